Background: an optimization exercise with open tools, aiming at small area, a short achievable clock period and few clock cycles. Do not read the settings as production practice.
RTL that was checked went through simulation tests only; none was proved equivalent to the original.
Order is by start time. A run may have started before the one above it ended, and the first run may already hold edits.
Not every run is shown, and edits may drop behaviour that the tests do not exercise.
The RTL of runs 2 and 19 was laid out without a check of its function.
Power figures rest on the tool's default switching activity, not on a simulated workload.

==> flow/run.sh <==
#!/bin/bash
# synth_recipe.tcl (not shown) runs the flow's synth.tcl, then flattens the netlist and writes it again
# the make line also repeats each setting of config.mk as NAME=value (left out here)
make -C /OpenROAD-flow-scripts/flow DESIGN_CONFIG=/design/flow/config.mk WORK_HOME=/design/flow/orfs CLKGATE_MAP_FILE= SYNTH_SCRIPT=/design/flow/synth_recipe.tcl finish
==> flow/config.mk <==
export PLATFORM = sky130hd
export DESIGN_NAME = ssdv_recoder
export DESIGN_NICKNAME = ssdv_recoder
export VERILOG_FILES = /design/flow/design.v
export SDC_FILE = /design/flow/constraint.sdc
export NUM_CORES = 4
export LEC_CHECK = 0
export CAP_MARGIN = 20
export CORE_MARGIN = 2
export CORE_UTILIZATION = 40
export PLACE_DENSITY = 0.6
export SLEW_MARGIN = 20
export SYNTH_MEMORY_MAX_BITS = 65536
==> flow/constraint.sdc <==
create_clock -name core_clock -period 8.0 [get_ports {clk}]
set_input_delay 1.6000 -clock core_clock [delete_from_list [all_inputs] [get_ports {clk}]]
set_output_delay 1.6000 -clock core_clock [all_outputs]
set_load 0.01 [all_outputs]
==> flow/design.v <==
module ssdv_huff_rom (
    input  wire        ac,
    input  wire        chroma,
    input  wire [7:0]  sym,
    output reg  [4:0]  len,
    output reg  [15:0] code
);
    always @(*) begin
        case ({ac, chroma, sym})
            10'h000: begin len = 5'd2; code = 16'h0000; end
            10'h001: begin len = 5'd3; code = 16'h0002; end
            10'h002: begin len = 5'd3; code = 16'h0003; end
            10'h003: begin len = 5'd3; code = 16'h0004; end
            10'h004: begin len = 5'd3; code = 16'h0005; end
            10'h005: begin len = 5'd3; code = 16'h0006; end
            10'h006: begin len = 5'd4; code = 16'h000e; end
            10'h007: begin len = 5'd5; code = 16'h001e; end
            10'h008: begin len = 5'd6; code = 16'h003e; end
            10'h009: begin len = 5'd7; code = 16'h007e; end
            10'h00a: begin len = 5'd8; code = 16'h00fe; end
            10'h00b: begin len = 5'd9; code = 16'h01fe; end
            10'h100: begin len = 5'd2; code = 16'h0000; end
            10'h101: begin len = 5'd2; code = 16'h0001; end
            10'h102: begin len = 5'd2; code = 16'h0002; end
            10'h103: begin len = 5'd3; code = 16'h0006; end
            10'h104: begin len = 5'd4; code = 16'h000e; end
            10'h105: begin len = 5'd5; code = 16'h001e; end
            10'h106: begin len = 5'd6; code = 16'h003e; end
            10'h107: begin len = 5'd7; code = 16'h007e; end
            10'h108: begin len = 5'd8; code = 16'h00fe; end
            10'h109: begin len = 5'd9; code = 16'h01fe; end
            10'h10a: begin len = 5'd10; code = 16'h03fe; end
            10'h10b: begin len = 5'd11; code = 16'h07fe; end
            10'h200: begin len = 5'd4; code = 16'h000a; end
            10'h201: begin len = 5'd2; code = 16'h0000; end
            10'h202: begin len = 5'd2; code = 16'h0001; end
            10'h203: begin len = 5'd3; code = 16'h0004; end
            10'h204: begin len = 5'd4; code = 16'h000b; end
            10'h205: begin len = 5'd5; code = 16'h001a; end
            10'h206: begin len = 5'd7; code = 16'h0078; end
            10'h207: begin len = 5'd8; code = 16'h00f8; end
            10'h208: begin len = 5'd10; code = 16'h03f6; end
            10'h209: begin len = 5'd16; code = 16'hff82; end
            10'h20a: begin len = 5'd16; code = 16'hff83; end
            10'h211: begin len = 5'd4; code = 16'h000c; end
            10'h212: begin len = 5'd5; code = 16'h001b; end
            10'h213: begin len = 5'd7; code = 16'h0079; end
            10'h214: begin len = 5'd9; code = 16'h01f6; end
            10'h215: begin len = 5'd11; code = 16'h07f6; end
            10'h216: begin len = 5'd16; code = 16'hff84; end
            10'h217: begin len = 5'd16; code = 16'hff85; end
            10'h218: begin len = 5'd16; code = 16'hff86; end
            10'h219: begin len = 5'd16; code = 16'hff87; end
            10'h21a: begin len = 5'd16; code = 16'hff88; end
            10'h221: begin len = 5'd5; code = 16'h001c; end
            10'h222: begin len = 5'd8; code = 16'h00f9; end
            10'h223: begin len = 5'd10; code = 16'h03f7; end
            10'h224: begin len = 5'd12; code = 16'h0ff4; end
            10'h225: begin len = 5'd16; code = 16'hff89; end
            10'h226: begin len = 5'd16; code = 16'hff8a; end
            10'h227: begin len = 5'd16; code = 16'hff8b; end
            10'h228: begin len = 5'd16; code = 16'hff8c; end
            10'h229: begin len = 5'd16; code = 16'hff8d; end
            10'h22a: begin len = 5'd16; code = 16'hff8e; end
            10'h231: begin len = 5'd6; code = 16'h003a; end
            10'h232: begin len = 5'd9; code = 16'h01f7; end
            10'h233: begin len = 5'd12; code = 16'h0ff5; end
            10'h234: begin len = 5'd16; code = 16'hff8f; end
            10'h235: begin len = 5'd16; code = 16'hff90; end
            10'h236: begin len = 5'd16; code = 16'hff91; end
            10'h237: begin len = 5'd16; code = 16'hff92; end
            10'h238: begin len = 5'd16; code = 16'hff93; end
            10'h239: begin len = 5'd16; code = 16'hff94; end
            10'h23a: begin len = 5'd16; code = 16'hff95; end
            10'h241: begin len = 5'd6; code = 16'h003b; end
            10'h242: begin len = 5'd10; code = 16'h03f8; end
            10'h243: begin len = 5'd16; code = 16'hff96; end
            10'h244: begin len = 5'd16; code = 16'hff97; end
            10'h245: begin len = 5'd16; code = 16'hff98; end
            10'h246: begin len = 5'd16; code = 16'hff99; end
            10'h247: begin len = 5'd16; code = 16'hff9a; end
            10'h248: begin len = 5'd16; code = 16'hff9b; end
            10'h249: begin len = 5'd16; code = 16'hff9c; end
            10'h24a: begin len = 5'd16; code = 16'hff9d; end
            10'h251: begin len = 5'd7; code = 16'h007a; end
            10'h252: begin len = 5'd11; code = 16'h07f7; end
            10'h253: begin len = 5'd16; code = 16'hff9e; end
            10'h254: begin len = 5'd16; code = 16'hff9f; end
            10'h255: begin len = 5'd16; code = 16'hffa0; end
            10'h256: begin len = 5'd16; code = 16'hffa1; end
            10'h257: begin len = 5'd16; code = 16'hffa2; end
            10'h258: begin len = 5'd16; code = 16'hffa3; end
            10'h259: begin len = 5'd16; code = 16'hffa4; end
            10'h25a: begin len = 5'd16; code = 16'hffa5; end
            10'h261: begin len = 5'd7; code = 16'h007b; end
            10'h262: begin len = 5'd12; code = 16'h0ff6; end
            10'h263: begin len = 5'd16; code = 16'hffa6; end
            10'h264: begin len = 5'd16; code = 16'hffa7; end
            10'h265: begin len = 5'd16; code = 16'hffa8; end
            10'h266: begin len = 5'd16; code = 16'hffa9; end
            10'h267: begin len = 5'd16; code = 16'hffaa; end
            10'h268: begin len = 5'd16; code = 16'hffab; end
            10'h269: begin len = 5'd16; code = 16'hffac; end
            10'h26a: begin len = 5'd16; code = 16'hffad; end
            10'h271: begin len = 5'd8; code = 16'h00fa; end
            10'h272: begin len = 5'd12; code = 16'h0ff7; end
            10'h273: begin len = 5'd16; code = 16'hffae; end
            10'h274: begin len = 5'd16; code = 16'hffaf; end
            10'h275: begin len = 5'd16; code = 16'hffb0; end
            10'h276: begin len = 5'd16; code = 16'hffb1; end
            10'h277: begin len = 5'd16; code = 16'hffb2; end
            10'h278: begin len = 5'd16; code = 16'hffb3; end
            10'h279: begin len = 5'd16; code = 16'hffb4; end
            10'h27a: begin len = 5'd16; code = 16'hffb5; end
            10'h281: begin len = 5'd9; code = 16'h01f8; end
            10'h282: begin len = 5'd15; code = 16'h7fc0; end
            10'h283: begin len = 5'd16; code = 16'hffb6; end
            10'h284: begin len = 5'd16; code = 16'hffb7; end
            10'h285: begin len = 5'd16; code = 16'hffb8; end
            10'h286: begin len = 5'd16; code = 16'hffb9; end
            10'h287: begin len = 5'd16; code = 16'hffba; end
            10'h288: begin len = 5'd16; code = 16'hffbb; end
            10'h289: begin len = 5'd16; code = 16'hffbc; end
            10'h28a: begin len = 5'd16; code = 16'hffbd; end
            10'h291: begin len = 5'd9; code = 16'h01f9; end
            10'h292: begin len = 5'd16; code = 16'hffbe; end
            10'h293: begin len = 5'd16; code = 16'hffbf; end
            10'h294: begin len = 5'd16; code = 16'hffc0; end
            10'h295: begin len = 5'd16; code = 16'hffc1; end
            10'h296: begin len = 5'd16; code = 16'hffc2; end
            10'h297: begin len = 5'd16; code = 16'hffc3; end
            10'h298: begin len = 5'd16; code = 16'hffc4; end
            10'h299: begin len = 5'd16; code = 16'hffc5; end
            10'h29a: begin len = 5'd16; code = 16'hffc6; end
            10'h2a1: begin len = 5'd9; code = 16'h01fa; end
            10'h2a2: begin len = 5'd16; code = 16'hffc7; end
            10'h2a3: begin len = 5'd16; code = 16'hffc8; end
            10'h2a4: begin len = 5'd16; code = 16'hffc9; end
            10'h2a5: begin len = 5'd16; code = 16'hffca; end
            10'h2a6: begin len = 5'd16; code = 16'hffcb; end
            10'h2a7: begin len = 5'd16; code = 16'hffcc; end
            10'h2a8: begin len = 5'd16; code = 16'hffcd; end
            10'h2a9: begin len = 5'd16; code = 16'hffce; end
            10'h2aa: begin len = 5'd16; code = 16'hffcf; end
            10'h2b1: begin len = 5'd10; code = 16'h03f9; end
            10'h2b2: begin len = 5'd16; code = 16'hffd0; end
            10'h2b3: begin len = 5'd16; code = 16'hffd1; end
            10'h2b4: begin len = 5'd16; code = 16'hffd2; end
            10'h2b5: begin len = 5'd16; code = 16'hffd3; end
            10'h2b6: begin len = 5'd16; code = 16'hffd4; end
            10'h2b7: begin len = 5'd16; code = 16'hffd5; end
            10'h2b8: begin len = 5'd16; code = 16'hffd6; end
            10'h2b9: begin len = 5'd16; code = 16'hffd7; end
            10'h2ba: begin len = 5'd16; code = 16'hffd8; end
            10'h2c1: begin len = 5'd10; code = 16'h03fa; end
            10'h2c2: begin len = 5'd16; code = 16'hffd9; end
            10'h2c3: begin len = 5'd16; code = 16'hffda; end
            10'h2c4: begin len = 5'd16; code = 16'hffdb; end
            10'h2c5: begin len = 5'd16; code = 16'hffdc; end
            10'h2c6: begin len = 5'd16; code = 16'hffdd; end
            10'h2c7: begin len = 5'd16; code = 16'hffde; end
            10'h2c8: begin len = 5'd16; code = 16'hffdf; end
            10'h2c9: begin len = 5'd16; code = 16'hffe0; end
            10'h2ca: begin len = 5'd16; code = 16'hffe1; end
            10'h2d1: begin len = 5'd11; code = 16'h07f8; end
            10'h2d2: begin len = 5'd16; code = 16'hffe2; end
            10'h2d3: begin len = 5'd16; code = 16'hffe3; end
            10'h2d4: begin len = 5'd16; code = 16'hffe4; end
            10'h2d5: begin len = 5'd16; code = 16'hffe5; end
            10'h2d6: begin len = 5'd16; code = 16'hffe6; end
            10'h2d7: begin len = 5'd16; code = 16'hffe7; end
            10'h2d8: begin len = 5'd16; code = 16'hffe8; end
            10'h2d9: begin len = 5'd16; code = 16'hffe9; end
            10'h2da: begin len = 5'd16; code = 16'hffea; end
            10'h2e1: begin len = 5'd16; code = 16'hffeb; end
            10'h2e2: begin len = 5'd16; code = 16'hffec; end
            10'h2e3: begin len = 5'd16; code = 16'hffed; end
            10'h2e4: begin len = 5'd16; code = 16'hffee; end
            10'h2e5: begin len = 5'd16; code = 16'hffef; end
            10'h2e6: begin len = 5'd16; code = 16'hfff0; end
            10'h2e7: begin len = 5'd16; code = 16'hfff1; end
            10'h2e8: begin len = 5'd16; code = 16'hfff2; end
            10'h2e9: begin len = 5'd16; code = 16'hfff3; end
            10'h2ea: begin len = 5'd16; code = 16'hfff4; end
            10'h2f0: begin len = 5'd11; code = 16'h07f9; end
            10'h2f1: begin len = 5'd16; code = 16'hfff5; end
            10'h2f2: begin len = 5'd16; code = 16'hfff6; end
            10'h2f3: begin len = 5'd16; code = 16'hfff7; end
            10'h2f4: begin len = 5'd16; code = 16'hfff8; end
            10'h2f5: begin len = 5'd16; code = 16'hfff9; end
            10'h2f6: begin len = 5'd16; code = 16'hfffa; end
            10'h2f7: begin len = 5'd16; code = 16'hfffb; end
            10'h2f8: begin len = 5'd16; code = 16'hfffc; end
            10'h2f9: begin len = 5'd16; code = 16'hfffd; end
            10'h2fa: begin len = 5'd16; code = 16'hfffe; end
            10'h300: begin len = 5'd2; code = 16'h0000; end
            10'h301: begin len = 5'd2; code = 16'h0001; end
            10'h302: begin len = 5'd3; code = 16'h0004; end
            10'h303: begin len = 5'd4; code = 16'h000a; end
            10'h304: begin len = 5'd5; code = 16'h0018; end
            10'h305: begin len = 5'd5; code = 16'h0019; end
            10'h306: begin len = 5'd6; code = 16'h0038; end
            10'h307: begin len = 5'd7; code = 16'h0078; end
            10'h308: begin len = 5'd9; code = 16'h01f4; end
            10'h309: begin len = 5'd10; code = 16'h03f6; end
            10'h30a: begin len = 5'd12; code = 16'h0ff4; end
            10'h311: begin len = 5'd4; code = 16'h000b; end
            10'h312: begin len = 5'd6; code = 16'h0039; end
            10'h313: begin len = 5'd8; code = 16'h00f6; end
            10'h314: begin len = 5'd9; code = 16'h01f5; end
            10'h315: begin len = 5'd11; code = 16'h07f6; end
            10'h316: begin len = 5'd12; code = 16'h0ff5; end
            10'h317: begin len = 5'd16; code = 16'hff88; end
            10'h318: begin len = 5'd16; code = 16'hff89; end
            10'h319: begin len = 5'd16; code = 16'hff8a; end
            10'h31a: begin len = 5'd16; code = 16'hff8b; end
            10'h321: begin len = 5'd5; code = 16'h001a; end
            10'h322: begin len = 5'd8; code = 16'h00f7; end
            10'h323: begin len = 5'd10; code = 16'h03f7; end
            10'h324: begin len = 5'd12; code = 16'h0ff6; end
            10'h325: begin len = 5'd15; code = 16'h7fc2; end
            10'h326: begin len = 5'd16; code = 16'hff8c; end
            10'h327: begin len = 5'd16; code = 16'hff8d; end
            10'h328: begin len = 5'd16; code = 16'hff8e; end
            10'h329: begin len = 5'd16; code = 16'hff8f; end
            10'h32a: begin len = 5'd16; code = 16'hff90; end
            10'h331: begin len = 5'd5; code = 16'h001b; end
            10'h332: begin len = 5'd8; code = 16'h00f8; end
            10'h333: begin len = 5'd10; code = 16'h03f8; end
            10'h334: begin len = 5'd12; code = 16'h0ff7; end
            10'h335: begin len = 5'd16; code = 16'hff91; end
            10'h336: begin len = 5'd16; code = 16'hff92; end
            10'h337: begin len = 5'd16; code = 16'hff93; end
            10'h338: begin len = 5'd16; code = 16'hff94; end
            10'h339: begin len = 5'd16; code = 16'hff95; end
            10'h33a: begin len = 5'd16; code = 16'hff96; end
            10'h341: begin len = 5'd6; code = 16'h003a; end
            10'h342: begin len = 5'd9; code = 16'h01f6; end
            10'h343: begin len = 5'd16; code = 16'hff97; end
            10'h344: begin len = 5'd16; code = 16'hff98; end
            10'h345: begin len = 5'd16; code = 16'hff99; end
            10'h346: begin len = 5'd16; code = 16'hff9a; end
            10'h347: begin len = 5'd16; code = 16'hff9b; end
            10'h348: begin len = 5'd16; code = 16'hff9c; end
            10'h349: begin len = 5'd16; code = 16'hff9d; end
            10'h34a: begin len = 5'd16; code = 16'hff9e; end
            10'h351: begin len = 5'd6; code = 16'h003b; end
            10'h352: begin len = 5'd10; code = 16'h03f9; end
            10'h353: begin len = 5'd16; code = 16'hff9f; end
            10'h354: begin len = 5'd16; code = 16'hffa0; end
            10'h355: begin len = 5'd16; code = 16'hffa1; end
            10'h356: begin len = 5'd16; code = 16'hffa2; end
            10'h357: begin len = 5'd16; code = 16'hffa3; end
            10'h358: begin len = 5'd16; code = 16'hffa4; end
            10'h359: begin len = 5'd16; code = 16'hffa5; end
            10'h35a: begin len = 5'd16; code = 16'hffa6; end
            10'h361: begin len = 5'd7; code = 16'h0079; end
            10'h362: begin len = 5'd11; code = 16'h07f7; end
            10'h363: begin len = 5'd16; code = 16'hffa7; end
            10'h364: begin len = 5'd16; code = 16'hffa8; end
            10'h365: begin len = 5'd16; code = 16'hffa9; end
            10'h366: begin len = 5'd16; code = 16'hffaa; end
            10'h367: begin len = 5'd16; code = 16'hffab; end
            10'h368: begin len = 5'd16; code = 16'hffac; end
            10'h369: begin len = 5'd16; code = 16'hffad; end
            10'h36a: begin len = 5'd16; code = 16'hffae; end
            10'h371: begin len = 5'd7; code = 16'h007a; end
            10'h372: begin len = 5'd11; code = 16'h07f8; end
            10'h373: begin len = 5'd16; code = 16'hffaf; end
            10'h374: begin len = 5'd16; code = 16'hffb0; end
            10'h375: begin len = 5'd16; code = 16'hffb1; end
            10'h376: begin len = 5'd16; code = 16'hffb2; end
            10'h377: begin len = 5'd16; code = 16'hffb3; end
            10'h378: begin len = 5'd16; code = 16'hffb4; end
            10'h379: begin len = 5'd16; code = 16'hffb5; end
            10'h37a: begin len = 5'd16; code = 16'hffb6; end
            10'h381: begin len = 5'd8; code = 16'h00f9; end
            10'h382: begin len = 5'd16; code = 16'hffb7; end
            10'h383: begin len = 5'd16; code = 16'hffb8; end
            10'h384: begin len = 5'd16; code = 16'hffb9; end
            10'h385: begin len = 5'd16; code = 16'hffba; end
            10'h386: begin len = 5'd16; code = 16'hffbb; end
            10'h387: begin len = 5'd16; code = 16'hffbc; end
            10'h388: begin len = 5'd16; code = 16'hffbd; end
            10'h389: begin len = 5'd16; code = 16'hffbe; end
            10'h38a: begin len = 5'd16; code = 16'hffbf; end
            10'h391: begin len = 5'd9; code = 16'h01f7; end
            10'h392: begin len = 5'd16; code = 16'hffc0; end
            10'h393: begin len = 5'd16; code = 16'hffc1; end
            10'h394: begin len = 5'd16; code = 16'hffc2; end
            10'h395: begin len = 5'd16; code = 16'hffc3; end
            10'h396: begin len = 5'd16; code = 16'hffc4; end
            10'h397: begin len = 5'd16; code = 16'hffc5; end
            10'h398: begin len = 5'd16; code = 16'hffc6; end
            10'h399: begin len = 5'd16; code = 16'hffc7; end
            10'h39a: begin len = 5'd16; code = 16'hffc8; end
            10'h3a1: begin len = 5'd9; code = 16'h01f8; end
            10'h3a2: begin len = 5'd16; code = 16'hffc9; end
            10'h3a3: begin len = 5'd16; code = 16'hffca; end
            10'h3a4: begin len = 5'd16; code = 16'hffcb; end
            10'h3a5: begin len = 5'd16; code = 16'hffcc; end
            10'h3a6: begin len = 5'd16; code = 16'hffcd; end
            10'h3a7: begin len = 5'd16; code = 16'hffce; end
            10'h3a8: begin len = 5'd16; code = 16'hffcf; end
            10'h3a9: begin len = 5'd16; code = 16'hffd0; end
            10'h3aa: begin len = 5'd16; code = 16'hffd1; end
            10'h3b1: begin len = 5'd9; code = 16'h01f9; end
            10'h3b2: begin len = 5'd16; code = 16'hffd2; end
            10'h3b3: begin len = 5'd16; code = 16'hffd3; end
            10'h3b4: begin len = 5'd16; code = 16'hffd4; end
            10'h3b5: begin len = 5'd16; code = 16'hffd5; end
            10'h3b6: begin len = 5'd16; code = 16'hffd6; end
            10'h3b7: begin len = 5'd16; code = 16'hffd7; end
            10'h3b8: begin len = 5'd16; code = 16'hffd8; end
            10'h3b9: begin len = 5'd16; code = 16'hffd9; end
            10'h3ba: begin len = 5'd16; code = 16'hffda; end
            10'h3c1: begin len = 5'd9; code = 16'h01fa; end
            10'h3c2: begin len = 5'd16; code = 16'hffdb; end
            10'h3c3: begin len = 5'd16; code = 16'hffdc; end
            10'h3c4: begin len = 5'd16; code = 16'hffdd; end
            10'h3c5: begin len = 5'd16; code = 16'hffde; end
            10'h3c6: begin len = 5'd16; code = 16'hffdf; end
            10'h3c7: begin len = 5'd16; code = 16'hffe0; end
            10'h3c8: begin len = 5'd16; code = 16'hffe1; end
            10'h3c9: begin len = 5'd16; code = 16'hffe2; end
            10'h3ca: begin len = 5'd16; code = 16'hffe3; end
            10'h3d1: begin len = 5'd11; code = 16'h07f9; end
            10'h3d2: begin len = 5'd16; code = 16'hffe4; end
            10'h3d3: begin len = 5'd16; code = 16'hffe5; end
            10'h3d4: begin len = 5'd16; code = 16'hffe6; end
            10'h3d5: begin len = 5'd16; code = 16'hffe7; end
            10'h3d6: begin len = 5'd16; code = 16'hffe8; end
            10'h3d7: begin len = 5'd16; code = 16'hffe9; end
            10'h3d8: begin len = 5'd16; code = 16'hffea; end
            10'h3d9: begin len = 5'd16; code = 16'hffeb; end
            10'h3da: begin len = 5'd16; code = 16'hffec; end
            10'h3e1: begin len = 5'd14; code = 16'h3fe0; end
            10'h3e2: begin len = 5'd16; code = 16'hffed; end
            10'h3e3: begin len = 5'd16; code = 16'hffee; end
            10'h3e4: begin len = 5'd16; code = 16'hffef; end
            10'h3e5: begin len = 5'd16; code = 16'hfff0; end
            10'h3e6: begin len = 5'd16; code = 16'hfff1; end
            10'h3e7: begin len = 5'd16; code = 16'hfff2; end
            10'h3e8: begin len = 5'd16; code = 16'hfff3; end
            10'h3e9: begin len = 5'd16; code = 16'hfff4; end
            10'h3ea: begin len = 5'd16; code = 16'hfff5; end
            10'h3f0: begin len = 5'd10; code = 16'h03fa; end
            10'h3f1: begin len = 5'd15; code = 16'h7fc3; end
            10'h3f2: begin len = 5'd16; code = 16'hfff6; end
            10'h3f3: begin len = 5'd16; code = 16'hfff7; end
            10'h3f4: begin len = 5'd16; code = 16'hfff8; end
            10'h3f5: begin len = 5'd16; code = 16'hfff9; end
            10'h3f6: begin len = 5'd16; code = 16'hfffa; end
            10'h3f7: begin len = 5'd16; code = 16'hfffb; end
            10'h3f8: begin len = 5'd16; code = 16'hfffc; end
            10'h3f9: begin len = 5'd16; code = 16'hfffd; end
            10'h3fa: begin len = 5'd16; code = 16'hfffe; end
            default: begin len = 5'd0; code = 16'h0000; end
        endcase
    end
endmodule
module ssdv_recoder (
    input  wire        clk,
    input  wire        rst,
    input  wire        in_valid,
    output wire        in_ready,
    input  wire [1:0]  in_op,
    input  wire [11:0] in_coef,
    input  wire [7:0]  in_qs,
    input  wire [7:0]  in_qd,
    input  wire [1:0]  in_comp,
    input  wire        in_rb,
    input  wire        in_dec,
    output reg         out_valid,
    input  wire        out_ready,
    output reg  [7:0]  out_byte
);
    localparam OP_COEF = 2'd0, OP_EOB = 2'd1, OP_SYNC = 2'd2, OP_INIT = 2'd3;
    localparam ST_IDLE = 4'd0, ST_DIV = 4'd1, ST_POST = 4'd2, ST_ZRL = 4'd3,
               ST_CODE = 4'd4, ST_VAL = 4'd5, ST_EOB = 4'd6, ST_SYNC = 4'd7,
               ST_INIT = 4'd8, ST_MUL = 4'd9;
    localparam ACC_W = 32;
    reg  [3:0]  state;
    reg         init_dec;      
    reg         dec;           
    reg  [15:0] dc_src [0:2];  
    reg  [11:0] dc_dst [0:2];  
    reg  [6:0]  k;             
    reg  [6:0]  run;           
    reg  [1:0]  comp;          
    reg         rb;            
    reg         neg;           
    reg  [15:0] xr;            
    reg  [7:0]  qs;
    reg  [7:0]  qd;
    reg  [23:0] quo;           
    reg  [8:0]  rem;
    reg  [4:0]  it;
    reg  [11:0] val;           
    reg  [3:0]  size;
    reg  [ACC_W-1:0] acc;
    reg  [5:0]  cnt;
    reg         zpend;
    wire        chroma = (comp != 2'd0);
    assign in_ready = (state == ST_IDLE);
    wire        take = in_valid && in_ready;
    wire        is_dc    = (k == 7'd0);
    wire [15:0] v16      = {{4{in_coef[11]}}, in_coef};
    wire [15:0] dc_sum   = dc_src[in_comp] + v16;
    wire [15:0] dc_abs   = (dec && in_rb) ? v16 : dc_sum;
    wire [15:0] x        = is_dc ? dc_abs : v16;
    wire [15:0] x_mag    = xr[15] ? (~xr + 16'd1) : xr;
    wire [23:0] prod     = x_mag * qs;
    wire [23:0] num      = prod + {17'd0, qd[7:1]};
    wire [8:0]  rem_sh   = {rem[7:0], quo[23]};
    wire        ge       = (rem_sh >= {1'b0, qd});
    wire [8:0]  rem_nx   = ge ? (rem_sh - {1'b0, qd}) : rem_sh;
    wire        is_dc_blk = (k == 7'd0);
    wire [23:0] lim      = (is_dc_blk && neg) ? 24'd1024 : 24'd1023;
    wire [10:0] mag_c    = (quo > lim) ? lim[10:0] : quo[10:0];
    wire [11:0] rq       = neg ? (~{1'b0, mag_c} + 12'd1) : {1'b0, mag_c};
    wire [11:0] dc_diff  = (!dec && rb) ? rq : (rq - dc_dst[comp]);
    function [3:0] size_of;
        input [11:0] v;
        reg   [11:0] m;
        integer i;
        begin
            m = v[11] ? (~v + 12'd1) : v;
            size_of = 4'd0;
            for (i = 0; i < 12; i = i + 1)
                if (m[i]) size_of = i + 1;
        end
    endfunction
    wire [11:0] fold = val[11] ? (val - 12'd1) : val;
    wire [15:0] fold_mask = (16'd1 << size) - 16'd1;
    reg         rom_ac;
    reg  [7:0]  rom_sym;
    wire [4:0]  rom_len;
    wire [15:0] rom_code;
    ssdv_huff_rom u_rom (.ac(rom_ac), .chroma(chroma), .sym(rom_sym),
                         .len(rom_len), .code(rom_code));
    always @(*) begin
        rom_ac  = 1'b1;
        rom_sym = 8'h00;
        case (state)
            ST_ZRL:  rom_sym = 8'hF0;
            ST_CODE: begin
                rom_ac  = (k != 7'd0);
                rom_sym = (k == 7'd0) ? {4'd0, size} : {run[3:0], size};
            end
            default: rom_sym = 8'h00;
        endcase
    end
    reg  [4:0]  push_len;
    reg  [15:0] push_bits;
    always @(*) begin
        push_len  = 5'd0;
        push_bits = 16'd0;
        case (state)
            ST_ZRL:  if (run >= 7'd16) begin push_len = rom_len; push_bits = rom_code; end
            ST_CODE: begin push_len = rom_len; push_bits = rom_code; end
            ST_VAL:  begin push_len = {1'b0, size}; push_bits = {4'd0, fold} & fold_mask; end
            ST_EOB:  begin push_len = rom_len; push_bits = rom_code; end
            ST_SYNC: begin
                push_len  = {2'd0, (3'd0 - cnt[2:0])};
                push_bits = (16'd1 << push_len) - 16'd1;
            end
            default: ;
        endcase
    end
    wire        room = ({1'b0, cnt} + {2'd0, push_len}) <= ACC_W;
    wire        out_free = !out_valid || out_ready;
    wire        pop      = out_free && !zpend && (cnt >= 6'd8);
    wire [7:0]  top_byte = acc >> (cnt - 6'd8);
    wire        do_push  = room && (state == ST_ZRL || state == ST_CODE || state == ST_VAL ||
                                    state == ST_EOB || state == ST_SYNC);
    always @(posedge clk) begin
        if (rst) begin
            state     <= ST_IDLE;
            dec       <= 1'b0;
            init_dec  <= 1'b0;
            dc_src[0] <= 16'd0; dc_src[1] <= 16'd0; dc_src[2] <= 16'd0;
            dc_dst[0] <= 12'd0; dc_dst[1] <= 12'd0; dc_dst[2] <= 12'd0;
            k         <= 7'd0;
            run       <= 7'd0;
            comp      <= 2'd0;
            rb        <= 1'b0;
            neg       <= 1'b0;
            xr        <= 16'd0;
            qs        <= 8'd1;
            qd        <= 8'd1;
            quo       <= 24'd0;
            rem       <= 9'd0;
            it        <= 5'd0;
            val       <= 12'd0;
            size      <= 4'd0;
            acc       <= {ACC_W{1'b0}};
            cnt       <= 6'd0;
            zpend     <= 1'b0;
            out_valid <= 1'b0;
            out_byte  <= 8'd0;
        end else begin
            if (out_free) begin
                if (zpend) begin
                    out_valid <= 1'b1;
                    out_byte  <= 8'h00;
                    zpend     <= 1'b0;
                end else if (cnt >= 6'd8) begin
                    out_valid <= 1'b1;
                    out_byte  <= top_byte;
                    if (dec && top_byte == 8'hFF) zpend <= 1'b1;
                end else begin
                    out_valid <= 1'b0;
                end
            end
            if (do_push)
                acc <= (acc << push_len) | {16'd0, push_bits};
            cnt <= cnt - (pop ? 6'd8 : 6'd0) + (do_push ? {1'b0, push_len} : 6'd0);
            case (state)
                ST_IDLE: if (take) begin
                    case (in_op)
                        OP_COEF: begin
                            if (is_dc) begin
                                comp <= in_comp;
                                rb   <= in_rb;
                                dc_src[in_comp] <= dc_abs;
                            end
                            neg   <= x[15];
                            xr    <= x;
                            qs    <= in_qs;
                            qd    <= in_qd;
                            state <= ST_MUL;
                        end
                        OP_EOB:  state <= ST_EOB;
                        OP_SYNC: state <= ST_SYNC;
                        default: begin  
                            init_dec <= in_dec;
                            state    <= ST_INIT;
                        end
                    endcase
                end
                ST_MUL: begin
                    quo   <= num;
                    rem   <= 9'd0;
                    it    <= 5'd0;
                    state <= ST_DIV;
                end
                ST_DIV: begin
                    rem <= rem_nx;
                    quo <= {quo[22:0], ge};
                    it  <= it + 5'd1;
                    if (it == 5'd23) state <= ST_POST;
                end
                ST_POST: begin
                    if (k == 7'd0) begin
                        dc_dst[comp] <= rq;
                        val   <= dc_diff;
                        size  <= size_of(dc_diff);
                        state <= ST_CODE;
                    end else if (rq == 12'd0) begin
                        run <= run + 7'd1;
                        k   <= k + 7'd1;
                        if (k == 7'd63) state <= ST_EOB;
                        else            state <= ST_IDLE;
                    end else begin
                        val   <= rq;
                        size  <= size_of(rq);
                        state <= ST_ZRL;
                    end
                end
                ST_ZRL: begin
                    if (run < 7'd16)
                        state <= ST_CODE;
                    else if (room)
                        run <= run - 7'd16;
                end
                ST_CODE: if (room) begin
                    if (size == 4'd0) begin
                        k     <= 7'd1;
                        run   <= 7'd0;
                        state <= ST_IDLE;
                    end else begin
                        state <= ST_VAL;
                    end
                end
                ST_VAL: if (room) begin
                    run <= 7'd0;
                    k   <= k + 7'd1;
                    if (k == 7'd63) begin
                        k     <= 7'd0;
                    end
                    state <= ST_IDLE;
                end
                ST_EOB: if (room) begin
                    k     <= 7'd0;
                    run   <= 7'd0;
                    state <= ST_IDLE;
                end
                ST_SYNC: if (room) state <= ST_IDLE;
                ST_INIT: if (cnt < 6'd8 && !zpend) begin
                    dec       <= init_dec;
                    dc_src[0] <= 16'd0; dc_src[1] <= 16'd0; dc_src[2] <= 16'd0;
                    dc_dst[0] <= 12'd0; dc_dst[1] <= 12'd0; dc_dst[2] <= 12'd0;
                    state     <= ST_IDLE;
                end
                default: state <= ST_IDLE;
            endcase
        end
    end
endmodule
==> out/qor.csv, run 1 <==
metric;value;unit
ir_worst_vdd;169;uV
antenna_found_initial;3;
dp_hpwl;70800;microns
slew_headroom;27.1;%
rsz0062_at_grt;no;
synthesis.area;0.0277;sq mm
core-area;0.0686;sq mm
synth_area_per_cell;7.87;sq um
synth_edf_count;112;
synth.area.top_cells;edfxtp_1 12%, dfxtp_1 11%, fa_1 6.9%;
die_area;0.0715;sq mm
ys_seq_area_share;23.5;%
ios;48;
dr.pass1.iters;9;
finalHoldViolCount;0;
place.gp.congestion;0.973;
dpl_worst_slack;0.424;ns
cts_tree;built;
critPathSlowestCell;or4_4;
syn_inst;3524;
path_delay_family;simple AND/OR/NAND/NOR gates;
grt_pass1_wl;152000;microns
crit_fanout;8;
holdCritPathClass;reg2reg;
fill_cells;6952;
antenna_left;0;
ys_ff_latch;270;
status;complete, no violations;
clk_pin_slew;0.06;ns
setup_tns;0;ns
fin_ws;0.485;ns
finalCritPeriodShare;93.9;%
cts_root_buf;clkbuf_16;
routed_wirelength;97300;microns
ys.flop_type;dfxtp_1;
die_w;267;microns
maxSlewViolCount;0;
finalSetupViolCount;0;
std_cell_rows;96;
overflow;0;
power.leakage;0.0122;uW
dr.first_iter.drc_count;3036;
critPathArrivalTime;7.93;ns
h-tree-depth;2;
slowest_delay;0.53;ns
endpoint_kind;flop;
grt_pass1_vias;26000;
rrSetupSlack;0.49;ns
wl_per_cell;21.8;microns
vias;27400;
placed_cells_incl_taps;4390;
critPathKind;reg2reg;
p_per_area;252;mW/mm^2
cp-start-kind;flop;
synthDistinctLibCells;104;
grt_max_degree;87;
drive_gt1_share;9.03;%
clock_skew;0.0184;ns
clk_path_buf_depth;3;
syn_nets;3807;
die_h;267;microns
clock-sinks;270;
initial_utilization;40.4;%
io_buffers;47;
grt.total_usage;26.9;%
netlist.top_cell.by_area;edfxtp_1;
crit_top_cell;ha_1;
numCtsBuffers;35;
clk_latency;0.56;ns
worstPathBufferInverterCount;4;
synth_top_area_share;12.1;%
maxCapViolations;0;
final_cells;4454;
fin_crit;7.51;ns
final_nets;3780;
crit_required;8.41;ns
async_reset_ff_share;0;%
viasPerCell;6.16;
drc;0;
worstMarginPinSlew;1.09;ns
fmax;0.133;GHz
area_growth;10.3;%
synth_warnings;2;
==> layout by cell type (no fill, tap or decap), types with 30 or more instances in the layout <==
cell type	instances
nor2_1	407
nand2_1	396
a21oi_1	273
inv_1	232
o21ai_0	232
dfxtp_1	157
ha_1	149
buf_4	135
mux2i_1	113
edfxtp_1	112
fa_1	96
nor3_1	78
and2_1	77
xnor2_1	70
a211oi_1	68
nand3_1	67
o211ai_1	49
mux4_2	48
a31oi_1	48
clkdlybuf4s50_1	46
a22oi_1	36
clkbuf_16	35
or3_1	32
xor2_1	31
nor2b_1	30
==> where the power goes <==
part / switching, uW / internal, uW
Sequential: 245 / 1630
Clock: 652 / 893
Combinational: 2730 / 1570
==> synthesized netlist by cell type (49+ instances only) <==
cell,n
a211oi_1,69
a21oi_1,274
and2_1,77
clkbuf_1,205
dfxtp_1,158
edfxtp_1,112
fa_1,96
ha_1,149
inv_1,232
mux2i_1,113
nand2_1,396
nand3_1,68
nor2_1,411
nor3_1,82
o211ai_1,49
o21ai_0,233
xnor2_1,70
==> per-layer routing <==
metal / GRT usage [%] / routed length (microns)
met1: 38.0 / 43200
met3: 5.63 / 9360
met2: 40.6 / 41500
met4: 9.02 / 3220
met5: 0 / 16
==> state kept, by name, indices dropped and copies added (netlist names), 8 cells and up, named ones only <==
| register | flops |
|---|---|
| acc | 32 |
| xr | 15 |
| dc_src | 64 |
| out_byte | 8 |
| rem | 8 |
| qs | 8 |
| val | 12 |
| quo | 24 |
| qd | 8 |
| dc_dst | 48 |
==> layout make-up <==
type,instances,area (sq um),share of cell area (%)
Tap cell,931,1160,3.81
Sequential cell,270,6530,21.3
Clock buffer,43,926,3.03
Multi-Input combinational cell,2772,19400,63.6
Inverter,237,892,2.92
Timing Repair Buffer,181,1470,4.82
Clock inverter,18,163,0.532
Antenna cell,2,5.00,0.0164
==> final timing paths <==
| check | depth (start not counted) | to | start |
|---|---|---|---|
| worst max register to register | 32 | size[3] | k[0] |
| worst min register to register | 2 | qd[7] | qd[7] |
| worst min-delay path | 2 | qd[7] | qd[7] |
| worst max-delay path | 32 | size[3] | k[0] |
==> tightest hold or removal path: stages, from the launching register on <==
cell	delay (ns)
dfxtp_1	0.31
nand2_1	0.05
a21oi_1	0.05
==> through the flow <==
step                area [sq um]  util, %  power [uW]  hold WS, ns
floorplan                  27700        -        4840        0.436
global placement           29500     43.0        6090        0.449
detailed placement         29500     43.0        6080        0.451
CTS                        30600     44.6        7650        0.460
global route               30600     44.6        8210        0.474
finish                     30600     44.6        7720        0.457
==> timing repair <==
action	4_1_cts	5_1_grt
hold buffers	0	0
resized for setup	0	2
setup buffers	0	1
endpoints found under the setup margin	0	4
==> kinds of logic after synthesis <==
logic type / count (synthesis) / synth area share, %
compound gates: 981 / 23.0
xor+xnor: 101 / 3.19
fa+ha+maj: 245 / 13.7
buf+inv: 482 / 6.67
flops: 270 / 23.5
mux: 185 / 8.96
simple gates: 1260 / 21.0
Testbench counts, summed over its fixed seeds: cycles 591,543.
==> run 2, diff against run 1 <==
--- a/flow/design.v
+++ b/flow/design.v
@@ -377,128 +377,293 @@
 );
     localparam OP_COEF = 2'd0, OP_EOB = 2'd1, OP_SYNC = 2'd2, OP_INIT = 2'd3;
-    localparam ST_IDLE = 4'd0, ST_DIV = 4'd1, ST_POST = 4'd2, ST_ZRL = 4'd3,
-               ST_CODE = 4'd4, ST_VAL = 4'd5, ST_EOB = 4'd6, ST_SYNC = 4'd7,
-               ST_INIT = 4'd8, ST_MUL = 4'd9;
-    localparam ACC_W = 32;
-    reg  [3:0]  state;
-    reg         init_dec;      
-    reg         dec;           
-    reg  [15:0] dc_src [0:2];  
-    reg  [11:0] dc_dst [0:2];  
-    reg  [6:0]  k;             
-    reg  [6:0]  run;           
-    reg  [1:0]  comp;          
-    reg         rb;            
-    reg         neg;           
-    reg  [15:0] xr;            
-    reg  [7:0]  qs;
-    reg  [7:0]  qd;
-    reg  [23:0] quo;           
-    reg  [8:0]  rem;
-    reg  [4:0]  it;
-    reg  [11:0] val;           
-    reg  [3:0]  size;
-    reg  [ACC_W-1:0] acc;
-    reg  [5:0]  cnt;
-    reg         zpend;
-    wire        chroma = (comp != 2'd0);
-    assign in_ready = (state == ST_IDLE);
-    wire        take = in_valid && in_ready;
-    wire        is_dc    = (k == 7'd0);
-    wire [15:0] v16      = {{4{in_coef[11]}}, in_coef};
-    wire [15:0] dc_sum   = dc_src[in_comp] + v16;
-    wire [15:0] dc_abs   = (dec && in_rb) ? v16 : dc_sum;
-    wire [15:0] x        = is_dc ? dc_abs : v16;
-    wire [15:0] x_mag    = xr[15] ? (~xr + 16'd1) : xr;
-    wire [23:0] prod     = x_mag * qs;
-    wire [23:0] num      = prod + {17'd0, qd[7:1]};
-    wire [8:0]  rem_sh   = {rem[7:0], quo[23]};
-    wire        ge       = (rem_sh >= {1'b0, qd});
-    wire [8:0]  rem_nx   = ge ? (rem_sh - {1'b0, qd}) : rem_sh;
-    wire        is_dc_blk = (k == 7'd0);
-    wire [23:0] lim      = (is_dc_blk && neg) ? 24'd1024 : 24'd1023;
-    wire [10:0] mag_c    = (quo > lim) ? lim[10:0] : quo[10:0];
-    wire [11:0] rq       = neg ? (~{1'b0, mag_c} + 12'd1) : {1'b0, mag_c};
-    wire [11:0] dc_diff  = (!dec && rb) ? rq : (rq - dc_dst[comp]);
+    localparam W = 40;             
+    localparam CSTEPS = 6;         
+    localparam T_AC = 3'd0, T_DC = 3'd1, T_EOB = 3'd2, T_SYNC = 3'd3,
+               T_INIT = 3'd4, T_ACL = 3'd5;  
+    wire stall;
+    assign in_ready = !stall;
+    wire take = in_valid && !stall;
+    reg  [5:0]  k;
+    reg         deca;
+    reg  [15:0] dcs0, dcs1, dcs2;
+    wire        is_dc  = (k == 6'd0);
+    wire [15:0] v16    = {{4{in_coef[11]}}, in_coef};
+    wire [15:0] dcs_c  = (in_comp == 2'd0) ? dcs0 : (in_comp == 2'd1) ? dcs1 : dcs2;
+    wire [15:0] dc_abs = (deca && in_rb) ? v16 : (dcs_c + v16);
+    wire [15:0] xa     = is_dc ? dc_abs : v16;
+    reg  [2:0]  a_kind;
+    always @(*) begin
+        case (in_op)
+            OP_COEF: a_kind = is_dc ? T_DC : (k == 6'd63) ? T_ACL : T_AC;
+            OP_EOB:  a_kind = T_EOB;
+            OP_SYNC: a_kind = T_SYNC;
+            default: a_kind = T_INIT;
+        endcase
+    end
+    reg         av;
+    reg  [2:0]  akind;
+    reg  [15:0] ax;
+    reg  [7:0]  aqs, aqd;
+    reg  [1:0]  acomp;
+    reg         arb;
+    always @(posedge clk) begin
+        if (rst) begin
+            k <= 6'd0; deca <= 1'b0;
+            dcs0 <= 16'd0; dcs1 <= 16'd0; dcs2 <= 16'd0;
+            av <= 1'b0;
+        end else if (!stall) begin
+            av <= in_valid;
+            if (in_valid) begin
+                case (in_op)
+                    OP_COEF: begin
+                        k <= k + 6'd1;
+                        if (is_dc) begin
+                            if (in_comp == 2'd0) dcs0 <= dc_abs;
+                            if (in_comp == 2'd1) dcs1 <= dc_abs;
+                            if (in_comp == 2'd2) dcs2 <= dc_abs;
+                        end
+                    end
+                    OP_EOB: k <= 6'd0;
+                    OP_INIT: begin
+                        deca <= in_dec;
+                        dcs0 <= 16'd0; dcs1 <= 16'd0; dcs2 <= 16'd0;
+                    end
+                    default: ;
+                endcase
+            end
+        end
+    end
+    always @(posedge clk) begin
+        if (!stall) begin
+            akind <= a_kind;
+            ax    <= xa;
+            aqs   <= in_qs;
+            aqd   <= in_qd;
+            acomp <= in_comp;
+            arb   <= (in_op == OP_INIT) ? in_dec : in_rb;
+        end
+    end
+    wire        bs   = ax[15];
+    wire [15:0] bx   = ax ^ {16{bs}};
+    wire [22:0] bn   = bx * aqs + (bs ? {15'd0, aqs} : 23'd0) + {16'd0, aqd[7:1]};
+    reg         bv;
+    reg  [2:0]  bkind;
+    reg  [22:0] bnr;
+    reg  [7:0]  bqd;
+    reg  [1:0]  bcomp;
+    reg         brb, bneg;
+    always @(posedge clk) begin
+        if (rst) bv <= 1'b0;
+        else if (!stall) bv <= av;
+        if (!stall) begin
+            bkind <= akind; bnr <= bn; bqd <= aqd; bcomp <= acomp; brb <= arb; bneg <= bs;
+        end
+    end
+    wire        covf = (bnr[22:11] >= {4'd0, bqd});
+    reg  [8:0]  cr [0:CSTEPS];
+    reg  [CSTEPS-1:0] cq;
+    integer ci;
+    always @(*) begin
+        cr[0] = {1'b0, bnr[18:11]};
+        for (ci = 0; ci < CSTEPS; ci = ci + 1) begin : cdiv
+            reg [8:0] sh;
+            reg [9:0] df;
+            sh = {cr[ci][7:0], bnr[10-ci]};
+            df = {1'b0, sh} - {2'b0, bqd};
+            cq[CSTEPS-1-ci] = !df[9];
+            cr[ci+1] = df[9] ? sh : df[8:0];
+        end
+    end
+    reg         cv;
+    reg  [2:0]  ckind;
+    reg  [7:0]  crem;
+    reg  [10-CSTEPS:0] clo;
+    reg  [CSTEPS-1:0]  cqr;
+    reg         covr;
+    reg  [7:0]  cqd;
+    reg  [1:0]  ccomp;
+    reg         crb, cneg;
+    always @(posedge clk) begin
+        if (rst) cv <= 1'b0;
+        else if (!stall) cv <= bv;
+        if (!stall) begin
+            ckind <= bkind; crem <= cr[CSTEPS][7:0]; clo <= bnr[10-CSTEPS:0];
+            cqr <= cq; covr <= covf; cqd <= bqd; ccomp <= bcomp; crb <= brb; cneg <= bneg;
+        end
+    end
+    localparam DSTEPS = 11 - CSTEPS;
+    reg  [8:0]  dr [0:DSTEPS];
+    reg  [DSTEPS-1:0] dq;
+    integer di;
+    always @(*) begin
+        dr[0] = {1'b0, crem};
+        for (di = 0; di < DSTEPS; di = di + 1) begin : ddiv
+            reg [8:0] sh;
+            reg [9:0] df;
+            sh = {dr[di][7:0], clo[DSTEPS-1-di]};
+            df = {1'b0, sh} - {2'b0, cqd};
+            dq[DSTEPS-1-di] = !df[9];
+            dr[di+1] = df[9] ? sh : df[8:0];
+        end
+    end
+    wire [10:0] dquo  = {cqr, dq};
+    wire        d_dc  = (ckind == T_DC);
+    wire        dsat  = covr || (dquo[10] && !(d_dc && cneg && dquo[9:0] == 10'd0));
+    wire [10:0] dmag  = dsat ? ((d_dc && cneg) ? 11'd1024 : 11'd1023) : dquo;
+    reg         ev;
+    reg  [2:0]  ekind;
+    reg  [10:0] emag;
+    reg         eneg;
+    reg  [1:0]  ecomp;
+    reg         erb;
+    wire        e_done;
+    always @(posedge clk) begin
+        if (rst) ev <= 1'b0;
+        else if (!stall) ev <= cv;
+        if (!stall) begin
+            ekind <= ckind; emag <= dmag; eneg <= cneg; ecomp <= ccomp; erb <= crb;
+        end
+    end
+    reg         dece;
+    reg         g;             
+    reg  [5:0]  run;
+    reg  [11:0] dcd0, dcd1, dcd2;
     function [3:0] size_of;
-        input [11:0] v;
-        reg   [11:0] m;
+        input [10:0] m;
         integer i;
         begin
-            m = v[11] ? (~v + 12'd1) : v;
             size_of = 4'd0;
-            for (i = 0; i < 12; i = i + 1)
+            for (i = 0; i < 11; i = i + 1)
                 if (m[i]) size_of = i + 1;
         end
     endfunction
-    wire [11:0] fold = val[11] ? (val - 12'd1) : val;
-    wire [15:0] fold_mask = (16'd1 << size) - 16'd1;
-    reg         rom_ac;
-    reg  [7:0]  rom_sym;
+    wire [11:0] ed     = eneg ? (12'd0 - {1'b0, emag}) : {1'b0, emag};
+    wire [11:0] edst   = (ecomp == 2'd0) ? dcd0 : (ecomp == 2'd1) ? dcd1 : dcd2;
+    wire [11:0] ediff  = (!dece && erb) ? ed : (ed - edst);
+    wire [10:0] edabs  = ediff[11] ? (11'd0 - ediff[10:0]) : ediff[10:0];
+    wire        e_isdc = (ekind == T_DC);
+    wire [10:0] e_m    = e_isdc ? edabs : emag;
+    wire        e_n    = e_isdc ? ediff[11] : eneg;
+    wire [3:0]  e_size = size_of(e_m);
+    wire [10:0] e_vb   = (e_n ? ~e_m : e_m) & ~(11'h7FF << e_size);
+    wire        e_zero = (emag == 11'd0);
+    wire        e_ac   = (ekind == T_AC) || (ekind == T_ACL);
+    wire        e_zrl  = e_ac && !e_zero && (run >= 6'd16);
+    wire        e_g    = e_isdc ? (ecomp != 2'd0) : g;
     wire [4:0]  rom_len;
     wire [15:0] rom_code;
-    ssdv_huff_rom u_rom (.ac(rom_ac), .chroma(chroma), .sym(rom_sym),
+    ssdv_huff_rom u_rom (.ac(!e_isdc), .chroma(e_g),
+                         .sym(e_isdc ? {4'd0, e_size} : {run[3:0], e_size}),
                          .len(rom_len), .code(rom_code));
+    reg         e_push;
+    reg  [4:0]  e_len;
+    reg  [25:0] e_bits;
+    reg         e_sync;
     always @(*) begin
-        rom_ac  = 1'b1;
-        rom_sym = 8'h00;
-        case (state)
-            ST_ZRL:  rom_sym = 8'hF0;
-            ST_CODE: begin
-                rom_ac  = (k != 7'd0);
-                rom_sym = (k == 7'd0) ? {4'd0, size} : {run[3:0], size};
+        e_push = 1'b0; e_len = 5'd0; e_bits = 26'd0; e_sync = 1'b0;
+        case (ekind)
+            T_DC: begin
+                e_push = 1'b1;
+                e_len  = rom_len + {1'b0, e_size};
+                e_bits = ({10'd0, rom_code} << e_size) | {15'd0, e_vb};
             end
-            default: rom_sym = 8'h00;
-        endcase
-    end
-    reg  [4:0]  push_len;
-    reg  [15:0] push_bits;
-    always @(*) begin
-        push_len  = 5'd0;
-        push_bits = 16'd0;
-        case (state)
-            ST_ZRL:  if (run >= 7'd16) begin push_len = rom_len; push_bits = rom_code; end
-            ST_CODE: begin push_len = rom_len; push_bits = rom_code; end
-            ST_VAL:  begin push_len = {1'b0, size}; push_bits = {4'd0, fold} & fold_mask; end
-            ST_EOB:  begin push_len = rom_len; push_bits = rom_code; end
-            ST_SYNC: begin
-                push_len  = {2'd0, (3'd0 - cnt[2:0])};
-                push_bits = (16'd1 << push_len) - 16'd1;
+            T_AC, T_ACL: begin
+                if (e_zero) begin
+                    if (ekind == T_ACL) begin
+                        e_push = 1'b1;
+                        e_len  = g ? 5'd2 : 5'd4;
+                        e_bits = g ? 26'd0 : 26'd10;
+                    end
+                end else if (e_zrl) begin
+                    e_push = 1'b1;
+                    e_len  = g ? 5'd10 : 5'd11;
+                    e_bits = g ? 26'h3FA : 26'h7F9;
+                end else begin
+                    e_push = 1'b1;
+                    e_len  = rom_len + {1'b0, e_size};
+                    e_bits = ({10'd0, rom_code} << e_size) | {15'd0, e_vb};
+                end
+            end
+            T_EOB: begin
+                e_push = 1'b1;
+                e_len  = g ? 5'd2 : 5'd4;
+                e_bits = g ? 26'd0 : 26'd10;
+            end
+            T_SYNC: begin
+                e_push = 1'b1;
+                e_sync = 1'b1;
             end
             default: ;
         endcase
     end
-    wire        room = ({1'b0, cnt} + {2'd0, push_len}) <= ACC_W;
+    reg         pv;
+    reg         psync;
+    reg  [4:0]  plen;
+    reg  [25:0] pbits;
+    reg  [W-1:0] acc;
+    reg  [5:0]  cnt;
+    reg         zpend;
+    wire [4:0]  pad     = {2'd0, 3'd0 - cnt[2:0]};
+    wire [4:0]  p_len   = psync ? pad : plen;
+    wire        room    = ({1'b0, cnt} + {2'd0, p_len}) <= W;
+    wire        p_hold  = pv && !room;
+    wire        init_ok = !pv && (cnt < 6'd8);
+    assign e_done = !ev || (ekind == T_INIT ? init_ok :
+                            (e_zrl ? 1'b0 : (!e_push || !p_hold)));
+    assign stall  = !e_done;
+    always @(posedge clk) begin
+        if (rst) begin
+            dece <= 1'b0; g <= 1'b0; run <= 6'd0;
+            dcd0 <= 12'd0; dcd1 <= 12'd0; dcd2 <= 12'd0;
+        end else if (ev) begin
+            case (ekind)
+                T_DC: if (!p_hold) begin
+                    g   <= (ecomp != 2'd0);
+                    run <= 6'd0;
+                    if (ecomp == 2'd0) dcd0 <= ed;
+                    if (ecomp == 2'd1) dcd1 <= ed;
+                    if (ecomp == 2'd2) dcd2 <= ed;
+                end
+                T_AC, T_ACL: begin
+                    if (e_zero) begin
+                        if (ekind == T_ACL) begin
+                            if (!p_hold) run <= 6'd0;
+                        end else begin
+                            run <= run + 6'd1;
+                        end
+                    end else if (!p_hold) begin
+                        if (e_zrl) run <= run - 6'd16;
+                        else       run <= 6'd0;
+                    end
+                end
+                T_EOB: if (!p_hold) run <= 6'd0;
+                T_INIT: if (init_ok) begin
+                    dece <= erb;
+                    dcd0 <= 12'd0; dcd1 <= 12'd0; dcd2 <= 12'd0;
+                end
+                default: ;
+            endcase
+        end
+    end
     wire        out_free = !out_valid || out_ready;
     wire        pop      = out_free && !zpend && (cnt >= 6'd8);
-    wire [7:0]  top_byte = acc >> (cnt - 6'd8);
-    wire        do_push  = room && (state == ST_ZRL || state == ST_CODE || state == ST_VAL ||
-                                    state == ST_EOB || state == ST_SYNC);
+    wire        p_take   = pv && room;
+    wire [5:0]  amt      = W[5:0] - cnt - {1'b0, p_len};
+    wire [25:0] p_bits   = psync ? {19'd0, ~(7'h7F << pad[2:0])} : pbits;
+    wire [W+25:0] placed = {{W{1'b0}}, p_bits} << amt;
+    wire [W-1:0] acc_or  = p_take ? (acc | placed[W-1:0]) : acc;
     always @(posedge clk) begin
         if (rst) begin
-            state     <= ST_IDLE;
-            dec       <= 1'b0;
-            init_dec  <= 1'b0;
-            dc_src[0] <= 16'd0; dc_src[1] <= 16'd0; dc_src[2] <= 16'd0;
-            dc_dst[0] <= 12'd0; dc_dst[1] <= 12'd0; dc_dst[2] <= 12'd0;
-            k         <= 7'd0;
-            run       <= 7'd0;
-            comp      <= 2'd0;
-            rb        <= 1'b0;
-            neg       <= 1'b0;
-            xr        <= 16'd0;
-            qs        <= 8'd1;
-            qd        <= 8'd1;
-            quo       <= 24'd0;
-            rem       <= 9'd0;
-            it        <= 5'd0;
-            val       <= 12'd0;
-            size      <= 4'd0;
-            acc       <= {ACC_W{1'b0}};
-            cnt       <= 6'd0;
-            zpend     <= 1'b0;
-            out_valid <= 1'b0;
-            out_byte  <= 8'd0;
+            pv <= 1'b0; acc <= {W{1'b0}}; cnt <= 6'd0; zpend <= 1'b0;
+            out_valid <= 1'b0; out_byte <= 8'd0;
         end else begin
+            if (!p_hold) begin
+                pv    <= ev && e_push && !(ekind == T_INIT);
+                psync <= e_sync;
+                plen  <= e_len;
+                pbits <= e_bits;
+            end
+            acc <= pop ? {acc_or[W-9:0], 8'd0} : acc_or;
+            cnt <= cnt - (pop ? 6'd8 : 6'd0) + (p_take ? {1'b0, p_len} : 6'd0);
             if (out_free) begin
                 if (zpend) begin
@@ -508,102 +673,10 @@
                 end else if (cnt >= 6'd8) begin
                     out_valid <= 1'b1;
-                    out_byte  <= top_byte;
-                    if (dec && top_byte == 8'hFF) zpend <= 1'b1;
+                    out_byte  <= acc[W-1:W-8];
+                    if (dece && acc[W-1:W-8] == 8'hFF) zpend <= 1'b1;
                 end else begin
                     out_valid <= 1'b0;
                 end
             end
-            if (do_push)
-                acc <= (acc << push_len) | {16'd0, push_bits};
-            cnt <= cnt - (pop ? 6'd8 : 6'd0) + (do_push ? {1'b0, push_len} : 6'd0);
-            case (state)
-                ST_IDLE: if (take) begin
-                    case (in_op)
-                        OP_COEF: begin
-                            if (is_dc) begin
-                                comp <= in_comp;
-                                rb   <= in_rb;
-                                dc_src[in_comp] <= dc_abs;
-                            end
-                            neg   <= x[15];
-                            xr    <= x;
-                            qs    <= in_qs;
-                            qd    <= in_qd;
-                            state <= ST_MUL;
-                        end
-                        OP_EOB:  state <= ST_EOB;
-                        OP_SYNC: state <= ST_SYNC;
-                        default: begin  
-                            init_dec <= in_dec;
-                            state    <= ST_INIT;
-                        end
-                    endcase
-                end
-                ST_MUL: begin
-                    quo   <= num;
-                    rem   <= 9'd0;
-                    it    <= 5'd0;
-                    state <= ST_DIV;
-                end
-                ST_DIV: begin
-                    rem <= rem_nx;
-                    quo <= {quo[22:0], ge};
-                    it  <= it + 5'd1;
-                    if (it == 5'd23) state <= ST_POST;
-                end
-                ST_POST: begin
-                    if (k == 7'd0) begin
-                        dc_dst[comp] <= rq;
-                        val   <= dc_diff;
-                        size  <= size_of(dc_diff);
-                        state <= ST_CODE;
-                    end else if (rq == 12'd0) begin
-                        run <= run + 7'd1;
-                        k   <= k + 7'd1;
-                        if (k == 7'd63) state <= ST_EOB;
-                        else            state <= ST_IDLE;
-                    end else begin
-                        val   <= rq;
-                        size  <= size_of(rq);
-                        state <= ST_ZRL;
-                    end
-                end
-                ST_ZRL: begin
-                    if (run < 7'd16)
-                        state <= ST_CODE;
-                    else if (room)
-                        run <= run - 7'd16;
-                end
-                ST_CODE: if (room) begin
-                    if (size == 4'd0) begin
-                        k     <= 7'd1;
-                        run   <= 7'd0;
-                        state <= ST_IDLE;
-                    end else begin
-                        state <= ST_VAL;
-                    end
-                end
-                ST_VAL: if (room) begin
-                    run <= 7'd0;
-                    k   <= k + 7'd1;
-                    if (k == 7'd63) begin
-                        k     <= 7'd0;
-                    end
-                    state <= ST_IDLE;
-                end
-                ST_EOB: if (room) begin
-                    k     <= 7'd0;
-                    run   <= 7'd0;
-                    state <= ST_IDLE;
-                end
-                ST_SYNC: if (room) state <= ST_IDLE;
-                ST_INIT: if (cnt < 6'd8 && !zpend) begin
-                    dec       <= init_dec;
-                    dc_src[0] <= 16'd0; dc_src[1] <= 16'd0; dc_src[2] <= 16'd0;
-                    dc_dst[0] <= 12'd0; dc_dst[1] <= 12'd0; dc_dst[2] <= 12'd0;
-                    state     <= ST_IDLE;
-                end
-                default: state <= ST_IDLE;
-            endcase
         end
     end
==> run 2 against run 1 <==
Global-route usage increased by 0.91 points. Final cell count is 22% higher. Via count is 16% higher. Area after synthesis increased by 16%. Non-clock buffer count rose by 487. The layout now fails its checks (setup timing). Count of clock-buffer cells in the layout increased by 4. Critical path depth is 33 higher. Flip-flop and latch count up 51. Clock skew up 0.015 ns. Setup slack got worse by 3.6 ns. Synthesized cell count up 10%. Critical endpoint is now crem[4]. Die area increased by 16%.
==> out/qor.csv, run 2 <==
metric;value;unit;change
status;failed layout checks;;
check-failures;setup timing;;
synthDistinctLibCells;114;;+9.6%
die_h;287;microns;+7.5%
synthMuxAreaShare;7.75;%;-1.2 points
synth_area_per_cell;8.25;sq um;+4.8%
maxCapViolations;0;;unchanged
top_register;acc;;
drive_gt1_share;22.6;%;+14 points
endpoint_kind;flop;;
synth_edf_count;161;;+44%
rsz0062_at_grt;yes;;
clock-sinks;321;;+19%
core-area;0.0793;sq mm;+16%
cts_tree;built;;
dr.first_iter.drc_count;2704;;-11%
worstMarginPinSlew;1.15;ns;+0.0542 ns
dp_hpwl;86600;microns;+22%
clock_skew;0.0332;ns;+0.0148 ns
finalCritPeriodShare;139;%;+45 points
critPathSlowestCell;a311o_2;;
numCtsBuffers;39;;+11%
layout_common_cells;600 x buf_4, 380 x nand2_1, 347 x nor2_1;;
overflow;0;;unchanged
path_delay_family;compound AO/OA/AOI/OAI gates;;
fin_ws;-3.08;ns;-3.57 ns
place.gp.congestion;1.06;;+8.7%
clk_latency;0.58;ns;+0.02 ns
final_area;0.0401;sq mm;+31%
finalSetupViolCount;18;;+18
ys.flop_type;edfxtp_1;;
synthesis.area;0.0321;sq mm;+16%
io_buffers;47;;unchanged
area_growth;24.8;%;
routed_wirelength;118000;microns;+22%
dr.pass1.iters;6;;-3
fin_crit;11.08;ns;+3.57 ns
finalHoldViolCount;0;;unchanged
crit_required;8.30;ns;-0.11 ns
clk_path_buf_depth;3;;unchanged
ys_ff_latch;321;;+19%
clk_pin_slew;0.06;ns;about the same
netlist.top_cell.by_area;edfxtp_1;;
largest_register_ffs;40;;-38%
slew_headroom;22.9;%;-4.3 points
holdCritPathClass;reg2reg;;
wl_per_cell;21.8;microns;about the same
synth_top_area_share;15.1;%;+2.9 points
synth-xor-area-share;3.79;%;+0.60 points
viasPerCell;5.87;;-4.8%
antenna_found_initial;1;;-2
synth_common_cells;391 x nand2_1, 364 x nor2_1, 314 x a21oi_1;;
antenna_left;0;;unchanged
synth_simple_gate_area_share;18.0;%;-3.0 points
cts_root_buf;clkbuf_16;;
die_w;287;microns;+7.5%
fmax;0.0902;GHz;-32%
ys_seq_area_share;25.0;%;+1.5 points
synth_warnings;4;;+2
grt.total_usage;27.8;%;+0.91 points
syn_nets;4283;;+13%
drc;0;;unchanged
final_common_cell;buf_4;;
critPathArrivalTime;11.39;ns;+3.46 ns
worstPathBufferInverterCount;6;;+2
place_area;0.0371;sq mm;+26%
maxSlewViolCount;0;;unchanged
synth_fa_ha_area_share;16.3;%;+2.6 points
reg.largest.list;acc x40, pbits x26, bnr x23;;
final_nets;4734;;+25%
grt_pass1_vias;30600;;+18%
initial_utilization;40.5;%;+0.073 points
crit_fanout;6;;-2
async_reset_ff_share;0;%;unchanged
synth_comb_area_leader;compound AO/OA/AOI/OAI gates;;
ctsHoldBuffers;0;;unchanged
dpl_worst_slack;-3.51;ns;-3.93 ns
slowest_delay;0.46;ns;-0.07 ns
cp-start-kind;flop;;
grt_max_degree;93;;+6.9%
grt_pass1_wl;180000;microns;+18%
die_area;0.0825;sq mm;+16%
vias;31800;;+16%
syn_inst;3892;;+10%
critPathKind;reg2reg;;
synth.area.top_cells;edfxtp_1 15%, dfxtp_1 10%, ha_1 9.6%;;
ios;48;;unchanged
std_cell_rows;103;;+7.3%
synth.most_common_cell;nand2_1;;
h-tree-depth;2;;unchanged
synth_compound_area_share;22.5;%;-0.43 points
==> run 2: cells by family (layout without fill, tap and decap cells) <==
group                      Yosys count  count (layout)
and+or+nand+nor                   1234            1234
AOI/OAI and AO/OA                 1090            1090
buffers and inverters              529            1011
adders and majority gates          354             354
DFF                                321             321
muxes                              226             226
xor gates and xnor gates           138             138
other                                0               1
==> run 2: worst paths after layout <==
kind / from / to / slack (ns) / depth (start not counted)
min reg2reg: arb / brb / 0.40 / 0
max: bqd[1] / crem[4] / -3.08 / 65
max reg2reg: bqd[1] / crem[4] / -3.08 / 65
min: arb / brb / 0.40 / 0
==> run 2: cell type report <==
type	instances	area (sq um)
Antenna cell	1	2.50
Clock buffer	47	1040
Clock inverter	25	308
Fill cell	7548	39200
Inverter	271	1030
Multi-Input combinational cell	3042	23100
Sequential cell	321	8040
Tap cell	1050	1310
Timing Repair Buffer	668	5270
==> run 2: routing by layer <==
metal | track usage (%) | vias up | wire length, microns
li1 | - | 14900 | -
met1 | 36.1 | 15200 | 49500
met2 | 44.7 | 1357 | 53200
met5 | 0 | - | 0
met3 | 5.51 | 358 | 9910
met4 | 12.4 | 0 | 5890
==> run 2: worst reg2reg max path: cells and delay by family, from the launching register on <==
family,cells,cell delay [ns]
fa+ha+maj,6,1.34
mux,4,1.30
simple gates,9,1.08
compound gates,40,6.08
flops,1,0.40
buf+inv,6,0.63
==> run 2: stage by stage <==
stage | util (%) | cells | TNS, ns | hold slack [ns]
after floorplan | - | 3892 | -41.10 | 0.400
after global placement | 46.8 | 5250 | -45.05 | 0.401
after detailed placement | 46.8 | 5250 | -47.33 | 0.405
after CTS | 49.6 | 5395 | -39.33 | 0.401
after global routing | 50.6 | 5424 | -50.31 | 0.416
final | 50.6 | 5425 | -39.82 | 0.404
==> run 2: repair_timing <==
item	4_1_cts	5_1_grt
endpoints found under the setup margin	34	49
gates resized for setup	58	122
setup buffers	73	30
pin swaps	65	103
Power of run 2 is left out: the tool's default activity adds up to more than one toggle a clock period on the data nets, which glitch-free logic cannot reach.
==> run 3, diff against run 2 <==
==> flow/design.v (replaced) <==
module ssdv_huff_rom (
    input  wire        ac,
    input  wire        chroma,
    input  wire [3:0]  run,
    input  wire [3:0]  size,
    output reg  [4:0]  len,
    output reg  [15:0] code
);
    reg  [3:0] first16;
    reg  [7:0] base;
    always @(*) begin
        case ({chroma, run})
            5'h00: begin first16 = 4'd9; base = 8'h79; end
            5'h01: begin first16 = 4'd6; base = 8'h7e; end
            5'h02: begin first16 = 4'd5; base = 8'h84; end
            5'h03: begin first16 = 4'd4; base = 8'h8b; end
            5'h04: begin first16 = 4'd3; base = 8'h93; end
            5'h05: begin first16 = 4'd3; base = 8'h9b; end
            5'h06: begin first16 = 4'd3; base = 8'ha3; end
            5'h07: begin first16 = 4'd3; base = 8'hab; end
            5'h08: begin first16 = 4'd3; base = 8'hb3; end
            5'h09: begin first16 = 4'd2; base = 8'hbc; end
            5'h0a: begin first16 = 4'd2; base = 8'hc5; end
            5'h0b: begin first16 = 4'd2; base = 8'hce; end
            5'h0c: begin first16 = 4'd2; base = 8'hd7; end
            5'h0d: begin first16 = 4'd2; base = 8'he0; end
            5'h0e: begin first16 = 4'd1; base = 8'hea; end
            5'h0f: begin first16 = 4'd1; base = 8'hf4; end
            5'h10: begin first16 = 4'd11; base = 8'h00; end
            5'h11: begin first16 = 4'd7; base = 8'h81; end
            5'h12: begin first16 = 4'd6; base = 8'h86; end
            5'h13: begin first16 = 4'd5; base = 8'h8c; end
            5'h14: begin first16 = 4'd3; base = 8'h94; end
            5'h15: begin first16 = 4'd3; base = 8'h9c; end
            5'h16: begin first16 = 4'd3; base = 8'ha4; end
            5'h17: begin first16 = 4'd3; base = 8'hac; end
            5'h18: begin first16 = 4'd2; base = 8'hb5; end
            5'h19: begin first16 = 4'd2; base = 8'hbe; end
            5'h1a: begin first16 = 4'd2; base = 8'hc7; end
            5'h1b: begin first16 = 4'd2; base = 8'hd0; end
            5'h1c: begin first16 = 4'd2; base = 8'hd9; end
            5'h1d: begin first16 = 4'd2; base = 8'he2; end
            5'h1e: begin first16 = 4'd2; base = 8'heb; end
            5'h1f: begin first16 = 4'd2; base = 8'hf4; end
            default: begin first16 = 4'd11; base = 8'h00; end
        endcase
    end
    wire [7:0] lo16 = base + {4'd0, size};
    always @(*) begin
        len = 5'd0; code = 16'h0000;
        if (ac && size >= first16) begin
            len = 5'd16; code = {8'hFF, lo16};
        end else begin
            case ({ac, chroma, run, size})
                10'h000: begin len = 5'd2; code = 16'h0000; end
                10'h001: begin len = 5'd3; code = 16'h0002; end
                10'h002: begin len = 5'd3; code = 16'h0003; end
                10'h003: begin len = 5'd3; code = 16'h0004; end
                10'h004: begin len = 5'd3; code = 16'h0005; end
                10'h005: begin len = 5'd3; code = 16'h0006; end
                10'h006: begin len = 5'd4; code = 16'h000e; end
                10'h007: begin len = 5'd5; code = 16'h001e; end
                10'h008: begin len = 5'd6; code = 16'h003e; end
                10'h009: begin len = 5'd7; code = 16'h007e; end
                10'h00a: begin len = 5'd8; code = 16'h00fe; end
                10'h00b: begin len = 5'd9; code = 16'h01fe; end
                10'h100: begin len = 5'd2; code = 16'h0000; end
                10'h101: begin len = 5'd2; code = 16'h0001; end
                10'h102: begin len = 5'd2; code = 16'h0002; end
                10'h103: begin len = 5'd3; code = 16'h0006; end
                10'h104: begin len = 5'd4; code = 16'h000e; end
                10'h105: begin len = 5'd5; code = 16'h001e; end
                10'h106: begin len = 5'd6; code = 16'h003e; end
                10'h107: begin len = 5'd7; code = 16'h007e; end
                10'h108: begin len = 5'd8; code = 16'h00fe; end
                10'h109: begin len = 5'd9; code = 16'h01fe; end
                10'h10a: begin len = 5'd10; code = 16'h03fe; end
                10'h10b: begin len = 5'd11; code = 16'h07fe; end
                10'h200: begin len = 5'd4; code = 16'h000a; end
                10'h201: begin len = 5'd2; code = 16'h0000; end
                10'h202: begin len = 5'd2; code = 16'h0001; end
                10'h203: begin len = 5'd3; code = 16'h0004; end
                10'h204: begin len = 5'd4; code = 16'h000b; end
                10'h205: begin len = 5'd5; code = 16'h001a; end
                10'h206: begin len = 5'd7; code = 16'h0078; end
                10'h207: begin len = 5'd8; code = 16'h00f8; end
                10'h208: begin len = 5'd10; code = 16'h03f6; end
                10'h211: begin len = 5'd4; code = 16'h000c; end
                10'h212: begin len = 5'd5; code = 16'h001b; end
                10'h213: begin len = 5'd7; code = 16'h0079; end
                10'h214: begin len = 5'd9; code = 16'h01f6; end
                10'h215: begin len = 5'd11; code = 16'h07f6; end
                10'h221: begin len = 5'd5; code = 16'h001c; end
                10'h222: begin len = 5'd8; code = 16'h00f9; end
                10'h223: begin len = 5'd10; code = 16'h03f7; end
                10'h224: begin len = 5'd12; code = 16'h0ff4; end
                10'h231: begin len = 5'd6; code = 16'h003a; end
                10'h232: begin len = 5'd9; code = 16'h01f7; end
                10'h233: begin len = 5'd12; code = 16'h0ff5; end
                10'h241: begin len = 5'd6; code = 16'h003b; end
                10'h242: begin len = 5'd10; code = 16'h03f8; end
                10'h251: begin len = 5'd7; code = 16'h007a; end
                10'h252: begin len = 5'd11; code = 16'h07f7; end
                10'h261: begin len = 5'd7; code = 16'h007b; end
                10'h262: begin len = 5'd12; code = 16'h0ff6; end
                10'h271: begin len = 5'd8; code = 16'h00fa; end
                10'h272: begin len = 5'd12; code = 16'h0ff7; end
                10'h281: begin len = 5'd9; code = 16'h01f8; end
                10'h282: begin len = 5'd15; code = 16'h7fc0; end
                10'h291: begin len = 5'd9; code = 16'h01f9; end
                10'h2a1: begin len = 5'd9; code = 16'h01fa; end
                10'h2b1: begin len = 5'd10; code = 16'h03f9; end
                10'h2c1: begin len = 5'd10; code = 16'h03fa; end
                10'h2d1: begin len = 5'd11; code = 16'h07f8; end
                10'h2f0: begin len = 5'd11; code = 16'h07f9; end
                10'h300: begin len = 5'd2; code = 16'h0000; end
                10'h301: begin len = 5'd2; code = 16'h0001; end
                10'h302: begin len = 5'd3; code = 16'h0004; end
                10'h303: begin len = 5'd4; code = 16'h000a; end
                10'h304: begin len = 5'd5; code = 16'h0018; end
                10'h305: begin len = 5'd5; code = 16'h0019; end
                10'h306: begin len = 5'd6; code = 16'h0038; end
                10'h307: begin len = 5'd7; code = 16'h0078; end
                10'h308: begin len = 5'd9; code = 16'h01f4; end
                10'h309: begin len = 5'd10; code = 16'h03f6; end
                10'h30a: begin len = 5'd12; code = 16'h0ff4; end
                10'h311: begin len = 5'd4; code = 16'h000b; end
                10'h312: begin len = 5'd6; code = 16'h0039; end
                10'h313: begin len = 5'd8; code = 16'h00f6; end
                10'h314: begin len = 5'd9; code = 16'h01f5; end
                10'h315: begin len = 5'd11; code = 16'h07f6; end
                10'h316: begin len = 5'd12; code = 16'h0ff5; end
                10'h321: begin len = 5'd5; code = 16'h001a; end
                10'h322: begin len = 5'd8; code = 16'h00f7; end
                10'h323: begin len = 5'd10; code = 16'h03f7; end
                10'h324: begin len = 5'd12; code = 16'h0ff6; end
                10'h325: begin len = 5'd15; code = 16'h7fc2; end
                10'h331: begin len = 5'd5; code = 16'h001b; end
                10'h332: begin len = 5'd8; code = 16'h00f8; end
                10'h333: begin len = 5'd10; code = 16'h03f8; end
                10'h334: begin len = 5'd12; code = 16'h0ff7; end
                10'h341: begin len = 5'd6; code = 16'h003a; end
                10'h342: begin len = 5'd9; code = 16'h01f6; end
                10'h351: begin len = 5'd6; code = 16'h003b; end
                10'h352: begin len = 5'd10; code = 16'h03f9; end
                10'h361: begin len = 5'd7; code = 16'h0079; end
                10'h362: begin len = 5'd11; code = 16'h07f7; end
                10'h371: begin len = 5'd7; code = 16'h007a; end
                10'h372: begin len = 5'd11; code = 16'h07f8; end
                10'h381: begin len = 5'd8; code = 16'h00f9; end
                10'h391: begin len = 5'd9; code = 16'h01f7; end
                10'h3a1: begin len = 5'd9; code = 16'h01f8; end
                10'h3b1: begin len = 5'd9; code = 16'h01f9; end
                10'h3c1: begin len = 5'd9; code = 16'h01fa; end
                10'h3d1: begin len = 5'd11; code = 16'h07f9; end
                10'h3e1: begin len = 5'd14; code = 16'h3fe0; end
                10'h3f0: begin len = 5'd10; code = 16'h03fa; end
                10'h3f1: begin len = 5'd15; code = 16'h7fc3; end
                default: ;
            endcase
        end
    end
endmodule
module ssdv_recoder (
    input  wire        clk,
    input  wire        rst,
    input  wire        in_valid,
    output wire        in_ready,
    input  wire [1:0]  in_op,
    input  wire [11:0] in_coef,
    input  wire [7:0]  in_qs,
    input  wire [7:0]  in_qd,
    input  wire [1:0]  in_comp,
    input  wire        in_rb,
    input  wire        in_dec,
    output reg         out_valid,
    input  wire        out_ready,
    output reg  [7:0]  out_byte
);
    localparam OP_COEF = 2'd0, OP_EOB = 2'd1, OP_SYNC = 2'd2, OP_INIT = 2'd3;
    localparam W = 40;             
    localparam T_AC = 3'd0, T_DC = 3'd1, T_EOB = 3'd2, T_SYNC = 3'd3,
               T_INIT = 3'd4, T_ACL = 3'd5;  
    wire stall;
    assign in_ready = !stall;
    wire adv = !stall;
    reg  [5:0]  k;
    reg         decb;
    reg  [15:0] dcs0, dcs1, dcs2;
    wire        is_dc  = (k == 6'd0);
    wire [15:0] v16    = {{4{in_coef[11]}}, in_coef};
    wire [15:0] dcs_c  = (in_comp == 2'd0) ? dcs0 : (in_comp == 2'd1) ? dcs1 : dcs2;
    wire [15:0] dc_abs = (decb && in_rb) ? v16 : (dcs_c + v16);
    wire [15:0] xb     = is_dc ? dc_abs : v16;
    reg  [2:0]  b_kind;
    always @(*) begin
        case (in_op)
            OP_COEF: b_kind = is_dc ? T_DC : (k == 6'd63) ? T_ACL : T_AC;
            OP_EOB:  b_kind = T_EOB;
            OP_SYNC: b_kind = T_SYNC;
            default: b_kind = T_INIT;
        endcase
    end
    reg         bv;
    reg  [2:0]  bkind;
    reg  [15:0] bx;            
    reg         bneg;
    reg  [7:0]  bqs, bqd;
    reg  [1:0]  bcomp;
    reg         brb;
    always @(posedge clk) begin
        if (rst) begin
            k <= 6'd0; decb <= 1'b0;
            dcs0 <= 16'd0; dcs1 <= 16'd0; dcs2 <= 16'd0;
            bv <= 1'b0;
        end else if (adv) begin
            bv <= in_valid;
            if (in_valid) begin
                case (in_op)
                    OP_COEF: begin
                        k <= k + 6'd1;
                        if (is_dc) begin
                            if (in_comp == 2'd0) dcs0 <= dc_abs;
                            if (in_comp == 2'd1) dcs1 <= dc_abs;
                            if (in_comp == 2'd2) dcs2 <= dc_abs;
                        end
                    end
                    OP_EOB: k <= 6'd0;
                    OP_INIT: begin
                        decb <= in_dec;
                        dcs0 <= 16'd0; dcs1 <= 16'd0; dcs2 <= 16'd0;
                    end
                    default: ;
                endcase
            end
        end
    end
    always @(posedge clk) begin
        if (adv) begin
            bkind <= b_kind;
            bx    <= xb ^ {16{xb[15]}};
            bneg  <= xb[15];
            bqs   <= in_qs;
            bqd   <= in_qd;
            bcomp <= in_comp;
            brb   <= (in_op == OP_INIT) ? in_dec : in_rb;
        end
    end
    wire [22:0] cn_w = bx * bqs + (bneg ? {15'd0, bqs} : 23'd0) + {16'd0, bqd[7:1]};
    reg         cv;
    reg  [2:0]  ckind;
    reg  [22:0] cn;
    reg  [7:0]  cqd;
    reg  [1:0]  ccomp;
    reg         crb, cneg;
    always @(posedge clk) begin
        if (rst) cv <= 1'b0;
        else if (adv) cv <= bv;
        if (adv) begin
            ckind <= bkind; cn <= cn_w; cqd <= bqd; ccomp <= bcomp; crb <= brb; cneg <= bneg;
        end
    end
    function [8:0] div2;       
        input [7:0] r; input b; input [7:0] d;
        reg [8:0] sh; reg [9:0] t;
        begin
            sh = {r, b};
            t  = {1'b0, sh} - {2'b0, d};
            div2 = t[9] ? {1'b0, sh[7:0]} : {1'b1, t[7:0]};
        end
    endfunction
    function [9:0] div4;       
        input [7:0] r; input [1:0] b; input [7:0] d; input [9:0] d3;
        reg [9:0] sh; reg [10:0] t1, t2, t3;
        begin
            sh = {r, b};
            t1 = {1'b0, sh} - {3'b0, d};
            t2 = {1'b0, sh} - {2'b0, d, 1'b0};
            t3 = {1'b0, sh} - {1'b0, d3};
            if (!t3[10])      div4 = {2'd3, t3[7:0]};
            else if (!t2[10]) div4 = {2'd2, t2[7:0]};
            else if (!t1[10]) div4 = {2'd1, t1[7:0]};
            else              div4 = {2'd0, sh[7:0]};
        end
    endfunction
    wire        d_ovf = (cn[22:11] >= {4'd0, cqd});
    wire [9:0]  d_3   = {2'd0, cqd} + {1'b0, cqd, 1'b0};
    wire [8:0]  d_s0  = div2(cn[18:11], cn[10], cqd);
    wire [9:0]  d_s1  = div4(d_s0[7:0], cn[9:8], cqd, d_3);
    reg         dv;
    reg  [2:0]  dkind;
    reg  [7:0]  drem;
    reg  [7:0]  dlo;
    reg  [2:0]  dq;
    reg         dsat;
    reg  [7:0]  dqd;
    reg  [9:0]  dd3;
    reg  [1:0]  dcomp;
    reg         drb, dneg;
    always @(posedge clk) begin
        if (rst) dv <= 1'b0;
        else if (adv) dv <= cv;
        if (adv) begin
            dkind <= ckind; drem <= d_s1[7:0]; dlo <= cn[7:0];
            dq <= {d_s0[8], d_s1[9:8]};
            dsat <= d_ovf || d_s0[8];
            dqd <= cqd; dd3 <= d_3; dcomp <= ccomp; drb <= crb; dneg <= cneg;
        end
    end
    wire [9:0]  e_s0 = div4(drem, dlo[7:6], dqd, dd3);
    wire [9:0]  e_s1 = div4(e_s0[7:0], dlo[5:4], dqd, dd3);
    reg         ev;
    reg  [2:0]  ekind;
    reg  [7:0]  erem;
    reg  [3:0]  elo;
    reg  [6:0]  eq;
    reg         esat;
    reg  [7:0]  eqd;
    reg  [9:0]  ed3;
    reg  [1:0]  ecomp;
    reg         erb, eneg;
    always @(posedge clk) begin
        if (rst) ev <= 1'b0;
        else if (adv) ev <= dv;
        if (adv) begin
            ekind <= dkind; erem <= e_s1[7:0]; elo <= dlo[3:0];
            eq <= {dq, e_s0[9:8], e_s1[9:8]};
            esat <= dsat; eqd <= dqd; ed3 <= dd3; ecomp <= dcomp; erb <= drb; eneg <= dneg;
        end
    end
    wire [9:0]  f_s0 = div4(erem, elo[3:2], eqd, ed3);
    wire [9:0]  f_s1 = div4(f_s0[7:0], elo[1:0], eqd, ed3);
    wire [10:0] f_q  = {eq, f_s0[9:8], f_s1[9:8]};
    wire [10:0] f_mag = esat ? ((ekind == T_DC && eneg) ? 11'd1024 : 11'd1023) : f_q;
    reg         fv;
    reg  [2:0]  fkind;
    reg  [10:0] fmag;
    reg  [1:0]  fcomp;
    reg         frb, fneg;
    always @(posedge clk) begin
        if (rst) fv <= 1'b0;
        else if (adv) fv <= ev;
        if (adv) begin
            fkind <= ekind; fmag <= f_mag; fcomp <= ecomp; frb <= erb; fneg <= eneg;
        end
    end
    reg         decg;
    reg  [11:0] ndd0, ndd1, ndd2;    
    function [3:0] size_of;
        input [10:0] m;
        integer i;
        begin
            size_of = 4'd0;
            for (i = 0; i < 11; i = i + 1)
                if (m[i]) size_of = i + 1;
        end
    endfunction
    wire [11:0] g_nd   = (fcomp == 2'd0) ? ndd0 : (fcomp == 2'd1) ? ndd1 : ndd2;
    wire [11:0] g_m12  = {1'b0, fmag} ^ {12{fneg}};
    wire [11:0] g_e    = g_m12 + ((!decg && frb) ? 12'd0 : g_nd) + {11'd0, fneg};
    wire [11:0] g_newnd = ({1'b0, fmag} ^ {12{!fneg}}) + {11'd0, !fneg};
    wire        g_isdc = (fkind == T_DC);
    wire [10:0] g_eabs = g_e[10:0] ^ {11{g_e[11]}};
    wire [10:0] g_m    = g_isdc ? (g_eabs + {10'd0, g_e[11]}) : fmag;
    wire        g_n    = g_isdc ? g_e[11] : fneg;
    reg         gv;
    reg  [2:0]  gkind;
    reg  [10:0] gm;
    reg         gn;
    reg  [3:0]  gsize;
    reg         gch;
    reg         grb;
    always @(posedge clk) begin
        if (rst) begin
            gv <= 1'b0; decg <= 1'b0;
            ndd0 <= 12'd0; ndd1 <= 12'd0; ndd2 <= 12'd0;
        end else if (adv) begin
            gv <= fv;
            if (fv && g_isdc) begin
                if (fcomp == 2'd0) ndd0 <= g_newnd;
                if (fcomp == 2'd1) ndd1 <= g_newnd;
                if (fcomp == 2'd2) ndd2 <= g_newnd;
            end
            if (fv && fkind == T_INIT) begin
                decg <= frb;
                ndd0 <= 12'd0; ndd1 <= 12'd0; ndd2 <= 12'd0;
            end
        end
        if (adv) begin
            gkind <= fkind; gm <= g_m; gn <= g_n; gsize <= size_of(g_m);
            gch <= (fcomp != 2'd0); grb <= frb;
        end
    end
    reg         dech;
    reg         g;             
    reg  [5:0]  run;
    wire        h_isdc = (gkind == T_DC);
    wire        h_zero = (gsize == 4'd0);
    wire        h_ac   = (gkind == T_AC) || (gkind == T_ACL);
    wire        h_zrl  = h_ac && !h_zero && (run >= 6'd16);
    wire        h_g    = h_isdc ? gch : g;
    wire [10:0] h_vb   = (gn ? ~gm : gm) & ~(11'h7FF << gsize);
    wire [4:0]  rom_len;
    wire [15:0] rom_code;
    ssdv_huff_rom u_rom (.ac(!h_isdc), .chroma(h_g),
                         .run(h_isdc ? 4'd0 : run[3:0]), .size(gsize),
                         .len(rom_len), .code(rom_code));
    reg         h_push;
    reg  [4:0]  h_len;
    reg  [25:0] h_bits;
    reg         h_sync;
    always @(*) begin
        h_push = 1'b0; h_len = 5'd0; h_bits = 26'd0; h_sync = 1'b0;
        case (gkind)
            T_DC: begin
                h_push = 1'b1;
                h_len  = rom_len + {1'b0, gsize};
                h_bits = ({10'd0, rom_code} << gsize) | {15'd0, h_vb};
            end
            T_AC, T_ACL: begin
                if (h_zero) begin
                    if (gkind == T_ACL) begin
                        h_push = 1'b1;
                        h_len  = g ? 5'd2 : 5'd4;
                        h_bits = g ? 26'd0 : 26'd10;
                    end
                end else if (h_zrl) begin
                    h_push = 1'b1;
                    h_len  = g ? 5'd10 : 5'd11;
                    h_bits = g ? 26'h3FA : 26'h7F9;
                end else begin
                    h_push = 1'b1;
                    h_len  = rom_len + {1'b0, gsize};
                    h_bits = ({10'd0, rom_code} << gsize) | {15'd0, h_vb};
                end
            end
            T_EOB: begin
                h_push = 1'b1;
                h_len  = g ? 5'd2 : 5'd4;
                h_bits = g ? 26'd0 : 26'd10;
            end
            T_SYNC: begin
                h_push = 1'b1;
                h_sync = 1'b1;
            end
            default: ;
        endcase
    end
    reg         pv;
    reg         psync;
    reg  [4:0]  plen;
    reg  [25:0] pbits;
    reg  [W-1:0] acc;
    reg  [5:0]  cnt;
    reg         zpend;
    wire [2:0]  pad     = 3'd0 - cnt[2:0];
    wire [4:0]  p_len   = psync ? {2'd0, pad} : plen;
    wire        room    = ({1'b0, cnt} + {2'd0, p_len}) <= W;
    wire        p_hold  = pv && !room;
    wire        init_ok = !pv && (cnt < 6'd8);
    wire        h_done  = !gv || (gkind == T_INIT ? init_ok :
                                  (h_zrl ? 1'b0 : (!h_push || !p_hold)));
    assign stall = !h_done;
    always @(posedge clk) begin
        if (rst) begin
            dech <= 1'b0; g <= 1'b0; run <= 6'd0;
        end else if (gv) begin
            case (gkind)
                T_DC: if (!p_hold) begin
                    g   <= gch;
                    run <= 6'd0;
                end
                T_AC, T_ACL: begin
                    if (h_zero) begin
                        if (gkind == T_ACL) begin
                            if (!p_hold) run <= 6'd0;
                        end else begin
                            run <= run + 6'd1;
                        end
                    end else if (!p_hold) begin
                        if (h_zrl) run <= run - 6'd16;
                        else       run <= 6'd0;
                    end
                end
                T_EOB: if (!p_hold) run <= 6'd0;
                T_INIT: if (init_ok) dech <= grb;
                default: ;
            endcase
        end
    end
    wire        out_free = !out_valid || out_ready;
    wire        pop      = out_free && !zpend && (cnt >= 6'd8);
    wire        p_take   = pv && room;
    wire [5:0]  amt      = W[5:0] - cnt - {1'b0, p_len};
    wire [25:0] p_bits   = psync ? {19'd0, ~(7'h7F << pad)} : pbits;
    wire [W+25:0] placed = {{W{1'b0}}, p_bits} << amt;
    wire [W-1:0] acc_or  = p_take ? (acc | placed[W-1:0]) : acc;
    always @(posedge clk) begin
        if (rst) begin
            pv <= 1'b0; acc <= {W{1'b0}}; cnt <= 6'd0; zpend <= 1'b0;
            out_valid <= 1'b0; out_byte <= 8'd0;
        end else begin
            if (!p_hold) begin
                pv    <= gv && h_push;
                psync <= h_sync;
                plen  <= h_len;
                pbits <= h_bits;
            end
            acc <= pop ? {acc_or[W-9:0], 8'd0} : acc_or;
            cnt <= cnt - (pop ? 6'd8 : 6'd0) + (p_take ? {1'b0, p_len} : 6'd0);
            if (out_free) begin
                if (zpend) begin
                    out_valid <= 1'b1;
                    out_byte  <= 8'h00;
                    zpend     <= 1'b0;
                end else if (cnt >= 6'd8) begin
                    out_valid <= 1'b1;
                    out_byte  <= acc[W-1:W-8];
                    if (dech && acc[W-1:W-8] == 8'hFF) zpend <= 1'b1;
                end else begin
                    out_valid <= 1'b0;
                end
            end
        end
    end
endmodule
==> run 3 against run 2 <==
Now clean on timing, DRC and antenna. Worst hold slack better by 0.0091 ns. Setup slack better by 4.3 ns. Via count is 13% lower. Global-route usage is 7.5 points lower. Count of clock-buffer cells in the layout is 10 higher. Clock skew is 0.0068 ns lower. Synthesized cell count is 1.4% lower. Final area is 6.7% lower. Core utilization is 6.6 points lower. Area after synthesis is 6.7% higher. Routed wire length is 24% lower. Sequential share of layout area is 7.6 points higher. Highest routed layer is now met5.
==> out/qor.csv, run 3 <==
metric;value;unit;change
std_cell_rows;107;;+3.9%
finalCritPeriodShare;84.8;%;-54 points
clk_latency;0.59;ns;about the same
place.gp.congestion;0.941;;-11%
dr.pass1.iters;5;;-1
r2r-start;dlo[6];;
antenna_found_initial;1;;unchanged
ys.flop_type;edfxtp_1;;
setup_tns;0;ns;+39.82 ns
die_w;297;microns;+3.2%
clk_pin_slew;0.06;ns;about the same
cts_setup_buffers;0;;-100%
status;complete, no violations;;
critPathKind;reg2out;;
numCtsBuffers;46;;+18%
async_reset_ff_share;0;%;unchanged
ys_ff_latch;398;;+24%
clock-sinks;398;;+24%
n_antenna_cell;0;;-1
cts_resized;0;;-100%
synth_area_per_cell;8.92;sq um;+8.1%
synth_top_area_share;20.6;%;+5.5 points
startpoint;psync;;
ios;48;;unchanged
drive_gt1_share;6.04;%;-17 points
maxSlewViolCount;0;;unchanged
seq_area;0.0103;sq mm;+28%
initial_utilization;40.3;%;-0.23 points
dr.first_iter.drc_count;2004;;-26%
grt.total_usage;20.3;%;-7.5 points
maxCapViolations;0;;unchanged
final_nets;4255;;-10%
worstMarginPinSlew;1.07;ns;-0.0790 ns
clk_path_buf_depth;3;;unchanged
grt_pass1_vias;26900;;-12%
synthDistinctLibCells;107;;-6.1%
crit_required;6.40;ns;-1.90 ns
synth.area.top_cells;edfxtp_1 21%, ha_1 11%, dfxtp_1 9.5%;;
fill_cells;8341;;+11%
hp-start;dkind[0];;
die_area;0.0880;sq mm;+6.6%
drc;0;;unchanged
multi_input_area;0.0221;sq mm;-4.3%
viasPerCell;5.54;;-5.5%
area_growth;9.16;%;
wl_per_cell;18.0;microns;-18%
synth_common_cells;346 x nand2_1, 340 x nor2_1, 303 x ha_1;;
syn_inst;3839;;-1.4%
die_h;297;microns;+3.2%
endpoint_kind;output pin;;
rsz0062_at_grt;no;;
largest_register_ffs;40;;unchanged
dp_hpwl;67700;microns;-22%
final_common_cell;nand2_1;;
h-tree-depth;2;;unchanged
grt_max_degree;83;;-11%
syn_nets;4291;;+0.19%
ys_seq_area_share;30.1;%;+5.1 points
finalHoldViolCount;0;;unchanged
synth_edf_count;235;;+46%
final_cells;4983;;-8.1%
netlist.top_cell.by_area;edfxtp_1;;
critPathArrivalTime;5.19;ns;-6.20 ns
reg.largest.list;acc x40, pbits x26, cn x23;;
antenna_left;0;;unchanged
utilization;44.0;%;-6.6 points
placed_cells_incl_taps;4899;;-6.7%
core-area;0.0850;sq mm;+7.3%
crit_fanout;82;;+76
fmax;0.147;GHz;+63%
clock_skew;0.0263;ns;-0.00684 ns
synth.most_common_cell;nand2_1;;
top_register;acc;;
cts_root_buf;clkbuf_16;;
holdCritPathClass;reg2reg;;
cts_tree;built;;
routed_wirelength;89700;microns;-24%
io_buffers;47;;unchanged
slew_headroom;28.6;%;+5.7 points
grt_pass1_wl;145000;microns;-19%
layout_common_cells;346 x nand2_1, 338 x nor2_1, 303 x ha_1;;
synth_warnings;2;;-2
overflow;0;;unchanged
vias;27600;;-13%
finalSetupViolCount;0;;-18
cp-start-kind;flop;;
synthesis.area;0.0342;sq mm;+6.7%
ctsHoldBuffers;0;;unchanged
fin_crit;6.79;ns;-4.30 ns
## run 3: cell types whose count changed in the layout (fill, tap and decap cells not counted), sizes merged, moves of 26 or more
cell,change
ha,+56
inv,+39
a21o,+35
a21oi,-84
mux2,-42
mux2i,+36
buf,-571
nor2b,+27
edfxtp,+74
nand2,-44
nor3,-47
a31oi,-26
xnor2,+33
## run 3: cells by family (layout without fill, tap and decap cells)
kind of cell,after synthesis,in the layout,synth area share (%)
DFF,398,398,30.1
adders and majority gates,415,415,17.6
muxes,222,222,7.07
and+or+nand+nor,1207,1207,17.2
buffers and inverters,490,490,5.52
AOI/OAI and AO/OA,926,926,17.8
xor gates and xnor gates,181,181,4.65
## run 3: metrics by stage
step           worst slack, ns  instance area (sq um)  hold slack (ns)
2_1_floorplan            0.351                  34200            0.400
3_3_place_gp              1.80                  35900            0.401
3_5_place_dp              1.59                  35900            0.405
4_1_cts                   1.10                  37400            0.409
5_1_grt                  0.810                  37400            0.423
6_report                  1.21                  37400            0.413
## run 3: worst max-delay path: stages (launching register included)
cell	delay (ns)
edfxtp_1	1.02
mux2i_1	0.32
inv_1	0.08
ha_1	0.21
fa_1	0.40
a21o_1	0.17
a21oi_1	0.23
and4b_1	0.22
mux2i_1	0.06
and3_1	0.19
and3_1	0.24
o2bb2ai_2	0.14
buf_4	0.20
inv_8	0.39
clkdlybuf4s50_1	0.65
## run 3: final cells by class
type	instances	share of cell area, %
well taps	1144	3.83
repair buffers	97	2.26
clock inverters	27	0.703
clock buffers	57	3.36
inverters	309	3.12
multi-input cells	2951	59.1
flip-flops and latches	398	27.6
## run 3: worst paths after layout
kind	end	cells past startpoint	slack, ns
worst max register to register	erem[1]	22	1.53
worst min register to register	ekind[0]	0	0.41
worst max-delay path	in_ready	14	1.21
worst min-delay path	ekind[0]	0	0.41
## run 3: metal layers
layer | up-vias | GRT usage [%] | share of wire, %
met5 | - | 0 | 0.0078
met4 | 2 | 5.04 | 2.2
met3 | 130 | 2.44 | 4.4
met2 | 618 | 34.5 | 48
met1 | 13200 | 27.5 | 46
li1 | 13600 | - | -
Testbench counts for the RTL of run 3, summed over its fixed seeds: cycles 22,021.
Power of run 3 is not shown: the default activity estimate is doubtful for this run.
==> run 4, diff against run 3 <==
--- a/flow/config.mk
+++ b/flow/config.mk
@@ -10,4 +10,5 @@
 export CORE_UTILIZATION = 40
 export PLACE_DENSITY = 0.6
+export SETUP_SLACK_MARGIN = 4
 export SLEW_MARGIN = 20
 export SYNTH_MEMORY_MAX_BITS = 65536
==> run 4 against run 3 <==
Area after synthesis did not move. Clock skew fell by 0.0095 ns. Die area did not move. Non-clock buffer count rose by 318. Core utilization rose by 6.8 points. Setup slack improved by 1.4 ns. Routed wire length rose by 12%. Count of clock-buffer cells in the layout fell by 2. Final cell count rose by 6.5%. Critical path type is now reg2reg. Highest routed layer is now met4.
==> out/qor.csv, run 4 <==
metric;value;unit;change
crit_fanout;7;;-91%
die_h;297;microns;unchanged
viasPerCell;5.59;;+0.85%
setup_tns;0;ns;unchanged
netlist.top_cell.by_area;edfxtp_1;;
critPathArrivalTime;5.77;ns;+0.58 ns
maxSlewViolCount;0;;unchanged
dr.first_iter.drc_count;2183;;+8.9%
antenna_found_initial;0;;-1
die_w;297;microns;unchanged
ys_ff_latch;398;;unchanged
clock-sinks;398;;unchanged
n_antenna_cell;0;;unchanged
grt_pass1_wl;156000;microns;+7.3%
final_nets;4578;;+7.6%
dp_hpwl;67700;microns;about the same
io_buffers;47;;unchanged
drc;0;;unchanged
cp-start-kind;flop;;
rsz0062_at_grt;yes;;
fmax;0.184;GHz;+25%
syn_nets;4291;;unchanged
crit_required;8.34;ns;+1.94 ns
numCtsBuffers;45;;-2.2%
finalHoldViolCount;0;;unchanged
critPathKind;reg2reg;;
rrSetupSlack;2.58;ns;+1.05 ns
grt_max_degree;159;;+92%
wl_per_cell;18.9;microns;+4.9%
ctsHoldBuffers;0;;unchanged
grt_pass1_vias;28500;;+5.7%
fin_crit;5.42;ns;-1.36 ns
holdCritPathClass;reg2reg;;
ys.flop_type;edfxtp_1;;
synth.most_common_cell;nand2_1;;
synth_warnings;2;;unchanged
initial_utilization;40.3;%;unchanged
synth_area_per_cell;8.92;sq um;unchanged
synth.area.top_cells;edfxtp_1 21%, ha_1 11%, dfxtp_1 9.5%;;
reg.largest.list;acc x40, pbits x26, cn x23;;
clock_skew;0.0169;ns;-0.00947 ns
clk_path_buf_depth;3;;unchanged
min_to;dlo[2];;
routed_wirelength;100000;microns;+12%
overflow;0;;unchanged
endpoint_kind;flop;;
whs_path_depth;0;;unchanged
clk_latency;0.60;ns;about the same
layout_common_cells;323 x nand2_1, 319 x nor2_1, 287 x buf_4;;
synthDistinctLibCells;107;;unchanged
area_growth;26.1;%;
place.gp.congestion;0.967;;+2.7%
clk_pin_slew;0.06;ns;about the same
vias;29700;;+7.4%
r2r_end;cn[22];;
final_common_cell;nand2_1;;
std_cell_rows;107;;unchanged
top_register;acc;;
core-area;0.0850;sq mm;unchanged
ios;48;;unchanged
slew_headroom;34.7;%;+6.1 points
drive_gt1_share;23.2;%;+17 points
grt.total_usage;22.0;%;+1.7 points
synth_edf_count;235;;unchanged
syn_inst;3839;;unchanged
rr_worst_depth;19;;-14%
antenna_left;0;;unchanged
dr.pass1.iters;6;;+1
r2r-start;bqs[1];;
maxCapViolations;0;;unchanged
die_area;0.0880;sq mm;unchanged
fin_ws;2.58;ns;+1.36 ns
worstMarginPinSlew;0.977;ns;-0.0913 ns
dpl_worst_slack;1.79;ns;+0.195 ns
ys_seq_area_share;30.1;%;unchanged
finalCritPeriodShare;67.8;%;-17 points
finalSetupViolCount;0;;unchanged
synth_common_cells;346 x nand2_1, 340 x nor2_1, 303 x ha_1;;
hp-start;cn[2];;
async_reset_ff_share;0;%;unchanged
largest_register_ffs;40;;unchanged
cts_root_buf;clkbuf_16;;
synthesis.area;0.0342;sq mm;unchanged
cts_tree;built;;
synth_top_area_share;20.6;%;unchanged
h-tree-depth;2;;unchanged
status;complete, no violations;;
[run 4: cell types whose count changed in the layout (fill, tap and decap cells not counted), sizes merged]
| cell | before | now |
|---|---|---|
| bufbuf | 0 | 4 |
| dlygate4sd2 | 0 | 5 |
| bufinv | 3 | 2 |
| clkdlybuf4s50 | 46 | 38 |
| and2 | 82 | 84 |
| clkinvlp | 2 | 7 |
| clkdlybuf4s15 | 0 | 1 |
| nand4 | 28 | 29 |
| clkbuf | 57 | 55 |
| nand2 | 347 | 348 |
| buf | 51 | 367 |
[run 4: how the worst max path moves through the flow]
stage | from | endpoint | cells past startpoint
3_3_place_gp | psync | in_ready | 13
4_1_cts | bqs[1] | cn[22] | 19
6_report | bqs[1] | cn[22] | 19
3_5_place_dp | psync | in_ready | 13
5_1_grt | bqs[1] | cn[22] | 19
2_1_floorplan | bqs[2] | cn[22] | 19
[run 4: metal layers]
layer	share of wire [%]	GRT usage (%)	vias up	routed length (microns)
met5	0	0	-	0
li1	-	-	14300	-
met3	5.1	2.82	162	5140
met1	43	29.2	14400	43400
met4	2.5	6.11	0	2530
met2	49	37.6	796	49100
[run 4: timing repair]
item | 4_1_cts | 5_1_grt
setup buffers | 223 | 95
pin swaps | 158 | 149
cloned | 13 | 4
gates resized for setup | 320 | 241
setup endpoints to repair | 451 | 339
[run 4: area by class of cell]
cell class,count,area (sq um)
fill,7789,41800
multi-input combinational,2955,24900
sequential,398,10300
timing repair buffer,415,3800
tap,1144,1430
inverter,309,1210
clock buffer,55,1180
clock inverter,29,248
timing repair inverter,2,17.5
[run 4: kinds of logic (layout without fill, tap and decap cells)]
| logic type | Yosys count | in the layout | synth area share, % |
|---|---|---|---|
| AOI/OAI and AO/OA | 926 | 926 | 17.8 |
| xor gates and xnor gates | 181 | 181 | 4.65 |
| buffers and inverters | 490 | 810 | 5.52 |
| and+or+nand+nor | 1207 | 1211 | 17.2 |
| DFF | 398 | 398 | 30.1 |
| adders and majority gates | 415 | 415 | 17.6 |
| muxes | 222 | 222 | 7.07 |
[run 4: critical path, stage by stage, from the launching register on]
cell and delay, ns:
edfxtp_1 0.52, nand2_2 0.10, fa_2 0.58, inv_2 0.04, fa_1 0.46, ha_1 0.31
inv_2 0.04, fa_1 0.47, inv_1 0.05, fa_1 0.53, ha_4 0.22, o21a_1 0.17
o21a_1 0.21, a2111oi_4 0.30, nor2_2 0.10, a41oi_2 0.26, a31oi_2 0.15, a211o_1 0.30
o31a_1 0.25, xnor2_1 0.12
[run 4: per-stage QoR]
stage / util [%] / area, sq um / cells / hold slack (ns)
6_report: 50.8 / 43200 / 5307 / 0.413
5_1_grt: 50.8 / 43200 / 5307 / 0.413
4_1_cts: 48.6 / 41300 / 5208 / 0.413
3_5_place_dp: 42.9 / 36500 / 4888 / 0.405
3_3_place_gp: 42.9 / 36500 / 4888 / 0.402
2_1_floorplan: - / 35300 / 3839 / 0.400
Power of run 4 is not shown: the default activity estimate is doubtful for this run.
==> run 5, diff against run 4 <==
--- a/flow/config.mk
+++ b/flow/config.mk
@@ -10,5 +10,5 @@
 export CORE_UTILIZATION = 40
 export PLACE_DENSITY = 0.6
-export SETUP_SLACK_MARGIN = 4
+export SETUP_SLACK_MARGIN = 3
 export SLEW_MARGIN = 20
 export SYNTH_MEMORY_MAX_BITS = 65536
==> run 5 against run 4 <==
Non-clock buffer count down 154. Flip-flop and latch count unchanged. Synthesized cell count unchanged. Area after synthesis unchanged. Final area down 7.2%. Global-route usage down 0.83 points. Final cell count down 3.0%. Die area unchanged. Clock skew up 0.029 ns. Setup slack better by 0.024 ns. Fmax up 0.44%. Critical path type unchanged. Highest routed layer unchanged.
==> out/qor.csv, run 5 <==
metric;value;unit;change
die_h;297;microns;unchanged
core-area;0.0850;sq mm;unchanged
drive_gt1_share;14.7;%;-8.5 points
maxCapViolations;0;;unchanged
area_growth;17.0;%;
final_area;0.0401;sq mm;-7.2%
synth.most_common_cell;nand2_1;;
ctsHoldBuffers;0;;unchanged
synthDistinctLibCells;107;;unchanged
maxSlewViolCount;0;;unchanged
grt_max_degree;94;;-41%
std_cell_rows;107;;unchanged
slew_headroom;32.3;%;-2.3 points
holdCritPathClass;reg2reg;;
clk_pin_slew;0.06;ns;about the same
layout_common_cells;334 x nor2_1, 333 x nand2_1, 286 x inv_1;;
finalCritPeriodShare;67.5;%;-0.29 points
grt_pass1_wl;150000;microns;-3.3%
crit_required;8.34;ns;about the same
netlist.top_cell.by_area;edfxtp_1;;
dr.first_iter.drc_count;2015;;-7.7%
initial_utilization;40.3;%;unchanged
cts_root_buf;clkbuf_16;;
endpoint_kind;flop;;
ys_seq_area_share;30.1;%;unchanged
synth_top_area_share;20.6;%;unchanged
antenna_left;0;;unchanged
numCtsBuffers;46;;+2.2%
critPathKind;reg2reg;;
synth_common_cells;346 x nand2_1, 340 x nor2_1, 303 x ha_1;;
ys.flop_type;edfxtp_1;;
ys_ff_latch;398;;unchanged
ios;48;;unchanged
final_nets;4423;;-3.4%
routed_wirelength;95100;microns;-5.1%
synth_area_per_cell;8.92;sq um;unchanged
clock-sinks;398;;unchanged
syn_inst;3839;;unchanged
largest_register_ffs;40;;unchanged
top_register;acc;;
fin_crit;5.40;ns;-0.0235 ns
clk_path_buf_depth;3;;unchanged
antenna_found_initial;1;;+1
clk_latency;0.59;ns;about the same
dr.pass1.iters;6;;unchanged
synthesis.area;0.0342;sq mm;unchanged
io_buffers;47;;unchanged
crit_chain;buf_6, buf_4, and2_1, fa_2, fa_1, ha_1, inv_1, fa_1, inv_2, fa_1, ha_4, o21a_1, o21a_1, a2111oi_4, nor2_2, a41oi_2, a31oi_2, a211o_1, o31a_1, xnor2_1;;
dp_hpwl;67700;microns;about the same
cts_tree;built;;
syn_nets;4291;;unchanged
critPathArrivalTime;5.74;ns;-0.03 ns
worstMarginPinSlew;1.02;ns;+0.0384 ns
overflow;0;;unchanged
final_common_cell;nor2_1;;
vias;28800;;-2.8%
h-tree-depth;2;;unchanged
utilization;47.1;%;-3.7 points
rsz0062_at_grt;yes;;
n_antenna_cell;0;;unchanged
finalSetupViolCount;0;;unchanged
crit_fanout;4;;-3
synth.area.top_cells;edfxtp_1 21%, ha_1 11%, dfxtp_1 9.5%;;
viasPerCell;5.60;;+0.20%
die_area;0.0880;sq mm;unchanged
drc;0;;unchanged
setup_tns;0;ns;unchanged
crit_top_cell;fa_1;;
place.gp.congestion;0.954;;-1.3%
dpl_worst_slack;1.75;ns;-0.0343 ns
async_reset_ff_share;0;%;unchanged
reg.largest.list;acc x40, pbits x26, cn x23;;
die_w;297;microns;unchanged
fmax;0.185;GHz;+0.44%
clock_skew;0.0456;ns;+0.0287 ns
synth_warnings;2;;unchanged
slowest_delay;0.54;ns;-0.04 ns
grt_pass1_vias;27700;;-2.6%
place_area;0.0360;sq mm;-1.5%
grt.total_usage;21.2;%;-0.83 points
status;complete, no violations;;
critPathSlowestCell;fa_1;;
synth_edf_count;235;;unchanged
fin_ws;2.60;ns;+0.0235 ns
finalHoldViolCount;0;;unchanged
wl_per_cell;18.5;microns;-2.2%
cp-start-kind;flop;;
[run 5: cell count changes in the layout (fill, tap and decap cells not counted), moves of 17 or more]
cell,change
ha_4,-19
a21oi_2,-25
a21oi_1,+32
buf_6,-44
xnor2_1,+17
ha_1,+25
buf_4,-92
o21ai_0,+50
o21ai_1,-28
o21ai_2,-18
[run 5: worst paths after layout]
path	from	endpoint	slack (ns)	cells after the start
setup / recovery	bqs[3]	cn[22]	2.60	20
hold / removal	bcomp[1]	ccomp[1]	0.41	0
setup reg to reg	bqs[3]	cn[22]	2.60	20
hold reg to reg	bcomp[1]	ccomp[1]	0.41	0
[run 5: layout make-up]
class,count,area (sq um)
inverters,309,1200
multi-input cells,2952,23300
clock inverters,27,349
clock buffers,56,1230
repair inverters,3,26.3
fillers,8074,45000
repair buffers,261,2210
well taps,1144,1430
flip-flops and latches,398,10300
[run 5: worst max-delay path, delay by kind of cell, from the launching register on]
kind	cells	cell delay [ns]
adders and majority gates	6	2.34
buffers and inverters	4	0.38
AOI/OAI and AO/OA	7	1.64
xor gates and xnor gates	1	0.13
and+or+nand+nor	2	0.23
DFF	1	0.45
[run 5: cells by family after synthesis]
kind of cell	after synthesis	share of synthesized area, %
buffers and inverters	490	5.52
AOI/OAI and AO/OA	926	17.8
xor gates and xnor gates	181	4.65
and+or+nand+nor	1207	17.2
adders and majority gates	415	17.6
muxes	222	7.07
DFF	398	30.1
[run 5: through the flow]
step	instances	hold slack, ns
2_1_floorplan	3839	0.400
3_3_place_gp	4896	0.400
3_5_place_dp	4896	0.405
4_1_cts	5072	0.411
5_1_grt	5150	0.413
6_report	5150	0.412
[run 5: layer usage]
metal,global-route usage (%),up-vias,share of wire (%)
li1,-,14000,-
met1,28.8,13900,45
met2,35.1,795,47
met3,2.44,171,5.0
met4,6.95,0,3.0
met5,0,-,0
[run 5: repair_timing]
item,in CTS,in global routing
setup buffers,89,77
gates cloned,4,1
resized for setup,116,183
pin swaps,50,101
endpoints found under the setup margin,194,87
Power of run 5 is not shown: the default activity estimate is doubtful for this run.
==> run 6, diff against run 5 <==
--- a/flow/design.v
+++ b/flow/design.v
@@ -180,6 +180,6 @@
     localparam OP_COEF = 2'd0, OP_EOB = 2'd1, OP_SYNC = 2'd2, OP_INIT = 2'd3;
     localparam W = 40;             
-    localparam T_AC = 3'd0, T_DC = 3'd1, T_EOB = 3'd2, T_SYNC = 3'd3,
-               T_INIT = 3'd4, T_ACL = 3'd5;  
+    localparam [3:0] T_AC = 4'd0, T_ACL = 4'd1, T_EOB = 4'd2, T_SYNC = 4'd3,
+                     T_INIT = 4'd4;   
     wire stall;
     assign in_ready = !stall;
@@ -193,20 +193,18 @@
     wire [15:0] dc_abs = (decb && in_rb) ? v16 : (dcs_c + v16);
     wire [15:0] xb     = is_dc ? dc_abs : v16;
-    reg  [2:0]  b_kind;
+    reg  [3:0]  b_tag;
     always @(*) begin
         case (in_op)
-            OP_COEF: b_kind = is_dc ? T_DC : (k == 6'd63) ? T_ACL : T_AC;
-            OP_EOB:  b_kind = T_EOB;
-            OP_SYNC: b_kind = T_SYNC;
-            default: b_kind = T_INIT;
+            OP_COEF: b_tag = is_dc ? {1'b1, in_rb, in_comp} : (k == 6'd63) ? T_ACL : T_AC;
+            OP_EOB:  b_tag = T_EOB;
+            OP_SYNC: b_tag = T_SYNC;
+            default: b_tag = T_INIT | {3'd0, in_dec};
         endcase
     end
     reg         bv;
-    reg  [2:0]  bkind;
+    reg  [3:0]  btag;
     reg  [15:0] bx;            
     reg         bneg;
     reg  [7:0]  bqs, bqd;
-    reg  [1:0]  bcomp;
-    reg         brb;
     always @(posedge clk) begin
         if (rst) begin
@@ -238,36 +236,46 @@
     always @(posedge clk) begin
         if (adv) begin
-            bkind <= b_kind;
-            bx    <= xb ^ {16{xb[15]}};
-            bneg  <= xb[15];
-            bqs   <= in_qs;
-            bqd   <= in_qd;
-            bcomp <= in_comp;
-            brb   <= (in_op == OP_INIT) ? in_dec : in_rb;
+            btag <= b_tag;
+            bx   <= xb ^ {16{xb[15]}};
+            bneg <= xb[15];
+            bqs  <= in_qs;
+            bqd  <= in_qd;
         end
     end
-    wire [22:0] cn_w = bx * bqs + (bneg ? {15'd0, bqs} : 23'd0) + {16'd0, bqd[7:1]};
+    function [45:0] csa;       
+        input [22:0] a, b, c;
+        begin
+            csa[22:0]  = a ^ b ^ c;
+            csa[45:23] = {(a[21:0] & b[21:0]) | (a[21:0] & c[21:0]) | (b[21:0] & c[21:0]), 1'b0};
+        end
+    endfunction
+    reg  [22:0] pp [0:9];
+    integer pi;
+    always @(*) begin
+        for (pi = 0; pi < 8; pi = pi + 1)
+            pp[pi] = {7'd0, bx & {16{bqs[pi]}}} << pi;
+        pp[8] = bneg ? {15'd0, bqs} : 23'd0;
+        pp[9] = {16'd0, bqd[7:1]};
+    end
+    wire [45:0] c_l1a = csa(pp[0], pp[1], pp[2]);
+    wire [45:0] c_l1b = csa(pp[3], pp[4], pp[5]);
+    wire [45:0] c_l1c = csa(pp[6], pp[7], pp[8]);
+    wire [45:0] c_l2a = csa(c_l1a[22:0], c_l1a[45:23], c_l1b[22:0]);
+    wire [45:0] c_l2b = csa(c_l1b[45:23], c_l1c[22:0], c_l1c[45:23]);
+    wire [45:0] c_l3  = csa(c_l2a[22:0], c_l2a[45:23], c_l2b[22:0]);
+    wire [45:0] c_l4  = csa(c_l3[22:0], c_l3[45:23], c_l2b[45:23]);
+    wire [45:0] c_l5  = csa(c_l4[22:0], c_l4[45:23], pp[9]);
     reg         cv;
-    reg  [2:0]  ckind;
-    reg  [22:0] cn;
+    reg  [3:0]  ctag;
+    reg  [22:0] cs, cc;
     reg  [7:0]  cqd;
-    reg  [1:0]  ccomp;
-    reg         crb, cneg;
+    reg         cneg;
     always @(posedge clk) begin
         if (rst) cv <= 1'b0;
         else if (adv) cv <= bv;
         if (adv) begin
-            ckind <= bkind; cn <= cn_w; cqd <= bqd; ccomp <= bcomp; crb <= brb; cneg <= bneg;
+            ctag <= btag; cs <= c_l5[22:0]; cc <= c_l5[45:23]; cqd <= bqd; cneg <= bneg;
         end
     end
-    function [8:0] div2;       
-        input [7:0] r; input b; input [7:0] d;
-        reg [8:0] sh; reg [9:0] t;
-        begin
-            sh = {r, b};
-            t  = {1'b0, sh} - {2'b0, d};
-            div2 = t[9] ? {1'b0, sh[7:0]} : {1'b1, t[7:0]};
-        end
-    endfunction
     function [9:0] div4;       
         input [7:0] r; input [1:0] b; input [7:0] d; input [9:0] d3;
@@ -284,26 +292,23 @@
         end
     endfunction
-    wire        d_ovf = (cn[22:11] >= {4'd0, cqd});
+    wire [22:0] d_n   = cs + cc;
+    wire        d_sat = (d_n[22:10] >= {5'd0, cqd});
     wire [9:0]  d_3   = {2'd0, cqd} + {1'b0, cqd, 1'b0};
-    wire [8:0]  d_s0  = div2(cn[18:11], cn[10], cqd);
-    wire [9:0]  d_s1  = div4(d_s0[7:0], cn[9:8], cqd, d_3);
+    wire [9:0]  d_s0  = div4(d_n[17:10], d_n[9:8], cqd, d_3);
     reg         dv;
-    reg  [2:0]  dkind;
+    reg  [3:0]  dtag;
     reg  [7:0]  drem;
     reg  [7:0]  dlo;
-    reg  [2:0]  dq;
+    reg  [1:0]  dq;
     reg         dsat;
     reg  [7:0]  dqd;
     reg  [9:0]  dd3;
-    reg  [1:0]  dcomp;
-    reg         drb, dneg;
+    reg         dneg;
     always @(posedge clk) begin
         if (rst) dv <= 1'b0;
         else if (adv) dv <= cv;
         if (adv) begin
-            dkind <= ckind; drem <= d_s1[7:0]; dlo <= cn[7:0];
-            dq <= {d_s0[8], d_s1[9:8]};
-            dsat <= d_ovf || d_s0[8];
-            dqd <= cqd; dd3 <= d_3; dcomp <= ccomp; drb <= crb; dneg <= cneg;
+            dtag <= ctag; drem <= d_s0[7:0]; dlo <= d_n[7:0]; dq <= d_s0[9:8];
+            dsat <= d_sat; dqd <= cqd; dd3 <= d_3; dneg <= cneg;
         end
     end
@@ -311,36 +316,34 @@
     wire [9:0]  e_s1 = div4(e_s0[7:0], dlo[5:4], dqd, dd3);
     reg         ev;
-    reg  [2:0]  ekind;
+    reg  [3:0]  etag;
     reg  [7:0]  erem;
     reg  [3:0]  elo;
-    reg  [6:0]  eq;
+    reg  [5:0]  eq;
     reg         esat;
     reg  [7:0]  eqd;
     reg  [9:0]  ed3;
-    reg  [1:0]  ecomp;
-    reg         erb, eneg;
+    reg         eneg;
     always @(posedge clk) begin
         if (rst) ev <= 1'b0;
         else if (adv) ev <= dv;
         if (adv) begin
-            ekind <= dkind; erem <= e_s1[7:0]; elo <= dlo[3:0];
+            etag <= dtag; erem <= e_s1[7:0]; elo <= dlo[3:0];
             eq <= {dq, e_s0[9:8], e_s1[9:8]};
-            esat <= dsat; eqd <= dqd; ed3 <= dd3; ecomp <= dcomp; erb <= drb; eneg <= dneg;
+            esat <= dsat; eqd <= dqd; ed3 <= dd3; eneg <= dneg;
         end
     end
-    wire [9:0]  f_s0 = div4(erem, elo[3:2], eqd, ed3);
-    wire [9:0]  f_s1 = div4(f_s0[7:0], elo[1:0], eqd, ed3);
-    wire [10:0] f_q  = {eq, f_s0[9:8], f_s1[9:8]};
-    wire [10:0] f_mag = esat ? ((ekind == T_DC && eneg) ? 11'd1024 : 11'd1023) : f_q;
+    wire [9:0]  f_s0  = div4(erem, elo[3:2], eqd, ed3);
+    wire [9:0]  f_s1  = div4(f_s0[7:0], elo[1:0], eqd, ed3);
+    wire [10:0] f_mag = esat ? ((etag[3] && eneg) ? 11'd1024 : 11'd1023)
+                             : {1'b0, eq, f_s0[9:8], f_s1[9:8]};
     reg         fv;
-    reg  [2:0]  fkind;
+    reg  [3:0]  ftag;
     reg  [10:0] fmag;
-    reg  [1:0]  fcomp;
-    reg         frb, fneg;
+    reg         fneg;
     always @(posedge clk) begin
         if (rst) fv <= 1'b0;
         else if (adv) fv <= ev;
         if (adv) begin
-            fkind <= ekind; fmag <= f_mag; fcomp <= ecomp; frb <= erb; fneg <= eneg;
+            ftag <= etag; fmag <= f_mag; fneg <= eneg;
         end
     end
@@ -356,19 +359,19 @@
         end
     endfunction
-    wire [11:0] g_nd   = (fcomp == 2'd0) ? ndd0 : (fcomp == 2'd1) ? ndd1 : ndd2;
-    wire [11:0] g_m12  = {1'b0, fmag} ^ {12{fneg}};
-    wire [11:0] g_e    = g_m12 + ((!decg && frb) ? 12'd0 : g_nd) + {11'd0, fneg};
+    wire        g_isdc  = ftag[3];
+    wire [1:0]  g_comp  = ftag[1:0];
+    wire        g_rb    = ftag[2];
+    wire [11:0] g_nd    = (g_comp == 2'd0) ? ndd0 : (g_comp == 2'd1) ? ndd1 : ndd2;
+    wire [11:0] g_m12   = {1'b0, fmag} ^ {12{fneg}};
+    wire [11:0] g_e     = g_m12 + ((!decg && g_rb) ? 12'd0 : g_nd) + {11'd0, fneg};
     wire [11:0] g_newnd = ({1'b0, fmag} ^ {12{!fneg}}) + {11'd0, !fneg};
-    wire        g_isdc = (fkind == T_DC);
-    wire [10:0] g_eabs = g_e[10:0] ^ {11{g_e[11]}};
-    wire [10:0] g_m    = g_isdc ? (g_eabs + {10'd0, g_e[11]}) : fmag;
-    wire        g_n    = g_isdc ? g_e[11] : fneg;
+    wire [10:0] g_eabs  = g_e[10:0] ^ {11{g_e[11]}};
+    wire [10:0] g_m     = g_isdc ? (g_eabs + {10'd0, g_e[11]}) : fmag;
+    wire        g_n     = g_isdc ? g_e[11] : fneg;
     reg         gv;
-    reg  [2:0]  gkind;
+    reg  [3:0]  gtag;
     reg  [10:0] gm;
     reg         gn;
     reg  [3:0]  gsize;
-    reg         gch;
-    reg         grb;
     always @(posedge clk) begin
         if (rst) begin
@@ -378,16 +381,15 @@
             gv <= fv;
             if (fv && g_isdc) begin
-                if (fcomp == 2'd0) ndd0 <= g_newnd;
-                if (fcomp == 2'd1) ndd1 <= g_newnd;
-                if (fcomp == 2'd2) ndd2 <= g_newnd;
+                if (g_comp == 2'd0) ndd0 <= g_newnd;
+                if (g_comp == 2'd1) ndd1 <= g_newnd;
+                if (g_comp == 2'd2) ndd2 <= g_newnd;
             end
-            if (fv && fkind == T_INIT) begin
-                decg <= frb;
+            if (fv && ftag[3:1] == 3'b010) begin
+                decg <= ftag[0];
                 ndd0 <= 12'd0; ndd1 <= 12'd0; ndd2 <= 12'd0;
             end
         end
         if (adv) begin
-            gkind <= fkind; gm <= g_m; gn <= g_n; gsize <= size_of(g_m);
-            gch <= (fcomp != 2'd0); grb <= frb;
+            gtag <= ftag; gm <= g_m; gn <= g_n; gsize <= size_of(g_m);
         end
     end
@@ -395,9 +397,14 @@
     reg         g;             
     reg  [5:0]  run;
-    wire        h_isdc = (gkind == T_DC);
+    wire        h_isdc = gtag[3];
+    wire        h_gch  = (gtag[1:0] != 2'd0);
+    wire        h_ac   = (gtag[3:1] == 3'b000);
+    wire        h_acl  = (gtag == T_ACL);
+    wire        h_eob  = (gtag == T_EOB);
+    wire        h_sync = (gtag == T_SYNC);
+    wire        h_init = (gtag[3:1] == 3'b010);
     wire        h_zero = (gsize == 4'd0);
-    wire        h_ac   = (gkind == T_AC) || (gkind == T_ACL);
     wire        h_zrl  = h_ac && !h_zero && (run >= 6'd16);
-    wire        h_g    = h_isdc ? gch : g;
+    wire        h_g    = h_isdc ? h_gch : g;
     wire [10:0] h_vb   = (gn ? ~gm : gm) & ~(11'h7FF << gsize);
     wire [4:0]  rom_len;
@@ -406,47 +413,5 @@
                          .run(h_isdc ? 4'd0 : run[3:0]), .size(gsize),
                          .len(rom_len), .code(rom_code));
-    reg         h_push;
-    reg  [4:0]  h_len;
-    reg  [25:0] h_bits;
-    reg         h_sync;
-    always @(*) begin
-        h_push = 1'b0; h_len = 5'd0; h_bits = 26'd0; h_sync = 1'b0;
-        case (gkind)
-            T_DC: begin
-                h_push = 1'b1;
-                h_len  = rom_len + {1'b0, gsize};
-                h_bits = ({10'd0, rom_code} << gsize) | {15'd0, h_vb};
-            end
-            T_AC, T_ACL: begin
-                if (h_zero) begin
-                    if (gkind == T_ACL) begin
-                        h_push = 1'b1;
-                        h_len  = g ? 5'd2 : 5'd4;
-                        h_bits = g ? 26'd0 : 26'd10;
-                    end
-                end else if (h_zrl) begin
-                    h_push = 1'b1;
-                    h_len  = g ? 5'd10 : 5'd11;
-                    h_bits = g ? 26'h3FA : 26'h7F9;
-                end else begin
-                    h_push = 1'b1;
-                    h_len  = rom_len + {1'b0, gsize};
-                    h_bits = ({10'd0, rom_code} << gsize) | {15'd0, h_vb};
-                end
-            end
-            T_EOB: begin
-                h_push = 1'b1;
-                h_len  = g ? 5'd2 : 5'd4;
-                h_bits = g ? 26'd0 : 26'd10;
-            end
-            T_SYNC: begin
-                h_push = 1'b1;
-                h_sync = 1'b1;
-            end
-            default: ;
-        endcase
-    end
     reg         pv;
-    reg         psync;
     reg  [4:0]  plen;
     reg  [25:0] pbits;
@@ -454,10 +419,33 @@
     reg  [5:0]  cnt;
     reg         zpend;
-    wire [2:0]  pad     = 3'd0 - cnt[2:0];
-    wire [4:0]  p_len   = psync ? {2'd0, pad} : plen;
-    wire        room    = ({1'b0, cnt} + {2'd0, p_len}) <= W;
+    wire        room    = ({1'b0, cnt} + {1'b0, plen}) <= W;
     wire        p_hold  = pv && !room;
+    wire        p_take  = pv && room;
+    wire [2:0]  h_pad   = 3'd0 - (cnt[2:0] + (p_take ? plen[2:0] : 3'd0));
+    reg         h_push;
+    reg  [4:0]  h_len;
+    reg  [25:0] h_bits;
+    always @(*) begin
+        h_push = 1'b0; h_len = 5'd0; h_bits = 26'd0;
+        if (h_isdc || (h_ac && !h_zero && !h_zrl)) begin
+            h_push = 1'b1;
+            h_len  = rom_len + {1'b0, gsize};
+            h_bits = ({10'd0, rom_code} << gsize) | {15'd0, h_vb};
+        end else if (h_zrl) begin
+            h_push = 1'b1;
+            h_len  = g ? 5'd10 : 5'd11;
+            h_bits = g ? 26'h3FA : 26'h7F9;
+        end else if (h_eob || h_acl) begin
+            h_push = 1'b1;
+            h_len  = g ? 5'd2 : 5'd4;
+            h_bits = g ? 26'd0 : 26'd10;
+        end else if (h_sync) begin
+            h_push = 1'b1;
+            h_len  = {2'd0, h_pad};
+            h_bits = {19'd0, ~(7'h7F << h_pad)};
+        end
+    end
     wire        init_ok = !pv && (cnt < 6'd8);
-    wire        h_done  = !gv || (gkind == T_INIT ? init_ok :
+    wire        h_done  = !gv || (h_init ? init_ok :
                                   (h_zrl ? 1'b0 : (!h_push || !p_hold)));
     assign stall = !h_done;
@@ -466,33 +454,31 @@
             dech <= 1'b0; g <= 1'b0; run <= 6'd0;
         end else if (gv) begin
-            case (gkind)
-                T_DC: if (!p_hold) begin
-                    g   <= gch;
+            if (h_isdc) begin
+                if (!p_hold) begin
+                    g   <= h_gch;
                     run <= 6'd0;
                 end
-                T_AC, T_ACL: begin
-                    if (h_zero) begin
-                        if (gkind == T_ACL) begin
-                            if (!p_hold) run <= 6'd0;
-                        end else begin
-                            run <= run + 6'd1;
-                        end
-                    end else if (!p_hold) begin
-                        if (h_zrl) run <= run - 6'd16;
-                        else       run <= 6'd0;
+            end else if (h_ac) begin
+                if (h_zero) begin
+                    if (h_acl) begin
+                        if (!p_hold) run <= 6'd0;
+                    end else begin
+                        run <= run + 6'd1;
                     end
+                end else if (!p_hold) begin
+                    if (h_zrl) run <= run - 6'd16;
+                    else       run <= 6'd0;
                 end
-                T_EOB: if (!p_hold) run <= 6'd0;
-                T_INIT: if (init_ok) dech <= grb;
-                default: ;
-            endcase
+            end else if (h_eob) begin
+                if (!p_hold) run <= 6'd0;
+            end else if (h_init) begin
+                if (init_ok) dech <= gtag[0];
+            end
         end
     end
     wire        out_free = !out_valid || out_ready;
     wire        pop      = out_free && !zpend && (cnt >= 6'd8);
-    wire        p_take   = pv && room;
-    wire [5:0]  amt      = W[5:0] - cnt - {1'b0, p_len};
-    wire [25:0] p_bits   = psync ? {19'd0, ~(7'h7F << pad)} : pbits;
-    wire [W+25:0] placed = {{W{1'b0}}, p_bits} << amt;
+    wire [5:0]  amt      = W[5:0] - cnt - {1'b0, plen};
+    wire [W+25:0] placed = {{W{1'b0}}, pbits} << amt;
     wire [W-1:0] acc_or  = p_take ? (acc | placed[W-1:0]) : acc;
     always @(posedge clk) begin
@@ -503,10 +489,9 @@
             if (!p_hold) begin
                 pv    <= gv && h_push;
-                psync <= h_sync;
                 plen  <= h_len;
                 pbits <= h_bits;
             end
             acc <= pop ? {acc_or[W-9:0], 8'd0} : acc_or;
-            cnt <= cnt - (pop ? 6'd8 : 6'd0) + (p_take ? {1'b0, p_len} : 6'd0);
+            cnt <= cnt - (pop ? 6'd8 : 6'd0) + (p_take ? {1'b0, plen} : 6'd0);
             if (out_free) begin
                 if (zpend) begin
--- a/flow/config.mk
+++ b/flow/config.mk
@@ -10,5 +10,5 @@
 export CORE_UTILIZATION = 40
 export PLACE_DENSITY = 0.6
-export SETUP_SLACK_MARGIN = 3
+export SETUP_SLACK_MARGIN = 3.5
 export SLEW_MARGIN = 20
 export SYNTH_MEMORY_MAX_BITS = 65536
==> run 6 against run 5 <==
Critical path depth is 3 higher. Final area is 2.8% higher. Flip-flop and latch count is 8 higher. Still clean. Clock skew is 0.015 ns higher. Setup slack better by 0.46 ns. Core utilization is 1.3 points higher. Fmax is 9.3% higher. Routed wire length is 0.51% lower.
==> out/qor.csv, run 6 <==
metric;value;unit;change
path_delay_family;simple AND/OR/NAND/NOR gates;;
crit_required;8.31;ns;-0.03 ns
layout_common_cells;345 x nand2_1, 329 x inv_1, 322 x nor2_1;;
ctsHoldBuffers;0;;unchanged
viasPerCell;5.54;;-1.1%
crit_cells;23;;+15%
drc;0;;unchanged
final_nets;4457;;+0.77%
synth_top_area_share;21.3;%;+0.73 points
core-area;0.0850;sq mm;unchanged
synth_fa_ha_area_share;17.3;%;-0.34 points
n_antenna_cell;0;;unchanged
status;complete, no violations;;
cp-start-kind;flop;;
worstPathBufferInverterCount;3;;-1
grt_pass1_vias;27900;;+0.46%
wl_per_cell;18.2;microns;-1.4%
worstMarginPinSlew;1.11;ns;+0.0987 ns
async_reset_ff_share;0;%;unchanged
clock-sinks;406;;+2.0%
synth.area.top_cells;edfxtp_1 21%, ha_1 11%, dfxtp_1 9.5%;;
synth_common_cells;353 x nand2_1, 346 x inv_1, 340 x nor2_1;;
area_growth;20.4;%;
antenna_left;0;;unchanged
synth_area_per_cell;8.91;sq um;-0.15%
crit_chain;buf_12, buf_4, mux2i_1, nor2_1, a21oi_1, nor2_1, ha_1, a21oi_2, o31ai_2, a21o_1, a41o_4, xnor2_4, xnor2_2, ha_2, inv_2, or2_4, nor2_2, nand3_2, nor3_2, nor3_1, or3_4, or4_4, or3_1;;
std_cell_rows;107;;unchanged
slew_headroom;25.7;%;-6.6 points
finalCritPeriodShare;61.7;%;-5.7 points
clk_path_buf_depth;3;;unchanged
ys_seq_area_share;30.9;%;+0.74 points
rsz0062_at_grt;yes;;
vias;28800;;-0.24%
crit_fanout;5;;+1
synth_edf_count;243;;+3.4%
reg.largest.list;acc x40, pbits x26, cs x23;;
whs_path_depth;0;;unchanged
setup_tns;0;ns;unchanged
place.gp.congestion;0.945;;-0.92%
maxCapViolations;0;;unchanged
dp_hpwl;66900;microns;-1.1%
numCtsBuffers;48;;+4.3%
top_register;acc;;
die_h;296;microns;about the same
finalHoldViolCount;0;;unchanged
ios;48;;unchanged
clk_pin_slew;0.06;ns;about the same
die_w;296;microns;about the same
clock_skew;0.0609;ns;+0.0153 ns
grt_max_degree;102;;+8.5%
io_buffers;47;;unchanged
critPathKind;reg2reg;;
routed_wirelength;94600;microns;-0.51%
final_common_cell;nand2_1;;
ys_ff_latch;406;;+2.0%
synth_comb_area_leader;simple AND/OR/NAND/NOR gates;;
synth_simple_gate_area_share;17.7;%;+0.46 points
h-tree-depth;2;;unchanged
synthesis.area;0.0342;sq mm;-0.12%
synth_warnings;3;;+1
syn_nets;4283;;-0.19%
largest_register_ffs;40;;unchanged
cts_tree;built;;
grt.total_usage;21.0;%;-0.16 points
rr_worst_depth;23;;+15%
drive_gt1_share;17.0;%;+2.3 points
synth_compound_area_share;16.3;%;-1.5 points
synthDistinctLibCells;99;;-7.5%
endpoint_kind;flop;;
antenna_found_initial;1;;unchanged
slowest_delay;0.44;ns;-0.10 ns
clk_latency;0.62;ns;+0.03 ns
netlist.top_cell.by_area;edfxtp_1;;
fmax;0.203;GHz;+9.3%
holdCritPathClass;reg2reg;;
overflow;0;;unchanged
critPathArrivalTime;5.25;ns;-0.49 ns
grt_pass1_wl;150000;microns;-0.49%
fin_crit;4.94;ns;-0.460 ns
syn_inst;3840;;+0.026%
die_area;0.0879;sq mm;-0.12%
dr.pass1.iters;7;;+1
cts_root_buf;clkbuf_16;;
ys.flop_type;edfxtp_1;;
maxSlewViolCount;0;;unchanged
dr.first_iter.drc_count;1998;;-0.84%
synth-xor-area-share;4.90;%;+0.25 points
initial_utilization;40.2;%;-0.049 points
finalSetupViolCount;0;;unchanged
critPathSlowestCell;edfxtp_1;;
crit_top_cell;nor2_1;;
synthMuxAreaShare;7.09;%;+0.023 points
synth.most_common_cell;nand2_1;;
-- run 6: changes by cell type in the layout (fill, tap and decap cells not counted), sizes merged, moves of 19 or more --
| cell | change |
|---|---|
| buf | +35 |
| inv | +35 |
| and2 | +32 |
| a21o | -20 |
| o21ai | -19 |
-- run 6: what timing repair did --
action / CTS / global route
gates resized for setup: 208 / 206
setup buffers: 128 / 70
endpoints found under the hold margin: 0 / 0
endpoints found under the setup margin: 182 / 161
cloned: 4 / 2
pin swaps: 83 / 141
-- run 6: cells by family (layout without fill, tap and decap cells) --
kind of cell,after synthesis,after routing
compound gates,864,864
simple gates,1244,1244
xor+xnor,185,185
mux,212,212
buf+inv,524,737
flops,406,406
fa+ha+maj,405,405
-- run 6: path summary, 6_finish.rpt --
kind                start        to  slack [ns]
setup / recovery  ftag[0]  gsize[3]        3.06
hold / removal    ctag[2]   dtag[2]        0.40
setup reg to reg  ftag[0]  gsize[3]        3.06
hold reg to reg   ctag[2]   dtag[2]        0.40
-- run 6: area by class of cell --
type / count / area [sq um]
Tap cell: 1144 / 1430
Sequential cell: 406 / 10600
Clock inverter: 23 / 337
Clock buffer: 66 / 1360
Multi-Input combinational cell: 2910 / 23400
Fill cell: 7984 / 43800
Timing Repair Buffer: 298 / 2690
Inverter: 350 / 1330
-- run 6: per-layer routing --
layer  GRT usage [%]  wire length, microns  vias up
li1                -                     -    14000
met1            27.7                 41200    13800
met2            35.7                 45900      757
met3            2.43                  4370      195
met4            7.37                  3090        0
met5               0                     0        -
-- run 6: per-stage QoR --
| stage | hold WS [ns] | cells | util, % | instance area [sq um] | setup WS (ns) |
|---|---|---|---|---|---|
| global route | 0.409 | 5197 | 48.4 | 41200 | 2.85 |
| floorplan | 0.400 | 3840 | - | 34600 | 2.99 |
| detailed placement | 0.405 | 4904 | 42.4 | 36100 | 1.81 |
| CTS | 0.394 | 5125 | 46.7 | 39700 | 3.10 |
| finish | 0.396 | 5197 | 48.4 | 41200 | 3.06 |
| global placement | 0.404 | 4904 | 42.4 | 36100 | 1.92 |
Testbench counts for the RTL of run 6, summed over its fixed seeds: cycles 22,021.
Power of run 6 is not shown: the default activity estimate is doubtful for this run.
==> run 7, diff against run 6 <==
--- a/flow/design.v
+++ b/flow/design.v
@@ -204,6 +204,5 @@
     reg         bv;
     reg  [3:0]  btag;
-    reg  [15:0] bx;            
-    reg         bneg;
+    reg  [15:0] bx;
     reg  [7:0]  bqs, bqd;
     always @(posedge clk) begin
@@ -237,6 +236,5 @@
         if (adv) begin
             btag <= b_tag;
-            bx   <= xb ^ {16{xb[15]}};
-            bneg <= xb[15];
+            bx   <= xb;
             bqs  <= in_qs;
             bqd  <= in_qd;
@@ -250,10 +248,12 @@
         end
     endfunction
+    wire        c_neg = bx[15];
+    wire [15:0] c_x   = bx ^ {16{c_neg}};
     reg  [22:0] pp [0:9];
     integer pi;
     always @(*) begin
         for (pi = 0; pi < 8; pi = pi + 1)
-            pp[pi] = {7'd0, bx & {16{bqs[pi]}}} << pi;
-        pp[8] = bneg ? {15'd0, bqs} : 23'd0;
+            pp[pi] = {7'd0, c_x & {16{bqs[pi]}}} << pi;
+        pp[8] = c_neg ? {15'd0, bqs} : 23'd0;
         pp[9] = {16'd0, bqd[7:1]};
     end
@@ -266,7 +266,10 @@
     wire [45:0] c_l4  = csa(c_l3[22:0], c_l3[45:23], c_l2b[45:23]);
     wire [45:0] c_l5  = csa(c_l4[22:0], c_l4[45:23], pp[9]);
+    wire [10:0] c_lo  = {1'b0, c_l5[9:0]} + {1'b0, c_l5[32:23]};
     reg         cv;
     reg  [3:0]  ctag;
-    reg  [22:0] cs, cc;
+    reg  [9:0]  clo;           
+    reg         cci;           
+    reg  [12:0] chs, chc;      
     reg  [7:0]  cqd;
     reg         cneg;
@@ -275,7 +278,17 @@
         else if (adv) cv <= bv;
         if (adv) begin
-            ctag <= btag; cs <= c_l5[22:0]; cc <= c_l5[45:23]; cqd <= bqd; cneg <= bneg;
+            ctag <= btag; clo <= c_lo[9:0]; cci <= c_lo[10];
+            chs <= c_l5[22:10]; chc <= c_l5[45:33]; cqd <= bqd; cneg <= c_neg;
         end
     end
+    function [8:0] div2;       
+        input [7:0] r; input b; input [7:0] d;
+        reg [8:0] sh; reg [9:0] t;
+        begin
+            sh = {r, b};
+            t  = {1'b0, sh} - {2'b0, d};
+            div2 = t[9] ? {1'b0, sh[7:0]} : {1'b1, t[7:0]};
+        end
+    endfunction
     function [9:0] div4;       
         input [7:0] r; input [1:0] b; input [7:0] d; input [9:0] d3;
@@ -292,8 +305,8 @@
         end
     endfunction
-    wire [22:0] d_n   = cs + cc;
-    wire        d_sat = (d_n[22:10] >= {5'd0, cqd});
+    wire [12:0] d_nh  = chs + chc + {12'd0, cci};
+    wire        d_sat = (d_nh >= {5'd0, cqd});
     wire [9:0]  d_3   = {2'd0, cqd} + {1'b0, cqd, 1'b0};
-    wire [9:0]  d_s0  = div4(d_n[17:10], d_n[9:8], cqd, d_3);
+    wire [9:0]  d_s0  = div4(d_nh[7:0], clo[9:8], cqd, d_3);
     reg         dv;
     reg  [3:0]  dtag;
@@ -309,15 +322,15 @@
         else if (adv) dv <= cv;
         if (adv) begin
-            dtag <= ctag; drem <= d_s0[7:0]; dlo <= d_n[7:0]; dq <= d_s0[9:8];
+            dtag <= ctag; drem <= d_s0[7:0]; dlo <= clo[7:0]; dq <= d_s0[9:8];
             dsat <= d_sat; dqd <= cqd; dd3 <= d_3; dneg <= cneg;
         end
     end
     wire [9:0]  e_s0 = div4(drem, dlo[7:6], dqd, dd3);
-    wire [9:0]  e_s1 = div4(e_s0[7:0], dlo[5:4], dqd, dd3);
+    wire [8:0]  e_s1 = div2(e_s0[7:0], dlo[5], dqd);
     reg         ev;
     reg  [3:0]  etag;
     reg  [7:0]  erem;
-    reg  [3:0]  elo;
-    reg  [5:0]  eq;
+    reg  [4:0]  elo;
+    reg  [4:0]  eq;
     reg         esat;
     reg  [7:0]  eqd;
@@ -328,16 +341,19 @@
         else if (adv) ev <= dv;
         if (adv) begin
-            etag <= dtag; erem <= e_s1[7:0]; elo <= dlo[3:0];
-            eq <= {dq, e_s0[9:8], e_s1[9:8]};
+            etag <= dtag; erem <= e_s1[7:0]; elo <= dlo[4:0];
+            eq <= {dq, e_s0[9:8], e_s1[8]};
             esat <= dsat; eqd <= dqd; ed3 <= dd3; eneg <= dneg;
         end
     end
-    wire [9:0]  f_s0  = div4(erem, elo[3:2], eqd, ed3);
-    wire [9:0]  f_s1  = div4(f_s0[7:0], elo[1:0], eqd, ed3);
-    wire [10:0] f_mag = esat ? ((etag[3] && eneg) ? 11'd1024 : 11'd1023)
-                             : {1'b0, eq, f_s0[9:8], f_s1[9:8]};
+    wire [9:0]  f_s0 = div4(erem, elo[4:3], eqd, ed3);
+    wire [8:0]  f_s1 = div2(f_s0[7:0], elo[2], eqd);
     reg         fv;
     reg  [3:0]  ftag;
-    reg  [10:0] fmag;
+    reg  [7:0]  frem;
+    reg  [1:0]  flo;
+    reg  [7:0]  fq;
+    reg         fsat;
+    reg  [7:0]  fqd;
+    reg  [9:0]  fd3;
     reg         fneg;
     always @(posedge clk) begin
@@ -345,33 +361,28 @@
         else if (adv) fv <= ev;
         if (adv) begin
-            ftag <= etag; fmag <= f_mag; fneg <= eneg;
+            ftag <= etag; frem <= f_s1[7:0]; flo <= elo[1:0];
+            fq <= {eq, f_s0[9:8], f_s1[8]};
+            fsat <= esat; fqd <= eqd; fd3 <= ed3; fneg <= eneg;
         end
     end
     reg         decg;
     reg  [11:0] ndd0, ndd1, ndd2;    
-    function [3:0] size_of;
-        input [10:0] m;
-        integer i;
-        begin
-            size_of = 4'd0;
-            for (i = 0; i < 11; i = i + 1)
-                if (m[i]) size_of = i + 1;
-        end
-    endfunction
-    wire        g_isdc  = ftag[3];
-    wire [1:0]  g_comp  = ftag[1:0];
-    wire        g_rb    = ftag[2];
-    wire [11:0] g_nd    = (g_comp == 2'd0) ? ndd0 : (g_comp == 2'd1) ? ndd1 : ndd2;
-    wire [11:0] g_m12   = {1'b0, fmag} ^ {12{fneg}};
-    wire [11:0] g_e     = g_m12 + ((!decg && g_rb) ? 12'd0 : g_nd) + {11'd0, fneg};
-    wire [11:0] g_newnd = ({1'b0, fmag} ^ {12{!fneg}}) + {11'd0, !fneg};
-    wire [10:0] g_eabs  = g_e[10:0] ^ {11{g_e[11]}};
-    wire [10:0] g_m     = g_isdc ? (g_eabs + {10'd0, g_e[11]}) : fmag;
-    wire        g_n     = g_isdc ? g_e[11] : fneg;
+    wire [9:0]  g_s0   = div4(frem, flo, fqd, fd3);
+    wire        g_isdc = ftag[3];
+    wire [1:0]  g_comp = ftag[1:0];
+    wire        g_rb   = ftag[2];
+    wire [10:0] g_lim  = (g_isdc && fneg) ? 11'd1024 : 11'd1023;
+    wire [10:0] g_mag  = fsat ? g_lim : {1'b0, fq, g_s0[9:8]};
+    wire [11:0] g_nd   = (g_comp == 2'd0) ? ndd0 : (g_comp == 2'd1) ? ndd1 : ndd2;
+    wire [11:0] g_b    = (!decg && g_rb) ? 12'd0 : g_nd;
+    wire [11:0] g_x    = {1'b0, g_mag} ^ {12{fneg}};
+    wire [9:0]  g_hi0  = g_x[11:2] + g_b[11:2];
+    wire [9:0]  g_hi1  = g_x[11:2] + g_b[11:2] + 10'd1;
+    wire [2:0]  g_lo   = {1'b0, g_x[1:0]} + {1'b0, g_b[1:0]} + {2'd0, fneg};
+    wire [11:0] g_e    = {g_lo[2] ? g_hi1 : g_hi0, g_lo[1:0]};
+    wire [11:0] g_newnd = ({1'b0, g_mag} ^ {12{!fneg}}) + {11'd0, !fneg};
     reg         gv;
     reg  [3:0]  gtag;
-    reg  [10:0] gm;
-    reg         gn;
-    reg  [3:0]  gsize;
+    reg  [11:0] gx;            
     always @(posedge clk) begin
         if (rst) begin
@@ -391,93 +402,119 @@
         end
         if (adv) begin
-            gtag <= ftag; gm <= g_m; gn <= g_n; gsize <= size_of(g_m);
+            gtag <= ftag;
+            gx   <= g_isdc ? g_e : {fneg, g_mag};
         end
     end
-    reg         dech;
-    reg         g;             
+    function [3:0] size_of;
+        input [10:0] m;
+        integer i;
+        begin
+            size_of = 4'd0;
+            for (i = 0; i < 11; i = i + 1)
+                if (m[i]) size_of = i + 1;
+        end
+    endfunction
     reg  [5:0]  run;
+    reg         g;             
     wire        h_isdc = gtag[3];
-    wire        h_gch  = (gtag[1:0] != 2'd0);
     wire        h_ac   = (gtag[3:1] == 3'b000);
-    wire        h_acl  = (gtag == T_ACL);
-    wire        h_eob  = (gtag == T_EOB);
-    wire        h_sync = (gtag == T_SYNC);
-    wire        h_init = (gtag[3:1] == 3'b010);
-    wire        h_zero = (gsize == 4'd0);
-    wire        h_zrl  = h_ac && !h_zero && (run >= 6'd16);
-    wire        h_g    = h_isdc ? h_gch : g;
-    wire [10:0] h_vb   = (gn ? ~gm : gm) & ~(11'h7FF << gsize);
+    wire [10:0] h_abs  = gx[10:0] ^ {11{gx[11]}};
+    wire [10:0] h_m    = h_isdc ? (h_abs + {10'd0, gx[11]}) : gx[10:0];
+    wire [3:0]  h_size = size_of(h_m);
+    wire [10:0] h_vb   = (gx[11] ? ~h_m : h_m) & ~(11'h7FF << h_size);
+    wire        h_zero = (h_size == 4'd0);
+    reg         hv;
+    reg  [3:0]  htag;
+    reg  [10:0] hvb;
+    reg  [3:0]  hsize;
+    reg  [3:0]  hrun;
+    reg  [1:0]  hzrl;          
+    reg         hg;
+    reg         hcode;         
+    reg         heob;          
+    wire        i_zrl;
+    always @(posedge clk) begin
+        if (rst) begin
+            hv <= 1'b0; run <= 6'd0; g <= 1'b0;
+        end else if (adv) begin
+            hv <= gv;
+            if (gv) begin
+                if (h_isdc) begin
+                    g <= (gtag[1:0] != 2'd0);
+                    run <= 6'd0;
+                end else if (h_ac) begin
+                    if (h_zero && gtag != T_ACL) run <= run + 6'd1;
+                    else                         run <= 6'd0;
+                end else if (gtag == T_EOB) begin
+                    run <= 6'd0;
+                end
+            end
+        end
+        if (adv) begin
+            htag  <= gtag;
+            hvb   <= h_vb;
+            hsize <= h_size;
+            hrun  <= h_isdc ? 4'd0 : run[3:0];
+            hzrl  <= (h_ac && !h_zero) ? run[5:4] : 2'd0;
+            hg    <= h_isdc ? (gtag[1:0] != 2'd0) : g;
+            hcode <= h_isdc || (h_ac && !h_zero);
+            heob  <= (gtag == T_EOB) || (gtag == T_ACL && h_zero);
+        end else if (i_zrl) begin
+            hzrl  <= hzrl - 2'd1;
+        end
+    end
+    reg         dech;
     wire [4:0]  rom_len;
     wire [15:0] rom_code;
-    ssdv_huff_rom u_rom (.ac(!h_isdc), .chroma(h_g),
-                         .run(h_isdc ? 4'd0 : run[3:0]), .size(gsize),
+    ssdv_huff_rom u_rom (.ac(!htag[3]), .chroma(hg), .run(hrun), .size(hsize),
                          .len(rom_len), .code(rom_code));
     reg         pv;
     reg  [4:0]  plen;
+    reg  [5:0]  plim;          
     reg  [25:0] pbits;
     reg  [W-1:0] acc;
     reg  [5:0]  cnt;
     reg         zpend;
-    wire        room    = ({1'b0, cnt} + {1'b0, plen}) <= W;
+    wire        room    = (cnt <= plim);
     wire        p_hold  = pv && !room;
     wire        p_take  = pv && room;
-    wire [2:0]  h_pad   = 3'd0 - (cnt[2:0] + (p_take ? plen[2:0] : 3'd0));
-    reg         h_push;
-    reg  [4:0]  h_len;
-    reg  [25:0] h_bits;
+    wire [2:0]  i_pad   = 3'd0 - (cnt[2:0] + (p_take ? plen[2:0] : 3'd0));
+    wire        i_sync  = (htag == T_SYNC);
+    wire        i_init  = (htag[3:1] == 3'b010);
+    assign      i_zrl   = hv && (hzrl != 2'd0) && !p_hold;
+    reg         i_push;
+    reg  [4:0]  i_len;
+    reg  [25:0] i_bits;
     always @(*) begin
-        h_push = 1'b0; h_len = 5'd0; h_bits = 26'd0;
-        if (h_isdc || (h_ac && !h_zero && !h_zrl)) begin
-            h_push = 1'b1;
-            h_len  = rom_len + {1'b0, gsize};
-            h_bits = ({10'd0, rom_code} << gsize) | {15'd0, h_vb};
-        end else if (h_zrl) begin
-            h_push = 1'b1;
-            h_len  = g ? 5'd10 : 5'd11;
-            h_bits = g ? 26'h3FA : 26'h7F9;
-        end else if (h_eob || h_acl) begin
-            h_push = 1'b1;
-            h_len  = g ? 5'd2 : 5'd4;
-            h_bits = g ? 26'd0 : 26'd10;
-        end else if (h_sync) begin
-            h_push = 1'b1;
-            h_len  = {2'd0, h_pad};
-            h_bits = {19'd0, ~(7'h7F << h_pad)};
+        i_push = 1'b0; i_len = 5'd0; i_bits = 26'd0;
+        if (hzrl != 2'd0) begin
+            i_push = 1'b1;
+            i_len  = hg ? 5'd10 : 5'd11;
+            i_bits = hg ? 26'h3FA : 26'h7F9;
+        end else if (hcode) begin
+            i_push = 1'b1;
+            i_len  = rom_len + {1'b0, hsize};
+            i_bits = ({10'd0, rom_code} << hsize) | {15'd0, hvb};
+        end else if (heob) begin
+            i_push = 1'b1;
+            i_len  = hg ? 5'd2 : 5'd4;
+            i_bits = hg ? 26'd0 : 26'd10;
+        end else if (i_sync) begin
+            i_push = 1'b1;
+            i_len  = {2'd0, i_pad};
+            i_bits = {19'd0, ~(7'h7F << i_pad)};
         end
     end
     wire        init_ok = !pv && (cnt < 6'd8);
-    wire        h_done  = !gv || (h_init ? init_ok :
-                                  (h_zrl ? 1'b0 : (!h_push || !p_hold)));
-    assign stall = !h_done;
+    wire        i_done  = !hv || (i_init ? init_ok :
+                                  ((hzrl != 2'd0) ? 1'b0 : (!i_push || !p_hold)));
+    assign stall = !i_done;
     always @(posedge clk) begin
-        if (rst) begin
-            dech <= 1'b0; g <= 1'b0; run <= 6'd0;
-        end else if (gv) begin
-            if (h_isdc) begin
-                if (!p_hold) begin
-                    g   <= h_gch;
-                    run <= 6'd0;
-                end
-            end else if (h_ac) begin
-                if (h_zero) begin
-                    if (h_acl) begin
-                        if (!p_hold) run <= 6'd0;
-                    end else begin
-                        run <= run + 6'd1;
-                    end
-                end else if (!p_hold) begin
-                    if (h_zrl) run <= run - 6'd16;
-                    else       run <= 6'd0;
-                end
-            end else if (h_eob) begin
-                if (!p_hold) run <= 6'd0;
-            end else if (h_init) begin
-                if (init_ok) dech <= gtag[0];
-            end
-        end
+        if (rst) dech <= 1'b0;
+        else if (hv && i_init && init_ok) dech <= htag[0];
     end
     wire        out_free = !out_valid || out_ready;
     wire        pop      = out_free && !zpend && (cnt >= 6'd8);
-    wire [5:0]  amt      = W[5:0] - cnt - {1'b0, plen};
+    wire [5:0]  amt      = plim - cnt;
     wire [W+25:0] placed = {{W{1'b0}}, pbits} << amt;
     wire [W-1:0] acc_or  = p_take ? (acc | placed[W-1:0]) : acc;
@@ -488,7 +525,8 @@
         end else begin
             if (!p_hold) begin
-                pv    <= gv && h_push;
-                plen  <= h_len;
-                pbits <= h_bits;
+                pv    <= hv && i_push;
+                plen  <= i_len;
+                plim  <= W[5:0] - {1'b0, i_len};
+                pbits <= i_bits;
             end
             acc <= pop ? {acc_or[W-9:0], 8'd0} : acc_or;
--- a/flow/config.mk
+++ b/flow/config.mk
@@ -10,5 +10,5 @@
 export CORE_UTILIZATION = 40
 export PLACE_DENSITY = 0.6
-export SETUP_SLACK_MARGIN = 3.5
+export SETUP_SLACK_MARGIN = 4
 export SLEW_MARGIN = 20
 export SYNTH_MEMORY_MAX_BITS = 65536
==> run 7 against run 6 <==
Worst hold slack better by 0.017 ns. Flip-flop and latch count up 47. Non-clock buffer count up 56.
==> out/qor.csv, run 7 <==
metric;value;unit;change
status;complete, no violations;;
clk_pin_slew;0.06;ns;about the same
viasPerCell;5.45;;-1.6%
syn_nets;4297;;+0.33%
ys_ff_latch;453;;+12%
crit_required;8.38;ns;+0.07 ns
hold_ws;0.413;ns;+0.0171 ns
use_met3;2.60;%;+0.17 points
cts_root_buf;clkbuf_16;;
setup_tns;0;ns;unchanged
maxCapViolations;0;;unchanged
die_w;299;microns;+0.74%
dr.first_iter.drc_count;2060;;+3.1%
worstMarginPinSlew;1.04;ns;-0.0760 ns
overflow;0;;unchanged
grt.total_usage;20.9;%;-0.12 points
multi_input_area;0.0227;sq mm;-3.2%
fill_cells;7926;;-0.73%
critPathArrivalTime;5.26;ns;about the same
synth_top_area_share;25.0;%;+3.7 points
area_growth;22.7;%;
synthesis.area;0.0347;sq mm;+1.5%
slowest_delay;0.56;ns;+0.12 ns
finalHoldViolCount;0;;unchanged
crit_fanout;5;;unchanged
synth.area.top_cells;edfxtp_1 25%, ha_1 10%, dfxtp_1 9.5%;;
vias;28800;;+0.21%
endpoint_kind;flop;;
cts_tree;built;;
clk_path_buf_depth;3;;unchanged
fmax;0.205;GHz;+1.2%
synthDistinctLibCells;95;;-4.0%
grt_max_degree;162;;+59%
seq_area;0.0120;sq mm;+13%
dpl_worst_slack;2.64;ns;+0.828 ns
largest_register_ffs;40;;unchanged
grt_pass1_vias;28300;;+1.6%
place_area;0.0365;sq mm;+1.3%
cp-start-kind;flop;;
io_buffers;47;;unchanged
grt_pass1_wl;152000;microns;+1.5%
ios;48;;unchanged
numCtsBuffers;52;;+8.3%
finalSetupViolCount;0;;unchanged
synth_edf_count;289;;+19%
routed_wirelength;95800;microns;+1.3%
finalCritPeriodShare;61.0;%;-0.75 points
clock_skew;0.0299;ns;-0.0310 ns
ys_seq_area_share;34.5;%;+3.6 points
power.leakage;0.0177;uW;
fin_crit;4.88;ns;-0.0597 ns
place.gp.congestion;0.958;;+1.4%
crit_top_cell;fa_1;;
critPathKind;reg2reg;;
final_common_cell;nand2_1;;
rsz0062_at_grt;yes;;
holdCritPathClass;reg2reg;;
antenna_found_initial;0;;-1
ir_worst_vdd;310;uV;
die_area;0.0892;sq mm;+1.5%
initial_utilization;40.2;%;about the same
grt_use_met2;36.5;%;+0.80 points
final_area;0.0426;sq mm;+3.5%
wl_per_cell;18.1;microns;-0.47%
grt_use_met1;27.0;%;-0.73 points
fin_ws;3.12;ns;+0.0597 ns
n_antenna_cell;0;;unchanged
worstPathBufferInverterCount;6;;+3
syn_inst;3869;;+0.76%
core-area;0.0863;sq mm;+1.6%
synth_area_per_cell;8.97;sq um;+0.74%
drive_gt1_share;20.4;%;+3.4 points
async_reset_ff_share;0;%;unchanged
synth.most_common_cell;nand2_1;;
layout_common_cells;422 x nand2_1, 321 x inv_1, 289 x edfxtp_1;;
maxSlewViolCount;0;;unchanged
clock-sinks;453;;+12%
final_nets;4523;;+1.5%
dp_hpwl;65200;microns;-2.5%
antenna_left;0;;unchanged
die_h;299;microns;+0.74%
busiest_layer;met2;;
synth_warnings;3;;unchanged
ys.flop_type;edfxtp_1;;
slew_headroom;30.8;%;+5.0 points
top_register;acc;;
clk_latency;0.63;ns;about the same
dr.pass1.iters;5;;-2
netlist.top_cell.by_area;edfxtp_1;;
h-tree-depth;2;;unchanged
synth_common_cells;456 x nand2_1, 372 x inv_1, 300 x a21oi_1;;
p_per_area;391;mW/mm^2;
critPathSlowestCell;fa_1;;
crit_chain;buf_6, buf_12, xor2_4, buf_6, and2_4, fa_1, inv_2, fa_1, fa_1, fa_1, inv_1, fa_1, ha_4, inv_2, o21bai_1, a21oi_2, nor2b_1, o21ai_1, nand2b_1;;
reg.largest.list;acc x40, pbits x26;;
std_cell_rows;108;;+0.93%
path_delay_family;adder cells;;
drc;0;;unchanged
==> run 7: cell count changes after synthesis, sizes merged, moves of 18 or more <==
cell / before / now
nand2: 353 / 459
mux2i: 173 / 93
a21oi: 230 / 300
nor2: 341 / 284
edfxtp: 243 / 289
nand3: 85 / 54
inv: 346 / 373
a21o: 69 / 48
mux2: 17 / 35
==> run 7: path summary, 6_finish.rpt <==
check,depth (start not counted),end,from,slack [ns]
min reg2reg,0,dtag[3],ctag[3],0.41
min,0,dtag[3],ctag[3],0.41
max reg2reg,19,cci,bx[15],3.12
max,19,cci,bx[15],3.12
==> run 7: what timing repair did <==
item                       CTS  global route
setup endpoints to repair  348           174
setup buffers              173            78
hold buffers                 0             0
pin swaps                  139           169
cloned                       9             3
resized for setup          297           234
==> run 7: per-stage QoR <==
stage,power [uW],instances,utilization [%]
after global routing,18100,5292,49.3
after detailed placement,12400,4933,42.3
after floorplan,10400,3869,-
final,16700,5292,49.3
after CTS,16000,5211,47.6
after global placement,12300,4933,42.3
==> run 7: kinds of logic after synthesis <==
group                      after synthesis  synth area share (%)
xor gates and xnor gates               179                  4.56
adders and majority gates              390                  16.5
muxes                                  138                  4.47
AOI/OAI and AO/OA                      903                  16.3
DFF                                    453                  34.5
buffers and inverters                  561                  6.35
and+or+nand+nor                       1245                  17.4
==> run 7: layer usage <==
| layer | up-vias | part of all wire, % |
|---|---|---|
| met5 | - | 0 |
| met4 | 0 | 2.8 |
| met3 | 214 | 5.2 |
| met2 | 764 | 49 |
| met1 | 13800 | 43 |
| li1 | 14000 | - |
==> run 7: report_power, final <==
part           internal (uW)  leakage [uW]  switching (uW)  total, uW
Sequential              3350       0.00439             366       3720
Combinational           4940        0.0124            5550      10500
Clock                   1430      0.000837            1010       2440
Total                   9720        0.0177            6930      16700
==> run 7: layout make-up <==
class                   count  area share [%]
inverters                 376            3.35
multi-input cells        2858            53.3
well taps                1155            3.39
flip-flops and latches    453            28.1
clock inverters            26           0.658
repair buffers            354            7.89
clock buffers              70            3.38
Testbench counts for the RTL of run 7, summed over its fixed seeds: cycles 22,029.
==> run 8, diff against run 7 <==
==> flow/design.v: back to that of run 6 <==
--- a/flow/config.mk
+++ b/flow/config.mk
@@ -10,5 +10,5 @@
 export CORE_UTILIZATION = 40
 export PLACE_DENSITY = 0.6
-export SETUP_SLACK_MARGIN = 4
+export SETUP_SLACK_MARGIN = 3.0
 export SLEW_MARGIN = 20
 export SYNTH_MEMORY_MAX_BITS = 65536
==> run 8 against run 7 <==
Worst hold slack better by 0.0037 ns. Sequential power is 9.9% lower. Flip-flop and latch count is 47 lower. Final cell count is 4.2% lower. Synthesized cell count is 0.75% lower. Count of clock-buffer cells in the layout is 5 lower. Routed wire length is 3.1% lower. Critical path depth is 3 higher. Sequential share of layout area is 1.0 points lower. Core utilization is 3.4 points lower. Clock skew is 0.032 ns higher. First-iteration DRC count is 10% higher.
==> out/qor.csv, run 8 <==
metric;value;unit;change
fmax;0.199;GHz;-3.1%
crit_required;8.33;ns;-0.05 ns
status;complete, no violations;;
crit_fanout;7;;+2
synth_common_cells;353 x nand2_1, 346 x inv_1, 340 x nor2_1;;
h-tree-depth;2;;unchanged
cts_root_buf;clkbuf_16;;
n_antenna_cell;0;;unchanged
critPathArrivalTime;5.36;ns;+0.10 ns
async_reset_ff_share;0;%;unchanged
die_area;0.0879;sq mm;-1.5%
final_common_cell;nand2_1;;
rrSetupSlack;2.97;ns;-0.16 ns
area_growth;14.1;%;
syn_inst;3840;;-0.75%
netlist.top_cell.by_area;edfxtp_1;;
synth_edf_count;243;;-16%
vias;28100;;-2.5%
r2r-start;ftag[0];;
cts_tree;built;;
synth_warnings;3;;unchanged
maxSlewViolCount;0;;unchanged
io_buffers;47;;unchanged
top_register;acc;;
synth.most_common_cell;nand2_1;;
ir_worst_vdd;296;uV;-4.5%
routed_wirelength;92900;microns;-3.1%
rr_worst_depth;22;;+3
ys.flop_type;edfxtp_1;;
endpoint_kind;flop;;
overflow;0;;unchanged
largest_register_ffs;40;;unchanged
maxCapViolations;0;;unchanged
viasPerCell;5.55;;+1.8%
ys_seq_area_share;30.9;%;-3.6 points
core-area;0.0850;sq mm;-1.5%
synth.area.top_cells;edfxtp_1 21%, ha_1 11%, dfxtp_1 9.5%;;
critPathKind;reg2reg;;
synth_top_area_share;21.3;%;-3.7 points
r2r_end;gsize[3];;
antenna_found_initial;0;;unchanged
power.leakage;0.0169;uW;-4.3%
rsz0062_at_grt;yes;;
layout_common_cells;352 x nand2_1, 341 x inv_1, 330 x nor2_1;;
finalCritPeriodShare;62.9;%;+2.0 points
final_nets;4329;;-4.3%
grt.total_usage;21.0;%;+0.054 points
min_to;eneg;;
finalHoldViolCount;0;;unchanged
std_cell_rows;107;;-0.93%
clk_pin_slew;0.06;ns;about the same
drc;0;;unchanged
ios;48;;unchanged
setup_tns;0;ns;unchanged
wl_per_cell;18.3;microns;+1.2%
synthDistinctLibCells;99;;+4.2%
grt_pass1_vias;27000;;-4.8%
grt_pass1_wl;148000;microns;-2.4%
ctsHoldBuffers;0;;unchanged
clk_path_buf_depth;3;;unchanged
antenna_left;0;;unchanged
die_w;296;microns;-0.73%
cp-start-kind;flop;;
reg.largest.list;acc x40, pbits x26, cs x23;;
die_h;296;microns;-0.73%
fin_crit;5.03;ns;+0.156 ns
drive_gt1_share;10.5;%;-10 points
ys_ff_latch;406;;-10%
worstMarginPinSlew;1.09;ns;+0.0504 ns
holdCritPathClass;reg2reg;;
whs_path_depth;0;;unchanged
clk_latency;0.64;ns;about the same
p_per_area;411;mW/mm^2;+5.1%
dr.first_iter.drc_count;2267;;+10%
place.gp.congestion;0.992;;+3.5%
numCtsBuffers;51;;-1.9%
initial_utilization;40.2;%;about the same
synthesis.area;0.0342;sq mm;-1.5%
syn_nets;4283;;-0.33%
slew_headroom;26.9;%;-3.9 points
grt_max_degree;167;;+3.1%
utilization;45.9;%;-3.4 points
dp_hpwl;68500;microns;+5.0%
finalSetupViolCount;0;;unchanged
dr.pass1.iters;6;;+1
hp-start;dneg;;
synth_area_per_cell;8.91;sq um;-0.73%
clock-sinks;406;;-10%
clock_skew;0.0617;ns;+0.0317 ns
## run 8: cell types whose count changed after synthesis, sizes merged, moves of 13 or more
cell,change
nand3b,-16
a21o,+21
edfxtp,-46
mux2i,+80
nand3,+31
nor2,+57
inv,-27
ha,+16
a21oi,-70
nand2,-106
mux2,-18
or3,+13
## run 8: final cells by class
cell class,instances,area [sq um]
fill,8205,46000
tap,1144,1430
clock buffer,65,1420
clock inverter,30,355
inverter,350,1320
sequential,406,10600
timing repair buffer,167,1500
multi-input combinational,2910,22400
## run 8: metal layers
| layer | share of wire [%] | routed length (microns) | track usage, % | up-vias |
|---|---|---|---|---|
| met2 | 46 | 42800 | 33.8 | 686 |
| li1 | - | - | - | 13700 |
| met3 | 4.7 | 4330 | 2.40 | 159 |
| met4 | 3.4 | 3190 | 7.32 | 0 |
| met1 | 46 | 42600 | 29.1 | 13600 |
| met5 | 0 | 0 | 0 | - |
## run 8: what timing repair did
| action | CTS | global route |
|---|---|---|
| pin swaps | 16 | 52 |
| setup endpoints to repair | 82 | 72 |
| setup buffers | 39 | 31 |
| cloned | 1 | 0 |
| resized for setup | 65 | 128 |
## run 8: logic make-up after synthesis
group,share of synthesized area [%]
buffers and inverters,5.88
multiplexers,7.09
flip-flops,30.9
AO/OA/AOI/OAI,16.3
AND/OR/NAND/NOR,17.7
XOR/XNOR,4.90
adder cells (fa/ha/maj),17.3
## run 8: metrics by stage
step	hold WS, ns	area [sq um]	worst slack, ns	total power [uW]	cells
2_1_floorplan	0.400	34400	2.94	10500	3840
3_3_place_gp	0.402	35900	1.89	12800	4906
3_5_place_dp	0.405	35900	1.79	12900	4906
4_1_cts	0.418	38300	3.01	15700	5041
5_1_grt	0.424	39000	2.76	17600	5072
6_report	0.417	39000	2.97	16000	5072
## run 8: worst max path at each step
stage | start | endpoint | slack [ns] | depth (start not counted)
final | ftag[0] | gsize[3] | 2.97 | 22
after global routing | ftag[0] | gsize[3] | 2.76 | 22
after CTS | plen[0] | in_ready | 3.01 | 11
after detailed placement | in_comp[1] | bx[3] | 1.79 | 14
after global placement | in_comp[1] | bx[3] | 1.89 | 14
after floorplan | ftag[0] | gsize[3] | 2.94 | 27
## run 8: power breakdown
| part | switching, uW | internal (uW) | total (uW) | leakage, uW |
|---|---|---|---|---|
| clock network | 987 | 1410 | 2390 | 0.000865 |
| logic | 5870 | 4410 | 10300 | 0.0121 |
| registers | 362 | 2990 | 3350 | 0.00389 |
## run 8: worst max-delay path, cell delays in order, from the launching register on
cell	delay, ns
edfxtp_1	0.41
buf_12	0.17
buf_6	0.14
buf_4	0.16
mux2i_1	0.14
nor2_1	0.06
a21oi_2	0.19
nor2_1	0.09
ha_1	0.36
a21o_1	0.22
a41o_4	0.29
xnor2_4	0.15
xnor2_2	0.17
ha_2	0.23
inv_2	0.03
or2_4	0.25
nor2_4	0.13
nand3_4	0.11
nor3_4	0.20
nor3_1	0.06
or3_4	0.39
or4_4	0.49
or3_1	0.31
Testbench counts for the RTL of run 8, summed over its fixed seeds: cycles 22,021.
==> run 9, diff against run 8 <==
--- a/flow/config.mk
+++ b/flow/config.mk
@@ -8,6 +8,6 @@
 export CAP_MARGIN = 20
 export CORE_MARGIN = 2
-export CORE_UTILIZATION = 40
-export PLACE_DENSITY = 0.6
+export CORE_UTILIZATION = 60
+export PLACE_DENSITY = 0.75
 export SETUP_SLACK_MARGIN = 3.0
 export SLEW_MARGIN = 20
==> run 9 against run 8 <==
Still clean. Power fell by 1.3%. Core utilization grew 22 points. Synthesized cell count did not move. Via count rose by 2.1%. Setup slack worse by 0.15 ns. First-iteration DRC count grew 17%. Register-to-register slack lost 0.15 ns. Critical path type unchanged. Highest routed layer unchanged.
==> out/qor.csv, run 9 <==
metric;value;unit;change
antenna_left;0;;unchanged
critPathKind;reg2reg;;
place.gp.congestion;1.05;;+6.3%
synth.area.top_cells;edfxtp_1 21%, ha_1 11%, dfxtp_1 9.5%;;
grt_pass1_wl;146000;microns;-1.8%
reg.largest.list;acc x40, pbits x26, cs x23;;
fin_crit;5.19;ns;+0.153 ns
io_buffers;47;;unchanged
crit_chain;buf_12, mux2i_1, nor2_1, a21oi_1, nor2_1, ha_1, o21a_1, o21ai_2, o31ai_1, a21o_1, a41o_4, xnor2_4, xnor2_2, ha_2, inv_1, or2_4, nor2_4, nand3_4, nor3_4, nor3_1, or3_4, or4_4, or3_1;;
power_frac_comb;65.2;%;+1.0 points
initial_utilization;60.7;%;+20 points
p_switching;7180;uW;-0.62%
p_per_area;414;mW/mm^2;+0.77%
syn_nets;4283;;unchanged
synth_common_cells;353 x nand2_1, 346 x inv_1, 340 x nor2_1;;
die_area;0.0589;sq mm;-33%
slowest_delay;0.48;ns;about the same
synth_top_area_share;21.3;%;unchanged
maxSlewViolCount;0;;unchanged
clock_skew;0.0366;ns;-0.0251 ns
clk_pin_slew;0.06;ns;about the same
grt.total_usage;30.3;%;+9.3 points
multi_input_area;0.0223;sq mm;-0.62%
final_nets;4331;;+0.046%
maxCapViolations;0;;unchanged
cp-start-kind;flop;;
power.leakage;0.0168;uW;-0.71%
final_common_cell;nand2_1;;
synthDistinctLibCells;99;;unchanged
ir_worst_vdd;449;uV;+52%
rrSetupSlack;2.81;ns;-0.15 ns
ys.flop_type;edfxtp_1;;
h-tree-depth;2;;unchanged
layout_common_cells;349 x nand2_1, 341 x inv_1, 333 x nor2_1;;
ys_ff_latch;406;;unchanged
core-area;0.0564;sq mm;-34%
worstMarginPinSlew;1.13;ns;+0.0391 ns
fmax;0.193;GHz;-3.0%
netlist.top_cell.by_area;edfxtp_1;;
synth_area_per_cell;8.91;sq um;unchanged
syn_inst;3840;;unchanged
synth_edf_count;243;;unchanged
rsz0062_at_grt;yes;;
synth_warnings;3;;unchanged
internal-power;8640;uW;-1.9%
area_growth;11.8;%;
synth.most_common_cell;nand2_1;;
clk_latency;0.59;ns;-0.05 ns
finalCritPeriodShare;64.9;%;+1.9 points
drive_gt1_share;9.89;%;-0.58 points
place_area;0.0355;sq mm;-1.4%
std_cell_rows;87;;-19%
async_reset_ff_share;0;%;unchanged
grt_pass1_vias;27800;;+3.2%
crit_required;8.30;ns;-0.03 ns
finalHoldViolCount;0;;unchanged
vias;28700;;+2.1%
die_h;243;microns;-18%
ys_seq_area_share;30.9;%;unchanged
slew_headroom;24.6;%;-2.3 points
seq_area;0.0106;sq mm;about the same
wl_per_cell;19.5;microns;+6.4%
status;complete, no violations;;
clock-sinks;406;;unchanged
grt_max_degree;166;;-0.60%
path_delay_family;simple AND/OR/NAND/NOR gates;;
fill_cells;4561;;-44%
dp_hpwl;66400;microns;-3.1%
numCtsBuffers;45;;-12%
drc;0;;unchanged
routed_wirelength;91200;microns;-1.8%
endpoint_kind;flop;;
dr.first_iter.drc_count;2643;;+17%
critPathSlowestCell;edfxtp_1;;
crit_fanout;6;;-1
worstPathBufferInverterCount;2;;-2
ios;48;;unchanged
dr.pass1.iters;6;;unchanged
cts_root_buf;clkbuf_16;;
setup_tns;0;ns;unchanged
critPathArrivalTime;5.49;ns;+0.13 ns
n_antenna_cell;0;;unchanged
top_register;acc;;
overflow;0;;unchanged
final_area;0.0382;sq mm;-2.1%
viasPerCell;6.14;;+11%
die_w;243;microns;-18%
finalSetupViolCount;0;;unchanged
power.share.clock;13.4;%;-1.5 points
antenna_found_initial;0;;unchanged
clk_path_buf_depth;3;;unchanged
synthesis.area;0.0342;sq mm;unchanged
crit_top_cell;nor2_1;;
cts_tree;built;;
holdCritPathClass;reg2reg;;
seqPwrFrac;21.3;%;+0.4 points
switching_share;45.4;%;+0.32 points
largest_register_ffs;40;;unchanged
run 9: metrics by stage:
stage          setup slack, ns  power, uW  util [%]  hold WS [ns]  std cells
4_1_cts                   2.87      15400      66.5         0.418       4631
2_1_floorplan             2.94      10500         -         0.400       3840
3_3_place_gp              1.81      12600      62.9         0.402       4517
6_report                  2.81      15800      67.8         0.417       4680
5_1_grt                   2.63      17200      67.8         0.423       4680
3_5_place_dp              1.75      12900      62.9         0.405       4517
run 9: repair_timing:
action | in CTS | in global routing
gates resized for setup | 56 | 90
pin swaps | 10 | 33
setup endpoints to repair | 81 | 73
hold buffers | 0 | 0
cloned | 1 | 1
setup buffers | 30 | 48
run 9: layout make-up:
cell class,count,share of cell area (%)
clock buffers,62,3.43
flip-flops and latches,406,27.6
multi-input cells,2910,58.3
clock inverters,21,0.527
repair buffers,175,4.11
well taps,756,2.47
inverters,350,3.47
run 9: power groups by stage:
| stage | clock [uW] | combinational (uW) | sequential (uW) |
|---|---|---|---|
| floorplan | 0 | 7310 | 3230 |
| global placement | 0 | 9210 | 3430 |
| detailed placement | 0 | 9430 | 3440 |
| CTS | 2150 | 9830 | 3390 |
| global route | 2230 | 11600 | 3430 |
| finish | 2130 | 10300 | 3380 |
run 9: final timing paths:
kind         cells after the start  endpoint    start
min reg2reg                      0     eq[4]    dq[0]
max                             23  gsize[3]  ftag[0]
max reg2reg                     23  gsize[3]  ftag[0]
min                              0     eq[4]    dq[0]
run 9: cell families (layout without fill, tap and decap cells):
group / Yosys count / in the layout / share of synthesized area, %
buf+inv: 524 / 608 / 5.88
xor+xnor: 185 / 185 / 4.90
fa+ha+maj: 405 / 405 / 17.3
mux: 212 / 212 / 7.09
simple gates: 1244 / 1244 / 17.7
flops: 406 / 406 / 30.9
compound gates: 864 / 864 / 16.3
run 9: metal layers:
| metal | vias up | global-route usage [%] | part of all wire (%) |
|---|---|---|---|
| met1 | 13800 | 39.2 | 42 |
| met4 | 0 | 13.6 | 4.6 |
| met3 | 244 | 3.72 | 5.1 |
| met2 | 944 | 50.9 | 48 |
| met5 | - | 0 | 0 |
| li1 | 13700 | - | - |
==> run 10, diff against run 9 <==
--- a/flow/config.mk
+++ b/flow/config.mk
@@ -8,7 +8,8 @@
 export CAP_MARGIN = 20
 export CORE_MARGIN = 2
-export CORE_UTILIZATION = 60
-export PLACE_DENSITY = 0.75
+export CORE_UTILIZATION = 40
+export PLACE_DENSITY = 0.6
 export SETUP_SLACK_MARGIN = 3.0
 export SLEW_MARGIN = 20
 export SYNTH_MEMORY_MAX_BITS = 65536
+export TNS_END_PERCENT = 10
==> run 10 against run 9 <==
Highest routed layer is now met5. Synthesized cell count unchanged. Register-to-register slack improved by 0.24 ns. Still clean. Sequential power about the same. Critical endpoint unchanged.
==> out/qor.csv, run 10 <==
metric;value;unit;change
clk_latency;0.61;ns;+0.02 ns
antenna_left;0;;unchanged
fmax;0.202;GHz;+4.9%
whs_path_depth;0;;unchanged
final_nets;4300;;-0.72%
ios;48;;unchanged
switching_share;45.2;%;-0.16 points
dr.pass1.iters;7;;+1
p_switching;7090;uW;-1.2%
seqPwrFrac;21.4;%;about the same
utilization;45.3;%;-22 points
final_common_cell;nand2_1;;
maxSlewViolCount;0;;unchanged
status;complete, no violations;;
netlist.top_cell.by_area;edfxtp_1;;
die_area;0.0879;sq mm;+49%
clock_skew;0.0242;ns;-0.0124 ns
initial_utilization;40.2;%;-20 points
overflow;0;;unchanged
power.leakage;0.0166;uW;-0.85%
maxCapViolations;0;;unchanged
worstMarginPinSlew;1.12;ns;-0.0118 ns
power_frac_comb;63.7;%;-1.5 points
finalSetupViolCount;0;;unchanged
grt_pass1_vias;26700;;-3.9%
clock-sinks;406;;unchanged
h-tree-depth;2;;unchanged
layout_common_cells;351 x nand2_1, 342 x inv_1, 330 x nor2_1;;
setup_tns;0;ns;unchanged
dp_hpwl;68700;microns;+3.5%
fin_crit;4.95;ns;-0.242 ns
synth_edf_count;243;;unchanged
async_reset_ff_share;0;%;unchanged
power.share.clock;14.9;%;+1.5 points
grt_max_degree;162;;-2.4%
synthDistinctLibCells;99;;unchanged
largest_register_ffs;40;;unchanged
syn_inst;3840;;unchanged
die_h;296;microns;+22%
vias;27800;;-3.3%
rsz0062_at_grt;yes;;
std_cell_rows;107;;+23%
reg.largest.list;acc x40, pbits x26, cs x23;;
fill_cells;8278;;+81%
viasPerCell;5.51;;-10%
antenna_found_initial;1;;+1
p_per_area;407;mW/mm^2;-1.6%
hold_ws;0.417;ns;+0.0000580 ns
io_buffers;47;;unchanged
numCtsBuffers;49;;+8.9%
synthesis.area;0.0342;sq mm;unchanged
grt_pass1_wl;148000;microns;+1.6%
synth.most_common_cell;nand2_1;;
hp-start;dlo[2];;
slew_headroom;25.4;%;+0.79 points
die_w;296;microns;+22%
r2r_end;gsize[3];;
synth_common_cells;353 x nand2_1, 346 x inv_1, 340 x nor2_1;;
rrSetupSlack;3.05;ns;+0.24 ns
area_growth;12.6;%;
place.gp.congestion;0.985;;-6.6%
endpoint_kind;flop;;
ys_seq_area_share;30.9;%;unchanged
drc;0;;unchanged
ir_worst_vdd;291;uV;-35%
wl_per_cell;18.3;microns;-6.1%
min_to;elo[2];;
cts_tree;built;;
ys_ff_latch;406;;unchanged
synth.area.top_cells;edfxtp_1 21%, ha_1 11%, dfxtp_1 9.5%;;
ctsHoldBuffers;0;;unchanged
synth_warnings;3;;unchanged
syn_nets;4283;;unchanged
holdCritPathClass;reg2reg;;
dr.first_iter.drc_count;1838;;-30%
rr_worst_depth;24;;+4.3%
finalCritPeriodShare;61.8;%;-3.0 points
synth_area_per_cell;8.91;sq um;unchanged
crit_required;8.34;ns;+0.04 ns
cp-start-kind;flop;;
ys.flop_type;edfxtp_1;;
placed_cells_incl_taps;4905;;+8.6%
critPathArrivalTime;5.29;ns;-0.20 ns
top_register;acc;;
core-area;0.0850;sq mm;+51%
cts_root_buf;clkbuf_16;;
critPathKind;reg2reg;;
grt.total_usage;20.8;%;-9.5 points
clk_path_buf_depth;3;;unchanged
routed_wirelength;92300;microns;+1.2%
synth_top_area_share;21.3;%;unchanged
final_cells;5043;;+7.8%
crit_fanout;9;;+3
drive_gt1_share;9.06;%;-0.83 points
r2r-start;ftag[0];;
internal-power;8600;uW;-0.53%
finalHoldViolCount;0;;unchanged
clk_pin_slew;0.06;ns;about the same
[run 10: final cells by class]
cell class                      count  area, sq um  area share, %
Sequential cell                   406        10600           27.4
Antenna cell                        1         2.50        0.00650
Clock buffer                       71         1490           3.86
Tap cell                         1144         1430           3.72
Timing Repair Buffer              139         1250           3.26
Inverter                          350         1320           3.42
Multi-Input combinational cell   2911        22200           57.7
Clock inverter                     21          234          0.607
[run 10: stage by stage]
stage | total power, uW | cell area (sq um) | worst slack (ns)
after floorplan | 10500 | 34300 | 2.88
after detailed placement | 12900 | 35900 | 1.86
after global routing | 17200 | 38500 | 2.78
final | 15700 | 38500 | 3.05
after global placement | 12800 | 35900 | 1.93
after CTS | 15600 | 38100 | 2.93
[run 10: layer usage]
layer	global-route usage, %	up-vias	wire length [microns]
met2	33.6	627	42200
met4	6.42	2	2780
met3	2.57	133	4300
li1	-	13700	-
met5	0	-	12
met1	29.0	13400	43000
[run 10: what timing repair did]
item / in CTS / in global routing
gates resized for setup: 60 / 69
setup endpoints to repair: 78 / 89
setup buffers: 29 / 14
pin swaps: 13 / 16
gates cloned: 1 / 1
[run 10: cell families (layout without fill, tap and decap cells)]
| kind of cell | Yosys count | count (layout) | synth area share, % |
|---|---|---|---|
| AO/OA/AOI/OAI | 864 | 864 | 16.3 |
| adder cells (fa/ha/maj) | 405 | 405 | 17.3 |
| multiplexers | 212 | 212 | 7.09 |
| flip-flops | 406 | 406 | 30.9 |
| XOR/XNOR | 185 | 185 | 4.90 |
| buffers and inverters | 524 | 581 | 5.88 |
| AND/OR/NAND/NOR | 1244 | 1245 | 17.7 |
| other | 0 | 1 | 0 |
[run 10: critical path: stages, from the launching register on]
cell and delay [ns]:
edfxtp_1 0.41, buf_12 0.17, buf_4 0.15, mux2i_1 0.11, o21ai_1 0.16, nand2_1 0.12
inv_1 0.08, ha_1 0.20, a21o_1 0.19, a21oi_2 0.05, o21ai_2 0.17, and2_4 0.20
a41o_4 0.27, xnor2_4 0.14, xnor2_2 0.13, ha_2 0.23, inv_1 0.04, or2_2 0.30
nor2_2 0.10, nand3_2 0.11, nor3_2 0.18, nor3_1 0.07, or3_4 0.37, or4_4 0.43
or3_1 0.31
[run 10: worst max path at each step]
stage / startpoint / to / slack, ns / depth (start not counted)
floorplan: dlo[6] / erem[1] / 2.88 / 23
global placement: in_comp[0] / bx[3] / 1.93 / 14
detailed placement: in_comp[0] / bx[6] / 1.86 / 14
CTS: eqd[0] / fmag[0] / 2.93 / 20
global route: ftag[0] / gsize[3] / 2.78 / 24
finish: ftag[0] / gsize[3] / 3.05 / 24
[run 10: power by group through the flow]
stage / Combinational, uW / Clock, uW / Sequential (uW)
floorplan: 7290 / 0 / 3230
global route: 11300 / 2480 / 3420
detailed placement: 9450 / 0 / 3420
finish: 9990 / 2340 / 3360
CTS: 9800 / 2400 / 3370
global placement: 9380 / 0 / 3420
==> run 11, diff against run 10 <==
--- a/flow/config.mk
+++ b/flow/config.mk
@@ -10,6 +10,5 @@
 export CORE_UTILIZATION = 40
 export PLACE_DENSITY = 0.6
-export SETUP_SLACK_MARGIN = 3.0
+export SETUP_SLACK_MARGIN = 2.6
 export SLEW_MARGIN = 20
 export SYNTH_MEMORY_MAX_BITS = 65536
-export TNS_END_PERCENT = 10
==> run 11 against run 10 <==
Clock skew is 0.039 ns higher. Non-clock buffer count did not move. Core utilization decreased by 0.44 points. Area after synthesis unchanged. Synthesized cell count unchanged. First-iteration DRC count grew 9.4%. Sequential share of layout area rose by 0.27 points. Worst hold slack gained 0.0011 ns. Critical path depth fell by 12. Critical path type is now reg2out. Critical endpoint is now in_ready.
==> out/qor.csv, run 11 <==
metric;value;unit;change
synth.most_common_cell;nand2_1;;
syn_inst;3840;;unchanged
numCtsBuffers;49;;unchanged
cp-start-kind;flop;;
reg.largest.list;acc x40, pbits x26, cs x23;;
initial_utilization;40.2;%;unchanged
final_area;0.0381;sq mm;-0.97%
die_area;0.0879;sq mm;unchanged
die_w;296;microns;unchanged
ctsHoldBuffers;0;;unchanged
synth_compound_area_share;16.3;%;unchanged
fin_crit;5.15;ns;+0.206 ns
dr.pass1.iters;6;;-1
dr.first_iter.drc_count;2011;;+9.4%
cts_root_buf;clkbuf_16;;
place.gp.congestion;0.955;;-3.0%
core-area;0.0850;sq mm;unchanged
synth_fa_ha_area_share;17.3;%;unchanged
synth_comb_area_leader;simple AND/OR/NAND/NOR gates;;
drive_gt1_share;7.72;%;-1.3 points
syn_nets;4283;;unchanged
power.leakage;0.0166;uW;-0.28%
clk_pin_slew;0.06;ns;about the same
cts_tree;built;;
wl_per_cell;18.4;microns;+0.60%
maxCapViolations;0;;unchanged
synth_common_cells;353 x nand2_1, 346 x inv_1, 340 x nor2_1;;
overflow;0;;unchanged
area_growth;11.5;%;
synthesis.area;0.0342;sq mm;unchanged
setup_tns;0;ns;unchanged
n_antenna_cell;0;;-1
p_per_area;405;mW/mm^2;-0.53%
grt_pass1_vias;26300;;-1.4%
finalSetupViolCount;0;;unchanged
maxSlewViolCount;0;;unchanged
synth_area_per_cell;8.91;sq um;unchanged
ys.flop_type;edfxtp_1;;
viasPerCell;5.52;;+0.13%
worstMarginPinSlew;1.11;ns;-0.00840 ns
crit_fanout;18;;+9
dpl_worst_slack;1.76;ns;-0.0963 ns
status;complete, no violations;;
ir_worst_vdd;247;uV;-15%
grt.total_usage;21.0;%;+0.17 points
hold_ws;0.418;ns;+0.00105 ns
final_common_cell;nand2_1;;
antenna_left;0;;unchanged
rsz0062_at_grt;yes;;
synth_edf_count;243;;unchanged
ios;48;;unchanged
synth-xor-area-share;4.90;%;unchanged
fmax;0.194;GHz;-4.0%
synthMuxAreaShare;7.09;%;unchanged
antenna_found_initial;0;;-1
crit_required;6.40;ns;-1.94 ns
dp_hpwl;69800;microns;+1.6%
synth_simple_gate_area_share;17.7;%;unchanged
final_nets;4299;;-0.023%
finalCritPeriodShare;64.4;%;+2.6 points
largest_register_ffs;40;;unchanged
clock_skew;0.0635;ns;+0.0393 ns
critPathArrivalTime;3.55;ns;-1.74 ns
place_area;0.0359;sq mm;about the same
slew_headroom;26.2;%;+0.79 points
synthDistinctLibCells;99;;unchanged
vias;27800;;+0.090%
total_power;15500;uW;-1.5%
h-tree-depth;2;;unchanged
routed_wirelength;92800;microns;+0.56%
grt_max_degree;165;;+1.9%
synth_top_area_share;21.3;%;unchanged
layout_common_cells;352 x nand2_1, 345 x inv_1, 337 x nor2_1;;
ys_seq_area_share;30.9;%;unchanged
finalHoldViolCount;0;;unchanged
holdCritPathClass;reg2reg;;
die_h;296;microns;unchanged
critPathKind;reg2out;;
drc;0;;unchanged
synth_warnings;3;;unchanged
fin_ws;2.85;ns;-0.206 ns
endpoint_kind;output pin;;
clk_latency;0.63;ns;+0.02 ns
async_reset_ff_share;0;%;unchanged
netlist.top_cell.by_area;edfxtp_1;;
clock-sinks;406;;unchanged
grt_pass1_wl;148000;microns;about the same
clk_path_buf_depth;3;;unchanged
io_buffers;47;;unchanged
synth.area.top_cells;edfxtp_1 21%, ha_1 11%, dfxtp_1 9.5%;;
top_register;acc;;
std_cell_rows;107;;unchanged
ys_ff_latch;406;;unchanged
==> run 11: changes by cell type in the layout (fill, tap and decap cells not counted), sizes merged <==
cell,before,now
diode,1,0
nor2b,56,55
clkinv,16,20
clkbuf,74,70
dlygate4sd2,0,1
inv,349,350
clkdlybuf4s50,43,44
clkinvlp,4,1
==> run 11: final cells by class <==
type / count / area [sq um]
fillers: 8310 / 46900
multi-input cells: 2910 / 21900
clock inverters: 23 / 224
repair buffers: 139 / 1220
well taps: 1144 / 1430
flip-flops and latches: 406 / 10600
clock buffers: 69 / 1450
inverters: 350 / 1320
==> run 11: worst paths after layout <==
path	cells past startpoint	startpoint	end	slack (ns)
worst min-delay path	0	dlo[2]	elo[2]	0.42
worst max-delay path	12	plen[0]	in_ready	2.85
worst max register to register	23	dlo[6]	erem[1]	2.85
worst min register to register	0	dlo[2]	elo[2]	0.42
==> run 11: worst max-delay path: stages, from the launching register on <==
cell           delay [ns]
edfxtp_1             0.42
ha_1                 0.24
inv_1                0.07
fa_1                 0.20
nor2b_1              0.06
o21ai_1              0.17
or4b_2               0.60
mux2i_1              0.17
a41oi_1              0.10
and3_4               0.24
a31oi_4              0.18
buf_12               0.19
dlygate4sd2_1        0.29
==> run 11: through the flow <==
stage	utilization, %	instances
6_report	44.9	5041
3_5_place_dp	42.2	4910
4_1_cts	44.5	5018
2_1_floorplan	-	3840
5_1_grt	44.9	5041
3_3_place_gp	42.2	4910
==> run 11: cells by family (layout without fill, tap and decap cells) <==
| family | after synthesis | in the layout |
|---|---|---|
| flops | 406 | 406 |
| compound gates | 864 | 864 |
| xor+xnor | 185 | 185 |
| simple gates | 1244 | 1244 |
| mux | 212 | 212 |
| fa+ha+maj | 405 | 405 |
| buf+inv | 524 | 581 |
==> run 11: repair_timing <==
action                                 in CTS  in global routing
gates resized for setup                    23                 41
pin swaps                                   3                  9
cloned                                      0                  0
endpoints found under the hold margin       0                  0
setup endpoints to repair                  38                 70
setup buffers                              16                 23
==> run 11: layer usage <==
metal	GRT usage, %	wire length [microns]
met2	33.5	42300
met5	0	0
met1	29.8	43300
met4	5.90	2420
met3	2.53	4710
==> run 11: where the power goes <==
group | leakage, uW | internal [uW] | switching [uW]
logic | 0.0119 | 4120 | 5660
registers | 0.00389 | 2990 | 383
clock network | 0.000838 | 1350 | 957
==> run 12, diff against run 11 <==
--- a/flow/design.v
+++ b/flow/design.v
@@ -366,12 +366,15 @@
     wire [11:0] g_e     = g_m12 + ((!decg && g_rb) ? 12'd0 : g_nd) + {11'd0, fneg};
     wire [11:0] g_newnd = ({1'b0, fmag} ^ {12{!fneg}}) + {11'd0, !fneg};
-    wire [10:0] g_eabs  = g_e[10:0] ^ {11{g_e[11]}};
-    wire [10:0] g_m     = g_isdc ? (g_eabs + {10'd0, g_e[11]}) : fmag;
-    wire        g_n     = g_isdc ? g_e[11] : fneg;
+    wire [10:0] g_u     = g_e[10:0] ^ {11{g_e[11]}};
+    wire        g_mask  = &(g_u[9:0] | ~g_u[10:1]);
+    wire [3:0]  g_dsize = size_of(g_u) + {3'd0, g_e[11] && g_mask};
+    wire [10:0] g_dvb   = g_e[11] ? (g_e[10:0] - 11'd1) : g_e[10:0];
+    wire [3:0]  g_size  = g_isdc ? g_dsize : size_of(fmag);
+    wire [10:0] g_vb    = g_isdc ? g_dvb : (fmag ^ {11{fneg}});
     reg         gv;
     reg  [3:0]  gtag;
-    reg  [10:0] gm;
-    reg         gn;
+    reg  [10:0] gvb;           
     reg  [3:0]  gsize;
+    reg         gpush;         
     always @(posedge clk) begin
         if (rst) begin
@@ -391,5 +394,6 @@
         end
         if (adv) begin
-            gtag <= ftag; gm <= g_m; gn <= g_n; gsize <= size_of(g_m);
+            gtag <= ftag; gvb <= g_vb; gsize <= g_size;
+            gpush <= !(ftag[3:1] == 3'b010) && !(ftag == T_AC && fmag == 11'd0);
         end
     end
@@ -407,5 +411,5 @@
     wire        h_zrl  = h_ac && !h_zero && (run >= 6'd16);
     wire        h_g    = h_isdc ? h_gch : g;
-    wire [10:0] h_vb   = (gn ? ~gm : gm) & ~(11'h7FF << gsize);
+    wire [10:0] h_vb   = gvb & ~(11'h7FF << gsize);
     wire [4:0]  rom_len;
     wire [15:0] rom_code;
@@ -418,6 +422,7 @@
     reg  [W-1:0] acc;
     reg  [5:0]  cnt;
+    reg  [5:0]  ncnt;          
     reg         zpend;
-    wire        room    = ({1'b0, cnt} + {1'b0, plen}) <= W;
+    wire        room    = ({1'b0, plen} <= ncnt);
     wire        p_hold  = pv && !room;
     wire        p_take  = pv && room;
@@ -448,5 +453,5 @@
     wire        init_ok = !pv && (cnt < 6'd8);
     wire        h_done  = !gv || (h_init ? init_ok :
-                                  (h_zrl ? 1'b0 : (!h_push || !p_hold)));
+                                  (h_zrl ? 1'b0 : (!gpush || !p_hold)));
     assign stall = !h_done;
     always @(posedge clk) begin
@@ -479,14 +484,14 @@
     wire        out_free = !out_valid || out_ready;
     wire        pop      = out_free && !zpend && (cnt >= 6'd8);
-    wire [5:0]  amt      = W[5:0] - cnt - {1'b0, plen};
+    wire [5:0]  amt      = ncnt - {1'b0, plen};
     wire [W+25:0] placed = {{W{1'b0}}, pbits} << amt;
     wire [W-1:0] acc_or  = p_take ? (acc | placed[W-1:0]) : acc;
     always @(posedge clk) begin
         if (rst) begin
-            pv <= 1'b0; acc <= {W{1'b0}}; cnt <= 6'd0; zpend <= 1'b0;
+            pv <= 1'b0; acc <= {W{1'b0}}; cnt <= 6'd0; ncnt <= W[5:0]; zpend <= 1'b0;
             out_valid <= 1'b0; out_byte <= 8'd0;
         end else begin
             if (!p_hold) begin
-                pv    <= gv && h_push;
+                pv    <= gv && gpush;
                 plen  <= h_len;
                 pbits <= h_bits;
@@ -494,4 +499,5 @@
             acc <= pop ? {acc_or[W-9:0], 8'd0} : acc_or;
             cnt <= cnt - (pop ? 6'd8 : 6'd0) + (p_take ? {1'b0, plen} : 6'd0);
+            ncnt <= ncnt + (pop ? 6'd8 : 6'd0) - (p_take ? {1'b0, plen} : 6'd0);
             if (out_free) begin
                 if (zpend) begin
--- a/flow/config.mk
+++ b/flow/config.mk
@@ -10,5 +10,6 @@
 export CORE_UTILIZATION = 40
 export PLACE_DENSITY = 0.6
-export SETUP_SLACK_MARGIN = 2.6
+export SETUP_SLACK_MARGIN = 3.0
 export SLEW_MARGIN = 20
 export SYNTH_MEMORY_MAX_BITS = 65536
+export TNS_END_PERCENT = 10
==> run 12 against run 11 <==
Critical endpoint is now bx[14]. Core utilization about the same. Register-to-register slack improved by 0.27 ns. Largest power group unchanged. Synthesized cell count down 0.23%. Setup slack improved by 0.26 ns. Fmax is 5.3% higher. Final area hardly changed. Global-route usage down 0.63 points. Flip-flop and latch count increased by 6. Via count down 0.30%. Critical path type is now in2reg. Combinational power is essentially flat.
==> out/qor.csv, run 12 <==
metric;value;unit;change
status;complete, no violations;;
grt_pass1_wl;144000;microns;-2.3%
h-tree-depth;2;;unchanged
overflow;0;;unchanged
die_h;296;microns;about the same
dr.pass1.iters;6;;unchanged
ir_worst_vdd;283;uV;+15%
synth_common_cells;386 x nor2_1, 355 x inv_1, 295 x ha_1;;
dp_hpwl;66400;microns;-4.8%
syn_nets;4276;;-0.16%
viasPerCell;5.52;;about the same
r2r_end;erem[1];;
synth_top_area_share;21.4;%;+0.042 points
synth_compound_area_share;16.5;%;+0.20 points
synth_area_per_cell;8.91;sq um;about the same
cts_tree;built;;
cts_root_buf;clkbuf_16;;
ys_seq_area_share;31.3;%;+0.41 points
synthMuxAreaShare;7.14;%;+0.051 points
rsz0062_at_grt;yes;;
crit_fanout;20;;+2
clock-sinks;412;;+1.5%
ys_ff_latch;412;;+1.5%
utilization;44.9;%;about the same
wl_per_cell;17.9;microns;-2.9%
place.gp.congestion;0.950;;-0.51%
netlist.top_cell.by_area;edfxtp_1;;
critPathKind;in2reg;;
worstPathBufferInverterCount;2;;-1
dr.first_iter.drc_count;1931;;-4.0%
rr_worst_depth;16;;-30%
min_to;esat;;
multi_input_area;0.0218;sq mm;-0.50%
crit_top_cell;or3_1;;
largest_register_ffs;40;;unchanged
synthDistinctLibCells;101;;+2.0%
grt_max_degree;132;;-20%
synth_fa_ha_area_share;17.4;%;+0.13 points
synth.most_common_cell;nor2_1;;
async_reset_ff_share;0;%;unchanged
setup_tns;0;ns;unchanged
antenna_left;0;;unchanged
initial_utilization;40.2;%;about the same
grt_pass1_vias;26800;;+1.7%
area_growth;11.7;%;
endpoint_kind;flop;;
reg.largest.list;acc x40, pbits x26, cs x23;;
drive_gt1_share;7.55;%;-0.18 points
finalSetupViolCount;0;;unchanged
vias;27700;;-0.30%
layout_common_cells;383 x nor2_1, 352 x inv_1, 288 x nand2_1, 288 x ha_1, 243 x edfxtp_1;;
clock_skew;0.0447;ns;-0.0188 ns
synth.area.top_cells;edfxtp_1 21%, ha_1 11%, dfxtp_1 9.9%;;
die_w;296;microns;about the same
worstMarginPinSlew;1.16;ns;+0.0507 ns
whs_path_depth;0;;unchanged
finalHoldViolCount;0;;unchanged
total_power;15800;uW;+2.1%
holdCritPathClass;reg2reg;;
place_area;0.0357;sq mm;-0.59%
path_delay_family;simple AND/OR/NAND/NOR gates;;
ys.flop_type;edfxtp_1;;
fin_crit;4.89;ns;-0.259 ns
maxSlewViolCount;0;;unchanged
slew_headroom;22.7;%;-3.5 points
maxCapViolations;0;;unchanged
power.leakage;0.0161;uW;-2.8%
antenna_found_initial;0;;unchanged
die_area;0.0877;sq mm;-0.20%
synthesis.area;0.0341;sq mm;-0.20%
synth_comb_area_leader;adder cells;;
synth-xor-area-share;4.61;%;-0.28 points
syn_inst;3831;;-0.23%
clk_pin_slew;0.06;ns;about the same
hp-start;dsat;;
slowest_delay;0.47;ns;-0.13 ns
synth_warnings;3;;unchanged
std_cell_rows;107;;unchanged
routed_wirelength;89800;microns;-3.2%
clk_path_buf_depth;3;;unchanged
grt.total_usage;20.4;%;-0.63 points
rrSetupSlack;3.12;ns;+0.27 ns
core-area;0.0849;sq mm;-0.16%
seq_area;0.0107;sq mm;+1.1%
fill_cells;8395;;+1.0%
crit_required;8.35;ns;+1.95 ns
fmax;0.204;GHz;+5.3%
top_register;acc;;
numCtsBuffers;49;;unchanged
final_common_cell;nor2_1;;
r2r-start;dqd[1];;
io_buffers;47;;unchanged
synth_simple_gate_area_share;16.9;%;-0.76 points
clk_latency;0.62;ns;about the same
final_area;0.0381;sq mm;about the same
ios;48;;unchanged
cp-start-kind;input port;;
ctsHoldBuffers;0;;unchanged
p_per_area;414;mW/mm^2;+2.2%
crit_chain;clkdlybuf4s50_1, buf_6, mux2i_1, o21ai_0, ha_1, nand3_1, o211ai_1, o2111a_1, nor3_1, or3_1, o211a_4, or3_1, and2_1, xnor2_1, nor2_1;;
drc;0;;unchanged
critPathArrivalTime;5.25;ns;+1.70 ns
n_antenna_cell;0;;unchanged
critPathSlowestCell;clkdlybuf4s50_1;;
final_nets;4289;;-0.23%
synth_edf_count;243;;unchanged
finalCritPeriodShare;61.2;%;-3.2 points
run 12: cell types whose count changed after synthesis, moves of 15 or more:
cell,previous run,this run
mux2i_1,173,202
mux4_2,22,2
nand2_1,353,293
nor2_1,340,386
nor3_1,67,85
o21ai_0,191,174
o21ai_1,3,18
run 12: power breakdown:
| group | switching [uW] | total [uW] | internal, uW |
|---|---|---|---|
| registers | 397 | 3460 | 3060 |
| clock network | 918 | 2230 | 1310 |
| logic | 5850 | 10100 | 4250 |
| total | 7160 | 15800 | 8620 |
run 12: cells by family after synthesis:
kind of cell    after synthesis
compound gates              864
xor+xnor                    179
fa+ha+maj                   407
buf+inv                     529
flops                       412
mux                         236
simple gates               1204
run 12: layout make-up:
class | instances | share of cell area [%]
multi-input cells | 2890 | 57.3
flip-flops and latches | 412 | 28.0
well taps | 1144 | 3.75
clock buffers | 72 | 3.74
inverters | 357 | 3.54
repair buffers | 134 | 3.16
clock inverters | 18 | 0.528
run 12: what timing repair did:
| action | CTS | global route |
|---|---|---|
| resized for setup | 27 | 55 |
| endpoints found under the setup margin | 47 | 71 |
| pin swaps | 2 | 12 |
| setup buffers | 15 | 33 |
run 12: through the flow:
step / instances / setup WS [ns] / hold slack (ns)
after floorplan: 3831 / 1.76 / 0.400
after global placement: 4888 / 2.33 / 0.400
after detailed placement: 4888 / 2.23 / 0.405
after CTS: 4993 / 2.94 / 0.397
after global routing: 5027 / 2.84 / 0.404
final: 5027 / 3.11 / 0.400
run 12: worst max-delay path by stage:
stage | slack (ns) | cells past startpoint | from | endpoint
5_1_grt | 2.84 | 23 | dlo[6] | erem[3]
3_5_place_dp | 2.23 | 22 | dqd[0] | erem[2]
3_3_place_gp | 2.33 | 14 | in_comp[0] | bx[14]
6_report | 3.11 | 15 | in_comp[0] | bx[14]
4_1_cts | 2.94 | 16 | cs[8] | drem[4]
2_1_floorplan | 1.76 | 12 | plen[0] | dcs1[0]
run 12: per-layer routing:
metal / global-route usage (%) / wire [microns] / share of wire [%] / up-vias
met3: 2.53 / 4490 / 5.0 / 196
li1: - / - / - / 13600
met2: 33.6 / 42000 / 47 / 780
met4: 7.00 / 2860 / 3.2 / 0
met5: 0 / 0 / 0 / -
met1: 27.5 / 40500 / 45 / 13200
Testbench counts for the RTL of run 12, summed over its fixed seeds: cycles 22,021.
==> run 13, diff against run 12 <==
--- a/flow/config.mk
+++ b/flow/config.mk
@@ -10,6 +10,6 @@
 export CORE_UTILIZATION = 40
 export PLACE_DENSITY = 0.6
-export SETUP_SLACK_MARGIN = 3.0
+export SETUP_SLACK_MARGIN = 3.3
 export SLEW_MARGIN = 20
 export SYNTH_MEMORY_MAX_BITS = 65536
-export TNS_END_PERCENT = 10
+export TNS_END_PERCENT = 5
==> run 13 against run 12 <==
Critical path type is now reg2out. Flip-flop and latch count is the same. Highest routed layer unchanged. Power grew 1.4%. Clock power grew 4%.
==> out/qor.csv, run 13 <==
metric;value;unit;change
status;complete, no violations;;
final_nets;4313;;+0.56%
ys.flop_type;edfxtp_1;;
seq_area;0.0107;sq mm;unchanged
grt_pass1_vias;26800;;-0.16%
clock_skew;0.0395;ns;-0.00525 ns
viasPerCell;5.49;;-0.48%
place.gp.congestion;0.979;;+3.1%
crit_fanout;3;;-85%
core-area;0.0849;sq mm;unchanged
endpoint_kind;output pin;;
hp-start;dq[0];;
r2r-start;elo[2];;
rsz0062_at_grt;yes;;
synth_top_area_share;21.4;%;unchanged
synthesis.area;0.0341;sq mm;unchanged
finalCritPeriodShare;59.7;%;-1.4 points
power.leakage;0.0163;uW;+0.86%
multi_input_area;0.0219;sq mm;+0.14%
die_w;296;microns;unchanged
p_per_area;417;mW/mm^2;+0.75%
ys_seq_area_share;31.3;%;unchanged
h-tree-depth;2;;unchanged
clk_path_buf_depth;3;;unchanged
synth.most_common_cell;nor2_1;;
slew_headroom;28.9;%;+6.3 points
layout_common_cells;381 x nor2_1, 348 x inv_1, 288 x nand2_1;;
netlist.top_cell.by_area;edfxtp_1;;
reg.largest.list;acc x40, pbits x26, cs x23;;
largest_register_ffs;40;;unchanged
routed_wirelength;90500;microns;+0.74%
critPathArrivalTime;3.18;ns;-2.07 ns
syn_inst;3831;;unchanged
cts_tree;built;;
synth.area.top_cells;edfxtp_1 21%, ha_1 11%, dfxtp_1 9.9%;;
drive_gt1_share;8.78;%;+1.2 points
crit_required;6.40;ns;-1.95 ns
cp-start-kind;flop;;
finalHoldViolCount;0;;unchanged
drc;0;;unchanged
clk_pin_slew;0.05;ns;about the same
wl_per_cell;17.9;microns;+0.30%
placed_cells_incl_taps;4892;;+0.082%
die_area;0.0877;sq mm;unchanged
holdCritPathClass;reg2reg;;
n_antenna_cell;0;;unchanged
synthDistinctLibCells;101;;unchanged
grt.total_usage;20.4;%;about the same
synth_edf_count;243;;unchanged
final_common_cell;nor2_1;;
syn_nets;4276;;unchanged
crit_chain;ha_4, inv_2, fa_2, a21o_1, a21oi_4, o2111ai_4, a311oi_4, clkinvlp_4, buf_6;;
std_cell_rows;107;;unchanged
antenna_left;0;;unchanged
whs_path_depth;0;;unchanged
synth_common_cells;386 x nor2_1, 355 x inv_1, 295 x ha_1;;
critPathSlowestCell;a311oi_4;;
path_delay_family;compound AO/OA/AOI/OAI gates;;
fin_crit;4.78;ns;-0.114 ns
cts_root_buf;clkbuf_16;;
setup_tns;0;ns;unchanged
io_buffers;47;;unchanged
ctsHoldBuffers;0;;unchanged
vias;27700;;-0.040%
final_cells;5049;;+0.44%
dr.first_iter.drc_count;1898;;-1.7%
overflow;0;;unchanged
async_reset_ff_share;0;%;unchanged
place_area;0.0357;sq mm;about the same
fill_cells;8359;;-0.43%
synth_area_per_cell;8.91;sq um;unchanged
slowest_delay;0.52;ns;+0.05 ns
ys_ff_latch;412;;unchanged
fmax;0.209;GHz;+2.4%
clock-sinks;412;;unchanged
dp_hpwl;66400;microns;about the same
numCtsBuffers;50;;+2.0%
maxSlewViolCount;0;;unchanged
ir_worst_vdd;253;uV;-11%
total_power;16000;uW;+1.4%
hold_ws;0.417;ns;+0.0176 ns
die_h;296;microns;unchanged
synth_warnings;3;;unchanged
finalSetupViolCount;0;;unchanged
initial_utilization;40.2;%;unchanged
maxCapViolations;0;;unchanged
rr_worst_depth;23;;+7
worstMarginPinSlew;1.06;ns;-0.0942 ns
worstPathBufferInverterCount;3;;+1
critPathKind;reg2out;;
grt_max_degree;118;;-11%
antenna_found_initial;0;;unchanged
area_growth;12.4;%;
ios;48;;unchanged
dr.pass1.iters;5;;-1
clk_latency;0.61;ns;about the same
final_area;0.0384;sq mm;+0.61%
r2r_end;fmag[0];;
rrSetupSlack;3.35;ns;+0.23 ns
min_to;eq[4];;
grt_pass1_wl;145000;microns;+0.11%
top_register;acc;;
[run 13: cell types whose count changed in the layout (fill, tap and decap cells not counted), moves of 4 or more]
cell | previous run | this run
clkbuf_1 | 14 | 6
clkinv_2 | 2 | 8
inv_1 | 352 | 348
inv_2 | 1 | 5
clkbuf_8 | 7 | 3
buf_4 | 77 | 102
[run 13: how the worst max path moves through the flow]
stage / startpoint / end / slack [ns] / depth (start not counted)
2_1_floorplan: plen[0] / dcs1[0] / 1.76 / 12
5_1_grt: dlo[6] / erem[2] / 3.08 / 25
6_report: plen[0] / in_ready / 3.22 / 9
3_3_place_gp: in_comp[1] / bx[14] / 2.10 / 13
3_5_place_dp: in_comp[1] / bx[14] / 2.10 / 14
4_1_cts: elo[2] / fmag[1] / 3.18 / 23
[run 13: logic make-up after synthesis]
group                    count (synthesis)  share of synthesized area, %
AO/OA/AOI/OAI                          864                          16.5
XOR/XNOR                               179                          4.61
adder cells (fa/ha/maj)                407                          17.4
buffers and inverters                  529                          6.12
flip-flops                             412                          31.3
multiplexers                           236                          7.14
AND/OR/NAND/NOR                       1204                          16.9
[run 13: timing repair]
action	4_1_cts	5_1_grt
pin swaps	11	24
gates cloned	0	1
resized for setup	50	67
setup buffers	38	29
setup endpoints to repair	214	90
[run 13: per-stage QoR]
stage	utilization (%)	setup slack (ns)
2_1_floorplan	-	1.76
5_1_grt	45.2	3.08
6_report	45.2	3.22
3_3_place_gp	42.1	2.10
4_1_cts	44.6	3.18
3_5_place_dp	42.1	2.10
[run 13: area by class of cell]
cell class	instances	area share [%]
multi-input combinational	2890	57.0
clock buffer	61	3.51
clock inverter	28	0.861
sequential	412	27.9
timing repair buffer	157	3.53
tap	1144	3.73
inverter	357	3.52
[run 13: layer usage]
layer  wire (microns)  vias to the layer above  part of all wire (%)  global-route usage [%]
met5                0                        -                     0                       0
met4             2950                        0                   3.3                    7.08
met3             3610                      198                   4.0                    2.21
met2            43600                      691                    48                    34.7
met1            40300                    13200                    45                    26.8
li1                 -                    13600                     -                       -
[run 13: worst register-to-register path, cell delays in order (launching register included)]
cell       delay [ns]
edfxtp_1         0.38
inv_1            0.11
ha_2             0.21
inv_1            0.07
fa_1             0.40
a21o_1           0.19
a21oi_2          0.18
o21bai_1         0.08
a21o_1           0.20
a21oi_1          0.15
o21ai_0          0.10
buf_4            0.19
nor2_2           0.17
mux2i_2          0.26
buf_4            0.15
ha_1             0.21
a21o_1           0.16
a21o_1           0.17
a21o_1           0.17
a21o_1           0.17
a21o_1           0.19
a21o_1           0.18
o2111ai_1        0.20
a21oi_1          0.10
[run 13: power breakdown]
group          leakage [uW]  internal, uW  switching (uW)
combinational        0.0115          4380            5850
sequential          0.00395          3060             394
clock              0.000812          1370             942
total                0.0163          8810            7190
==> run 14, diff against run 13 <==
--- a/flow/design.v
+++ b/flow/design.v
@@ -266,7 +266,10 @@
     wire [45:0] c_l4  = csa(c_l3[22:0], c_l3[45:23], c_l2b[45:23]);
     wire [45:0] c_l5  = csa(c_l4[22:0], c_l4[45:23], pp[9]);
+    wire [8:0]  c_lo  = {1'b0, c_l5[7:0]} + {1'b0, c_l5[30:23]};
     reg         cv;
     reg  [3:0]  ctag;
-    reg  [22:0] cs, cc;
+    reg  [7:0]  clo;           
+    reg         cci;           
+    reg  [14:0] cs, cc;        
     reg  [7:0]  cqd;
     reg         cneg;
@@ -275,5 +278,6 @@
         else if (adv) cv <= bv;
         if (adv) begin
-            ctag <= btag; cs <= c_l5[22:0]; cc <= c_l5[45:23]; cqd <= bqd; cneg <= bneg;
+            ctag <= btag; clo <= c_lo[7:0]; cci <= c_lo[8];
+            cs <= c_l5[22:8]; cc <= c_l5[45:31]; cqd <= bqd; cneg <= bneg;
         end
     end
@@ -292,5 +296,6 @@
         end
     endfunction
-    wire [22:0] d_n   = cs + cc;
+    wire [14:0] d_nh  = cs + cc + {14'd0, cci};
+    wire [22:0] d_n   = {d_nh, clo};
     wire        d_sat = (d_n[22:10] >= {5'd0, cqd});
     wire [9:0]  d_3   = {2'd0, cqd} + {1'b0, cqd, 1'b0};
==> run 14 against run 13 <==
Global-route usage fell by 0.23 points. Combinational power fell by 5%. Largest cell class unchanged. Clock power fell by 9.1%. Core utilization rose by 0.38 points. Still clean. Largest power group unchanged.
==> out/qor.csv, run 14 <==
metric;value;unit;change
place.gp.congestion;0.969;;-1.0%
clk_path_buf_depth;3;;unchanged
vias;27400;;-1.3%
drc;0;;unchanged
die_h;295;microns;-0.51%
dpl_worst_slack;1.95;ns;-0.153 ns
top_register;acc;;
ir_worst_vdd;284;uV;+12%
rsz0062_at_grt;yes;;
finalHoldViolCount;0;;unchanged
maxSlewViolCount;0;;unchanged
synthDistinctLibCells;112;;+11%
clk_pin_slew;0.06;ns;about the same
internal-power;8400;uW;-4.7%
clk_latency;0.62;ns;about the same
dr.pass1.iters;8;;+3
async_reset_ff_share;0;%;unchanged
power.share.clock;13.9;%;-0.5 points
critPathSlowestCell;edfxtp_1;;
fill_cells;8152;;-2.5%
wl_per_cell;17.7;microns;-1.1%
cp-start-kind;flop;;
antenna_found_initial;0;;unchanged
area_growth;12.9;%;
holdCritPathClass;reg2reg;;
final_common_cell;nor2_1;;
layout_common_cells;380 x nor2_1, 345 x inv_1, 307 x nand2_1;;
n_antenna_cell;0;;unchanged
die_area;0.0868;sq mm;-1.0%
grt_max_degree;144;;+22%
core-area;0.0837;sq mm;-1.4%
synth_common_cells;384 x nor2_1, 350 x inv_1, 314 x nand2_1;;
synth_warnings;3;;unchanged
antenna_left;0;;unchanged
path_delay_family;compound AO/OA/AOI/OAI gates;;
grt_pass1_vias;26100;;-2.4%
grt_pass1_wl;142000;microns;-1.7%
synth.most_common_cell;nor2_1;;
startpoint;plen[0];;
grt.total_usage;20.1;%;-0.23 points
hp-start;dlo[3];;
clock_skew;0.0412;ns;+0.00177 ns
crit_chain;ha_1, buf_8, and3_1, a311oi_2, o2111ai_2, a211oi_2, buf_6, clkinv_16, buf_2;;
h-tree-depth;2;;unchanged
crit_required;6.40;ns;about the same
fmax;0.213;GHz;+2.0%
synth_top_area_share;21.1;%;-0.31 points
final_nets;4293;;-0.46%
synth.area.top_cells;edfxtp_1 21%, ha_1 11%, dfxtp_1 10%;;
initial_utilization;40.4;%;+0.15 points
critPathKind;reg2out;;
ios;48;;unchanged
p_per_area;397;mW/mm^2;-4.7%
std_cell_rows;106;;-0.93%
largest_register_ffs;40;;unchanged
power.leakage;0.0162;uW;-0.41%
syn_inst;3791;;-1.0%
maxCapViolations;0;;unchanged
placed_cells_incl_taps;4848;;-0.90%
io_buffers;47;;unchanged
dr.first_iter.drc_count;1960;;+3.3%
endpoint_kind;output pin;;
cts_root_buf;clkbuf_16;;
numCtsBuffers;45;;-10%
ys_seq_area_share;31.1;%;-0.21 points
status;complete, no violations;;
critPathArrivalTime;3.09;ns;-0.09 ns
worstPathBufferInverterCount;4;;+1
worstMarginPinSlew;1.08;ns;+0.0131 ns
switching_share;44.6;%;-0.34 points
final_cells;5018;;-0.61%
slew_headroom;28.2;%;-0.73 points
syn_nets;4237;;-0.91%
finalCritPeriodShare;58.6;%;-1.2 points
clock-sinks;406;;-1.5%
synthesis.area;0.0338;sq mm;-1.0%
dp_hpwl;65300;microns;-1.6%
ys.flop_type;edfxtp_1;;
setup_tns;0;ns;unchanged
drive_gt1_share;9.78;%;+1.0 points
power_frac_comb;64.1;%;about the same
crit_fanout;34;;+31
crit_cells;9;;unchanged
slowest_delay;0.41;ns;-0.11 ns
rr_worst_depth;21;;-8.7%
fin_crit;4.69;ns;-0.0921 ns
die_w;295;microns;-0.51%
seqPwrFrac;22.0;%;+0.4 points
whs_path_depth;0;;unchanged
finalSetupViolCount;0;;unchanged
p_switching;6760;uW;-6.0%
reg.largest.list;acc x40, pbits x26;;
cts_tree;built;;
overflow;0;;unchanged
ys_ff_latch;406;;-1.5%
synth_edf_count;237;;-2.5%
synth_area_per_cell;8.91;sq um;about the same
r2r-start;dlo[6];;
fin_ws;3.31;ns;+0.0921 ns
netlist.top_cell.by_area;edfxtp_1;;
routed_wirelength;88900;microns;-1.7%
viasPerCell;5.45;;-0.70%
## run 14: changes by cell type after synthesis, sizes merged, moves of 10 or more
cell   previous run  this run
and2            103        89
mux2i           203       190
nand2           296       317
nand3            83        69
nand4            21        32
nor3             86        76
## run 14: worst reg2reg max path: stages (launching register included)
cell	delay (ns)
edfxtp_1	0.37
inv_2	0.09
ha_4	0.15
inv_2	0.06
fa_2	0.38
a21oi_2	0.18
o211ai_1	0.14
nor3_1	0.17
o21a_2	0.23
buf_6	0.16
mux2i_1	0.19
nor2_1	0.07
a211oi_2	0.23
a21oi_2	0.10
ha_1	0.35
a21o_1	0.18
a21oi_2	0.17
o21bai_1	0.09
a21o_1	0.19
a211o_4	0.39
or2_4	0.29
o21a_1	0.19
## run 14: cells by family after synthesis
kind of cell / count (synthesis) / share of synthesized area (%)
buf+inv: 520 / 6.00
compound gates: 862 / 16.7
fa+ha+maj: 408 / 17.6
mux: 218 / 6.65
xor+xnor: 183 / 4.79
simple gates: 1194 / 17.1
flops: 406 / 31.1
## run 14: final cells by class
| cell class | instances | area [sq um] | share of cell area [%] |
|---|---|---|---|
| multi-input cells | 2865 | 21800 | 57.2 |
| flip-flops and latches | 406 | 10500 | 27.5 |
| repair buffers | 169 | 1490 | 3.90 |
| well taps | 1134 | 1420 | 3.72 |
| inverters | 358 | 1380 | 3.62 |
| clock buffers | 56 | 1200 | 3.14 |
| clock inverters | 28 | 303 | 0.794 |
| repair inverters | 2 | 22.5 | 0.0591 |
## run 14: repair_timing
| action | in CTS | in global routing |
|---|---|---|
| hold buffers | 0 | 0 |
| pin swaps | 5 | 30 |
| endpoints found under the setup margin | 68 | 88 |
| gates cloned | 0 | 2 |
| setup buffers | 14 | 70 |
| resized for setup | 34 | 120 |
## run 14: path summary, 6_finish.rpt
check | endpoint | slack [ns]
hold reg to reg | elo[3] | 0.41
setup / recovery | in_ready | 3.31
hold / removal | elo[3] | 0.41
setup reg to reg | erem[1] | 3.41
## run 14: per-layer routing
| layer | GRT usage [%] | wire length, microns | up-vias |
|---|---|---|---|
| met5 | 0 | 0 | - |
| met2 | 32.7 | 40500 | 680 |
| met4 | 5.67 | 2430 | 0 |
| met1 | 28.3 | 41900 | 13100 |
| li1 | - | - | 13500 |
| met3 | 2.23 | 4030 | 143 |
## run 14: per-stage QoR
stage / total power [uW] / util [%] / hold WS, ns / instance area [sq um]
finish: 15200 / 45.6 / 0.414 / 38100
global route: 16700 / 45.6 / 0.427 / 38100
CTS: 14900 / 44.3 / 0.413 / 37100
detailed placement: 12500 / 42.2 / 0.405 / 35300
global placement: 12400 / 42.2 / 0.401 / 35300
floorplan: 10400 / - / 0.400 / 33800
## run 14: power groups by stage
stage | combinational [uW] | sequential [uW] | clock, uW
after floorplan | 7190 | 3220 | 0
after global placement | 8950 | 3420 | 0
after detailed placement | 9080 | 3420 | 0
after CTS | 9350 | 3380 | 2160
after global routing | 11100 | 3390 | 2230
final | 9720 | 3340 | 2100
Testbench counts for the RTL of run 14, summed over its fixed seeds: cycles 22,021.
==> run 15, diff against run 14 <==
--- a/flow/config.mk
+++ b/flow/config.mk
@@ -10,5 +10,5 @@
 export CORE_UTILIZATION = 40
 export PLACE_DENSITY = 0.6
-export SETUP_SLACK_MARGIN = 3.3
+export SETUP_SLACK_MARGIN = 3.9
 export SLEW_MARGIN = 20
 export SYNTH_MEMORY_MAX_BITS = 65536
==> run 15 against run 14 <==
Critical path depth did not move. Global-route usage rose by 1.1 points. Still clean. Clock skew barely moved. Register-to-register slack improved by 0.10 ns.
==> out/qor.csv, run 15 <==
metric;value;unit;change
status;complete, no violations;;
antenna_found_initial;1;;+1
synthDistinctLibCells;112;;unchanged
fin_ws;3.50;ns;+0.189 ns
routed_wirelength;94400;microns;+6.2%
synth_area_per_cell;8.91;sq um;unchanged
worstMarginPinSlew;1.10;ns;+0.0194 ns
endpoint_kind;output pin;;
reg.largest.list;acc x40, pbits x26;;
overflow;0;;unchanged
std_cell_rows;106;;unchanged
grt_pass1_vias;27200;;+4.3%
placed_cells_incl_taps;4848;;unchanged
rr_worst_depth;22;;+4.8%
syn_nets;4237;;unchanged
whs_path_depth;0;;unchanged
area_growth;18.6;%;
grt_pass1_wl;149000;microns;+5.0%
clock-sinks;406;;unchanged
slew_headroom;26.9;%;-1.3 points
cts_tree;built;;
crit_required;6.40;ns;about the same
maxSlewViolCount;0;;unchanged
rsz0062_at_grt;yes;;
synth_simple_gate_area_share;17.1;%;unchanged
r2r-start;dlo[6];;
ios;48;;unchanged
synth.most_common_cell;nor2_1;;
min_to;dlo[4];;
fill_cells;7939;;-2.6%
synth_fa_ha_area_share;17.6;%;unchanged
synth_comb_area_leader;adder cells;;
clock_skew;0.0413;ns;+0.0000354 ns
rrSetupSlack;3.51;ns;+0.10 ns
final_common_cell;nor2_1;;
clk_latency;0.60;ns;-0.02 ns
critPathKind;reg2out;;
p_per_area;401;mW/mm^2;+1.0%
hold_ws;0.410;ns;-0.00381 ns
critPathArrivalTime;2.90;ns;-0.19 ns
dpl_worst_slack;2.46;ns;+0.512 ns
ys_ff_latch;406;;unchanged
drive_gt1_share;15.5;%;+5.7 points
die_h;295;microns;unchanged
clk_pin_slew;0.06;ns;about the same
core-area;0.0837;sq mm;unchanged
hp-start;clo[4];;
finalCritPeriodShare;56.2;%;-2.4 points
n_antenna_cell;0;;unchanged
ys_seq_area_share;31.1;%;unchanged
synth-xor-area-share;4.79;%;unchanged
clk_path_buf_depth;3;;unchanged
finalSetupViolCount;0;;unchanged
synth_common_cells;384 x nor2_1, 350 x inv_1, 314 x nand2_1;;
netlist.top_cell.by_area;edfxtp_1;;
cts_root_buf;clkbuf_16;;
final_cells;5118;;+2.0%
largest_register_ffs;40;;unchanged
synth_warnings;3;;unchanged
synthMuxAreaShare;6.65;%;unchanged
async_reset_ff_share;0;%;unchanged
dr.pass1.iters;6;;-2
viasPerCell;5.53;;+1.4%
wl_per_cell;18.5;microns;+4.1%
ctsHoldBuffers;0;;unchanged
numCtsBuffers;45;;unchanged
h-tree-depth;2;;unchanged
synth_top_area_share;21.1;%;unchanged
cp-start-kind;flop;;
maxCapViolations;0;;unchanged
ir_worst_vdd;291;uV;+2.4%
synth.area.top_cells;edfxtp_1 21%, ha_1 11%, dfxtp_1 10%;;
synth_edf_count;237;;unchanged
r2r_end;erem[5];;
antenna_left;0;;unchanged
die_w;295;microns;unchanged
initial_utilization;40.4;%;unchanged
setup_tns;0;ns;unchanged
fin_crit;4.50;ns;-0.189 ns
total_power;16100;uW;+6.1%
finalHoldViolCount;0;;unchanged
syn_inst;3791;;unchanged
holdCritPathClass;reg2reg;;
vias;28300;;+3.4%
crit_fanout;2;;-94%
die_area;0.0868;sq mm;unchanged
synthesis.area;0.0338;sq mm;unchanged
io_buffers;47;;unchanged
place.gp.congestion;0.996;;+2.8%
power.leakage;0.0170;uW;+4.9%
top_register;acc;;
ys.flop_type;edfxtp_1;;
grt_max_degree;78;;-46%
grt.total_usage;21.3;%;+1.1 points
dp_hpwl;65900;microns;+0.89%
final_nets;4393;;+2.3%
dr.first_iter.drc_count;1989;;+1.5%
fmax;0.222;GHz;+4.2%
layout_common_cells;370 x nor2_1, 336 x inv_1, 303 x nand2_1;;
synth_compound_area_share;16.7;%;unchanged
drc;0;;unchanged
## run 15: cell types whose count changed in the layout (fill, tap and decap cells not counted), sizes merged
| cell | change |
|---|---|
| a31o | +1 |
| buf | +94 |
| bufbuf | +1 |
| bufinv | +2 |
| clkbuf | +11 |
| clkdlybuf4s50 | -2 |
| clkinv | -4 |
| clkinvlp | -6 |
| dlymetal6s2s | +1 |
| inv | +2 |
## run 15: layout make-up
cell class	instances	area, sq um	share of cell area (%)
clock inverter	21	264	0.659
sequential	406	10500	26.2
multi-input combinational	2866	22700	56.7
clock buffer	63	1340	3.34
inverter	358	1390	3.48
tap	1134	1420	3.54
timing repair buffer	267	2420	6.03
timing repair inverter	3	26.3	0.0656
## run 15: cells by family (layout without fill, tap and decap cells)
logic type                 after synthesis  after routing
adders and majority gates              408            408
and+or+nand+nor                       1194           1194
DFF                                    406            406
AOI/OAI and AO/OA                      862            863
buffers and inverters                  520            712
muxes                                  218            218
xor gates and xnor gates               183            183
## run 15: metal layers
metal  track usage, %  part of all wire [%]  routed length [microns]  up-vias
li1                 -                     -                        -    13700
met1             29.3                    46                    43400    13600
met2             34.5                    46                    43400      816
met3             2.57                   4.8                     4550      201
met4             6.93                   3.3                     3120        0
met5                0                     0                        0        -
## run 15: how the worst max path moves through the flow
stage | end | slack, ns | depth (start not counted) | start
6_report | in_ready | 3.50 | 9 | plen[0]
5_1_grt | erem[5] | 3.30 | 22 | dlo[6]
4_1_cts | erem[5] | 3.48 | 22 | dlo[6]
3_5_place_dp | bx[3] | 2.46 | 15 | in_comp[0]
3_3_place_gp | bx[2] | 2.58 | 15 | in_comp[0]
2_1_floorplan | erem[1] | 3.50 | 23 | dlo[6]
## run 15: repair_timing
action	in CTS	in global routing
gates cloned	4	4
pin swaps	73	85
resized for setup	143	201
setup buffers	110	68
endpoints found under the setup margin	193	184
## run 15: where the power goes
part | switching, uW | total, uW | internal, uW
sequential | 356 | 3350 | 2990
clock | 912 | 2230 | 1310
combinational | 5820 | 10500 | 4690
total | 7090 | 16100 | 8990
## run 15: through the flow
| step | area (sq um) | util [%] |
|---|---|---|
| after detailed placement | 35500 | 42.4 |
| after global routing | 40100 | 47.9 |
| after global placement | 35500 | 42.4 |
| final | 40100 | 47.9 |
| after floorplan | 34000 | - |
| after CTS | 38600 | 46.2 |
## run 15: critical path: stages (launching register included)
cell and delay [ns]:
edfxtp_1 0.41, ha_4 0.15, inv_1 0.06, fa_2 0.40, a21o_1 0.20, a21oi_4 0.16
o2111ai_2 0.16, a211oi_4 0.39, bufinv_16 0.23, buf_2 0.13
==> run 16, diff against run 15 <==
--- a/flow/config.mk
+++ b/flow/config.mk
@@ -9,6 +9,6 @@
 export CORE_MARGIN = 2
 export CORE_UTILIZATION = 40
-export PLACE_DENSITY = 0.6
-export SETUP_SLACK_MARGIN = 3.9
+export PLACE_DENSITY = 0.75
+export SETUP_SLACK_MARGIN = 3.6
 export SLEW_MARGIN = 20
 export SYNTH_MEMORY_MAX_BITS = 65536
==> run 16 against run 15 <==
Still clean on timing, DRC and antenna. Synthesized cell count unchanged. First-iteration DRC count up 23%. Sequential power about the same.
==> out/qor.csv, run 16 <==
metric;value;unit;change
ys_ff_latch;406;;unchanged
clk_path_buf_depth;3;;unchanged
grt_max_degree;84;;+7.7%
rrSetupSlack;3.22;ns;-0.29 ns
top_register;acc;;
synthesis.area;0.0338;sq mm;unchanged
area_growth;13.8;%;
ys_seq_area_share;31.1;%;unchanged
whs_path_depth;0;;unchanged
synth.most_common_cell;nor2_1;;
fmax;0.209;GHz;-5.9%
synth_area_per_cell;8.91;sq um;unchanged
worstMarginPinSlew;1.06;ns;-0.0366 ns
finalSetupViolCount;0;;unchanged
critPathKind;reg2reg;;
std_cell_rows;106;;unchanged
crit_required;8.29;ns;+1.89 ns
clk_latency;0.58;ns;-0.02 ns
finalHoldViolCount;0;;unchanged
seqPwrFrac;21.1;%;+0.3 points
endpoint_kind;flop;;
rsz0062_at_grt;yes;;
drive_gt1_share;10.6;%;-4.9 points
antenna_found_initial;0;;-1
final_nets;4299;;-2.1%
numCtsBuffers;43;;-4.4%
largest_register_ffs;40;;unchanged
clk_pin_slew;0.06;ns;about the same
hp-start;clo[5];;
synth_top_area_share;21.1;%;unchanged
clock-sinks;406;;unchanged
status;complete, no violations;;
finalCritPeriodShare;59.8;%;+3.5 points
grt_pass1_wl;142000;microns;-4.7%
netlist.top_cell.by_area;edfxtp_1;;
slew_headroom;29.4;%;+2.4 points
p_switching;7090;uW;about the same
synth.area.top_cells;edfxtp_1 21%, ha_1 11%, dfxtp_1 10%;;
antenna_left;0;;unchanged
die_h;295;microns;unchanged
crit_fanout;43;;+41
dr.pass1.iters;6;;unchanged
p_per_area;415;mW/mm^2;+3.3%
synth_edf_count;237;;unchanged
cts_root_buf;clkbuf_16;;
reg.largest.list;acc x40, pbits x26;;
critPathArrivalTime;5.08;ns;+2.18 ns
r2r-start;gsize[2];;
power.leakage;0.0163;uW;-4.1%
synth_warnings;3;;unchanged
overflow;0;;unchanged
core-area;0.0837;sq mm;unchanged
drc;0;;unchanged
r2r_end;plen[4];;
viasPerCell;5.65;;+2.1%
rr_worst_depth;18;;-18%
die_area;0.0868;sq mm;unchanged
async_reset_ff_share;0;%;unchanged
startpoint;gsize[2];;
die_w;295;microns;unchanged
grt_pass1_vias;27400;;+0.58%
clock_skew;0.0211;ns;-0.0201 ns
power_frac_comb;65.5;%;about the same
maxSlewViolCount;0;;unchanged
synthDistinctLibCells;112;;unchanged
wl_per_cell;17.9;microns;-3.1%
syn_nets;4237;;unchanged
dr.first_iter.drc_count;2445;;+23%
n_antenna_cell;0;;unchanged
vias;28400;;+0.20%
ys.flop_type;edfxtp_1;;
fin_crit;4.78;ns;+0.282 ns
initial_utilization;40.4;%;unchanged
cts_tree;built;;
ios;48;;unchanged
h-tree-depth;2;;unchanged
cp-start-kind;flop;;
setup_tns;0;ns;unchanged
holdCritPathClass;reg2reg;;
layout_common_cells;372 x nor2_1, 342 x inv_1, 308 x nand2_1;;
place.gp.congestion;0.961;;-3.5%
min_to;dlo[5];;
maxCapViolations;0;;unchanged
synth_common_cells;384 x nor2_1, 350 x inv_1, 314 x nand2_1;;
ir_worst_vdd;293;uV;+0.76%
total_power;15900;uW;-0.87%
fill_cells;7738;;-2.5%
switching_share;44.5;%;+0.39 points
internal-power;8850;uW;-1.6%
final_common_cell;nor2_1;;
routed_wirelength;89800;microns;-4.9%
io_buffers;47;;unchanged
dp_hpwl;64800;microns;-1.6%
grt.total_usage;20.0;%;-1.2 points
power.share.clock;13.4;%;-0.4 points
syn_inst;3791;;unchanged
-- run 16: per-stage QoR --
step	setup WS [ns]	cells	util (%)	hold WS, ns	area (sq um)
after floorplan	3.50	3791	-	0.400	33900
after detailed placement	1.85	4843	42.3	0.405	35400
final	3.22	5022	45.9	0.418	38400
after global placement	2.02	4843	42.3	0.401	35400
after global routing	3.02	5022	45.9	0.433	38400
after CTS	3.26	4983	45.0	0.423	37700
-- run 16: critical path, cell delays in order (launching register included) --
cell,delay [ns]
edfxtp_1,0.36
buf_4,0.30
nor2_2,0.59
nand2_1,0.20
a211oi_1,0.87
nor3_2,0.20
nand3_1,0.16
nor2_1,0.07
nand2_1,0.06
o21ai_0,0.13
nor2_1,0.32
ha_1,0.25
inv_1,0.07
fa_1,0.43
inv_1,0.07
a21o_1,0.10
a21oi_1,0.07
xnor2_1,0.14
nor2_1,0.07
-- run 16: how the worst max path moves through the flow --
stage                to  slack, ns
2_1_floorplan    bx[12]       3.50
3_3_place_gp     bx[13]       2.02
3_5_place_dp      bx[7]       1.85
4_1_cts        in_ready       3.26
5_1_grt         erem[6]       3.02
6_report        plen[4]       3.22
-- run 16: power groups by stage --
stage,clock network (uW),logic [uW],registers (uW)
floorplan,0,7300,3220
global placement,0,8970,3400
detailed placement,0,9260,3410
CTS,2170,10000,3370
global route,2240,11700,3400
finish,2130,10500,3360
-- run 16: cell families (layout without fill, tap and decap cells) --
group	after synthesis	count (layout)	share of synthesized area, %
xor+xnor	183	183	4.79
mux	218	218	6.65
buf+inv	520	616	6.00
simple gates	1194	1194	17.1
compound gates	862	863	16.7
flops	406	406	31.1
fa+ha+maj	408	408	17.6
-- run 16: final cells by class --
class / count / area [sq um] / area share [%]
Clock inverter: 26 / 295 / 0.768
Multi-Input combinational cell: 2866 / 22100 / 57.4
Sequential cell: 406 / 10500 / 27.3
Timing Repair Buffer: 178 / 1560 / 4.06
Clock buffer: 54 / 1210 / 3.15
Inverter: 358 / 1380 / 3.59
Tap cell: 1134 / 1420 / 3.69
-- run 16: per-layer routing --
layer	part of all wire (%)	track usage, %	vias up	routed length (microns)
li1	-	-	13500	-
met1	43	26.9	13500	38500
met2	46	32.6	1117	41400
met3	7.0	2.71	234	6260
met4	4.1	7.86	0	3710
met5	0	0	-	0
-- run 16: timing repair --
item,CTS,global route
setup buffers,60,38
resized for setup,78,106
setup endpoints to repair,105,113
pin swaps,31,29
cloned,0,1
endpoints found under the hold margin,0,0
hold buffers,0,0
==> run 17, diff against run 16 <==
--- a/flow/config.mk
+++ b/flow/config.mk
@@ -9,5 +9,5 @@
 export CORE_MARGIN = 2
 export CORE_UTILIZATION = 40
-export PLACE_DENSITY = 0.75
+export PLACE_DENSITY = 0.6
 export SETUP_SLACK_MARGIN = 3.6
 export SLEW_MARGIN = 20
==> run 17 against run 16 <==
Sequential power is essentially flat. Global-route usage rose by 0.78 points. Flip-flop and latch count stayed put. Area after synthesis unchanged. Non-clock buffer count shrank 6. Clock skew grew 0.0061 ns. Critical path depth fell by 2. Routed wire length rose by 1.0%. Synthesized cell count unchanged. Largest cell class unchanged.
==> out/qor.csv, run 17 <==
metric;value;unit;change
numCtsBuffers;45;;+4.7%
rsz0062_at_grt;yes;;
critPathKind;in2reg;;
ir_worst_vdd;338;uV;+15%
cts_tree;built;;
seq_area;0.0105;sq mm;unchanged
slowest_delay;0.51;ns;-0.36 ns
crit_chain;clkdlybuf4s50_1, buf_12, nand2_1, o21ai_1, ha_1, a21o_1, a21oi_1, o21bai_1, a21oi_2, nor4_2, o211a_1, o31ai_4, buf_12, xor2_4, xor2_1, nor2_1;;
final_nets;4295;;-0.093%
async_reset_ff_share;0;%;unchanged
clk_path_buf_depth;3;;unchanged
std_cell_rows;106;;unchanged
drive_gt1_share;10.4;%;-0.20 points
synth_edf_count;237;;unchanged
worstMarginPinSlew;1.04;ns;-0.0170 ns
synth_area_per_cell;8.91;sq um;unchanged
cp-start-kind;input port;;
status;complete, no violations;;
multi_input_area;0.0221;sq mm;about the same
viasPerCell;5.52;;-2.3%
setup_tns;0;ns;unchanged
critPathArrivalTime;4.87;ns;-0.21 ns
grt_pass1_vias;27000;;-1.4%
place.gp.congestion;0.943;;-1.8%
clock_skew;0.0273;ns;+0.00612 ns
holdCritPathClass;reg2reg;;
io_buffers;47;;unchanged
n_antenna_cell;0;;unchanged
finalHoldViolCount;0;;unchanged
cts_root_buf;clkbuf_16;;
maxCapViolations;0;;unchanged
grt.total_usage;20.8;%;+0.78 points
finalSetupViolCount;0;;unchanged
ys.flop_type;edfxtp_1;;
clock-sinks;406;;unchanged
die_area;0.0868;sq mm;unchanged
grt_max_degree;77;;-8.3%
vias;27700;;-2.3%
antenna_found_initial;0;;unchanged
top_register;acc;;
ys_seq_area_share;31.1;%;unchanged
synthDistinctLibCells;112;;unchanged
die_w;295;microns;unchanged
dr.pass1.iters;6;;unchanged
initial_utilization;40.4;%;unchanged
final_area;0.0385;sq mm;about the same
clk_latency;0.60;ns;+0.02 ns
p_per_area;401;mW/mm^2;-3.3%
finalCritPeriodShare;56.7;%;-3.0 points
netlist.top_cell.by_area;edfxtp_1;;
h-tree-depth;2;;unchanged
drc;0;;unchanged
maxSlewViolCount;0;;unchanged
grt_pass1_wl;147000;microns;+3.2%
crit_top_cell;buf_12;;
syn_inst;3791;;unchanged
fmax;0.220;GHz;+5.3%
crit_required;8.33;ns;+0.04 ns
crit_fanout;35;;-19%
wl_per_cell;18.1;microns;+1.1%
dr.first_iter.drc_count;2167;;-11%
die_h;295;microns;unchanged
fill_cells;8071;;+4.3%
ios;48;;unchanged
reg.largest.list;acc x40, pbits x26;;
synth_common_cells;384 x nor2_1, 350 x inv_1, 314 x nand2_1;;
antenna_left;0;;unchanged
critPathSlowestCell;clkdlybuf4s50_1;;
overflow;0;;unchanged
routed_wirelength;90700;microns;+1.0%
area_growth;13.8;%;about the same
clk_pin_slew;0.06;ns;about the same
synth.area.top_cells;edfxtp_1 21%, ha_1 11%, dfxtp_1 10%;;
synthesis.area;0.0338;sq mm;unchanged
syn_nets;4237;;unchanged
synth.most_common_cell;nor2_1;;
largest_register_ffs;40;;unchanged
synth_warnings;3;;unchanged
ctsHoldBuffers;0;;unchanged
synth_top_area_share;21.1;%;unchanged
slew_headroom;30.0;%;+0.60 points
final_common_cell;nor2_1;;
core-area;0.0837;sq mm;unchanged
endpoint_kind;flop;;
place_area;0.0354;sq mm;about the same
fin_crit;4.54;ns;-0.242 ns
ys_ff_latch;406;;unchanged
power.leakage;0.0163;uW;+0.42%
layout_common_cells;376 x nor2_1, 341 x inv_1, 307 x nand2_1;;
dp_hpwl;65400;microns;+0.90%
-- run 17: routing by layer --
layer	track usage, %	wire [microns]	vias up	part of all wire (%)
li1	-	-	13500	-
met1	29.0	42400	13300	47
met2	34.0	41900	743	46
met3	2.23	4130	149	4.6
met4	6.04	2370	0	2.6
met5	0	0	-	0
-- run 17: cells by family after synthesis --
| group | Yosys count | synth area share (%) |
|---|---|---|
| xor gates and xnor gates | 183 | 4.79 |
| DFF | 406 | 31.1 |
| AOI/OAI and AO/OA | 862 | 16.7 |
| and+or+nand+nor | 1194 | 17.1 |
| buffers and inverters | 520 | 6.00 |
| muxes | 218 | 6.65 |
| adders and majority gates | 408 | 17.6 |
-- run 17: critical path, delay by kind of cell --
| kind | cells | cell delay [ns] |
|---|---|---|
| buffers and inverters | 3 | 0.88 |
| xor gates and xnor gates | 2 | 0.42 |
| AOI/OAI and AO/OA | 7 | 1.47 |
| adders and majority gates | 1 | 0.25 |
| and+or+nand+nor | 3 | 0.23 |
-- run 17: where the power goes --
part	total [uW]	switching (uW)	internal, uW
logic	9970	5590	4370
registers	3350	359	2990
clock network	2110	896	1210
-- run 17: area by class of cell --
| class | instances | share of cell area, % |
|---|---|---|
| clock buffer | 58 | 3.24 |
| multi-input combinational | 2865 | 57.4 |
| inverter | 358 | 3.57 |
| sequential | 406 | 27.3 |
| tap | 1134 | 3.69 |
| timing repair inverter | 1 | 0.0228 |
| timing repair buffer | 172 | 4.12 |
| clock inverter | 24 | 0.661 |
-- run 17: final timing paths --
path,start,end,slack (ns),depth (start not counted)
max,in_comp[1],bx[13],3.46,16
max reg2reg,dlo[6],erem[1],3.51,21
min,clo[5],dlo[5],0.42,0
min reg2reg,clo[5],dlo[5],0.42,0
-- run 17: timing repair --
action,4_1_cts,5_1_grt
resized for setup,106,71
endpoints found under the setup margin,88,94
setup buffers,74,10
pin swaps,42,14
cloned,4,1
-- run 17: stage by stage --
step | cells | hold WS (ns) | setup WS (ns) | util [%] | power [uW]
after floorplan | 3791 | 0.400 | 3.50 | - | 10500
after global placement | 4846 | 0.400 | 2.31 | 42.3 | 12500
after detailed placement | 4846 | 0.406 | 2.25 | 42.3 | 12600
after CTS | 5006 | 0.417 | 3.47 | 45.5 | 15300
after global routing | 5018 | 0.430 | 3.27 | 45.9 | 17000
final | 5018 | 0.419 | 3.46 | 45.9 | 15400
==> run 18, diff against run 17 <==
--- a/flow/design.v
+++ b/flow/design.v
@@ -179,5 +179,5 @@
 );
     localparam OP_COEF = 2'd0, OP_EOB = 2'd1, OP_SYNC = 2'd2, OP_INIT = 2'd3;
-    localparam W = 40;             
+    localparam W = 36;             
     localparam [3:0] T_AC = 4'd0, T_ACL = 4'd1, T_EOB = 4'd2, T_SYNC = 4'd3,
                      T_INIT = 4'd4;   
@@ -495,5 +495,5 @@
         if (rst) begin
             pv <= 1'b0; acc <= {W{1'b0}}; cnt <= 6'd0; ncnt <= W[5:0]; zpend <= 1'b0;
-            out_valid <= 1'b0; out_byte <= 8'd0;
+            out_valid <= 1'b0;
         end else begin
             if (!p_hold) begin
==> run 18 against run 17 <==
Flip-flop and latch count shrank 4. Sequential power is essentially flat. Final cell count is essentially flat. First-iteration DRC count grew 2.3%. Critical path depth shrank 7. Clock skew shrank 0.0046 ns. Final area grew 1.1%. Routed wire length grew 2.5%. Clock power grew 9%. Critical path type is now reg2out. Largest power group unchanged.
==> out/qor.csv, run 18 <==
metric;value;unit;change
status;complete, no violations;;
critPathArrivalTime;3.04;ns;-1.83 ns
min_to;ctag[1];;
clock_skew;0.0227;ns;-0.00460 ns
top_register;acc;;
drive_gt1_share;12.3;%;+1.9 points
critPathKind;reg2out;;
synth_edf_count;245;;+3.4%
die_h;294;microns;-0.10%
ios;48;;unchanged
synth_top_area_share;21.8;%;+0.76 points
largest_register_ffs;36;;-10%
crit_fanout;9;;-74%
h-tree-depth;2;;unchanged
p_per_area;410;mW/mm^2;+2.1%
grt_pass1_wl;148000;microns;+0.65%
slew_headroom;21.8;%;-8.1 points
dr.first_iter.drc_count;2216;;+2.3%
dp_hpwl;66700;microns;+2.1%
synthesis.area;0.0337;sq mm;-0.21%
final_nets;4350;;+1.3%
clk_pin_slew;0.06;ns;about the same
power.leakage;0.0164;uW;+0.59%
r2r_end;plen[4];;
maxCapViolations;0;;unchanged
dr.pass1.iters;5;;-1
maxSlewViolCount;0;;unchanged
ys_seq_area_share;31.1;%;+0.065 points
finalSetupViolCount;0;;unchanged
endpoint_kind;output pin;;
numCtsBuffers;47;;+4.4%
rr_worst_depth;17;;-19%
ys.flop_type;edfxtp_1;;
hp-start;btag[1];;
grt_max_degree;179;;+130%
grt_use_met2;34.3;%;+0.28 points
worstMarginPinSlew;1.16;ns;+0.114 ns
grt_pass1_vias;27200;;+0.64%
finalHoldViolCount;0;;unchanged
r2r-start;gtag[3];;
synth.area.top_cells;edfxtp_1 22%, ha_1 11%, dfxtp_1 9.3%;;
use_met3;2.36;%;+0.13 points
overflow;0;;unchanged
rsz0062_at_grt;yes;;
die_area;0.0866;sq mm;-0.20%
reg.largest.list;acc x36, pbits x26;;
viasPerCell;5.63;;+2.0%
initial_utilization;40.3;%;about the same
grt_use_met1;28.9;%;-0.092 points
netlist.top_cell.by_area;edfxtp_1;;
final_common_cell;nor2_1;;
layout_common_cells;356 x nor2_1, 339 x inv_1, 336 x nand2_1;;
cp-start-kind;flop;;
fin_crit;4.64;ns;+0.0959 ns
total_power;15900;uW;+3.2%
area_growth;15.3;%;
io_buffers;47;;unchanged
busiest_layer;met2;;
fmax;0.216;GHz;-2.1%
ir_worst_vdd;302;uV;-11%
cts_root_buf;clkbuf_16;;
rrSetupSlack;3.38;ns;-0.13 ns
synth_common_cells;362 x nor2_1, 349 x inv_1, 340 x nand2_1;;
holdCritPathClass;reg2reg;;
synth.most_common_cell;nor2_1;;
syn_nets;4251;;+0.33%
cts_tree;built;;
place.gp.congestion;0.871;;-7.6%
async_reset_ff_share;0;%;unchanged
synth_warnings;3;;unchanged
die_w;294;microns;-0.10%
vias;28300;;+2.1%
crit_required;6.40;ns;-1.93 ns
clk_path_buf_depth;3;;unchanged
setup_tns;0;ns;unchanged
grt.total_usage;21.0;%;+0.24 points
clock-sinks;402;;-0.99%
n_antenna_cell;0;;unchanged
clk_latency;0.61;ns;about the same
finalCritPeriodShare;57.9;%;+1.2 points
drc;0;;unchanged
ys_ff_latch;402;;-0.99%
std_cell_rows;106;;unchanged
antenna_left;0;;unchanged
routed_wirelength;93000;microns;+2.5%
ctsHoldBuffers;0;;unchanged
antenna_found_initial;0;;unchanged
whs_path_depth;0;;unchanged
wl_per_cell;18.5;microns;+2.4%
core-area;0.0836;sq mm;-0.16%
syn_inst;3805;;+0.37%
synth_area_per_cell;8.86;sq um;-0.57%
synthDistinctLibCells;98;;-13%
==> run 18: report_power, final <==
group          total (uW)  leakage, uW  internal [uW]  switching (uW)
clock                2300     0.000824           1350             953
combinational       10300       0.0118           4480            5810
sequential           3330      0.00386           2970             358
total               15900       0.0164           8800            7120
==> run 18: what timing repair did <==
| item | in CTS | in global routing |
|---|---|---|
| gates cloned | 7 | 1 |
| setup endpoints to repair | 262 | 105 |
| endpoints found under the hold margin | 0 | 0 |
| resized for setup | 132 | 102 |
| pin swaps | 46 | 46 |
| setup buffers | 47 | 68 |
==> run 18: routing by layer <==
layer | routed length (microns) | up-vias | share of wire [%]
met5 | 0 | - | 0
met4 | 2970 | 0 | 3.2
met3 | 4480 | 188 | 4.8
met2 | 43000 | 822 | 46
met1 | 42500 | 13600 | 46
li1 | - | 13600 | -
==> run 18: final cells by class <==
cell class / count / area, sq um
Clock buffer: 54 / 1290
Tap cell: 1080 / 1350
Sequential cell: 402 / 10500
Timing Repair Buffer: 211 / 1840
Multi-Input combinational cell: 2889 / 22100
Clock inverter: 34 / 407
Fill cell: 7994 / 44700
Inverter: 352 / 1340
Timing Repair inverter: 1 / 5.00
==> run 18: kinds of logic after synthesis <==
family	Yosys count	synth area share (%)
and+or+nand+nor	1274	18.5
AOI/OAI and AO/OA	828	15.8
buffers and inverters	519	6.04
adders and majority gates	408	17.7
DFF	402	31.1
muxes	197	6.20
xor gates and xnor gates	177	4.60
==> run 18: worst max-delay path by stage <==
stage	from	end
6_report	gtag[3]	in_ready
5_1_grt	gtag[3]	in_ready
4_1_cts	plen[0]	in_ready
3_5_place_dp	dqd[0]	erem[1]
3_3_place_gp	in_comp[0]	bx[0]
2_1_floorplan	ncnt[0]	in_ready
==> run 18: metrics by stage <==
stage | std cells | setup WS (ns) | utilization [%] | cell area (sq um) | hold WS, ns
floorplan | 3805 | 1.75 | - | 33800 | 0.400
global placement | 4812 | 2.20 | 42.2 | 35200 | 0.401
detailed placement | 4812 | 2.12 | 42.2 | 35200 | 0.405
CTS | 4954 | 3.29 | 45.3 | 37800 | 0.414
global route | 5023 | 3.22 | 46.5 | 38900 | 0.419
finish | 5023 | 3.36 | 46.5 | 38900 | 0.417
==> run 18: worst max-delay path: stages, from the launching register on <==
cell and delay, ns:
edfxtp_1 0.46, buf_4 0.18, buf_4 0.15, nor3_4 0.26, nor2b_4 0.25, nand2b_2 0.20, a311oi_4 0.38, buf_6 0.16
clkinvlp_4 0.20, buf_6 0.19
Testbench counts for the RTL of run 18, summed over its fixed seeds: cycles 22,094.
==> run 19, diff against run 18 <==
--- a/flow/design.v
+++ b/flow/design.v
@@ -190,6 +190,9 @@
     wire        is_dc  = (k == 6'd0);
     wire [15:0] v16    = {{4{in_coef[11]}}, in_coef};
-    wire [15:0] dcs_c  = (in_comp == 2'd0) ? dcs0 : (in_comp == 2'd1) ? dcs1 : dcs2;
-    wire [15:0] dc_abs = (decb && in_rb) ? v16 : (dcs_c + v16);
+    wire [15:0] dcs_s0 = dcs0 + v16;
+    wire [15:0] dcs_s1 = dcs1 + v16;
+    wire [15:0] dcs_s2 = dcs2 + v16;
+    wire [15:0] dcs_sc = (in_comp == 2'd0) ? dcs_s0 : (in_comp == 2'd1) ? dcs_s1 : dcs_s2;
+    wire [15:0] dc_abs = (decb && in_rb) ? v16 : dcs_sc;
     wire [15:0] xb     = is_dc ? dc_abs : v16;
     reg  [3:0]  b_tag;
==> run 19 against run 18 <==
Die area down 0.48%. Largest cell class unchanged. Clock skew rose by 0.0035 ns. Count of clock-buffer cells in the layout up 6. Highest routed layer unchanged. Routed wire length down 1.3%. Setup slack better by 0.10 ns. Register-to-register slack gained 0.11 ns. Fmax is 2.3% higher. Critical path depth rose by 2. Via count is 1.7% lower.
==> out/qor.csv, run 19 <==
metric;value;unit;change
grt_pass1_wl;148000;microns;-0.16%
critPathSlowestCell;fa_2;;
clk_path_buf_depth;3;;unchanged
endpoint_kind;output pin;;
crit_required;6.40;ns;about the same
crit_fanout;5;;-4
die_area;0.0862;sq mm;-0.48%
finalHoldViolCount;0;;unchanged
netlist.top_cell.by_area;edfxtp_1;;
wl_per_cell;18.4;microns;-0.71%
dr.first_iter.drc_count;1825;;-18%
synthDistinctLibCells;99;;+1.0%
antenna_left;0;;unchanged
synth_area_per_cell;8.89;sq um;+0.38%
status;complete, no violations;;
antenna_found_initial;0;;unchanged
synth_warnings;3;;unchanged
async_reset_ff_share;0;%;unchanged
die_h;294;microns;-0.24%
fill_cells;8038;;+0.55%
syn_nets;4218;;-0.78%
holdCritPathClass;reg2reg;;
core-area;0.0833;sq mm;-0.32%
synth_top_area_share;21.9;%;+0.11 points
critPathArrivalTime;2.93;ns;-0.11 ns
drive_gt1_share;12.2;%;-0.053 points
ios;48;;unchanged
clock_skew;0.0262;ns;+0.00352 ns
ys_seq_area_share;31.3;%;+0.15 points
multi_input_area;0.0220;sq mm;-0.67%
fmax;0.221;GHz;+2.3%
placed_cells_incl_taps;4768;;-0.91%
finalSetupViolCount;0;;unchanged
layout_common_cells;377 x nor2_1, 326 x inv_1, 305 x nand2_1;;
routed_wirelength;91700;microns;-1.3%
path_delay_family;compound AO/OA/AOI/OAI gates;;
rsz0062_at_grt;yes;;
setup_tns;0;ns;unchanged
n_antenna_cell;0;;unchanged
grt.total_usage;21.0;%;about the same
p_per_area;422;mW/mm^2;+3.2%
vias;27800;;-1.7%
initial_utilization;40.3;%;-0.068 points
grt_max_degree;166;;-7.3%
power.leakage;0.0164;uW;-0.34%
grt_pass1_vias;27400;;+0.78%
total_power;16300;uW;+2.4%
worstPathBufferInverterCount;5;;unchanged
ys_ff_latch;402;;unchanged
cp-start-kind;flop;;
io_buffers;47;;unchanged
die_w;294;microns;-0.24%
synth_common_cells;385 x nor2_1, 338 x inv_1, 310 x nand2_1;;
clk_latency;0.60;ns;about the same
place.gp.congestion;0.962;;+10%
area_growth;15.1;%;
syn_inst;3772;;-0.87%
synth.area.top_cells;edfxtp_1 22%, ha_1 11%, dfxtp_1 9.4%;;
worstMarginPinSlew;1.08;ns;-0.0738 ns
top_register;acc;;
slowest_delay;0.39;ns;-0.07 ns
synthesis.area;0.0335;sq mm;-0.49%
ys.flop_type;edfxtp_1;;
fin_crit;4.53;ns;-0.103 ns
final_common_cell;nor2_1;;
slew_headroom;25.9;%;+4.1 points
maxCapViolations;0;;unchanged
seq_area;0.0105;sq mm;unchanged
numCtsBuffers;46;;-2.1%
finalCritPeriodShare;56.7;%;-1.3 points
overflow;0;;unchanged
crit_chain;inv_1, ha_4, inv_1, fa_2, a21o_1, a21oi_4, o2111ai_2, a311oi_4, buf_6, clkinvlp_4, buf_6;;
viasPerCell;5.57;;-1.1%
reg.largest.list;acc x36, pbits x26;;
cts_tree;built;;
cts_root_buf;clkbuf_16;;
largest_register_ffs;36;;unchanged
maxSlewViolCount;0;;unchanged
ir_worst_vdd;412;uV;+36%
h-tree-depth;2;;unchanged
std_cell_rows;106;;unchanged
synth_edf_count;245;;unchanged
drc;0;;unchanged
clk_pin_slew;0.06;ns;about the same
dr.pass1.iters;6;;+1
clock-sinks;402;;unchanged
critPathKind;reg2out;;
ctsHoldBuffers;0;;unchanged
dp_hpwl;65200;microns;-2.3%
final_nets;4320;;-0.69%
final_cells;4991;;-0.64%
synth.most_common_cell;nor2_1;;
## run 19: cells by family after synthesis
group | after synthesis | share of synthesized area [%]
and+or+nand+nor | 1237 | 17.7
AOI/OAI and AO/OA | 814 | 15.5
buffers and inverters | 514 | 6.10
adders and majority gates | 408 | 17.8
DFF | 402 | 31.3
muxes | 223 | 7.06
xor gates and xnor gates | 174 | 4.54
## run 19: final cells by class
cell class / instances / share of cell area (%)
timing repair inverter: 1 / 0.0130
sequential: 402 / 27.2
clock buffer: 60 / 3.25
multi-input combinational: 2857 / 57.0
inverter: 344 / 3.41
clock inverter: 25 / 0.405
tap: 1080 / 3.50
timing repair buffer: 222 / 5.27
## run 19: power by group
group / leakage [uW] / switching [uW] / internal (uW)
Clock: 0.000684 / 888 / 1110
Combinational: 0.0118 / 6090 / 4850
Sequential: 0.00386 / 345 / 3030
Total: 0.0164 / 7320 / 8990
## run 19: metal layers
layer | vias up | track usage [%] | routed length [microns]
met4 | 0 | 6.86 | 3090
met2 | 809 | 36.2 | 44200
met5 | - | 0 | 0
met3 | 227 | 2.67 | 4670
met1 | 13200 | 27.3 | 39800
li1 | 13500 | - | -
## run 19: path summary, 6_finish.rpt
kind,start,end,slack [ns],cells after the start
min,dlo[0],elo[0],0.42,0
max,ncnt[0],in_ready,3.47,11
max reg2reg,gtag[3],pbits[8],3.49,13
min reg2reg,dlo[0],elo[0],0.42,0
## run 19: timing repair
item | 4_1_cts | 5_1_grt
pin swaps | 45 | 42
setup buffers | 83 | 48
gates resized for setup | 150 | 101
cloned | 7 | 0
endpoints found under the setup margin | 105 | 89
hold endpoints to repair | 0 | 0
## run 19: stage by stage
| step | utilization, % | setup slack, ns | cell area (sq um) | hold slack [ns] |
|---|---|---|---|---|
| 6_report | 46.4 | 3.47 | 38600 | 0.418 |
| 5_1_grt | 46.4 | 3.33 | 38600 | 0.420 |
| 4_1_cts | 45.3 | 3.47 | 37800 | 0.419 |
| 3_5_place_dp | 42.0 | 1.77 | 35000 | 0.405 |
| 3_3_place_gp | 42.0 | 1.92 | 35000 | 0.401 |
| 2_1_floorplan | - | 1.87 | 33600 | 0.400 |
==> run 20, diff against run 19 <==
--- a/flow/design.v
+++ b/flow/design.v
@@ -179,5 +179,5 @@
 );
     localparam OP_COEF = 2'd0, OP_EOB = 2'd1, OP_SYNC = 2'd2, OP_INIT = 2'd3;
-    localparam W = 36;             
+    localparam W = 40;             
     localparam [3:0] T_AC = 4'd0, T_ACL = 4'd1, T_EOB = 4'd2, T_SYNC = 4'd3,
                      T_INIT = 4'd4;   
==> run 20 against run 19 <==
Power is 1.5% lower. Routed wire length shrank 1.7%. Area after synthesis increased by 0.80%. Critical path type is now reg2reg. First-iteration DRC count increased by 21%. Largest cell class unchanged. Still clean on timing, DRC and antenna. Register-to-register slack lost 0.16 ns. Sequential power grew 1%. Setup slack got worse by 0.14 ns.
==> out/qor.csv, run 20 <==
metric;value;unit;change
status;complete, no violations;;
overflow;0;;unchanged
io_buffers;47;;unchanged
utilization;46.4;%;+0.080 points
fin_crit;4.67;ns;+0.139 ns
endpoint_kind;flop;;
grt_max_degree;146;;-12%
synth.area.top_cells;edfxtp_1 22%, ha_1 11%, dfxtp_1 9.5%;;
path_delay_family;simple AND/OR/NAND/NOR gates;;
worstMarginPinSlew;1.09;ns;+0.00757 ns
async_reset_ff_share;0;%;unchanged
n_antenna_cell;0;;unchanged
slew_headroom;27.1;%;+1.2 points
die_h;295;microns;+0.40%
syn_nets;4277;;+1.4%
maxCapViolations;0;;unchanged
core-area;0.0837;sq mm;+0.48%
power.leakage;0.0163;uW;-0.35%
largest_register_ffs;40;;+11%
numCtsBuffers;48;;+4.3%
critPathArrivalTime;5.02;ns;+2.09 ns
h-tree-depth;2;;unchanged
synth_top_area_share;21.8;%;-0.17 points
die_area;0.0869;sq mm;+0.79%
crit_required;8.34;ns;+1.94 ns
clock_skew;0.0339;ns;+0.00775 ns
rsz0062_at_grt;yes;;
synthDistinctLibCells;86;;-13%
cts_tree;built;;
finalCritPeriodShare;58.4;%;+1.7 points
dpl_worst_slack;2.07;ns;+0.304 ns
cts_root_buf;clkbuf_16;;
fin_ws;3.33;ns;-0.139 ns
dr.first_iter.drc_count;2201;;+21%
drive_gt1_share;11.2;%;-1.0 points
worstPathBufferInverterCount;3;;-2
routed_wirelength;90100;microns;-1.7%
grt.total_usage;20.7;%;-0.30 points
total_power;16100;uW;-1.5%
ios;48;;unchanged
clk_path_buf_depth;3;;unchanged
slowest_delay;0.92;ns;+0.53 ns
clock-sinks;406;;+1.0%
crit_chain;buf_6, nor4_1, nand4_1, nand4_1, nor3_1, nand2_1, nor4_1, a21oi_1, o21a_1, ha_1, inv_1, fa_1, inv_1, a21o_1, a21oi_1, xnor2_1, nor2_1;;
final_nets;4379;;+1.4%
critPathKind;reg2reg;;
cp-start-kind;flop;;
std_cell_rows;106;;unchanged
crit_fanout;51;;+46
final_common_cell;nor2_1;;
grt_pass1_vias;27700;;+1.1%
antenna_found_initial;0;;unchanged
setup_tns;0;ns;unchanged
synth.most_common_cell;nor2_1;;
ir_worst_vdd;250;uV;-39%
p_per_area;413;mW/mm^2;-2.2%
holdCritPathClass;reg2reg;;
wl_per_cell;17.7;microns;-3.9%
grt_pass1_wl;147000;microns;-0.13%
reg.largest.list;acc x40, pbits x26;;
dr.pass1.iters;6;;unchanged
synth_edf_count;245;;unchanged
clk_latency;0.60;ns;about the same
dp_hpwl;65200;microns;about the same
syn_inst;3831;;+1.6%
vias;28100;;+1.2%
ys_seq_area_share;31.3;%;about the same
synth_common_cells;379 x nor2_1, 352 x inv_1, 324 x nand2_1;;
top_register;acc;;
layout_common_cells;368 x nor2_1, 339 x inv_1, 321 x nand2_1;;
initial_utilization;40.4;%;+0.13 points
ys_ff_latch;406;;+1.0%
synthesis.area;0.0338;sq mm;+0.80%
finalHoldViolCount;0;;unchanged
synth_area_per_cell;8.83;sq um;-0.75%
clk_pin_slew;0.06;ns;about the same
antenna_left;0;;unchanged
die_w;295;microns;+0.40%
critPathSlowestCell;nor4_1;;
drc;0;;unchanged
place.gp.congestion;0.956;;-0.65%
netlist.top_cell.by_area;edfxtp_1;;
synth_warnings;3;;unchanged
finalSetupViolCount;0;;unchanged
fmax;0.214;GHz;-3.0%
maxSlewViolCount;0;;unchanged
area_growth;14.9;%;
ys.flop_type;edfxtp_1;;
viasPerCell;5.51;;-1.0%
run 20: cell types whose count changed in the layout (fill, tap and decap cells not counted), moves of 12 or more:
cell      previous run  this run
a211oi_1            41        64
a21oi_1            227       214
inv_1              326       339
nand2_1            305       321
nand3_1             77        94
o21bai_1            19        32
xnor2_1             92       104
run 20: cell families (layout without fill, tap and decap cells):
family / count (synthesis) / count (layout) / synth area share (%)
and+or+nand+nor: 1277 / 1277 / 18.3
AOI/OAI and AO/OA: 818 / 818 / 15.5
buffers and inverters: 522 / 661 / 5.97
adders and majority gates: 408 / 408 / 17.6
DFF: 406 / 406 / 31.3
muxes: 217 / 217 / 6.65
xor gates and xnor gates: 183 / 183 / 4.74
run 20: layout make-up:
class / count / area, sq um
clock buffers: 66 / 1370
clock inverters: 21 / 188
fillers: 8025 / 44800
inverters: 355 / 1360
multi-input cells: 2903 / 22100
flip-flops and latches: 406 / 10600
well taps: 1134 / 1420
repair buffers: 218 / 1860
repair inverters: 1 / 5.00
run 20: metal layers:
metal	GRT usage, %	vias up	part of all wire, %
met5	0	-	0
met1	26.7	13500	44
li1	-	13700	-
met4	7.45	0	3.6
met2	35.6	764	48
met3	2.50	192	4.4
run 20: repair_timing:
item	4_1_cts	5_1_grt
gates cloned	3	0
endpoints found under the setup margin	301	104
gates resized for setup	187	31
setup buffers	110	20
hold buffers	0	0
pin swaps	70	26
run 20: metrics by stage:
| step | cells | instance area (sq um) | hold slack (ns) |
|---|---|---|---|
| 2_1_floorplan | 3831 | 33900 | 0.400 |
| 3_3_place_gp | 4884 | 35400 | 0.400 |
| 3_5_place_dp | 4884 | 35400 | 0.405 |
| 4_1_cts | 5084 | 38600 | 0.416 |
| 5_1_grt | 5104 | 38900 | 0.422 |
| 6_report | 5104 | 38900 | 0.415 |
run 20: path summary, 6_finish.rpt:
path	startpoint	end	slack, ns	cells after the start
setup / recovery	gsize[2]	plen[4]	3.33	17
hold reg to reg	dtag[0]	etag[0]	0.41	0
hold / removal	dtag[0]	etag[0]	0.41	0
setup reg to reg	gsize[2]	plen[4]	3.33	17
run 20: where the power goes:
part           total [uW]  leakage [uW]  internal, uW  switching, uW
clock network        2150      0.000760          1240            910
registers            3410       0.00389          3040            373
logic               10500        0.0117          4640           5860
total               16100        0.0163          8920           7140
Testbench counts for the RTL of run 20, summed over its fixed seeds: cycles 22,021.

-- afterwards: timing with drivers on the ports --
How much do the figures lean on ideal ports? The routed layouts below were timed once more, with nothing changed but the port constraints.
Step 1: set_driving_cell puts a clkbuf_16 on clk and a buf_2 on each other input, an assumption about the parent block.
Step 2, shift: input delay + t, output delay - t, t = (earliest + latest rising clock arrival at the registers) / 2. This alone moves slack from input paths to output paths.
a / b / c = ideal ports / drivers / drivers and shift; a / b = the first two.
| run | t, ns | slack for setup (ns) | latest minus earliest clock arrival (ns) | worst register clock-pin slew, ns | cell pins on the clock port's net |
|---|---|---|---|---|---|
| run 1 | 0.612 | 0.485 / 0.485 / 0.485 | 0.018 / 0.018 | 0.06 / 0.06 | 1 |
| run 2 | 0.626 | -3.085 / -3.085 / -3.085 | 0.033 / 0.034 | 0.07 / 0.07 | 1 |
| run 3 | 0.637 | 1.214 / 1.152 / 1.526 | 0.028 / 0.029 | 0.06 / 0.06 | 1 |
| run 4 | 0.663 | 2.578 / 2.578 / 2.578 | 0.018 / 0.018 | 0.07 / 0.07 | 1 |
| run 5 | 0.633 | 2.602 / 2.602 / 2.602 | 0.046 / 0.045 | 0.07 / 0.07 | 1 |
| run 6 | 0.651 | 3.062 / 3.062 / 2.980 | 0.062 / 0.062 | 0.07 / 0.07 | 1 |
| run 7 | 0.680 | 3.121 / 3.121 / 3.121 | 0.032 / 0.032 | 0.07 / 0.07 | 1 |
| run 8 | 0.676 | 2.965 / 2.965 / 2.632 | 0.061 / 0.061 | 0.07 / 0.07 | 1 |
| run 9 | 0.635 | 2.812 / 2.812 / 2.581 | 0.037 / 0.036 | 0.07 / 0.07 | 1 |
| run 10 | 0.673 | 3.053 / 2.995 / 2.587 | 0.025 / 0.025 | 0.08 / 0.08 | 1 |
| run 11 | 0.661 | 2.847 / 2.781 / 2.327 | 0.065 / 0.064 | 0.07 / 0.07 | 1 |
| run 12 | 0.666 | 3.106 / 3.119 / 2.483 | 0.045 / 0.045 | 0.06 / 0.06 | 1 |
| run 13 | 0.654 | 3.220 / 3.157 / 2.885 | 0.042 / 0.042 | 0.06 / 0.06 | 1 |
| run 14 | 0.655 | 3.312 / 3.255 / 2.818 | 0.047 / 0.047 | 0.07 / 0.07 | 1 |
| run 15 | 0.651 | 3.501 / 3.431 / 3.275 | 0.041 / 0.041 | 0.06 / 0.06 | 1 |
| run 16 | 0.643 | 3.219 / 3.202 / 2.765 | 0.024 / 0.023 | 0.07 / 0.07 | 1 |
| run 17 | 0.655 | 3.461 / 3.428 / 2.854 | 0.029 / 0.028 | 0.07 / 0.07 | 1 |
| run 18 | 0.667 | 3.365 / 3.298 / 2.968 | 0.024 / 0.025 | 0.06 / 0.06 | 1 |
| run 19 | 0.653 | 3.467 / 3.403 / 2.998 | 0.028 / 0.028 | 0.07 / 0.07 | 1 |
| run 20 | 0.649 | 3.328 / 3.328 / 2.947 | 0.034 / 0.034 | 0.06 / 0.06 | 1 |
For run 12, which loses most, drivers alone change the setup slack by +0.013 ns; drivers and shift together by -0.623 ns.
